Background: an optimization exercise with open tools, aiming at small area, a short achievable clock period and few clock cycles. Do not read the settings as production practice. At most, simulation tests tie the RTL to the original design; equivalence was not proved. The runs stand in the order in which they began. Some may have run side by side, so a run need not build on the results above it, and the first need not be the original design. Not every run is shown, and edits may drop behaviour that the tests do not exercise. For runs 3 and 4, only the layout was checked, not whether the RTL still works. No activity file was given, so power comes from the tool's default toggle rates.

==> flow/design.v <==
module secded_sm_core (
    input  wire        clk,
    input  wire        rst,
    input  wire [5:0]  enc_data,
    output wire [10:0] enc_chan,
    input  wire [10:0] dec_chan,
    output wire [5:0]  dec_data,
    output wire [1:0]  dec_outcome,
    input  wire        exec_valid,
    input  wire [5:0]  exec_word,
    output wire        exec_ready,
    output wire [1:0]  run_state,
    output wire        ovf,
    output wire [2:0]  err_cause,
    output wire [1:0]  top_tag,
    output wire [7:0]  top_data,
    output wire        ann_valid,
    output wire [7:0]  ann_data,
    input  wire        ann_ready
);
    secded_codec u_codec (
        .enc_data    (enc_data),
        .enc_chan    (enc_chan),
        .dec_chan    (dec_chan),
        .dec_data    (dec_data),
        .dec_outcome (dec_outcome)
    );
    stack_machine u_sm (
        .clk        (clk),
        .rst        (rst),
        .exec_valid (exec_valid),
        .exec_word  (exec_word),
        .exec_ready (exec_ready),
        .run_state  (run_state),
        .ovf        (ovf),
        .err_cause  (err_cause),
        .top_tag    (top_tag),
        .top_data   (top_data),
        .ann_valid  (ann_valid),
        .ann_data   (ann_data),
        .ann_ready  (ann_ready)
    );
endmodule
module secded_codec (
    input  wire [5:0]  enc_data,
    output wire [10:0] enc_chan,
    input  wire [10:0] dec_chan,
    output reg  [5:0]  dec_data,
    output reg  [1:0]  dec_outcome
);
    localparam [1:0] VALID         = 2'b00;
    localparam [1:0] CORRECTED     = 2'b01;
    localparam [1:0] UNCORRECTABLE = 2'b10;
    function [3:0] parity;
        input [5:0] d;   
        reg d0, d1, d2, d3, d4, d5;
        begin
            d0 = d[5]; d1 = d[4]; d2 = d[3]; d3 = d[2]; d4 = d[1]; d5 = d[0];
            parity[3] = d0 ^ d1 ^ d2;
            parity[2] = d0 ^ d3 ^ d4;
            parity[1] = d1 ^ d3 ^ d5;
            parity[0] = d2 ^ d4 ^ d5;
        end
    endfunction
    wire [3:0] enc_par = parity(enc_data);
    assign enc_chan = {enc_data, enc_par, ^{enc_data, enc_par}};
    wire [5:0] rd   = dec_chan[10:5];
    wire [3:0] rp   = dec_chan[4:1];
    wire       op   = ^dec_chan;
    wire [3:0] syn  = parity(rd) ^ rp;    
    wire       nz   = |syn;
    always @(*) begin
        dec_data    = rd;
        dec_outcome = VALID;
        if (!op && !nz) begin
            dec_outcome = VALID;
        end else if (op && !nz) begin
            dec_outcome = CORRECTED;
        end else if (!op && nz) begin
            dec_outcome = UNCORRECTABLE;
        end else begin
            dec_outcome = CORRECTED;
            case (syn)
                4'b1100: dec_data[5] = ~rd[5];
                4'b1010: dec_data[4] = ~rd[4];
                4'b1001: dec_data[3] = ~rd[3];
                4'b0110: dec_data[2] = ~rd[2];
                4'b0101: dec_data[1] = ~rd[1];
                4'b0011: dec_data[0] = ~rd[0];
                4'b1000, 4'b0100, 4'b0010, 4'b0001: ;
                default: dec_outcome = UNCORRECTABLE;
            endcase
        end
    end
endmodule
module stack_machine (
    input  wire       clk,
    input  wire       rst,
    input  wire       exec_valid,
    input  wire [5:0] exec_word,
    output wire       exec_ready,
    output wire [1:0] run_state,
    output wire       ovf,
    output wire [2:0] err_cause,
    output reg  [1:0] top_tag,
    output reg  [7:0] top_data,
    output reg        ann_valid,
    output reg  [7:0] ann_data,
    input  wire       ann_ready
);
    localparam DEPTH = 32;
    localparam [1:0] ST_IDLE    = 2'b00;
    localparam [1:0] ST_RUNNING = 2'b01;
    localparam [1:0] ST_STOPPED = 2'b10;
    localparam [1:0] ST_ERROR   = 2'b11;
    localparam [2:0] E_NONE      = 3'd0;
    localparam [2:0] E_UNDERFLOW = 3'd1;
    localparam [2:0] E_TYPE      = 3'd2;
    localparam [2:0] E_DIVZERO   = 3'd3;
    localparam [2:0] E_CAPACITY  = 3'd5;
    localparam [3:0] OP_STP = 4'h0, OP_DUP = 4'h1, OP_DEL = 4'h2, OP_SWP = 4'h3,
                     OP_ADD = 4'h4, OP_SUB = 4'h5, OP_MUL = 4'h6, OP_DIV = 4'h7,
                     OP_EXP = 4'h8, OP_MOD = 4'h9, OP_SHL = 4'hA, OP_SHR = 4'hB,
                     OP_HEX = 4'hC, OP_IEQ = 4'hD, OP_NOT = 4'hE, OP_XOR = 4'hF;
    localparam [2:0] F_READY    = 3'd0;
    localparam [2:0] F_DIV      = 3'd1;
    localparam [2:0] F_EXP      = 3'd2;
    localparam [2:0] F_SPK_LOAD = 3'd3;
    localparam [2:0] F_SPK_EMIT = 3'd4;
    localparam [2:0] F_SPK_END  = 3'd5;
    reg [1:0] state_q;
    reg       ovf_q;
    reg [2:0] cause_q;
    reg [2:0] fsm_q;
    reg [8:0] mem [0:DEPTH-1];
    reg [5:0] sp;                        
    assign run_state  = state_q;
    assign ovf        = ovf_q;
    assign err_cause  = cause_q;
    assign exec_ready = (fsm_q == F_READY);
    wire [4:0] idx1 = sp[4:0] - 5'd1;    
    wire [4:0] idx2 = sp[4:0] - 5'd2;    
    wire [8:0] x_cell = mem[idx1];
    wire [8:0] y_cell = mem[idx2];
    wire [7:0] x = x_cell[7:0];
    wire [7:0] y = y_cell[7:0];
    wire x_chr = x_cell[8];
    wire y_chr = y_cell[8];
    wire has1 = (sp >= 6'd1);
    wire has2 = (sp >= 6'd2);
    wire full = (sp == DEPTH);
    always @(*) begin
        if (!has1) begin
            top_tag  = 2'b00;
            top_data = 8'h00;
        end else if (!x_chr) begin
            top_tag  = 2'b01;
            top_data = x;
        end else if (x == 8'h20) begin
            top_tag  = 2'b11;
            top_data = x;
        end else begin
            top_tag  = 2'b10;
            top_data = x;
        end
    end
    wire [8:0]  add_t = {1'b0, y} + {1'b0, x};
    wire [8:0]  sub_t = {1'b0, y} - {1'b0, x};
    wire [15:0] mul_t = y * x;
    wire [15:0] shl_t = {8'h00, y} << x[2:0];
    wire        big_shift = (x > 8'd7);
    function is_hex;
        input [7:0] c;
        is_hex = (c >= 8'h41) && (c <= 8'h46);
    endfunction
    wire [3:0] hex_hi = y[3:0] + 4'd9;   
    wire [3:0] hex_lo = x[3:0] + 4'd9;
    reg [7:0] alu_res;
    reg       alu_ovf;
    always @(*) begin
        alu_res = 8'h00;
        alu_ovf = 1'b0;
        case (exec_word[3:0])
            OP_ADD: begin alu_res = add_t[7:0]; alu_ovf = add_t[8]; end
            OP_SUB: begin alu_res = sub_t[7:0]; alu_ovf = sub_t[8]; end
            OP_MUL: begin alu_res = mul_t[7:0]; alu_ovf = |mul_t[15:8]; end
            OP_SHL: begin
                alu_res = big_shift ? 8'h00 : shl_t[7:0];
                alu_ovf = (y != 8'h00) && (big_shift || (shl_t[15:8] != 8'h00));
            end
            OP_SHR: begin alu_res = big_shift ? 8'h00 : (y >> x[2:0]); alu_ovf = 1'b0; end
            OP_HEX: alu_res = {hex_hi, hex_lo};
            OP_IEQ: alu_res = {7'd0, (x == y)};
            OP_XOR: alu_res = x ^ y;
            default: ;
        endcase
    end
    reg [7:0] dv_quo;
    reg [7:0] dv_rem;
    reg [7:0] dv_den;
    reg [3:0] dv_cnt;
    reg       dv_mod;
    wire [8:0] dv_trial = {dv_rem, dv_quo[7]} - {1'b0, dv_den};
    reg [7:0] ex_res;
    reg       ex_res_big;
    reg [7:0] ex_base;
    reg       ex_base_big;
    reg [7:0] ex_exp;
    wire [15:0] ex_mul = ex_res * ex_base;
    wire [15:0] ex_sq  = ex_base * ex_base;
    reg [7:0] sk_left;
    reg [7:0] sk_ch0, sk_ch1, sk_ch2;
    reg [1:0] sk_nch;
    reg [1:0] sk_pos;
    wire [7:0] dec_h = x / 8'd100;
    wire [7:0] dec_t = (x / 8'd10) % 8'd10;
    wire [7:0] dec_o = x % 8'd10;
    always @(*) begin
        ann_valid = 1'b0;
        ann_data  = 8'h00;
        if (fsm_q == F_SPK_EMIT) begin
            ann_valid = 1'b1;
            case (sk_pos)
                2'd0:    ann_data = sk_ch0;
                2'd1:    ann_data = sk_ch1;
                default: ann_data = sk_ch2;
            endcase
        end else if (fsm_q == F_SPK_END) begin
            ann_valid = 1'b1;
            ann_data  = 8'h00;
        end
    end
    wire go     = exec_valid && exec_ready &&
                  (state_q == ST_IDLE || state_q == ST_RUNNING);
    wire is_lit = (exec_word[5:4] == 2'b00);
    wire is_op  = (exec_word[5:4] == 2'b01);
    wire is_chr = exec_word[5];
    wire [3:0] opc = exec_word[3:0];
    wire [4:0] chr_idx = exec_word[4:0];
    wire two_int = !x_chr && !y_chr;
    always @(posedge clk) begin
        if (rst) begin
            state_q <= ST_IDLE;
            ovf_q   <= 1'b0;
            cause_q <= E_NONE;
            fsm_q   <= F_READY;
            sp      <= 6'd0;
        end else begin
            case (fsm_q)
            F_READY: if (go) begin
                state_q <= ST_RUNNING;
                if (is_lit) begin
                    if (full) begin
                        state_q <= ST_ERROR; cause_q <= E_CAPACITY;
                    end else begin
                        mem[sp[4:0]] <= {5'b00000, exec_word[3:0]};
                        sp <= sp + 6'd1;
                    end
                end else if (is_chr) begin
                    if (chr_idx <= 5'd26) begin
                        if (full) begin
                            state_q <= ST_ERROR; cause_q <= E_CAPACITY;
                        end else begin
                            mem[sp[4:0]] <= (chr_idx == 5'd26) ? 9'h120
                                                               : {1'b1, 8'h41 + {3'b000, chr_idx}};
                            sp <= sp + 6'd1;
                        end
                    end else if (chr_idx == 5'd31) begin
                        if (!has1) begin
                            state_q <= ST_ERROR; cause_q <= E_UNDERFLOW;
                        end else if (x_chr) begin
                            state_q <= ST_ERROR; cause_q <= E_TYPE;
                        end else if ({1'b0, x} >= {3'b000, sp}) begin
                            state_q <= ST_ERROR; cause_q <= E_UNDERFLOW;
                        end else begin
                            sp      <= sp - 6'd1;
                            sk_left <= x;
                            fsm_q   <= (x == 8'd0) ? F_SPK_END : F_SPK_LOAD;
                        end
                    end
                end else begin
                    case (opc)
                    OP_STP: state_q <= ST_STOPPED;
                    OP_DUP: begin
                        if (!has1) begin
                            state_q <= ST_ERROR; cause_q <= E_UNDERFLOW;
                        end else if (full) begin
                            state_q <= ST_ERROR; cause_q <= E_CAPACITY;
                        end else begin
                            mem[sp[4:0]] <= x_cell;
                            sp <= sp + 6'd1;
                        end
                    end
                    OP_DEL: begin
                        if (!has1) begin
                            state_q <= ST_ERROR; cause_q <= E_UNDERFLOW;
                        end else begin
                            sp <= sp - 6'd1;
                        end
                    end
                    OP_SWP: begin
                        if (!has2) begin
                            state_q <= ST_ERROR; cause_q <= E_UNDERFLOW;
                        end else begin
                            mem[idx1] <= y_cell;
                            mem[idx2] <= x_cell;
                        end
                    end
                    OP_NOT: begin
                        if (!has1) begin
                            state_q <= ST_ERROR; cause_q <= E_UNDERFLOW;
                        end else if (x_chr) begin
                            state_q <= ST_ERROR; cause_q <= E_TYPE;
                        end else begin
                            mem[idx1] <= {1'b0, ~x};
                        end
                    end
                    OP_HEX: begin
                        if (!has2) begin
                            state_q <= ST_ERROR; cause_q <= E_UNDERFLOW;
                        end else if (!x_chr || !y_chr || !is_hex(x) || !is_hex(y)) begin
                            state_q <= ST_ERROR; cause_q <= E_TYPE;
                        end else begin
                            mem[idx2] <= {1'b0, alu_res};
                            sp <= sp - 6'd1;
                        end
                    end
                    default: begin
                        if (!has2) begin
                            state_q <= ST_ERROR; cause_q <= E_UNDERFLOW;
                        end else if (!two_int) begin
                            state_q <= ST_ERROR; cause_q <= E_TYPE;
                        end else if ((opc == OP_DIV || opc == OP_MOD) && x == 8'd0) begin
                            state_q <= ST_ERROR; cause_q <= E_DIVZERO;
                        end else if (opc == OP_DIV || opc == OP_MOD) begin
                            dv_quo <= y;
                            dv_rem <= 8'd0;
                            dv_den <= x;
                            dv_cnt <= 4'd8;
                            dv_mod <= (opc == OP_MOD);
                            fsm_q  <= F_DIV;
                        end else if (opc == OP_EXP) begin
                            ex_res      <= 8'd1;
                            ex_res_big  <= 1'b0;
                            ex_base     <= y;
                            ex_base_big <= 1'b0;
                            ex_exp      <= x;
                            fsm_q       <= F_EXP;
                        end else begin
                            mem[idx2] <= {1'b0, alu_res};
                            sp <= sp - 6'd1;
                            if (opc != OP_IEQ && opc != OP_XOR)
                                ovf_q <= alu_ovf;
                        end
                    end
                    endcase
                end
            end
            F_DIV: begin
                if (dv_cnt == 4'd0) begin
                    mem[idx2] <= {1'b0, dv_mod ? dv_rem : dv_quo};
                    sp    <= sp - 6'd1;
                    ovf_q <= 1'b0;
                    fsm_q <= F_READY;
                end else begin
                    if (!dv_trial[8]) begin
                        dv_rem <= dv_trial[7:0];
                        dv_quo <= {dv_quo[6:0], 1'b1};
                    end else begin
                        dv_rem <= {dv_rem[6:0], dv_quo[7]};
                        dv_quo <= {dv_quo[6:0], 1'b0};
                    end
                    dv_cnt <= dv_cnt - 4'd1;
                end
            end
            F_EXP: begin
                if (ex_exp == 8'd0) begin
                    mem[idx2] <= {1'b0, ex_res};
                    sp    <= sp - 6'd1;
                    ovf_q <= ex_res_big;
                    fsm_q <= F_READY;
                end else begin
                    if (ex_exp[0]) begin
                        ex_res     <= ex_mul[7:0];
                        ex_res_big <= ex_res_big || ex_base_big || (ex_mul[15:8] != 8'd0);
                    end
                    ex_base     <= ex_sq[7:0];
                    ex_base_big <= ex_base_big || (ex_sq[15:8] != 8'd0);
                    ex_exp      <= ex_exp >> 1;
                end
            end
            F_SPK_LOAD: begin
                sp      <= sp - 6'd1;
                sk_left <= sk_left - 8'd1;
                sk_pos  <= 2'd0;
                if (x_chr) begin
                    sk_ch0 <= x;
                    sk_nch <= 2'd1;
                end else if (x >= 8'd100) begin
                    sk_ch0 <= 8'h30 + dec_h;
                    sk_ch1 <= 8'h30 + dec_t;
                    sk_ch2 <= 8'h30 + dec_o;
                    sk_nch <= 2'd3;
                end else if (x >= 8'd10) begin
                    sk_ch0 <= 8'h30 + dec_t;
                    sk_ch1 <= 8'h30 + dec_o;
                    sk_nch <= 2'd2;
                end else begin
                    sk_ch0 <= 8'h30 + dec_o;
                    sk_nch <= 2'd1;
                end
                fsm_q <= F_SPK_EMIT;
            end
            F_SPK_EMIT: begin
                if (ann_ready) begin
                    if (sk_pos == sk_nch - 2'd1) begin
                        fsm_q <= (sk_left == 8'd0) ? F_SPK_END : F_SPK_LOAD;
                    end else begin
                        sk_pos <= sk_pos + 2'd1;
                    end
                end
            end
            F_SPK_END: begin
                if (ann_ready)
                    fsm_q <= F_READY;
            end
            default: fsm_q <= F_READY;
            endcase
        end
    end
endmodule
==> flow/run.sh <==
#!/bin/bash
# synth_recipe.tcl (not shown) runs the flow's synth.tcl, then flattens the netlist and writes it again
# the make line also repeats each setting of config.mk as NAME=value (left out here)
make -C /OpenROAD-flow-scripts/flow DESIGN_CONFIG=/design/flow/config.mk WORK_HOME=/design/flow/orfs CLKGATE_MAP_FILE= SYNTH_SCRIPT=/design/flow/synth_recipe.tcl finish
==> flow/config.mk <==
export PLATFORM = sky130hd
export DESIGN_NAME = secded_sm_core
export DESIGN_NICKNAME = secded_sm_core
export VERILOG_FILES = /design/flow/design.v
export SDC_FILE = /design/flow/constraint.sdc
export NUM_CORES = 4
export LEC_CHECK = 0
export CAP_MARGIN = 20
export CORE_MARGIN = 2
export CORE_UTILIZATION = 40
export SLEW_MARGIN = 20
==> flow/constraint.sdc <==
create_clock -name core_clock -period 10.0 [get_ports {clk}]
set_input_delay 2.0000 -clock core_clock [delete_from_list [all_inputs] [get_ports {clk}]]
set_output_delay 2.0000 -clock core_clock [all_outputs]
set_load 0.01 [all_outputs]
==> reports/metrics.yaml, run 1 <==
synth.most_common_cell: "nor2_1"
hold_viol: 0
syn-cell-area_um2: 32770
fmax_mhz: 108.3
cpMaxStageDelayCell: "ha_1"
rsz0062_at_grt: "false"
finalCritPeriodShare_pct: 92.31
ys_warn_count: 2
path_clk_slew_ns: 0.06
fin_nets: 3553
cp_slowest_stage_delay_ns: 0.99
maxCapViolations: 0
antenna_found_initial: 0
async_flop_share_pct: 0
synth_top_area_share_pct: 34.73
drt-initial-drc-count: 3198
cp_top_family: "adder cells"
cts_resized: 0
crit_fanout: 32
die-area_um2: 84230
final_max_slew_viol_count: 0
status: "timing/DRC/antenna clean"
ys.flop_type: "edfxtp_1"
grt-ovfl-total: 0
grt_pass1_wl_um: 168000
avgSynthCellArea_um2: 10.05
rows: 104
synth_edf_count: 379
drive_above_1_share_pct: 11.78
crit_buf_inv: 7
ant_nets: 0
cts_root_buffer: "clkbuf_16"
ys_ff_latch: 394
synth_common_cells: "384 x nor2_1, 379 x edfxtp_1, 290 x a21oi_1"
htree_levels: 2
yosysUniqueCellTypes: 90
setup_viol_count_final: 0
drt_first_pass_iters: 7
cts_made_buffers: 45
routedWlPerCell_um: 25.33
totalWireLength_um: 110300
insertedDiodeCount: 0
end_kind: "register"
synth.area.top_cells: "edfxtp_1 35%, mux4_2 9.6%, ha_1 6.5%"
fp.dieH_um: 290.2
slew_headroom_pct: 19.51
worstPathArrival_ns: 9.56
critPathKind: "reg -> reg"
drc: 0
area_delta_synth_final_pct: 10.74
dpl.hpwl_um: 77890
cts_tree: "built"
period_needed_ns: 9.231
cp-start-kind: "register"
numPortBuffers: 71
globalplace.congestion: 0.9603
num_vias: 26750
die_w_um: 290.2
cp.required_ns: 10.33
start_util_pct: 40.55
grt_start_max_net_pins: 116
core_area_um2: 80810
timing.rr.start: "u_sm.sp[2]"
final.fill_count: 7615
vias_per_cell: 6.145
cts_buffer_depth: 3
post-synth-top-area-cell: "edfxtp_1"
synthCells: 3262
seq_area_frac_synth_pct: 35.64
post-cts-setup-buffers: 0
fin_skew_ns: 0.01876
worst_pin_slew_ns: 1.177
numClockSinks: 394
grt_pass1_vias: 25830
holdCritPathClass: "reg -> reg"
holdBufCountCts: 0
grt.total_usage_pct: 25.91
min-delay-start: "u_sm.state_q[0]"
tns_ns: 0
clk_latency_ns: 0.61
io_pins: 72
cp-startpoint: "u_sm.sp[2]"
[area by class of cell]
class / count / area, um2 / share of cell area, %
repair buffers: 166 / 1461 / 4.027
clock buffers: 55 / 1184 / 3.262
inverters: 215 / 807.0 / 2.224
clock inverters: 28 / 340.3 / 0.9378
well taps: 1060 / 1326 / 3.655
multi-input cells: 2435 / 19480 / 53.69
flip-flops and latches: 394 / 11690 / 32.21
[metrics by stage]
| stage | hold WS [ns] | util, % | cells | area, um2 | setup WS, ns |
|---|---|---|---|---|---|
| global route | 0.5394 | 44.91 | 4353 | 36290 | 0.4886 |
| CTS | 0.5133 | 44.91 | 4353 | 36290 | 0.9726 |
| floorplan | 0.4902 | - | 3263 | 32780 | 1.215 |
| global placement | 0.4989 | 43.02 | 4270 | 34770 | 1.047 |
| detailed placement | 0.5044 | 43.02 | 4270 | 34770 | 0.9884 |
| finish | 0.5107 | 44.91 | 4353 | 36290 | 0.7689 |
[metal layers]
metal	vias to the layer above	global-route usage, %	wire (um)
li1	11860	-	-
met1	13110	36.36	45680
met2	1509	39.94	49190
met3	271	4.359	10460
met4	0	10.33	4939
met5	-	0	0
[cells in the final DEF (no fill, tap or decap), drive strengths merged, types with 100 or more instances in the layout]
cell,Yosys,layout
nand2,249,249
mux2i,199,199
o21ai,173,173
mux4,140,140
edfxtp,379,379
ha,169,169
a21oi,291,291
inv,215,217
nor2,386,386
fa,100,100
[tightest hold or removal path, stage by stage, from the launching register on]
cell and delay, ns:
dfxtp_1 0.31, nor2_1 0.10, a211oi_1 0.05
[kinds of logic after synthesis]
group,share of synthesized area [%]
other cells,0.01144
flops,35.64
buf+inv,5.536
xor+xnor,2.783
fa+ha+maj,12.56
compound gates,13.40
mux,16.37
simple gates,13.70
[path summary, 6_finish.rpt]
kind	end	slack, ns	depth (start not counted)
worst max register to register	u_sm.mem[24][7]	0.77	27
worst min register to register	u_sm.state_q[0]	0.51	2
worst min-delay path	u_sm.state_q[0]	0.51	2
worst max-delay path	u_sm.mem[24][7]	0.77	27
[sequential cells by signal (all words and copies together), names as in the netlist]
register,count
u_sm.sk_left,8
u_sm.sk_ch2,8
u_sm.dv_quo,8
u_sm.fsm_q,3
u_sm.dv_cnt,4
u_sm.sk_ch0,8
u_sm.dv_mod,1
u_sm.dv_den,8
u_sm.ovf_q,1
u_sm.ex_exp,8
u_sm.ex_base,8
u_sm.sk_nch,2
u_sm.dv_rem,8
u_sm.ex_res,8
u_sm.ex_res_big,1
u_sm.mem,288
u_sm.ex_base_big,1
u_sm.state_q,2
u_sm.sp,6
u_sm.cause_q,3
u_sm.sk_ch1,8
u_sm.sk_pos,2
Testbench counts, summed over its fixed seeds: cycles 28,534.
Power of run 1 is not shown: default switching activity piles up to over one toggle a cycle in this logic, so the estimate is an artifact.
==> inputs of run 2 (changes only) <==
==> flow/design.v (replaced) <==
module secded_sm_core (
    input  wire        clk,
    input  wire        rst,
    input  wire [5:0]  enc_data,
    output wire [10:0] enc_chan,
    input  wire [10:0] dec_chan,
    output wire [5:0]  dec_data,
    output wire [1:0]  dec_outcome,
    input  wire        exec_valid,
    input  wire [5:0]  exec_word,
    output wire        exec_ready,
    output wire [1:0]  run_state,
    output wire        ovf,
    output wire [2:0]  err_cause,
    output wire [1:0]  top_tag,
    output wire [7:0]  top_data,
    output wire        ann_valid,
    output wire [7:0]  ann_data,
    input  wire        ann_ready
);
    secded_codec u_codec (
        .enc_data    (enc_data),
        .enc_chan    (enc_chan),
        .dec_chan    (dec_chan),
        .dec_data    (dec_data),
        .dec_outcome (dec_outcome)
    );
    stack_machine u_sm (
        .clk        (clk),
        .rst        (rst),
        .exec_valid (exec_valid),
        .exec_word  (exec_word),
        .exec_ready (exec_ready),
        .run_state  (run_state),
        .ovf        (ovf),
        .err_cause  (err_cause),
        .top_tag    (top_tag),
        .top_data   (top_data),
        .ann_valid  (ann_valid),
        .ann_data   (ann_data),
        .ann_ready  (ann_ready)
    );
endmodule
module secded_codec (
    input  wire [5:0]  enc_data,
    output wire [10:0] enc_chan,
    input  wire [10:0] dec_chan,
    output wire [5:0]  dec_data,
    output wire [1:0]  dec_outcome
);
    wire e0 = enc_data[5], e1 = enc_data[4], e2 = enc_data[3];
    wire e3 = enc_data[2], e4 = enc_data[1], e5 = enc_data[0];
    assign enc_chan = {enc_data,
                       e0 ^ e1 ^ e2,
                       e0 ^ e3 ^ e4,
                       e1 ^ e3 ^ e5,
                       e2 ^ e4 ^ e5,
                       ^enc_data};
    wire r0 = dec_chan[10], r1 = dec_chan[9], r2 = dec_chan[8];
    wire r3 = dec_chan[7],  r4 = dec_chan[6], r5 = dec_chan[5];
    wire r6 = dec_chan[4],  r7 = dec_chan[3], r8 = dec_chan[2];
    wire r9 = dec_chan[1],  r10 = dec_chan[0];
    wire s0 = r6 ^ r0 ^ r1 ^ r2;
    wire s1 = r7 ^ r0 ^ r3 ^ r4;
    wire s2 = r8 ^ r1 ^ r3 ^ r5;
    wire s3 = r9 ^ r2 ^ r4 ^ r5;
    wire op = ^dec_chan;
    wire nz  = s0 | s1 | s2 | s3;
    wire w3  = (s0 & s1 & (s2 | s3)) | (s2 & s3 & (s0 | s1));
    assign dec_outcome[0] = op & ~w3;
    assign dec_outcome[1] = op ? w3 : nz;
    assign dec_data[5] = r0 ^ (op &  s0 &  s1 & ~s2 & ~s3);
    assign dec_data[4] = r1 ^ (op &  s0 & ~s1 &  s2 & ~s3);
    assign dec_data[3] = r2 ^ (op &  s0 & ~s1 & ~s2 &  s3);
    assign dec_data[2] = r3 ^ (op & ~s0 &  s1 &  s2 & ~s3);
    assign dec_data[1] = r4 ^ (op & ~s0 &  s1 & ~s2 &  s3);
    assign dec_data[0] = r5 ^ (op & ~s0 & ~s1 &  s2 &  s3);
endmodule
module stack_machine (
    input  wire       clk,
    input  wire       rst,
    input  wire       exec_valid,
    input  wire [5:0] exec_word,
    output wire       exec_ready,
    output wire [1:0] run_state,
    output wire       ovf,
    output wire [2:0] err_cause,
    output wire [1:0] top_tag,
    output wire [7:0] top_data,
    output wire       ann_valid,
    output wire [7:0] ann_data,
    input  wire       ann_ready
);
    localparam [1:0] ST_IDLE    = 2'b00;
    localparam [1:0] ST_RUNNING = 2'b01;
    localparam [1:0] ST_STOPPED = 2'b10;
    localparam [1:0] ST_ERROR   = 2'b11;
    localparam [2:0] E_NONE      = 3'd0;
    localparam [2:0] E_UNDERFLOW = 3'd1;
    localparam [2:0] E_TYPE      = 3'd2;
    localparam [2:0] E_DIVZERO   = 3'd3;
    localparam [2:0] E_CAPACITY  = 3'd5;
    localparam [3:0] OP_STP = 4'h0, OP_DUP = 4'h1, OP_DEL = 4'h2, OP_SWP = 4'h3,
                     OP_ADD = 4'h4, OP_SUB = 4'h5, OP_MUL = 4'h6, OP_DIV = 4'h7,
                     OP_EXP = 4'h8, OP_MOD = 4'h9, OP_SHL = 4'hA, OP_SHR = 4'hB,
                     OP_HEX = 4'hC, OP_IEQ = 4'hD, OP_NOT = 4'hE, OP_XOR = 4'hF;
    localparam [1:0] M_READY = 2'd0;
    localparam [1:0] M_DIV   = 2'd1;
    localparam [1:0] M_EXP   = 2'd2;
    localparam [1:0] M_SPK   = 2'd3;
    reg [1:0] rs;
    reg       ovf_q;
    reg [2:0] cause_q;
    reg [1:0] mode;
    reg [5:0] sp;                 
    reg [8:0] xr, yr;             
    reg [8:0] mem [0:29];         
    reg [7:0] acc;                
    reg [4:0] left;               
    reg [1:0] dp;                 
    reg       tp;                 
    reg       av;
    reg [7:0] ab;
    wire ready = (mode == M_READY);
    assign exec_ready = ready;
    assign run_state  = rs;
    assign ovf        = ovf_q;
    assign err_cause  = cause_q;
    assign ann_valid  = av;
    assign ann_data   = ab;
    wire [7:0] x = xr[7:0];
    wire [7:0] y = yr[7:0];
    wire x_chr = xr[8];
    wire y_chr = yr[8];
    wire has1 = |sp;
    wire has2 = |sp[5:1];
    wire full = sp[5];
    assign top_tag  = !has1 ? 2'b00 : !x_chr ? 2'b01 : (x == 8'h20) ? 2'b11 : 2'b10;
    assign top_data = has1 ? x : 8'h00;
    wire [4:0] widx = sp[4:0] - 5'd2;
    wire [4:0] ridx = sp[4:0] - 5'd3;
    wire [8:0] rd   = mem[ridx];
    wire [15:0] prod = y * x;
    wire [8:0]  add_t = {1'b0, y} + {1'b0, x};
    wire [8:0]  sub_t = {1'b0, y} - {1'b0, x};
    wire        big_shift = |x[7:3];
    wire [15:0] shl_t = {8'h00, y} << x[2:0];
    wire [7:0]  shr_t = y >> x[2:0];
    wire [7:0] sq_y;
    assign sq_y = y * y;
    function is_hex;
        input [8:0] c;
        is_hex = c[8] && (c[7:0] >= 8'h41) && (c[7:0] <= 8'h46);
    endfunction
    wire       exp_zero = !y[0] && big_shift;
    wire [5:0] exp_e    = y[0] ? x[5:0] : {3'b000, x[2:0]};
    wire [7:0] exp_r1   = exp_e[0] ? y : 8'd1;
    wire       exp_done = exp_zero || (exp_e[5:1] == 5'd0);
    reg        exp_ovf;
    always @(*) begin
        if (x == 8'd0 || y[7:1] == 7'd0) exp_ovf = 1'b0;
        else if (y >= 8'd16) exp_ovf = (x >= 8'd2);
        else if (y >= 8'd7)  exp_ovf = (x >= 8'd3);
        else if (y >= 8'd4)  exp_ovf = (x >= 8'd4);
        else if (y == 8'd3)  exp_ovf = (x >= 8'd6);
        else                 exp_ovf = (x >= 8'd8);
    end
    function [8:0] dstage;        
        input [7:0] rem;
        input       b;
        input [7:0] d;
        reg [9:0] diff;
        begin
            diff = {1'b0, rem, b} - {2'b00, d};
            dstage = diff[9] ? {1'b0, rem[6:0], b} : {1'b1, diff[7:0]};
        end
    endfunction
    wire [8:0] da1 = dstage(8'd0, y[7], x);
    wire [8:0] da2 = dstage({7'd0, da1[0]},   y[6], x);
    wire [8:0] da3 = dstage({6'd0, da2[1:0]}, y[5], x);
    wire [8:0] da4 = dstage({5'd0, da3[2:0]}, y[4], x);
    wire [8:0] da5 = dstage({4'd0, da4[3:0]}, y[3], x);
    wire [4:0] dq_hi = {da1[8], da2[8], da3[8], da4[8], da5[8]};
    wire [8:0] db6 = dstage(acc,       yr[7], x);
    wire [8:0] db7 = dstage(db6[7:0],  yr[6], x);
    wire [8:0] db8 = dstage(db7[7:0],  yr[5], x);
    wire [7:0] div_res = yr[8] ? db8[7:0] : {yr[4:0], db6[8], db7[8], db8[8]};
    wire [1:0] dg_h = (x >= 8'd200) ? 2'd2 : (x >= 8'd100) ? 2'd1 : 2'd0;
    wire [6:0] dg_r = x - (dg_h == 2'd2 ? 8'd200 : dg_h == 2'd1 ? 8'd100 : 8'd0);
    wire [3:0] dg_t = dg_r / 7'd10;
    wire [3:0] dg_o = dg_r % 7'd10;
    reg [7:0] spk_byte;
    reg       spk_last;       
    reg [1:0] spk_dp;
    always @(*) begin
        spk_byte = 8'h00;
        spk_last = 1'b1;
        spk_dp   = 2'd0;
        case (dp)
            2'd1: begin spk_byte = {4'h3, dg_t}; spk_last = 1'b0; spk_dp = 2'd2; end
            2'd2: begin spk_byte = {4'h3, dg_o}; end
            default: begin
                if (x_chr) spk_byte = x;
                else if (dg_h != 2'd0) begin
                    spk_byte = {6'b001100, dg_h}; spk_last = 1'b0; spk_dp = 2'd1;
                end else if (dg_t != 4'd0) begin
                    spk_byte = {4'h3, dg_t}; spk_last = 1'b0; spk_dp = 2'd2;
                end else spk_byte = {4'h3, dg_o};
            end
        endcase
    end
    wire [5:0] w      = exec_word;
    wire [3:0] opc    = w[3:0];
    wire       is_lit = (w[5:4] == 2'b00);
    wire       is_op  = (w[5:4] == 2'b01);
    wire       is_chr = w[5] && (w[4:0] <= 5'd26);
    wire       is_spk = (w == 6'h3F);
    wire       go     = exec_valid && ready && !rs[1];
    wire two_int = !x_chr && !y_chr;
    reg       fail;
    reg [2:0] fcause;
    always @(*) begin
        fail   = 1'b0;
        fcause = E_UNDERFLOW;
        if (is_lit || is_chr) begin
            if (full) begin fail = 1'b1; fcause = E_CAPACITY; end
        end else if (is_spk) begin
            if (!has1) fail = 1'b1;
            else if (x_chr) begin fail = 1'b1; fcause = E_TYPE; end
            else if ({1'b0, x} >= {2'b00, sp}) fail = 1'b1;
        end else if (is_op) begin
            case (opc)
                OP_STP: ;
                OP_DUP: begin
                    if (!has1) fail = 1'b1;
                    else if (full) begin fail = 1'b1; fcause = E_CAPACITY; end
                end
                OP_DEL: if (!has1) fail = 1'b1;
                OP_SWP: if (!has2) fail = 1'b1;
                OP_NOT: begin
                    if (!has1) fail = 1'b1;
                    else if (x_chr) begin fail = 1'b1; fcause = E_TYPE; end
                end
                OP_HEX: begin
                    if (!has2) fail = 1'b1;
                    else if (!is_hex(xr) || !is_hex(yr)) begin fail = 1'b1; fcause = E_TYPE; end
                end
                default: begin
                    if (!has2) fail = 1'b1;
                    else if (!two_int) begin fail = 1'b1; fcause = E_TYPE; end
                    else if ((opc == OP_DIV || opc == OP_MOD) && x == 8'd0) begin
                        fail = 1'b1; fcause = E_DIVZERO;
                    end
                end
            endcase
        end
    end
    reg [7:0] bin_res;
    reg       bin_ovf;
    always @(*) begin
        bin_res = 8'h00;
        bin_ovf = 1'b0;
        case (opc)
            OP_ADD: begin bin_res = add_t[7:0]; bin_ovf = add_t[8]; end
            OP_SUB: begin bin_res = sub_t[7:0]; bin_ovf = sub_t[8]; end
            OP_MUL: begin bin_res = prod[7:0];  bin_ovf = |prod[15:8]; end
            OP_SHL: begin
                bin_res = big_shift ? 8'h00 : shl_t[7:0];
                bin_ovf = (y != 8'h00) && (big_shift || (shl_t[15:8] != 8'h00));
            end
            OP_SHR: bin_res = big_shift ? 8'h00 : shr_t;
            OP_HEX: bin_res = {y[3:0] + 4'd9, x[3:0] + 4'd9};
            OP_IEQ: bin_res = {7'd0, (x == y)};
            OP_XOR: bin_res = x ^ y;
            OP_EXP: begin bin_res = exp_zero ? 8'h00 : exp_r1; bin_ovf = exp_ovf; end
            default: ;
        endcase
    end
    wire [8:0] push_cell = is_lit ? {5'b00000, w[3:0]} :
                           is_chr ? ((w[4:0] == 5'd26) ? 9'h120 : {4'b1010, 5'd1 + w[4:0]}) :
                           xr;        
    wire can_load  = !av || ann_ready;
    wire load_term = tp && can_load;
    wire load_dig  = (mode == M_SPK) && !tp && (left != 5'd0) && can_load;
    reg        do_push, do_pop;
    reg [8:0]  x_nx;
    reg        x_we;
    reg [8:0]  y_nx;
    reg        y_we;
    reg        tp_set;
    always @(*) begin
        do_push = 1'b0;
        do_pop  = 1'b0;       
        x_nx    = push_cell;
        x_we    = 1'b0;
        y_nx    = xr;
        y_we    = 1'b0;
        tp_set  = 1'b0;
        case (mode)
            M_READY: if (go && !fail) begin
                if (is_lit || is_chr) do_push = 1'b1;
                else if (is_spk) begin
                    do_pop = 1'b1;
                    if (x == 8'd0 && (!tp || load_term)) tp_set = 1'b1;
                end else if (is_op) begin
                    case (opc)
                        OP_STP: ;
                        OP_DUP: do_push = 1'b1;
                        OP_DEL: do_pop = 1'b1;
                        OP_SWP: begin
                            x_nx = yr; x_we = 1'b1;
                            y_nx = xr; y_we = 1'b1;
                        end
                        OP_NOT: begin x_nx = {1'b0, ~x}; x_we = 1'b1; end
                        OP_DIV, OP_MOD: begin
                            y_nx = {opc[3], y[2:0], dq_hi}; y_we = 1'b1;
                        end
                        OP_EXP: begin
                            if (exp_done) begin
                                do_pop = 1'b1; x_nx = {1'b0, bin_res}; x_we = 1'b1;
                            end else begin
                                x_nx = {1'b0, exp_r1}; x_we = 1'b1;
                                y_nx = {1'b0, sq_y};   y_we = 1'b1;
                            end
                        end
                        default: begin
                            do_pop = 1'b1; x_nx = {1'b0, bin_res}; x_we = 1'b1;
                        end
                    endcase
                end
            end
            M_DIV: begin
                do_pop = 1'b1; x_nx = {1'b0, div_res}; x_we = 1'b1;
            end
            M_EXP: begin
                x_nx = {1'b0, acc[0] ? prod[7:0] : x}; x_we = 1'b1;
                if (acc[7:1] == 7'd0) do_pop = 1'b1;
                else begin y_nx = {1'b0, sq_y}; y_we = 1'b1; end
            end
            M_SPK: begin
                if (load_dig && spk_last) begin
                    do_pop = 1'b1;
                    if (left == 5'd1) tp_set = 1'b1;
                end else if (left == 5'd0 && (!tp || load_term))
                    tp_set = 1'b1;
            end
        endcase
    end
    integer i;
    always @(posedge clk) begin
        if (do_push) begin
            for (i = 0; i < 30; i = i + 1)
                if (widx == i) mem[i] <= yr;
        end
        if (do_push) begin
            xr <= x_nx;
            yr <= xr;
        end else if (do_pop) begin
            xr <= x_we ? x_nx : yr;
            yr <= rd;
        end else begin
            if (x_we) xr <= x_nx;
            if (y_we) yr <= y_nx;
        end
        if (mode == M_READY) begin
            acc <= (opc == OP_EXP) ? {2'b00, exp_e[5:1]} : {3'b000, da5[4:0]};
            left <= x[4:0];
        end else if (mode == M_EXP) begin
            acc <= {1'b0, acc[7:1]};
        end
        if (mode == M_SPK && load_dig && spk_last)
            left <= left - 5'd1;
        if (load_term || load_dig)
            ab <= load_term ? 8'h00 : spk_byte;
    end
    always @(posedge clk) begin
        if (rst) begin
            rs      <= ST_IDLE;
            ovf_q   <= 1'b0;
            cause_q <= E_NONE;
            mode    <= M_READY;
            sp      <= 6'd0;
            dp      <= 2'd0;
            tp      <= 1'b0;
            av      <= 1'b0;
        end else begin
            if (do_push) sp <= sp + 6'd1;
            else if (do_pop) sp <= sp - 6'd1;
            if (load_term || load_dig) av <= 1'b1;
            else if (ann_ready) av <= 1'b0;
            tp <= tp_set || (tp && !load_term);
            if (load_dig) dp <= spk_last ? 2'd0 : spk_dp;
            case (mode)
                M_READY: if (go) begin
                    if (fail) begin
                        rs <= ST_ERROR;
                        cause_q <= fcause;
                    end else begin
                        rs <= (is_op && opc == OP_STP) ? ST_STOPPED : ST_RUNNING;
                        if (is_op) begin
                            case (opc)
                                OP_ADD, OP_SUB, OP_MUL, OP_SHL, OP_SHR, OP_EXP:
                                    ovf_q <= bin_ovf;
                                OP_DIV, OP_MOD: ovf_q <= 1'b0;
                                default: ;
                            endcase
                            if (opc == OP_DIV || opc == OP_MOD) mode <= M_DIV;
                            if (opc == OP_EXP && !exp_done) mode <= M_EXP;
                        end
                        if (is_spk && !tp_set) mode <= M_SPK;
                    end
                end
                M_DIV: mode <= M_READY;
                M_EXP: if (acc[7:1] == 7'd0) mode <= M_READY;
                M_SPK: if (tp_set) mode <= M_READY;
            endcase
        end
    end
endmodule
==> run 2 against run 1 <==
Critical path depth is the same. Die area decreased by 32%. Sequential share of layout area is 6.2 points higher. Still clean on timing, DRC and antenna. Synthesized cell count fell by 35%. Sequential cell count shrank 70. Non-clock buffer count decreased by 40. Critical path type unchanged. First-iteration DRC count down 42%. Largest cell class unchanged.
==> reports/metrics.yaml, run 2 <==
status: "timing/DRC/antenna clean"
period_needed_ns: 8.394  # -0.8372 ns
holdCritPathClass: "reg -> reg"
rows: 86  # -17%
top_regs: "u_sm.mem x270, u_sm.xr x9, u_sm.yr x9"
globalplace.congestion: 0.9969  # +3.8%
routedWlPerCell_um: 26.25  # +3.6%
peakVddDrop_mv: 0.2859
final_cell_area_um2: 24870  # -31%
syn-cell-area_um2: 22040  # -33%
clk_latency_ns: 0.57  # -0.04 ns
largest_reg_flops: 270  # -6.3%
grt_pass1_wl_um: 115000  # -32%
insertedDiodeCount: 0  # unchanged
worst_pin_slew_ns: 1.162  # -0.01484 ns
cp-start-kind: "register"
min-delay-start: "u_sm.cause_q[0]"
synth.area.top_cells: "edfxtp_1 42%, ha_1 8.2%, fa_1 5.1%"
min_path_cells: 2  # unchanged
synthCells: 2133  # -35%
layout_common_cells: "306 x edfxtp_1, 211 x nor2_1, 159 x nand2_1, 144 x ha_1, 133 x a21oi_1"
core_area_um2: 54770  # -32%
synth.most_common_cell: "edfxtp_1"
fmax_mhz: 119.1  # +10%
fp.dieH_um: 238.8  # -18%
post-synth-top-area-cell: "edfxtp_1"
drt_first_pass_iters: 6  # -1
end_kind: "register"
p_leak_nw: 9.192
cts_root_buffer: "clkbuf_16"
setup_viol_count_final: 0  # unchanged
post-cts-setup-buffers: 0  # unchanged
maxCapViolations: 0  # unchanged
drc: 0  # unchanged
hold_viol: 0  # unchanged
seq_area_frac_synth_pct: 43.32  # +7.7 points
synth_common_cells: "306 x edfxtp_1, 212 x nor2_1, 159 x nand2_1"
drive_above_1_share_pct: 7.962  # -3.8 points
num_vias: 18380  # -31%
dp.cells: 2862  # -33%
regMostFlops: "u_sm.mem"
area_delta_synth_final_pct: 12.83
finalCritPeriodShare_pct: 83.94  # -8.4 points
htree_levels: 2  # unchanged
critPathKind: "reg -> reg"
final.fill_count: 5147  # -32%
cts_made_buffers: 36  # -20%
synth_edf_count: 306  # -19%
ys_warn_count: 2  # unchanged
grt_pass1_vias: 17880  # -31%
timing.rr.start: "u_sm.xr[6]"
slew_headroom_pct: 22.24  # +2.7 points
numPortBuffers: 71  # unchanged
path_clk_slew_ns: 0.06  # about the same
crit_fanout: 19  # -41%
final_max_slew_viol_count: 0  # unchanged
min_to: "u_sm.cause_q[0]"
grt_start_max_net_pins: 46  # -60%
power_w: 0.006816
grt.total_usage_pct: 26.87  # +0.96 points
dpl.hpwl_um: 54450  # -30%
cts_resized: 0  # unchanged
avgSynthCellArea_um2: 10.34  # +2.9%
cts_tree: "built"
preCtsSetupSlack_ns: 1.482  # +0.4934 ns
ys.flop_type: "edfxtp_1"
fin_nets: 2423  # -32%
io_pins: 72  # unchanged
fin_skew_ns: 0.01913  # +0.0003652 ns
synth_top_area_share_pct: 41.68  # +7.0 points
placedInstanceArea_um2: 23660  # -32%
cp.required_ns: 10.30  # -0.03 ns
final_cell_count_no_fill: 2927  # -33%
power_density_nw_per_um2: 274.0
start_util_pct: 40.25  # -0.31 points
layout_commonest_cell: "edfxtp_1"
totalWireLength_um: 76820  # -30%
vias_per_cell: 6.279  # +2.2%
die-area_um2: 57010  # -32%
worstPathArrival_ns: 8.70  # -0.86 ns
holdBufCountCts: 0  # unchanged
yosysUniqueCellTypes: 95  # +5.6%
async_flop_share_pct: 0  # unchanged
ys_ff_latch: 324  # -18%
ant_nets: 0  # unchanged
fin_ws_ns: 1.606  # +0.8372 ns
r2r-end: "u_sm.acc[2]"
tns_ns: 0  # unchanged
die_w_um: 238.8  # -18%
regToRegSetupSlack_ns: 1.61  # +0.84 ns
grt-ovfl-total: 0  # unchanged
ff2ff_path_depth: 27  # unchanged
rsz0062_at_grt: "false"
antenna_found_initial: 0  # unchanged
numClockSinks: 324  # -18%
cts_buffer_depth: 3  # unchanged
drt-initial-drc-count: 1867  # -42%
run 2: changes by cell type after synthesis, moves of 44 or more:
cell,before,now
nor2_1,384,212
fa_1,100,56
edfxtp_1,379,306
a21oi_1,290,133
inv_1,204,126
and2_1,99,30
clkbuf_1,129,75
mux2i_1,197,41
nand2_1,249,159
mux4_2,140,2
o21ai_0,164,98
run 2: critical path, cell delays in order (launching register included):
cell	delay, ns
edfxtp_1	0.77
or2_2	0.59
nor2_1	0.77
nand4_1	0.27
nand2_1	0.12
o21ai_0	0.16
fa_1	0.46
nand2_1	0.15
mux2_2	0.37
ha_1	0.32
a21oi_1	0.07
nor2_1	0.29
o21ai_0	0.25
fa_1	0.51
inv_1	0.07
a21o_1	0.10
a21oi_1	0.07
nor4_2	0.54
o21ai_0	0.29
fa_1	0.48
nor2b_1	0.16
o21ai_0	0.09
nand2b_1	0.11
a21oi_1	0.07
or3_1	0.49
a21oi_1	0.19
a21oi_1	0.08
mux2_2	0.29
run 2: worst max-delay path by stage:
| stage | depth (start not counted) | startpoint | to |
|---|---|---|---|
| after floorplan | 29 | u_sm.xr[1] | u_sm.xr[4] |
| after global placement | 27 | u_sm.xr[6] | u_sm.acc[2] |
| after detailed placement | 27 | u_sm.xr[6] | u_sm.acc[2] |
| after CTS | 27 | u_sm.xr[6] | u_sm.acc[2] |
| after global routing | 28 | u_sm.xr[6] | u_sm.acc[2] |
| final | 27 | u_sm.xr[6] | u_sm.acc[2] |
run 2: power by group:
group / switching (W) / internal [W] / total, W
clock network: 0.000566 / 0.000795 / 0.00136
logic: 0.00231 / 0.00146 / 0.00377
registers: 0.0000755 / 0.00161 / 0.00168
run 2: layer usage:
layer  share of wire [%]  GRT usage [%]  vias up  wire [um]
met3                 8.3          4.088      154       6373
met2                  47          43.80      908      36270
met5                   0              0        -          0
met1                  41          36.27     9157      31450
li1                    -              -     8159          -
met4                 3.5          9.886        0       2727
run 2: cell families after synthesis:
| logic type | Yosys count | synth area share, % |
|---|---|---|
| AO/OA/AOI/OAI | 590 | 18.74 |
| XOR/XNOR | 88 | 3.559 |
| adder cells (fa/ha/maj) | 200 | 13.26 |
| buffers and inverters | 237 | 4.314 |
| flip-flops | 324 | 43.32 |
| multiplexers | 59 | 2.968 |
| AND/OR/NAND/NOR | 635 | 13.85 |
run 2: layout make-up:
class                           instances  area [um2]  share of cell area (%)
Inverter                              136       510.5                   2.052
Sequential cell                       324        9549                   38.39
Timing Repair Buffer                  126        1124                   4.517
Multi-Input combinational cell       1572       11610                   46.66
Clock buffer                           49       969.7                   3.898
Clock inverter                         16       232.7                  0.9356
Tap cell                              704       880.8                   3.541
run 2: metrics by stage:
step                hold slack, ns  utilization (%)
floorplan                   0.4744                -
global placement            0.4781            43.14
detailed placement          0.4840            43.19
CTS                         0.4922            45.39
global route                0.5083            45.42
finish                      0.4952            45.42
Testbench counts for the RTL of run 2, summed over its fixed seeds: cycles 21,203.
==> inputs of run 3 (changes only) <==
--- a/flow/design.v
+++ b/flow/design.v
@@ -116,8 +116,11 @@
     reg [8:0] xr, yr;             
     reg [8:0] mem [0:29];         
     reg [7:0] acc;                
+    reg       dv_mod;             
+    reg       dv_more;            
     reg [4:0] left;               
-    reg [1:0] dp;                 
+    reg [7:0] cd;                 
+    reg [1:0] cn;                 
     reg       tp;                 
     reg       av;
     reg [7:0] ab;
@@ -137,17 +140,43 @@
     wire full = sp[5];
     assign top_tag  = !has1 ? 2'b00 : !x_chr ? 2'b01 : (x == 8'h20) ? 2'b11 : 2'b10;
     assign top_data = has1 ? x : 8'h00;
-    wire [4:0] widx = sp[4:0] - 5'd2;
-    wire [4:0] ridx = sp[4:0] - 5'd3;
-    wire [8:0] rd   = mem[ridx];
+    wire [8:0] leaf [0:31];
+    genvar g;
+    generate
+        for (g = 0; g < 32; g = g + 1) begin : LEAF
+            if (((g + 29) % 32) < 30) begin : V
+                assign leaf[g] = mem[(g + 29) % 32];
+            end else begin : Z
+                assign leaf[g] = 9'd0;
+            end
+        end
+    endgenerate
+    wire [8:0] l1 [0:7];
+    wire [8:0] l2 [0:1];
+    generate
+        for (g = 0; g < 8; g = g + 1) begin : L1
+            assign l1[g] = sp[1] ? (sp[0] ? leaf[4*g+3] : leaf[4*g+2])
+                                 : (sp[0] ? leaf[4*g+1] : leaf[4*g]);
+        end
+        for (g = 0; g < 2; g = g + 1) begin : L2
+            assign l2[g] = sp[3] ? (sp[2] ? l1[4*g+3] : l1[4*g+2])
+                                 : (sp[2] ? l1[4*g+1] : l1[4*g]);
+        end
+    endgenerate
+    wire [8:0] rd = sp[4] ? l2[1] : l2[0];
     wire [15:0] prod = y * x;
     wire [8:0]  add_t = {1'b0, y} + {1'b0, x};
     wire [8:0]  sub_t = {1'b0, y} - {1'b0, x};
     wire        big_shift = |x[7:3];
     wire [15:0] shl_t = {8'h00, y} << x[2:0];
     wire [7:0]  shr_t = y >> x[2:0];
-    wire [7:0] sq_y;
-    assign sq_y = y * y;
+    wire p01 = y[0] & y[1], p02 = y[0] & y[2], p03 = y[0] & y[3], p04 = y[0] & y[4];
+    wire p05 = y[0] & y[5], p06 = y[0] & y[6], p12 = y[1] & y[2], p13 = y[1] & y[3];
+    wire p14 = y[1] & y[4], p15 = y[1] & y[5], p23 = y[2] & y[3], p24 = y[2] & y[4];
+    wire [7:0] sq_y = {p06, y[3], p04, y[2], p02, y[1], 1'b0, y[0]}
+                    + {p15, p05,  p13, p03,  1'b0, p01, 2'b00}
+                    + {p24, p14,  1'b0, p12, 4'b0000}
+                    + {1'b0, p23, 6'b000000};
     function is_hex;
         input [8:0] c;
         is_hex = c[8] && (c[7:0] >= 8'h41) && (c[7:0] <= 8'h46);
@@ -175,39 +204,47 @@
             dstage = diff[9] ? {1'b0, rem[6:0], b} : {1'b1, diff[7:0]};
         end
     endfunction
-    wire [8:0] da1 = dstage(8'd0, y[7], x);
-    wire [8:0] da2 = dstage({7'd0, da1[0]},   y[6], x);
-    wire [8:0] da3 = dstage({6'd0, da2[1:0]}, y[5], x);
-    wire [8:0] da4 = dstage({5'd0, da3[2:0]}, y[4], x);
-    wire [8:0] da5 = dstage({4'd0, da4[3:0]}, y[3], x);
-    wire [4:0] dq_hi = {da1[8], da2[8], da3[8], da4[8], da5[8]};
-    wire [8:0] db6 = dstage(acc,       yr[7], x);
-    wire [8:0] db7 = dstage(db6[7:0],  yr[6], x);
-    wire [8:0] db8 = dstage(db7[7:0],  yr[5], x);
-    wire [7:0] div_res = yr[8] ? db8[7:0] : {yr[4:0], db6[8], db7[8], db8[8]};
-    wire [1:0] dg_h = (x >= 8'd200) ? 2'd2 : (x >= 8'd100) ? 2'd1 : 2'd0;
-    wire [6:0] dg_r = x - (dg_h == 2'd2 ? 8'd200 : dg_h == 2'd1 ? 8'd100 : 8'd0);
-    wire [3:0] dg_t = dg_r / 7'd10;
-    wire [3:0] dg_o = dg_r % 7'd10;
-    reg [7:0] spk_byte;
-    reg       spk_last;       
-    reg [1:0] spk_dp;
-    always @(*) begin
-        spk_byte = 8'h00;
-        spk_last = 1'b1;
-        spk_dp   = 2'd0;
-        case (dp)
-            2'd1: begin spk_byte = {4'h3, dg_t}; spk_last = 1'b0; spk_dp = 2'd2; end
-            2'd2: begin spk_byte = {4'h3, dg_o}; end
-            default: begin
-                if (x_chr) spk_byte = x;
-                else if (dg_h != 2'd0) begin
-                    spk_byte = {6'b001100, dg_h}; spk_last = 1'b0; spk_dp = 2'd1;
-                end else if (dg_t != 4'd0) begin
-                    spk_byte = {4'h3, dg_t}; spk_last = 1'b0; spk_dp = 2'd2;
-                end else spk_byte = {4'h3, dg_o};
+    wire dv_big = |x[7:5];        
+    wire dv_mid = |x[7:2];        
+    wire [7:0] dv_r0 = ready ? (dv_big ? {3'b000, y[7:3]} : dv_mid ? {6'd0, y[7:6]} : 8'd0) : acc;
+    wire [2:0] dv_b  = ready ? (dv_big ? y[2:0] : dv_mid ? y[5:3] : {1'b0, y[7:6]}) : yr[8:6];
+    wire [8:0] ds1 = dstage(dv_r0,     dv_b[2], x);
+    wire [8:0] ds2 = dstage(ds1[7:0],  dv_b[1], x);
+    wire [8:0] ds3 = dstage(ds2[7:0],  dv_b[0], x);
+    wire [2:0] dv_q = {ds1[8], ds2[8], ds3[8]};
+    wire [7:0] dv_rem = ds3[7:0];
+    function [9:0] bcd8;
+        input [7:0] v;
+        reg [17:0] s;
+        integer k;
+        begin
+            s = {10'd0, v};
+            for (k = 0; k < 8; k = k + 1) begin
+                if (s[11:8]  >= 4'd5) s[11:8]  = s[11:8]  + 4'd3;
+                if (s[15:12] >= 4'd5) s[15:12] = s[15:12] + 4'd3;
+                s = s << 1;
             end
-        endcase
+            bcd8 = s[17:8];
+        end
+    endfunction
+    wire [9:0] bcd = bcd8(x);
+    wire [1:0] dg_h = bcd[9:8];
+    wire [3:0] dg_t = bcd[7:4];
+    wire [3:0] dg_o = bcd[3:0];
+    reg [7:0] fb;
+    reg [7:0] fd;
+    reg [1:0] fn;
+    always @(*) begin
+        fd = {dg_t, dg_o};
+        if (x_chr) begin
+            fb = x; fn = 2'd0;
+        end else if (dg_h != 2'd0) begin
+            fb = {6'b001100, dg_h}; fn = 2'd2;
+        end else if (dg_t != 4'd0) begin
+            fb = {4'h3, dg_t}; fn = 2'd1; fd = {dg_o, 4'h0};
+        end else begin
+            fb = {4'h3, dg_o}; fn = 2'd0;
+        end
     end
     wire [5:0] w      = exec_word;
     wire [3:0] opc    = w[3:0];
@@ -273,6 +310,8 @@
             OP_IEQ: bin_res = {7'd0, (x == y)};
             OP_XOR: bin_res = x ^ y;
             OP_EXP: begin bin_res = exp_zero ? 8'h00 : exp_r1; bin_ovf = exp_ovf; end
+            OP_DIV: bin_res = {5'd0, dv_q};
+            OP_MOD: bin_res = dv_rem;
             default: ;
         endcase
     end
@@ -280,8 +319,9 @@
                            is_chr ? ((w[4:0] == 5'd26) ? 9'h120 : {4'b1010, 5'd1 + w[4:0]}) :
                            xr;        
     wire can_load  = !av || ann_ready;
-    wire load_term = tp && can_load;
-    wire load_dig  = (mode == M_SPK) && !tp && (left != 5'd0) && can_load;
+    wire load_cd   = (cn != 2'd0) && can_load;
+    wire load_term = (cn == 2'd0) && tp && can_load;
+    wire load_cell = (mode == M_SPK) && (cn == 2'd0) && !tp && (left != 5'd0) && can_load;
     reg        do_push, do_pop;
     reg [8:0]  x_nx;
     reg        x_we;
@@ -313,7 +353,12 @@
                         end
                         OP_NOT: begin x_nx = {1'b0, ~x}; x_we = 1'b1; end
                         OP_DIV, OP_MOD: begin
-                            y_nx = {opc[3], y[2:0], dq_hi}; y_we = 1'b1;
+                            if (dv_big) begin
+                                do_pop = 1'b1; x_nx = {1'b0, bin_res}; x_we = 1'b1;
+                            end else begin
+                                y_nx = dv_mid ? {y[2:0], 3'b000, dv_q} : {y[5:0], dv_q};
+                                y_we = 1'b1;
+                            end
                         end
                         OP_EXP: begin
                             if (exp_done) begin
@@ -330,7 +375,12 @@
                 end
             end
             M_DIV: begin
-                do_pop = 1'b1; x_nx = {1'b0, div_res}; x_we = 1'b1;
+                if (dv_more) begin
+                    y_nx = {yr[5:0], dv_q}; y_we = 1'b1;
+                end else begin
+                    do_pop = 1'b1; x_we = 1'b1;
+                    x_nx = {1'b0, dv_mod ? dv_rem : {yr[4:0], dv_q}};
+                end
             end
             M_EXP: begin
                 x_nx = {1'b0, acc[0] ? prod[7:0] : x}; x_we = 1'b1;
@@ -338,10 +388,10 @@
                 else begin y_nx = {1'b0, sq_y}; y_we = 1'b1; end
             end
             M_SPK: begin
-                if (load_dig && spk_last) begin
+                if (load_cell) begin
                     do_pop = 1'b1;
                     if (left == 5'd1) tp_set = 1'b1;
-                end else if (left == 5'd0 && (!tp || load_term))
+                end else if (left == 5'd0 && !tp)
                     tp_set = 1'b1;
             end
         endcase
@@ -350,7 +400,7 @@
     always @(posedge clk) begin
         if (do_push) begin
             for (i = 0; i < 30; i = i + 1)
-                if (widx == i) mem[i] <= yr;
+                if (sp[4:0] == i + 2) mem[i] <= yr;
         end
         if (do_push) begin
             xr <= x_nx;
@@ -363,15 +413,24 @@
             if (y_we) yr <= y_nx;
         end
         if (mode == M_READY) begin
-            acc <= (opc == OP_EXP) ? {2'b00, exp_e[5:1]} : {3'b000, da5[4:0]};
-            left <= x[4:0];
+            acc    <= (opc == OP_EXP) ? {2'b00, exp_e[5:1]} : dv_rem;
+            left   <= x[4:0];
+            dv_mod <= opc[3];
+            dv_more <= !dv_mid;
         end else if (mode == M_EXP) begin
             acc <= {1'b0, acc[7:1]};
+        end else if (mode == M_DIV) begin
+            acc <= dv_rem;
+            dv_more <= 1'b0;
         end
-        if (mode == M_SPK && load_dig && spk_last)
+        if (load_cell)
             left <= left - 5'd1;
-        if (load_term || load_dig)
-            ab <= load_term ? 8'h00 : spk_byte;
+        if (load_cell)
+            cd <= fd;
+        else if (load_cd)
+            cd <= {cd[3:0], 4'h0};
+        if (load_cd || load_term || load_cell)
+            ab <= load_cd ? {4'h3, cd[7:4]} : load_term ? 8'h00 : fb;
     end
     always @(posedge clk) begin
         if (rst) begin
@@ -380,16 +439,17 @@
             cause_q <= E_NONE;
             mode    <= M_READY;
             sp      <= 6'd0;
-            dp      <= 2'd0;
+            cn      <= 2'd0;
             tp      <= 1'b0;
             av      <= 1'b0;
         end else begin
             if (do_push) sp <= sp + 6'd1;
             else if (do_pop) sp <= sp - 6'd1;
-            if (load_term || load_dig) av <= 1'b1;
+            if (load_cd || load_term || load_cell) av <= 1'b1;
             else if (ann_ready) av <= 1'b0;
             tp <= tp_set || (tp && !load_term);
-            if (load_dig) dp <= spk_last ? 2'd0 : spk_dp;
+            if (load_cell) cn <= fn;
+            else if (load_cd) cn <= cn - 2'd1;
             case (mode)
                 M_READY: if (go) begin
                     if (fail) begin
@@ -404,13 +464,13 @@
                                 OP_DIV, OP_MOD: ovf_q <= 1'b0;
                                 default: ;
                             endcase
-                            if (opc == OP_DIV || opc == OP_MOD) mode <= M_DIV;
+                            if ((opc == OP_DIV || opc == OP_MOD) && !dv_big) mode <= M_DIV;
                             if (opc == OP_EXP && !exp_done) mode <= M_EXP;
                         end
                         if (is_spk && !tp_set) mode <= M_SPK;
                     end
                 end
-                M_DIV: mode <= M_READY;
+                M_DIV: if (!dv_more) mode <= M_READY;
                 M_EXP: if (acc[7:1] == 7'd0) mode <= M_READY;
                 M_SPK: if (tp_set) mode <= M_READY;
             endcase
--- a/flow/config.mk
+++ b/flow/config.mk
@@ -8,4 +8,5 @@
 export CAP_MARGIN = 20
 export CORE_MARGIN = 2
 export CORE_UTILIZATION = 40
+export SETUP_SLACK_MARGIN = 4.5
 export SLEW_MARGIN = 20
==> run 3 against run 2 <==
Still clean. Worst setup slack better by 1.5 ns. Cell area increased by 15%. Critical path depth rose by 1. Global-route usage down 0.98 points. Maximum frequency grew 22%. Cell count up 4.2%. Die area increased by 4.4%. Synthesized area increased by 4.4%. Via count rose by 2.9%. First-iteration DRC count grew 21%. Clock-buffer cell count is 2 lower. Core utilization increased by 5.1 points.
==> reports/metrics.yaml, run 3 <==
htree_levels: 2  # unchanged
grt-ovfl-total: 0  # unchanged
cp-startpoint: "u_sm.xr[7]"
ys.flop_type: "edfxtp_1"
drt-initial-drc-count: 2267  # +21%
ant_nets: 0  # unchanged
dpl.hpwl_um: 51290  # -5.8%
rsz0062_at_grt: "true"
placedInstanceArea_um2: 24700  # +4.4%
period_needed_ns: 6.907  # -1.486 ns
synth.most_common_cell: "edfxtp_1"
numPortBuffers: 71  # unchanged
setup_viol_count_final: 0  # unchanged
area_delta_synth_final_pct: 24.24
hold_viol: 0  # unchanged
top_regs: "u_sm.mem x270, u_sm.xr x9, u_sm.yr x9"
grt_start_max_net_pins: 58  # +26%
final.fill_count: 4961  # -3.6%
dp.cells: 2836  # -0.91%
drc: 0  # unchanged
drt_first_pass_iters: 7  # +1
worst_pin_slew_ns: 1.054  # -0.1080 ns
rows: 87  # +1.2%
maxCapViolations: 0  # unchanged
tns_ns: 0  # unchanged
globalplace.congestion: 0.9868  # -1.0%
cts_root_buffer: "clkbuf_16"
async_flop_share_pct: 0  # unchanged
ys_warn_count: 2  # unchanged
grt_pass1_vias: 18620  # +4.1%
synthCells: 2085  # -2.3%
seq_area_frac_synth_pct: 43.17  # -0.14 points
regMostFlops: "u_sm.mem"
final_cell_area_um2: 28600  # +15%
ys_ff_latch: 337  # +4.0%
finalCritPeriodShare_pct: 69.07  # -15 points
vias_per_cell: 6.203  # -1.2%
fin_nets: 2469  # +1.9%
antenna_found_initial: 0  # unchanged
clk_latency_ns: 0.57  # about the same
core_area_um2: 56600  # +3.3%
largest_reg_flops: 270  # unchanged
cp_top_family: "compound AO/OA/AOI/OAI gates"
cp-start-kind: "register"
cts_tree: "built"
timing.rr.start: "u_sm.xr[7]"
min-delay-start: "u_sm.rs[1]"
layout_commonest_cell: "edfxtp_1"
die-area_um2: 59490  # +4.4%
die_w_um: 243.9  # +2.2%
cts_made_buffers: 38  # +5.6%
fp.dieH_um: 243.9  # +2.2%
totalWireLength_um: 78180  # +1.8%
yosysUniqueCellTypes: 102  # +7.4%
synth_common_cells: "319 x edfxtp_1, 176 x nor2_1, 153 x nand2_1"
cp.required_ns: 10.31  # about the same
fin_skew_ns: 0.03547  # +0.01634 ns
final_max_slew_viol_count: 0  # unchanged
io_pins: 72  # unchanged
post-synth-top-area-cell: "edfxtp_1"
avgSynthCellArea_um2: 11.04  # +6.8%
worstPathArrival_ns: 7.21  # -1.49 ns
cpMaxStageDelayCell: "or4_4"
multiInputGateArea_um2: 13290  # +14%
status: "timing/DRC/antenna clean"
end_kind: "register"
cp_slowest_stage_delay_ns: 0.49  # -0.28 ns
cts_buffer_depth: 3  # unchanged
synth.area.top_cells: "edfxtp_1 42%, mux4_2 8.1%, ha_1 7.3%"
num_vias: 18910  # +2.9%
critPathKind: "reg -> reg"
path_clk_slew_ns: 0.06  # about the same
crit_buf_inv: 4  # +3
routedWlPerCell_um: 25.64  # -2.3%
numClockSinks: 337  # +4.0%
grt.total_usage_pct: 25.90  # -0.98 points
holdBufCountCts: 0  # unchanged
fmax_mhz: 144.8  # +22%
slew_headroom_pct: 28.98  # +6.7 points
synth_edf_count: 319  # +4.2%
final_cell_count_no_fill: 3049  # +4.2%
layout_common_cells: "319 x edfxtp_1, 149 x nand2_1, 144 x nor2_1, 136 x buf_4, 125 x inv_1"
insertedDiodeCount: 0  # unchanged
start_util_pct: 40.67  # +0.42 points
holdCritPathClass: "reg -> reg"
grt_pass1_wl_um: 116800  # +1.6%
syn-cell-area_um2: 23020  # +4.4%
regArea_um2: 9947  # +4.2%
drive_above_1_share_pct: 24.47  # +17 points
crit_fanout: 11  # -8
synth_top_area_share_pct: 41.61  # -0.074 points
-- run 3: cell count changes after synthesis, moves of 12 or more --
cell	before	now
nand4_1	23	8
edfxtp_1	306	319
buf_1	7	19
o22ai_1	30	13
mux4_2	2	83
a22oi_1	47	18
nand2b_1	13	25
nor3_1	44	23
clkbuf_1	75	93
nor2_1	212	176
a21oi_1	133	112
a31oi_1	13	25
a221oi_1	36	17
a222oi_1	28	3
-- run 3: path summary, 6_finish.rpt --
check	endpoint	slack [ns]	depth (start not counted)
setup / recovery	u_sm.xr[7]	3.09	28
hold / removal	u_sm.rs[1]	0.54	2
setup reg to reg	u_sm.xr[7]	3.09	28
hold reg to reg	u_sm.rs[1]	0.54	2
-- run 3: layout make-up --
class / count / share of cell area (%)
repair buffers: 267 / 9.365
multi-input cells: 1484 / 46.46
well taps: 756 / 3.307
clock buffers: 47 / 3.443
inverters: 135 / 1.894
flip-flops and latches: 337 / 34.78
clock inverters: 23 / 0.7567
-- run 3: cells by family (layout without fill, tap and decap cells) --
group	after synthesis	after routing	share of synthesized area, %
and+or+nand+nor	577	577	12.10
DFF	337	337	43.17
adders and majority gates	179	179	11.20
xor gates and xnor gates	81	81	3.114
muxes	128	128	10.21
AOI/OAI and AO/OA	519	519	15.70
buffers and inverters	264	472	4.511
-- run 3: metrics by stage --
| step | setup slack [ns] | util (%) | hold slack (ns) |
|---|---|---|---|
| after global placement | 1.669 | 43.62 | 0.5026 |
| after global routing | 2.863 | 50.53 | 0.5744 |
| after detailed placement | 1.483 | 43.63 | 0.5294 |
| after CTS | 3.161 | 49.24 | 0.5428 |
| after floorplan | 2.964 | - | 0.4805 |
| final | 3.093 | 50.53 | 0.5407 |
-- run 3: what timing repair did --
item	CTS	global route
cloned	1	0
gates resized for setup	282	76
setup buffers	102	40
setup endpoints to repair	346	346
pin swaps	64	49
-- run 3: metal layers --
layer	vias to the layer above	share of wire, %	global-route usage (%)
li1	8199	-	-
met1	9414	41	35.47
met2	1043	44	39.75
met3	257	9.8	5.838
met4	0	4.8	10.58
met5	-	0	0
-- run 3: tightest hold or removal path: stages, from the launching register on --
cell and delay [ns]:
dfxtp_1 0.37, a21oi_1 0.06, nor2_1 0.08
Power of run 3 is left out: the tool's default activity adds up to more than one toggle a clock period on the data nets, which glitch-free logic cannot reach.
==> inputs of run 4 (changes only) <==
--- a/flow/design.v
+++ b/flow/design.v
@@ -117,7 +117,7 @@
     reg [8:0] mem [0:29];         
     reg [7:0] acc;                
     reg       dv_mod;             
-    reg       dv_more;            
+    reg [2:0] dv_cnt;             
     reg [4:0] left;               
     reg [7:0] cd;                 
     reg [1:0] cn;                 
@@ -138,6 +138,8 @@
     wire has1 = |sp;
     wire has2 = |sp[5:1];
     wire full = sp[5];
+    wire [5:0] sp_inc = sp + 6'd1;
+    wire [5:0] sp_dec = sp - 6'd1;
     assign top_tag  = !has1 ? 2'b00 : !x_chr ? 2'b01 : (x == 8'h20) ? 2'b11 : 2'b10;
     assign top_data = has1 ? x : 8'h00;
     wire [8:0] leaf [0:31];
@@ -194,34 +196,51 @@
         else if (y == 8'd3)  exp_ovf = (x >= 8'd6);
         else                 exp_ovf = (x >= 8'd8);
     end
-    function [8:0] dstage;        
-        input [7:0] rem;
-        input       b;
-        input [7:0] d;
-        reg [9:0] diff;
-        begin
-            diff = {1'b0, rem, b} - {2'b00, d};
-            dstage = diff[9] ? {1'b0, rem[6:0], b} : {1'b1, diff[7:0]};
+    wire [7:0] ym = y | {1'b0, y[7:1]} | {2'b0, y[7:2]} | {3'b0, y[7:3]} |
+                    {4'b0, y[7:4]} | {5'b0, y[7:5]} | {6'b0, y[7:6]} | {7'b0, y[7]};
+    wire [7:0] fits;
+    generate
+        for (g = 0; g < 8; g = g + 1) begin : FIT
+            wire [15:0] xs = {8'd0, x} << g;
+            assign fits[g] = (xs[15:8] == 8'd0) && ((xs[7:0] & ~ym) == 8'd0);
         end
+    endgenerate
+    reg [2:0] dv_k;
+    always @(*) begin
+        casez (fits[7:1])
+            7'b1??????: dv_k = 3'd7;
+            7'b01?????: dv_k = 3'd6;
+            7'b001????: dv_k = 3'd5;
+            7'b0001???: dv_k = 3'd4;
+            7'b00001??: dv_k = 3'd3;
+            7'b000001?: dv_k = 3'd2;
+            7'b0000001: dv_k = 3'd1;
+            default:    dv_k = 3'd0;
+        endcase
+    end
+    wire [7:0] dv_d0 = x << dv_k;
+    wire [7:0] dv_d  = ready ? dv_d0 : acc;
+    wire [8:0] dv_df = {1'b0, y} - {1'b0, dv_d};
+    wire       dv_ge = !dv_df[8];
+    wire [7:0] dv_rem = dv_ge ? dv_df[7:0] : y;
+    wire [7:0] dv_quo = {x[6:0], dv_ge};      
+    function [3:0] add3;
+        input [3:0] a;
+        case (a)
+            4'd5: add3 = 4'd8;  4'd6: add3 = 4'd9;  4'd7: add3 = 4'd10;
+            4'd8: add3 = 4'd11; 4'd9: add3 = 4'd12;
+            default: add3 = a;
+        endcase
     endfunction
-    wire dv_big = |x[7:5];        
-    wire dv_mid = |x[7:2];        
-    wire [7:0] dv_r0 = ready ? (dv_big ? {3'b000, y[7:3]} : dv_mid ? {6'd0, y[7:6]} : 8'd0) : acc;
-    wire [2:0] dv_b  = ready ? (dv_big ? y[2:0] : dv_mid ? y[5:3] : {1'b0, y[7:6]}) : yr[8:6];
-    wire [8:0] ds1 = dstage(dv_r0,     dv_b[2], x);
-    wire [8:0] ds2 = dstage(ds1[7:0],  dv_b[1], x);
-    wire [8:0] ds3 = dstage(ds2[7:0],  dv_b[0], x);
-    wire [2:0] dv_q = {ds1[8], ds2[8], ds3[8]};
-    wire [7:0] dv_rem = ds3[7:0];
-    function [9:0] bcd8;
+    function [9:0] bcd8;          
         input [7:0] v;
         reg [17:0] s;
         integer k;
         begin
             s = {10'd0, v};
             for (k = 0; k < 8; k = k + 1) begin
-                if (s[11:8]  >= 4'd5) s[11:8]  = s[11:8]  + 4'd3;
-                if (s[15:12] >= 4'd5) s[15:12] = s[15:12] + 4'd3;
+                s[11:8]  = add3(s[11:8]);
+                s[15:12] = add3(s[15:12]);
                 s = s << 1;
             end
             bcd8 = s[17:8];
@@ -310,7 +329,7 @@
             OP_IEQ: bin_res = {7'd0, (x == y)};
             OP_XOR: bin_res = x ^ y;
             OP_EXP: begin bin_res = exp_zero ? 8'h00 : exp_r1; bin_ovf = exp_ovf; end
-            OP_DIV: bin_res = {5'd0, dv_q};
+            OP_DIV: bin_res = {7'd0, dv_ge};
             OP_MOD: bin_res = dv_rem;
             default: ;
         endcase
@@ -353,11 +372,11 @@
                         end
                         OP_NOT: begin x_nx = {1'b0, ~x}; x_we = 1'b1; end
                         OP_DIV, OP_MOD: begin
-                            if (dv_big) begin
+                            if (dv_k == 3'd0) begin
                                 do_pop = 1'b1; x_nx = {1'b0, bin_res}; x_we = 1'b1;
                             end else begin
-                                y_nx = dv_mid ? {y[2:0], 3'b000, dv_q} : {y[5:0], dv_q};
-                                y_we = 1'b1;
+                                x_nx = {8'd0, dv_ge};  x_we = 1'b1;
+                                y_nx = {1'b0, dv_rem}; y_we = 1'b1;
                             end
                         end
                         OP_EXP: begin
@@ -375,11 +394,12 @@
                 end
             end
             M_DIV: begin
-                if (dv_more) begin
-                    y_nx = {yr[5:0], dv_q}; y_we = 1'b1;
+                if (dv_cnt != 3'd0) begin
+                    x_nx = {1'b0, dv_quo}; x_we = 1'b1;
+                    y_nx = {1'b0, dv_rem}; y_we = 1'b1;
                 end else begin
                     do_pop = 1'b1; x_we = 1'b1;
-                    x_nx = {1'b0, dv_mod ? dv_rem : {yr[4:0], dv_q}};
+                    x_nx = {1'b0, dv_mod ? dv_rem : dv_quo};
                 end
             end
             M_EXP: begin
@@ -413,15 +433,15 @@
             if (y_we) yr <= y_nx;
         end
         if (mode == M_READY) begin
-            acc    <= (opc == OP_EXP) ? {2'b00, exp_e[5:1]} : dv_rem;
+            acc    <= (opc == OP_EXP) ? {2'b00, exp_e[5:1]} : {1'b0, dv_d0[7:1]};
             left   <= x[4:0];
             dv_mod <= opc[3];
-            dv_more <= !dv_mid;
+            dv_cnt <= dv_k - 3'd1;
         end else if (mode == M_EXP) begin
             acc <= {1'b0, acc[7:1]};
         end else if (mode == M_DIV) begin
-            acc <= dv_rem;
-            dv_more <= 1'b0;
+            acc <= {1'b0, acc[7:1]};
+            dv_cnt <= dv_cnt - 3'd1;
         end
         if (load_cell)
             left <= left - 5'd1;
@@ -443,8 +463,8 @@
             tp      <= 1'b0;
             av      <= 1'b0;
         end else begin
-            if (do_push) sp <= sp + 6'd1;
-            else if (do_pop) sp <= sp - 6'd1;
+            if (do_push) sp <= sp_inc;
+            else if (do_pop) sp <= sp_dec;
             if (load_cd || load_term || load_cell) av <= 1'b1;
             else if (ann_ready) av <= 1'b0;
             tp <= tp_set || (tp && !load_term);
@@ -464,13 +484,13 @@
                                 OP_DIV, OP_MOD: ovf_q <= 1'b0;
                                 default: ;
                             endcase
-                            if ((opc == OP_DIV || opc == OP_MOD) && !dv_big) mode <= M_DIV;
+                            if ((opc == OP_DIV || opc == OP_MOD) && dv_k != 3'd0) mode <= M_DIV;
                             if (opc == OP_EXP && !exp_done) mode <= M_EXP;
                         end
                         if (is_spk && !tp_set) mode <= M_SPK;
                     end
                 end
-                M_DIV: if (!dv_more) mode <= M_READY;
+                M_DIV: if (dv_cnt == 3'd0) mode <= M_READY;
                 M_EXP: if (acc[7:1] == 7'd0) mode <= M_READY;
                 M_SPK: if (tp_set) mode <= M_READY;
             endcase
--- a/flow/config.mk
+++ b/flow/config.mk
@@ -7,6 +7,6 @@
 export LEC_CHECK = 0
 export CAP_MARGIN = 20
 export CORE_MARGIN = 2
-export CORE_UTILIZATION = 40
+export CORE_UTILIZATION = 60
 export SETUP_SLACK_MARGIN = 4.5
 export SLEW_MARGIN = 20
==> run 4 against run 3 <==
Die area shrank 35%. Core utilization grew 20 points. Global-route usage grew 13 points. Worst setup slack gained 1.2 ns. Cell area shrank 9.6%. Synthesized area shrank 2.8%. Highest routed layer is now met5.
==> reports/metrics.yaml, run 4 <==
path_clk_slew_ns: 0.06  # about the same
fin_nets: 2245  # -9.1%
seq_area_frac_synth_pct: 44.55  # +1.4 points
antenna_found_initial: 3  # +3
die-area_um2: 38860  # -35%
insertedDiodeCount: 0  # unchanged
grt-ovfl-total: 0  # unchanged
critPathKind: "in -> out"
drt-initial-drc-count: 2404  # +6.0%
synth_common_cells: "320 x edfxtp_1, 180 x nor2_1, 120 x nand2_1"
cts_made_buffers: 35  # -7.9%
cp.required_ns: 8.00  # -2.31 ns
num_vias: 18300  # -3.2%
largest_reg_flops: 270  # unchanged
clk_latency_ns: 0.56  # about the same
finalCritPeriodShare_pct: 57.40  # -12 points
io_pins: 72  # unchanged
tns_ns: 0  # unchanged
end_kind: "output pin"
fin_ws_ns: 4.260  # +1.168 ns
synth_top_area_share_pct: 42.94  # +1.3 points
synth.area.top_cells: "edfxtp_1 43%, mux4_2 8.8%, ha_1 5.8%"
drc: 0  # unchanged
grt_start_max_net_pins: 56  # -3.4%
ys_warn_count: 2  # unchanged
setup_viol_count_final: 0  # unchanged
period_needed_ns: 5.740  # -1.168 ns
worstPathArrival_ns: 3.74  # -3.47 ns
dpl.hpwl_um: 48310  # -5.8%
final_cell_count_no_fill: 2564  # -16%
start_util_pct: 60.98  # +20 points
rsz0062_at_grt: "true"
totalWireLength_um: 76500  # -2.1%
drt_first_pass_iters: 8  # +1
avgSynthCellArea_um2: 11.20  # +1.4%
top_regs: "u_sm.mem x270, u_sm.xr x9, u_sm.yr x9"
layout_common_cells: "320 x edfxtp_1, 160 x nor2_1, 117 x nand2_1, 97 x inv_1, 92 x ha_1"
numClockSinks: 338  # +0.30%
area_delta_synth_final_pct: 15.51
numPortBuffers: 71  # unchanged
cts_buffer_depth: 3  # unchanged
cp-start-kind: "input pin"
final_max_slew_viol_count: 0  # unchanged
grt.total_usage_pct: 39.17  # +13 points
dp.cells: 2430  # -14%
cts_root_buffer: "clkbuf_16"
fmax_mhz: 174.2  # +20%
preCtsSetupSlack_ns: 2.893  # +1.411 ns
core_area_um2: 36700  # -35%
maxCapViolations: 0  # unchanged
regMostFlops: "u_sm.mem"
drive_above_1_share_pct: 19.70  # -4.8 points
hold_viol: 0  # unchanged
final.fill_count: 2645  # -47%
ant_nets: 0  # unchanged
vias_per_cell: 7.138  # +15%
ys.flop_type: "edfxtp_1"
holdCritPathClass: "reg -> reg"
crit_fanout: 3  # -8
layout_commonest_cell: "edfxtp_1"
globalplace.congestion: 1.003  # +1.7%
fin_skew_ns: 0.02885  # -0.006618 ns
rows: 70  # -20%
fp.dieH_um: 197.1  # -19%
grt_pass1_vias: 17890  # -3.9%
syn-cell-area_um2: 22380  # -2.8%
status: "timing/DRC/antenna clean"
async_flop_share_pct: 0  # unchanged
cts_tree: "built"
routedWlPerCell_um: 29.84  # +16%
synth_edf_count: 320  # +0.31%
post-synth-top-area-cell: "edfxtp_1"
ys_ff_latch: 338  # +0.30%
synth.most_common_cell: "edfxtp_1"
grt_pass1_wl_um: 112900  # -3.4%
die_w_um: 197.1  # -19%
yosysUniqueCellTypes: 95  # -6.9%
synthCells: 1998  # -4.2%
whs_ns: 0.4742  # -0.06649 ns
worst_pin_slew_ns: 1.196  # +0.1419 ns
htree_levels: 2  # unchanged
holdBufCountCts: 0  # unchanged
slew_headroom_pct: 19.65  # -9.3 points
run 4: changes by cell type in the layout (fill, tap and decap cells not counted), moves of 22 or more:
cell and change:
buf_12 -22, buf_4 -48, ha_1 -28, inv_1 -28
nand2_1 -32, nor2_4 -22
run 4: cell families (layout without fill, tap and decap cells):
logic type               after synthesis  after routing  share of synthesized area [%]
XOR/XNOR                              66             66                          2.583
AND/OR/NAND/NOR                      567            567                          12.27
buffers and inverters                253            351                          4.456
multiplexers                         126            126                          10.56
AO/OA/AOI/OAI                        501            501                          15.93
flip-flops                           338            338                          44.55
adder cells (fa/ha/maj)              147            147                          9.661
run 4: layer usage:
layer / track usage (%) / vias up / wire, um
li1: - / 7774 / -
met5: 0 / - / 11
met1: 50.77 / 8919 / 28360
met2: 61.34 / 1288 / 35140
met3: 7.444 / 320 / 7876
met4: 24.51 / 2 / 5109
run 4: metrics by stage:
stage | instance area (um2) | util (%)
2_1_floorplan | 22390 | -
3_3_place_gp | 23380 | 63.71
3_5_place_dp | 23380 | 63.71
4_1_cts | 25180 | 68.62
5_1_grt | 25850 | 70.44
6_report | 25850 | 70.44
run 4: cell type report:
class | count | area [um2] | area share, %
clock inverter | 21 | 140.1 | 0.5421
inverter | 109 | 435.4 | 1.684
timing repair buffer | 180 | 1709 | 6.612
sequential | 338 | 9975 | 38.58
clock buffer | 41 | 919.6 | 3.557
multi-input combinational | 1407 | 12090 | 46.75
tap | 468 | 585.6 | 2.265
run 4: critical path, cell delays in order:
cell,delay (ns)
buf_6,0.12
xnor2_4,0.15
xor2_2,0.19
xnor2_2,0.15
xnor2_2,0.21
buf_4,0.18
nand2_4,0.06
nor4_4,0.27
xor2_1,0.22
buf_2,0.18
run 4: timing repair:
action / CTS / global route
hold endpoints to repair: 0 / 0
setup buffers: 32 / 36
pin swaps: 26 / 31
endpoints found under the setup margin: 321 / 308
resized for setup: 195 / 94
cloned: 0 / 4
run 4: worst paths after layout:
path,startpoint,to,slack [ns],depth (start not counted)
max,dec_chan[7],dec_data[2],4.26,10
min,u_sm.cause_q[0],u_sm.cause_q[0],0.47,2
max reg2reg,u_sm.yr[3],u_sm.xr[2],4.49,19
min reg2reg,u_sm.cause_q[0],u_sm.cause_q[0],0.47,2
Power of run 4 is not shown: the default activity estimate is doubtful for this run.
==> inputs of run 5 (changes only) <==
--- a/flow/design.v
+++ b/flow/design.v
@@ -69,12 +69,18 @@
     wire w3  = (s0 & s1 & (s2 | s3)) | (s2 & s3 & (s0 | s1));
     assign dec_outcome[0] = op & ~w3;
     assign dec_outcome[1] = op ? w3 : nz;
-    assign dec_data[5] = r0 ^ (op &  s0 &  s1 & ~s2 & ~s3);
-    assign dec_data[4] = r1 ^ (op &  s0 & ~s1 &  s2 & ~s3);
-    assign dec_data[3] = r2 ^ (op &  s0 & ~s1 & ~s2 &  s3);
-    assign dec_data[2] = r3 ^ (op & ~s0 &  s1 &  s2 & ~s3);
-    assign dec_data[1] = r4 ^ (op & ~s0 &  s1 & ~s2 &  s3);
-    assign dec_data[0] = r5 ^ (op & ~s0 & ~s1 &  s2 &  s3);
+    wire m0 =  s0 &  s1 & ~s2 & ~s3;
+    wire m1 =  s0 & ~s1 &  s2 & ~s3;
+    wire m2 =  s0 & ~s1 & ~s2 &  s3;
+    wire m3 = ~s0 &  s1 &  s2 & ~s3;
+    wire m4 = ~s0 &  s1 & ~s2 &  s3;
+    wire m5 = ~s0 & ~s1 &  s2 &  s3;
+    assign dec_data[5] = op ? (r0 ^ m0) : r0;
+    assign dec_data[4] = op ? (r1 ^ m1) : r1;
+    assign dec_data[3] = op ? (r2 ^ m2) : r2;
+    assign dec_data[2] = op ? (r3 ^ m3) : r3;
+    assign dec_data[1] = op ? (r4 ^ m4) : r4;
+    assign dec_data[0] = op ? (r5 ^ m5) : r5;
 endmodule
 module stack_machine (
     input  wire       clk,
@@ -118,8 +124,7 @@
     reg [7:0] acc;                
     reg       dv_mod;             
     reg [2:0] dv_cnt;             
-    reg [4:0] left;               
-    reg [7:0] cd;                 
+    reg [6:0] cd;                 
     reg [1:0] cn;                 
     reg       tp;                 
     reg       av;
@@ -140,6 +145,13 @@
     wire full = sp[5];
     wire [5:0] sp_inc = sp + 6'd1;
     wire [5:0] sp_dec = sp - 6'd1;
+    wire [5:0] w      = exec_word;
+    wire [3:0] opc    = w[3:0];
+    wire       is_lit = (w[5:4] == 2'b00);
+    wire       is_op  = (w[5:4] == 2'b01);
+    wire       is_chr = w[5] && (w[4:0] <= 5'd26);
+    wire       is_spk = (w == 6'h3F);
+    wire       go     = exec_valid && ready && !rs[1];
     assign top_tag  = !has1 ? 2'b00 : !x_chr ? 2'b01 : (x == 8'h20) ? 2'b11 : 2'b10;
     assign top_data = has1 ? x : 8'h00;
     wire [8:0] leaf [0:31];
@@ -166,11 +178,10 @@
         end
     endgenerate
     wire [8:0] rd = sp[4] ? l2[1] : l2[0];
-    wire [15:0] prod = y * x;
-    wire [8:0]  add_t = {1'b0, y} + {1'b0, x};
-    wire [8:0]  sub_t = {1'b0, y} - {1'b0, x};
+    wire [15:0] prod;
+    mul8x8 u_mul (.a(y), .b(x), .p(prod));
     wire        big_shift = |x[7:3];
-    wire [15:0] shl_t = {8'h00, y} << x[2:0];
+    wire [7:0]  shl_t = y << x[2:0];
     wire [7:0]  shr_t = y >> x[2:0];
     wire p01 = y[0] & y[1], p02 = y[0] & y[2], p03 = y[0] & y[3], p04 = y[0] & y[4];
     wire p05 = y[0] & y[5], p06 = y[0] & y[6], p12 = y[1] & y[2], p13 = y[1] & y[3];
@@ -219,59 +230,49 @@
         endcase
     end
     wire [7:0] dv_d0 = x << dv_k;
-    wire [7:0] dv_d  = ready ? dv_d0 : acc;
-    wire [8:0] dv_df = {1'b0, y} - {1'b0, dv_d};
-    wire       dv_ge = !dv_df[8];
-    wire [7:0] dv_rem = dv_ge ? dv_df[7:0] : y;
+    wire [7:0] ym_r  = {ym[0], ym[1], ym[2], ym[3], ym[4], ym[5], ym[6], ym[7]};
+    wire [8:0] shl_ov_v = {ym_r, 1'b0};           
+    wire       shl_ovf = shl_ov_v[x[2:0]];
+    wire       is_dm  = is_op && (opc == OP_DIV || opc == OP_MOD);
+    wire       as_sub = !(ready && is_op && opc == OP_ADD);
+    wire [7:0] as_b   = !ready ? acc : is_dm ? dv_d0 : x;
+    wire [8:0] as_t   = {1'b0, y} + {1'b0, as_b ^ {8{as_sub}}} + {8'd0, as_sub};
+    wire       dv_ge  = as_t[8];                   
+    wire [7:0] dv_rem = dv_ge ? as_t[7:0] : y;
     wire [7:0] dv_quo = {x[6:0], dv_ge};      
-    function [3:0] add3;
-        input [3:0] a;
-        case (a)
-            4'd5: add3 = 4'd8;  4'd6: add3 = 4'd9;  4'd7: add3 = 4'd10;
-            4'd8: add3 = 4'd11; 4'd9: add3 = 4'd12;
-            default: add3 = a;
-        endcase
-    endfunction
-    function [9:0] bcd8;          
-        input [7:0] v;
-        reg [17:0] s;
-        integer k;
-        begin
-            s = {10'd0, v};
-            for (k = 0; k < 8; k = k + 1) begin
-                s[11:8]  = add3(s[11:8]);
-                s[15:12] = add3(s[15:12]);
-                s = s << 1;
-            end
-            bcd8 = s[17:8];
-        end
-    endfunction
-    wire [9:0] bcd = bcd8(x);
-    wire [1:0] dg_h = bcd[9:8];
-    wire [3:0] dg_t = bcd[7:4];
-    wire [3:0] dg_o = bcd[3:0];
+    wire [6:0] d10_in = (cn != 2'd0) ? cd[6:0] : x[6:0];    
+    reg  [3:0] d10_t;
+    always @(*) begin
+        if      (d10_in >= 7'd90) d10_t = 4'd9;
+        else if (d10_in >= 7'd80) d10_t = 4'd8;
+        else if (d10_in >= 7'd70) d10_t = 4'd7;
+        else if (d10_in >= 7'd60) d10_t = 4'd6;
+        else if (d10_in >= 7'd50) d10_t = 4'd5;
+        else if (d10_in >= 7'd40) d10_t = 4'd4;
+        else if (d10_in >= 7'd30) d10_t = 4'd3;
+        else if (d10_in >= 7'd20) d10_t = 4'd2;
+        else if (d10_in >= 7'd10) d10_t = 4'd1;
+        else                      d10_t = 4'd0;
+    end
+    wire [3:0] d10_o = d10_in[3:0] - {d10_t[2:0], 1'b0} - {d10_t[0], 3'b000};
+    wire       x_ge200 = (x >= 8'd200);
+    wire       x_ge100 = (x >= 8'd100);
+    wire [7:0] x_rest  = x - (x_ge200 ? 8'd200 : 8'd100);
     reg [7:0] fb;
-    reg [7:0] fd;
+    reg [6:0] fd;
     reg [1:0] fn;
     always @(*) begin
-        fd = {dg_t, dg_o};
+        fd = x_rest[6:0];
         if (x_chr) begin
             fb = x; fn = 2'd0;
-        end else if (dg_h != 2'd0) begin
-            fb = {6'b001100, dg_h}; fn = 2'd2;
-        end else if (dg_t != 4'd0) begin
-            fb = {4'h3, dg_t}; fn = 2'd1; fd = {dg_o, 4'h0};
+        end else if (x_ge100) begin
+            fb = {6'b001100, x_ge200, !x_ge200}; fn = 2'd2;
+        end else if (d10_t != 4'd0) begin
+            fb = {4'h3, d10_t}; fn = 2'd1; fd = {3'b000, d10_o};
         end else begin
-            fb = {4'h3, dg_o}; fn = 2'd0;
+            fb = {4'h3, x[3:0]}; fn = 2'd0;
         end
     end
-    wire [5:0] w      = exec_word;
-    wire [3:0] opc    = w[3:0];
-    wire       is_lit = (w[5:4] == 2'b00);
-    wire       is_op  = (w[5:4] == 2'b01);
-    wire       is_chr = w[5] && (w[4:0] <= 5'd26);
-    wire       is_spk = (w == 6'h3F);
-    wire       go     = exec_valid && ready && !rs[1];
     wire two_int = !x_chr && !y_chr;
     reg       fail;
     reg [2:0] fcause;
@@ -317,12 +318,12 @@
         bin_res = 8'h00;
         bin_ovf = 1'b0;
         case (opc)
-            OP_ADD: begin bin_res = add_t[7:0]; bin_ovf = add_t[8]; end
-            OP_SUB: begin bin_res = sub_t[7:0]; bin_ovf = sub_t[8]; end
+            OP_ADD: begin bin_res = as_t[7:0]; bin_ovf = as_t[8]; end
+            OP_SUB: begin bin_res = as_t[7:0]; bin_ovf = !as_t[8]; end
             OP_MUL: begin bin_res = prod[7:0];  bin_ovf = |prod[15:8]; end
             OP_SHL: begin
-                bin_res = big_shift ? 8'h00 : shl_t[7:0];
-                bin_ovf = (y != 8'h00) && (big_shift || (shl_t[15:8] != 8'h00));
+                bin_res = big_shift ? 8'h00 : shl_t;
+                bin_ovf = big_shift ? ym[0] : shl_ovf;
             end
             OP_SHR: bin_res = big_shift ? 8'h00 : shr_t;
             OP_HEX: bin_res = {y[3:0] + 4'd9, x[3:0] + 4'd9};
@@ -340,7 +341,7 @@
     wire can_load  = !av || ann_ready;
     wire load_cd   = (cn != 2'd0) && can_load;
     wire load_term = (cn == 2'd0) && tp && can_load;
-    wire load_cell = (mode == M_SPK) && (cn == 2'd0) && !tp && (left != 5'd0) && can_load;
+    wire load_cell = (mode == M_SPK) && (cn == 2'd0) && !tp && (acc[4:0] != 5'd0) && can_load;
     reg        do_push, do_pop;
     reg [8:0]  x_nx;
     reg        x_we;
@@ -410,8 +411,8 @@
             M_SPK: begin
                 if (load_cell) begin
                     do_pop = 1'b1;
-                    if (left == 5'd1) tp_set = 1'b1;
-                end else if (left == 5'd0 && !tp)
+                    if (acc[4:0] == 5'd1) tp_set = 1'b1;
+                end else if (acc[4:0] == 5'd0 && !tp)
                     tp_set = 1'b1;
             end
         endcase
@@ -433,8 +434,7 @@
             if (y_we) yr <= y_nx;
         end
         if (mode == M_READY) begin
-            acc    <= (opc == OP_EXP) ? {2'b00, exp_e[5:1]} : {1'b0, dv_d0[7:1]};
-            left   <= x[4:0];
+            acc    <= is_spk ? x : (opc == OP_EXP) ? {2'b00, exp_e[5:1]} : {1'b0, dv_d0[7:1]};
             dv_mod <= opc[3];
             dv_cnt <= dv_k - 3'd1;
         end else if (mode == M_EXP) begin
@@ -444,13 +444,13 @@
             dv_cnt <= dv_cnt - 3'd1;
         end
         if (load_cell)
-            left <= left - 5'd1;
+            acc <= {3'b000, acc[4:0] - 5'd1};
         if (load_cell)
             cd <= fd;
-        else if (load_cd)
-            cd <= {cd[3:0], 4'h0};
+        else if (load_cd && cn[1])
+            cd <= {3'b000, d10_o};
         if (load_cd || load_term || load_cell)
-            ab <= load_cd ? {4'h3, cd[7:4]} : load_term ? 8'h00 : fb;
+            ab <= load_cd ? {4'h3, cn[1] ? d10_t : cd[3:0]} : load_term ? 8'h00 : fb;
     end
     always @(posedge clk) begin
         if (rst) begin
@@ -497,3 +497,96 @@
         end
     end
 endmodule
+module mul8x8 (
+    input  wire [7:0]  a,
+    input  wire [7:0]  b,
+    output wire [15:0] p
+);
+    wire m1 = (a[0]&b[6]) ^ (a[1]&b[5]);
+    wire m2 = (a[0]&b[6]) & (a[1]&b[5]);
+    wire m3 = (a[0]&b[7]) ^ (a[1]&b[6]) ^ (a[2]&b[5]);
+    wire m4 = ((a[0]&b[7]) & (a[1]&b[6])) | ((a[2]&b[5]) & ((a[0]&b[7]) ^ (a[1]&b[6])));
+    wire m5 = (a[3]&b[4]) ^ (a[4]&b[3]);
+    wire m6 = (a[3]&b[4]) & (a[4]&b[3]);
+    wire m7 = (a[1]&b[7]) ^ (a[2]&b[6]) ^ (a[3]&b[5]);
+    wire m8 = ((a[1]&b[7]) & (a[2]&b[6])) | ((a[3]&b[5]) & ((a[1]&b[7]) ^ (a[2]&b[6])));
+    wire m9 = (a[4]&b[4]) ^ (a[5]&b[3]);
+    wire m10 = (a[4]&b[4]) & (a[5]&b[3]);
+    wire m11 = (a[2]&b[7]) ^ (a[3]&b[6]) ^ (a[4]&b[5]);
+    wire m12 = ((a[2]&b[7]) & (a[3]&b[6])) | ((a[4]&b[5]) & ((a[2]&b[7]) ^ (a[3]&b[6])));
+    wire m13 = (a[0]&b[4]) ^ (a[1]&b[3]);
+    wire m14 = (a[0]&b[4]) & (a[1]&b[3]);
+    wire m15 = (a[0]&b[5]) ^ (a[1]&b[4]) ^ (a[2]&b[3]);
+    wire m16 = ((a[0]&b[5]) & (a[1]&b[4])) | ((a[2]&b[3]) & ((a[0]&b[5]) ^ (a[1]&b[4])));
+    wire m17 = (a[3]&b[2]) ^ (a[4]&b[1]);
+    wire m18 = (a[3]&b[2]) & (a[4]&b[1]);
+    wire m19 = m1 ^ (a[2]&b[4]) ^ (a[3]&b[3]);
+    wire m20 = (m1 & (a[2]&b[4])) | ((a[3]&b[3]) & (m1 ^ (a[2]&b[4])));
+    wire m21 = (a[4]&b[2]) ^ (a[5]&b[1]) ^ (a[6]&b[0]);
+    wire m22 = ((a[4]&b[2]) & (a[5]&b[1])) | ((a[6]&b[0]) & ((a[4]&b[2]) ^ (a[5]&b[1])));
+    wire m23 = m2 ^ m3 ^ m5;
+    wire m24 = (m2 & m3) | (m5 & (m2 ^ m3));
+    wire m25 = (a[5]&b[2]) ^ (a[6]&b[1]) ^ (a[7]&b[0]);
+    wire m26 = ((a[5]&b[2]) & (a[6]&b[1])) | ((a[7]&b[0]) & ((a[5]&b[2]) ^ (a[6]&b[1])));
+    wire m27 = m4 ^ m6 ^ m7;
+    wire m28 = (m4 & m6) | (m7 & (m4 ^ m6));
+    wire m29 = m9 ^ (a[6]&b[2]) ^ (a[7]&b[1]);
+    wire m30 = (m9 & (a[6]&b[2])) | ((a[7]&b[1]) & (m9 ^ (a[6]&b[2])));
+    wire m31 = m8 ^ m10 ^ m11;
+    wire m32 = (m8 & m10) | (m11 & (m8 ^ m10));
+    wire m33 = (a[5]&b[4]) ^ (a[6]&b[3]) ^ (a[7]&b[2]);
+    wire m34 = ((a[5]&b[4]) & (a[6]&b[3])) | ((a[7]&b[2]) & ((a[5]&b[4]) ^ (a[6]&b[3])));
+    wire m35 = m12 ^ (a[3]&b[7]) ^ (a[4]&b[6]);
+    wire m36 = (m12 & (a[3]&b[7])) | ((a[4]&b[6]) & (m12 ^ (a[3]&b[7])));
+    wire m37 = (a[5]&b[5]) ^ (a[6]&b[4]) ^ (a[7]&b[3]);
+    wire m38 = ((a[5]&b[5]) & (a[6]&b[4])) | ((a[7]&b[3]) & ((a[5]&b[5]) ^ (a[6]&b[4])));
+    wire m39 = (a[4]&b[7]) ^ (a[5]&b[6]) ^ (a[6]&b[5]);
+    wire m40 = ((a[4]&b[7]) & (a[5]&b[6])) | ((a[6]&b[5]) & ((a[4]&b[7]) ^ (a[5]&b[6])));
+    wire m41 = (a[0]&b[3]) ^ (a[1]&b[2]);
+    wire m42 = (a[0]&b[3]) & (a[1]&b[2]);
+    wire m43 = m13 ^ (a[2]&b[2]) ^ (a[3]&b[1]);
+    wire m44 = (m13 & (a[2]&b[2])) | ((a[3]&b[1]) & (m13 ^ (a[2]&b[2])));
+    wire m45 = m14 ^ m15 ^ m17;
+    wire m46 = (m14 & m15) | (m17 & (m14 ^ m15));
+    wire m47 = m16 ^ m18 ^ m19;
+    wire m48 = (m16 & m18) | (m19 & (m16 ^ m18));
+    wire m49 = m20 ^ m22 ^ m23;
+    wire m50 = (m20 & m22) | (m23 & (m20 ^ m22));
+    wire m51 = m24 ^ m26 ^ m27;
+    wire m52 = (m24 & m26) | (m27 & (m24 ^ m26));
+    wire m53 = m28 ^ m30 ^ m31;
+    wire m54 = (m28 & m30) | (m31 & (m28 ^ m30));
+    wire m55 = m32 ^ m34 ^ m35;
+    wire m56 = (m32 & m34) | (m35 & (m32 ^ m34));
+    wire m57 = m36 ^ m38 ^ m39;
+    wire m58 = (m36 & m38) | (m39 & (m36 ^ m38));
+    wire m59 = m40 ^ (a[5]&b[7]) ^ (a[6]&b[6]);
+    wire m60 = (m40 & (a[5]&b[7])) | ((a[6]&b[6]) & (m40 ^ (a[5]&b[7])));
+    wire m61 = (a[0]&b[2]) ^ (a[1]&b[1]);
+    wire m62 = (a[0]&b[2]) & (a[1]&b[1]);
+    wire m63 = m41 ^ (a[2]&b[1]) ^ (a[3]&b[0]);
+    wire m64 = (m41 & (a[2]&b[1])) | ((a[3]&b[0]) & (m41 ^ (a[2]&b[1])));
+    wire m65 = m42 ^ m43 ^ (a[4]&b[0]);
+    wire m66 = (m42 & m43) | ((a[4]&b[0]) & (m42 ^ m43));
+    wire m67 = m44 ^ m45 ^ (a[5]&b[0]);
+    wire m68 = (m44 & m45) | ((a[5]&b[0]) & (m44 ^ m45));
+    wire m69 = m46 ^ m47 ^ m21;
+    wire m70 = (m46 & m47) | (m21 & (m46 ^ m47));
+    wire m71 = m48 ^ m49 ^ m25;
+    wire m72 = (m48 & m49) | (m25 & (m48 ^ m49));
+    wire m73 = m50 ^ m51 ^ m29;
+    wire m74 = (m50 & m51) | (m29 & (m50 ^ m51));
+    wire m75 = m52 ^ m53 ^ m33;
+    wire m76 = (m52 & m53) | (m33 & (m52 ^ m53));
+    wire m77 = m54 ^ m55 ^ m37;
+    wire m78 = (m54 & m55) | (m37 & (m54 ^ m55));
+    wire m79 = m56 ^ m57 ^ (a[7]&b[4]);
+    wire m80 = (m56 & m57) | ((a[7]&b[4]) & (m56 ^ m57));
+    wire m81 = m58 ^ m59 ^ (a[7]&b[5]);
+    wire m82 = (m58 & m59) | ((a[7]&b[5]) & (m58 ^ m59));
+    wire m83 = m60 ^ (a[6]&b[7]) ^ (a[7]&b[6]);
+    wire m84 = (m60 & (a[6]&b[7])) | ((a[7]&b[6]) & (m60 ^ (a[6]&b[7])));
+    wire [15:0] mr1 = {1'b0, m84, m82, m80, m78, m76, m74, m72, m70, m68, m66, m64, m62, m61, (a[0]&b[1]), (a[0]&b[0])};
+    wire [15:0] mr2 = {1'b0, (a[7]&b[7]), m83, m81, m79, m77, m75, m73, m71, m69, m67, m65, m63, (a[2]&b[0]), (a[1]&b[0]), 1'b0};
+    assign p = mr1 + mr2;
+endmodule
==> run 5 against run 4 <==
Still clean. Routed wire length is 17% higher. Sequential share of layout area is 1.0 points lower. Cell count is 0.90% higher. Register-to-register slack worse by 0.02 ns.
==> reports/metrics.yaml, run 5 <==
worstPathArrival_ns: 3.60  # -0.14 ns
period_needed_ns: 5.601  # -0.1383 ns
drc: 0  # unchanged
tns_ns: 0  # unchanged
drt-initial-drc-count: 3563  # +48%
final_max_slew_viol_count: 0  # unchanged
fin_skew_ns: 0.02564  # -0.003215 ns
crit_chain: "buf_8 -> xor2_4 -> xor2_2 -> xnor2_2 -> xnor2_2 -> buf_4 -> nand2_8 -> nor4_4 -> xor2_1 -> buf_2"
gr-usage-met3_pct: 11.16  # +3.7 points
fmax_mhz: 178.5  # +2.5%
crit_fanout: 4  # +1
cts_made_buffers: 31  # -11%
setup_viol_count_final: 0  # unchanged
numClockSinks: 333  # -1.5%
ys_warn_count: 2  # unchanged
top_regs: "u_sm.mem x270, u_sm.xr x9, u_sm.yr x9"
p_leak_nw: 9.286
globalplace.congestion: 1.006  # +0.21%
cp_top_family: "XOR/XNOR gates"
cp_slowest_stage_delay_ns: 0.24  # -0.03 ns
grt_start_max_net_pins: 52  # -7.1%
rows: 69  # -1.4%
vias_per_cell: 7.648  # +7.1%
synth_edf_count: 312  # -2.5%
rsz0062_at_grt: "true"
grt.total_usage_pct: 44.83  # +5.7 points
largest_reg_flops: 270  # unchanged
worst_pin_slew_ns: 1.224  # +0.02837 ns
ant_nets: 0  # unchanged
grt_pass1_vias: 18960  # +5.9%
yosysUniqueCellTypes: 93  # -2.1%
antenna_found_initial: 2  # -1
peakVddDrop_mv: 0.2622
grt-ovfl-total: 0  # unchanged
slew_headroom_pct: 18.07  # -1.6 points
synth_compound_area_share_pct: 15.93  # about the same
synthAdderAreaFrac_pct: 8.953  # -0.71 points
finalCritPeriodShare_pct: 56.01  # -1.4 points
dpl.hpwl_um: 51740  # +7.1%
holdCritPathClass: "reg -> reg"
end_kind: "output pin"
crit_buf_inv: 3  # unchanged
area_delta_synth_final_pct: 19.46
start_util_pct: 61.08  # +0.094 points
hold_viol: 0  # unchanged
syn-cell-area_um2: 21830  # -2.5%
cp.required_ns: 8.00  # about the same
maxCapViolations: 0  # unchanged
die-area_um2: 37920  # -2.4%
status: "timing/DRC/antenna clean"
htree_levels: 1  # -1
routedWlPerCell_um: 34.49  # +16%
synth_comb_area_leader: "compound AO/OA/AOI/OAI gates"
cp-start-kind: "input pin"
synthMuxAreaShare_pct: 10.16  # -0.40 points
core_area_um2: 35740  # -2.6%
grt_most_used_layer: "met2"
drt_first_pass_iters: 11  # +3
cpMostUsedCell: "xnor2_2"
synth_common_cells: "312 x edfxtp_1, 195 x nor2_1, 163 x nand2_1"
synth.most_common_cell: "edfxtp_1"
insertedDiodeCount: 0  # unchanged
regMostFlops: "u_sm.mem"
synthCells: 1992  # -0.30%
final.fill_count: 2374  # -10%
drive_above_1_share_pct: 22.77  # +3.1 points
layout_common_cells: "312 x edfxtp_1, 184 x nor2_1, 157 x nand2_1, 119 x buf_4, 102 x inv_1"
ys_ff_latch: 333  # -1.5%
numPortBuffers: 71  # unchanged
die_w_um: 194.7  # -1.2%
layout_commonest_cell: "edfxtp_1"
power_density_nw_per_um2: 226.0
io_pins: 72  # unchanged
cts_buffer_depth: 3  # unchanged
critPathKind: "in -> out"
post-synth-top-area-cell: "edfxtp_1"
synth_xor_area_share_pct: 2.809  # +0.23 points
synth_top_area_share_pct: 42.92  # about the same
synth.area.top_cells: "edfxtp_1 43%, mux4_2 8.5%, ha_1 5.1%"
seq_area_frac_synth_pct: 44.84  # +0.30 points
cts_root_buffer: "clkbuf_16"
num_vias: 19790  # +8.1%
yosys.area_share.simple_pct: 12.87  # +0.61 points
cpMaxStageDelayCell: "xnor2_2"
grtUsageMet1_pct: 56.06  # +5.3 points
async_flop_share_pct: 0  # unchanged
path_clk_slew_ns: 0.07  # about the same
use_met2_pct: 70.77  # +9.4 points
fin_util_pct: 72.96  # +2.5 points
ys.flop_type: "edfxtp_1"
clk_latency_ns: 0.58  # +0.02 ns
fp.dieH_um: 194.7  # -1.2%
avgSynthCellArea_um2: 10.96  # -2.2%
cts_tree: "built"
fin_nets: 2266  # +0.94%
totalWireLength_um: 89230  # +17%
grt_pass1_wl_um: 125100  # +11%
-- run 5: cell types whose count changed after synthesis, moves of 13 or more --
| cell | change |
|---|---|
| ha_1 | -15 |
| nand3_1 | -13 |
| o31ai_1 | -16 |
| nor2_1 | +15 |
| a21oi_1 | +20 |
| nor2b_1 | -14 |
| nand2_1 | +43 |
-- run 5: logic make-up after synthesis --
| family | count (synthesis) |
|---|---|
| flip-flops | 333 |
| adder cells (fa/ha/maj) | 131 |
| AND/OR/NAND/NOR | 590 |
| AO/OA/AOI/OAI | 504 |
| multiplexers | 118 |
| buffers and inverters | 246 |
| XOR/XNOR | 70 |
-- run 5: power by group --
| part | internal, W | total (W) | switching (W) |
|---|---|---|---|
| combinational | 0.00113 | 0.00286 | 0.00173 |
| sequential | 0.00165 | 0.00174 | 0.0000909 |
| clock | 0.000723 | 0.00129 | 0.000568 |
| total | 0.00351 | 0.00589 | 0.00238 |
-- run 5: metrics by stage --
stage               cell area (um2)  total power, W  instances  hold WS, ns  worst slack, ns
floorplan                     22020        0.003386       1992       0.4725            4.478
global placement              23030        0.004073       2432       0.4968            2.744
detailed placement            23030        0.004132       2432       0.4979            2.676
CTS                           25180        0.005565       2535       0.5076            4.396
global route                  26080        0.006068       2587       0.5436            4.312
finish                        26080        0.005894       2587       0.5329            4.399
-- run 5: area by class of cell --
cell class / instances / area (um2) / share of cell area [%]
multi-input combinational: 1413 / 12190 / 46.73
sequential: 333 / 9794 / 37.56
timing repair buffer: 216 / 2021 / 7.749
clock buffer: 36 / 794.5 / 3.047
tap: 461 / 576.8 / 2.212
inverter: 113 / 460.4 / 1.766
clock inverter: 15 / 245.2 / 0.9404
-- run 5: tightest hold or removal path, stage by stage (launching register included) --
cell      delay [ns]
dfxtp_1         0.33
inv_1           0.07
a221oi_1        0.08
-- run 5: routing by layer --
metal | vias up | share of wire [%]
li1 | 7776 | -
met1 | 9528 | 34
met2 | 1949 | 45
met3 | 526 | 13
met4 | 6 | 7.9
met5 | - | 0.045
-- run 5: path summary, 6_finish.rpt --
kind                                    end  cells past startpoint        start  slack (ns)
worst max-delay path            dec_data[2]                     10  dec_chan[2]        4.40
worst min-delay path            u_sm.acc[6]                      2  u_sm.acc[6]        0.53
worst max register to register   u_sm.xr[4]                     20   u_sm.yr[7]        4.47
worst min register to register  u_sm.acc[6]                      2  u_sm.acc[6]        0.53
-- run 5: what timing repair did --
action,4_1_cts,5_1_grt
gates cloned,2,2
gates resized for setup,221,133
hold buffers,0,0
setup buffers,50,50
endpoints found under the setup margin,326,146
pin swaps,36,71
Testbench counts for the RTL of run 5, summed over its fixed seeds: cycles 20,907.
==> inputs of run 6 (changes only) <==
--- a/flow/config.mk
+++ b/flow/config.mk
@@ -8,5 +8,5 @@
 export CAP_MARGIN = 20
 export CORE_MARGIN = 2
 export CORE_UTILIZATION = 60
-export SETUP_SLACK_MARGIN = 4.5
+export SETUP_SLACK_MARGIN = 5.0
 export SLEW_MARGIN = 20
==> run 6 against run 5 <==
Still clean on timing, DRC and antenna. Cell count increased by 2.9%. Synthesized cell count is the same. Global-route usage down 2.1 points. Sequential cell count did not move. Sequential power barely moved. First-iteration DRC count fell by 13%. Clock-buffer cell count is 3 lower. Clock power about the same. Cell area increased by 4.8%. Hold slack worse by 0.016 ns. Critical path type unchanged. Largest cell class unchanged.
==> reports/metrics.yaml, run 6 <==
preCtsSetupSlack_ns: 2.728  # +0.05225 ns
die_w_um: 194.7  # unchanged
final_max_slew_viol_count: 0  # unchanged
largest_reg_flops: 270  # unchanged
p_leak_nw: 9.817  # +5.7%
crit_chain: "buf_8 -> xor2_4 -> xor2_2 -> xnor2_2 -> xnor2_2 -> nand2_2 -> buf_6 -> buf_6 -> o21ai_4 -> o31ai_4 -> buf_2"
dp.cells: 2429  # -0.12%
clk_latency_ns: 0.58  # about the same
fin_nets: 2334  # +3.0%
ant_nets: 0  # unchanged
finalCritPeriodShare_pct: 56.91  # +0.89 points
holdBufCountCts: 0  # unchanged
globalplace.congestion: 1.052  # +4.6%
yosysUniqueCellTypes: 93  # unchanged
cpMaxStageDelayCell: "xnor2_2"
power_density_nw_per_um2: 220.2  # -2.6%
net-switching-power_w: 0.002375  # -0.42%
timing.rr.start: "u_sm.yr[5]"
cts_made_buffers: 31  # unchanged
peakVddDrop_mv: 0.2290  # -13%
cp-start-kind: "input pin"
post-synth-top-area-cell: "edfxtp_1"
worstPathArrival_ns: 3.69  # +0.09 ns
path_clk_slew_ns: 0.08  # about the same
antenna_found_initial: 2  # unchanged
cts_root_buffer: "clkbuf_16"
status: "timing/DRC/antenna clean"
final.fill_count: 2248  # -5.3%
async_flop_share_pct: 0  # unchanged
maxCapViolations: 0  # unchanged
tns_ns: 0  # unchanged
worst_pin_slew_ns: 1.120  # -0.1043 ns
avgSynthCellArea_um2: 10.96  # unchanged
fp.dieH_um: 194.7  # unchanged
drt_first_pass_iters: 9  # -2
seq_power_share_pct: 28.9  # -0.7 points
ys_ff_latch: 333  # unchanged
top_regs: "u_sm.mem x270, u_sm.xr x9, u_sm.yr x9"
synth.area.top_cells: "edfxtp_1 43%, mux4_2 8.5%, ha_1 5.1%"
ys_warn_count: 2  # unchanged
setup_viol_count_final: 0  # unchanged
synth.most_common_cell: "edfxtp_1"
p_clk_share_pct: 20.9  # -1.0 points
core_area_um2: 35740  # unchanged
die-area_um2: 37920  # unchanged
cp.required_ns: 8.00  # about the same
period_needed_ns: 5.691  # +0.08943 ns
seq_area_frac_synth_pct: 44.84  # unchanged
crit_buf_inv: 4  # +1
drc: 0  # unchanged
synth_edf_count: 312  # unchanged
synth_common_cells: "312 x edfxtp_1, 195 x nor2_1, 163 x nand2_1"
crit_fanout: 3  # -1
cp_slowest_stage_delay_ns: 0.25  # about the same
numClockSinks: 333  # unchanged
cts_buffer_depth: 3  # unchanged
num_vias: 19670  # -0.59%
totalWireLength_um: 82610  # -7.4%
ys.flop_type: "edfxtp_1"
hold_viol: 0  # unchanged
placedInstanceArea_um2: 23220  # +0.84%
cts_tree: "built"
rsz0062_at_grt: "true"
fmax_mhz: 175.7  # -1.6%
fin_ws_ns: 4.309  # -0.08943 ns
start_util_pct: 61.08  # unchanged
end_kind: "output pin"
final_cell_area_um2: 27340  # +4.8%
drt-initial-drc-count: 3092  # -13%
synth_top_area_share_pct: 42.92  # unchanged
p_int_w: 0.003645  # +3.9%
routedWlPerCell_um: 31.05  # -10%
drive_above_1_share_pct: 28.66  # +5.9 points
synthCells: 1992  # unchanged
io_pins: 72  # unchanged
fin_skew_ns: 0.02321  # -0.002428 ns
vias_per_cell: 7.391  # -3.4%
numPortBuffers: 71  # unchanged
syn-cell-area_um2: 21830  # unchanged
layout_common_cells: "312 x edfxtp_1, 173 x nor2_1, 154 x buf_4, 150 x nand2_1, 96 x inv_1"
final_cell_count_no_fill: 2661  # +2.9%
grt.total_usage_pct: 42.74  # -2.1 points
grt_pass1_wl_um: 120800  # -3.4%
critPathKind: "in -> out"
pwr-share-comb_pct: 50.2  # +1.7 points
layout_commonest_cell: "edfxtp_1"
min-delay-start: "u_sm.ovf_q"
grt_start_max_net_pins: 56  # +7.7%
rows: 69  # unchanged
cp-startpoint: "dec_chan[2]"
htree_levels: 1  # unchanged
cp_top_family: "XOR/XNOR gates"
grt-ovfl-total: 0  # unchanged
netSwitchingFraction_pct: 39.45  # -1.0 points
holdCritPathClass: "reg -> reg"
slew_headroom_pct: 24.75  # +6.7 points
dpl.hpwl_um: 48760  # -5.8%
grt_pass1_vias: 18790  # -0.88%
area_delta_synth_final_pct: 25.22
regMostFlops: "u_sm.mem"
-- run 6: cell counts after synthesis --
No cell type changed its count.
-- run 6: kinds of logic after synthesis --
| kind of cell | Yosys count | share of synthesized area [%] |
|---|---|---|
| AO/OA/AOI/OAI | 504 | 15.93 |
| XOR/XNOR | 70 | 2.809 |
| adder cells (fa/ha/maj) | 131 | 8.953 |
| buffers and inverters | 246 | 4.431 |
| flip-flops | 333 | 44.84 |
| multiplexers | 118 | 10.16 |
| AND/OR/NAND/NOR | 590 | 12.87 |
-- run 6: area by class of cell --
cell class                 instances  area (um2)  share of cell area, %
tap                              461       576.8                  2.110
sequential                       333        9794                  35.83
clock buffer                      33       783.3                  2.865
inverter                         113       480.5                  1.758
timing repair buffer             284        2791                  10.21
antenna                            2       5.005                0.01831
multi-input combinational       1413       12630                  46.20
clock inverter                    22       275.3                  1.007
-- run 6: what timing repair did --
item                                    CTS  global route
gates cloned                              6             1
setup buffers                           129            39
pin swaps                                83            87
endpoints found under the setup margin  339           249
gates resized for setup                 349           130
-- run 6: final timing paths --
check | to | slack (ns) | cells after the start
worst max-delay path | dec_data[0] | 4.31 | 11
worst min-delay path | u_sm.ovf_q | 0.52 | 2
worst max register to register | u_sm.yr[1] | 4.47 | 22
worst min register to register | u_sm.ovf_q | 0.52 | 2
-- run 6: metrics by stage --
step	util [%]	total power (W)	hold WS [ns]
global route	76.47	0.006255	0.5594
finish	76.48	0.006020	0.5168
CTS	74.06	0.005725	0.5049
global placement	64.98	0.004073	0.4811
detailed placement	64.98	0.004119	0.4863
floorplan	-	0.003416	0.4725
-- run 6: tightest hold or removal path, delay by kind of cell (launching register included) --
kind               cells  cell delay, ns
and+or+nand+nor        1            0.09
AOI/OAI and AO/OA      1            0.07
DFF                    1            0.32
-- run 6: power by group through the flow --
stage | clock network [W] | registers (W) | logic [W]
2_1_floorplan | 0 | 0.00175 | 0.00166
3_3_place_gp | 0 | 0.00177 | 0.00230
3_5_place_dp | 0 | 0.00178 | 0.00234
4_1_cts | 0.00125 | 0.00173 | 0.00275
5_1_grt | 0.00130 | 0.00174 | 0.00321
6_report | 0.00126 | 0.00174 | 0.00302
-- run 6: per-layer routing --
metal / wire (um) / GRT usage (%) / up-vias
li1: - / - / 7945
met1: 28690 / 55.01 / 9498
met2: 36620 / 66.69 / 1736
met3: 10900 / 11.28 / 487
met4: 6386 / 23.04 / 2
met5: 11 / 0.1277 / -
==> inputs of run 7 (changes only) <==
--- a/flow/design.v
+++ b/flow/design.v
@@ -154,30 +154,20 @@
     wire       go     = exec_valid && ready && !rs[1];
     assign top_tag  = !has1 ? 2'b00 : !x_chr ? 2'b01 : (x == 8'h20) ? 2'b11 : 2'b10;
     assign top_data = has1 ? x : 8'h00;
-    wire [8:0] leaf [0:31];
+    wire [31:0] sp_is;
     genvar g;
     generate
-        for (g = 0; g < 32; g = g + 1) begin : LEAF
-            if (((g + 29) % 32) < 30) begin : V
-                assign leaf[g] = mem[(g + 29) % 32];
-            end else begin : Z
-                assign leaf[g] = 9'd0;
-            end
+        for (g = 0; g < 32; g = g + 1) begin : SPD
+            assign sp_is[g] = (sp[4:0] == g);
         end
     endgenerate
-    wire [8:0] l1 [0:7];
-    wire [8:0] l2 [0:1];
-    generate
-        for (g = 0; g < 8; g = g + 1) begin : L1
-            assign l1[g] = sp[1] ? (sp[0] ? leaf[4*g+3] : leaf[4*g+2])
-                                 : (sp[0] ? leaf[4*g+1] : leaf[4*g]);
-        end
-        for (g = 0; g < 2; g = g + 1) begin : L2
-            assign l2[g] = sp[3] ? (sp[2] ? l1[4*g+3] : l1[4*g+2])
-                                 : (sp[2] ? l1[4*g+1] : l1[4*g]);
-        end
-    endgenerate
-    wire [8:0] rd = sp[4] ? l2[1] : l2[0];
+    reg [8:0] rd;
+    integer r;
+    always @(*) begin
+        rd = 9'd0;
+        for (r = 0; r < 30; r = r + 1)
+            rd = rd | ({9{sp_is[(r + 3) % 32]}} & mem[r]);
+    end
     wire [15:0] prod;
     mul8x8 u_mul (.a(y), .b(x), .p(prod));
     wire        big_shift = |x[7:3];
@@ -421,7 +411,7 @@
     always @(posedge clk) begin
         if (do_push) begin
             for (i = 0; i < 30; i = i + 1)
-                if (sp[4:0] == i + 2) mem[i] <= yr;
+                if (sp_is[i + 2]) mem[i] <= yr;
         end
         if (do_push) begin
             xr <= x_nx;
--- a/flow/config.mk
+++ b/flow/config.mk
@@ -8,5 +8,5 @@
 export CAP_MARGIN = 20
 export CORE_MARGIN = 2
 export CORE_UTILIZATION = 60
-export SETUP_SLACK_MARGIN = 5.0
+export SETUP_SLACK_MARGIN = 4.5
 export SLEW_MARGIN = 20
==> run 7 against run 6 <==
The layout now fails its checks (max-slew violations). Largest cell class unchanged. Cell area down 5.1%. Hold slack worse by 0.049 ns. Synthesized cell count is 2.8% higher.
==> reports/metrics.yaml, run 7 <==
synth_top_area_share_pct: 44.64  # +1.7 points
grt-ovfl-total: 0  # unchanged
regToRegSetupSlack_ns: 4.13  # -0.34 ns
fmax_mhz: 170.4  # -3.0%
ys_warn_count: 2  # unchanged
ys_ff_latch: 333  # unchanged
synth.most_common_cell: "edfxtp_1"
num_vias: 20660  # +5.0%
start_util_pct: 60.91  # -0.16 points
async_flop_share_pct: 0  # unchanged
drive_above_1_share_pct: 20.32  # -8.3 points
htree_levels: 2  # +1
top_regs: "u_sm.mem x270, u_sm.xr x9, u_sm.yr x9"
maxCapViolations: 0  # unchanged
vias_per_cell: 7.566  # +2.4%
rsz0062_at_grt: "true"
cts_root_buffer: "clkbuf_16"
synth_edf_count: 312  # unchanged
worst_pin_slew_ns: 1.682  # +0.5616 ns
seq_area_frac_synth_pct: 46.64  # +1.8 points
holdBufCountCts: 0  # unchanged
grtUsageMet1_pct: 58.34  # +3.3 points
path_clk_slew_ns: 0.06  # -0.02 ns
critPathKind: "reg -> reg"
die_w_um: 191.0  # -1.9%
final_max_slew_viol_count: 1  # +1
checkFailReasons: "max-slew violations"
core_area_um2: 34460  # -3.6%
end_kind: "register"
drc: 0  # unchanged
grt_pass1_vias: 19170  # +2.0%
largest_reg_flops: 270  # unchanged
cts_tree: "built"
grt_start_max_net_pins: 60  # +7.1%
drt_first_pass_iters: 12  # +3
numPortBuffers: 71  # unchanged
cts_buffer_depth: 3  # unchanged
clk_latency_ns: 0.55  # -0.03 ns
area_delta_synth_final_pct: 23.59
fp.dieH_um: 191.0  # -1.9%
avgSynthCellArea_um2: 10.25  # -6.4%
regMostFlops: "u_sm.mem"
slew_headroom_pct: -12.11  # -37 points
post-synth-top-area-cell: "edfxtp_1"
final_cell_count_no_fill: 2730  # +2.6%
cts_made_buffers: 35  # +13%
yosysUniqueCellTypes: 86  # -7.5%
routedWlPerCell_um: 33.88  # +9.1%
setup_viol_count_final: 0  # unchanged
tns_ns: 0  # unchanged
die-area_um2: 36490  # -3.8%
holdCritPathClass: "reg -> reg"
crit_fanout: 8  # +5
period_needed_ns: 5.869  # +0.1778 ns
antenna_found_initial: 7  # +5
dp.cells: 2520  # +3.7%
globalplace.congestion: 1.023  # -2.7%
drt-initial-drc-count: 3972  # +28%
layout_common_cells: "312 x edfxtp_1, 177 x buf_4, 168 x nor2_1, 143 x nand2_1, 108 x a21oi_1"
synth_common_cells: "312 x edfxtp_1, 179 x nor2_1, 150 x nand2_1"
worstPathArrival_ns: 6.29  # +2.60 ns
cp-start-kind: "register"
grt_pass1_wl_um: 127300  # +5.4%
totalWireLength_um: 92490  # +12%
rows: 68  # -1.4%
syn-cell-area_um2: 20990  # -3.9%
use_met2_pct: 73.30  # +6.6 points
fin_nets: 2402  # +2.9%
synthCells: 2047  # +2.8%
ys.flop_type: "edfxtp_1"
ant_nets: 0  # unchanged
dpl.hpwl_um: 56320  # +16%
numClockSinks: 333  # unchanged
cp.required_ns: 10.42  # +2.42 ns
layout_commonest_cell: "edfxtp_1"
synth.area.top_cells: "edfxtp_1 45%, ha_1 5.2%, fa_1 4.0%"
grt.total_usage_pct: 48.25  # +5.5 points
fin_skew_ns: 0.02018  # -0.003033 ns
hold_viol: 0  # unchanged
finalCritPeriodShare_pct: 58.69  # +1.8 points
status: "complete, but fails checks"
gr-usage-met3_pct: 13.86  # +2.6 points
io_pins: 72  # unchanged
grt_most_used_layer: "met2"
## run 7: timing repair
item | in CTS | in global routing
setup endpoints to repair | 326 | 192
setup buffers | 74 | 59
pin swaps | 38 | 64
gates cloned | 4 | 6
resized for setup | 242 | 134
## run 7: area by class of cell
| cell class | instances | area, um2 |
|---|---|---|
| antenna | 6 | 15.01 |
| clock buffer | 45 | 923.4 |
| clock inverter | 16 | 132.6 |
| fill | 2236 | 8517 |
| inverter | 111 | 437.9 |
| multi-input combinational | 1476 | 11370 |
| sequential | 333 | 9789 |
| tap | 455 | 569.3 |
| timing repair buffer | 287 | 2698 |
| timing repair inverter | 1 | 7.507 |
## run 7: worst paths after layout
path / end / startpoint / cells after the start
worst max-delay path: u_sm.ovf_q / u_sm.yr[6] / 25
worst min register to register: u_sm.cause_q[1] / u_sm.cause_q[1] / 2
worst min-delay path: u_sm.cause_q[1] / u_sm.cause_q[1] / 2
worst max register to register: u_sm.ovf_q / u_sm.yr[6] / 25
## run 7: cells by family after synthesis
kind of cell,synth area share (%)
and+or+nand+nor,14.30
AOI/OAI and AO/OA,20.30
DFF,46.64
buffers and inverters,4.495
adders and majority gates,9.300
xor gates and xnor gates,2.963
muxes,2.003
## run 7: stage by stage
step	instance area (um2)	hold WS, ns	util, %	worst slack, ns
after floorplan	21130	0.4712	-	4.331
after global placement	22430	0.4494	65.10	2.045
after detailed placement	22430	0.4498	65.10	2.077
after CTS	24770	0.4679	71.88	4.377
after global routing	25930	0.5006	75.24	4.079
final	25940	0.4681	75.28	4.131
## run 7: worst max-delay path: stages, from the launching register on
cell,delay (ns)
edfxtp_1,0.51
buf_4,0.21
inv_4,0.12
o21ai_0,0.12
a21oi_2,0.68
nand2b_4,0.35
a221oi_4,0.09
buf_6,0.16
buf_4,0.13
buf_4,0.13
o21ai_1,0.13
nand2_1,0.12
a22oi_1,0.21
xnor2_1,0.10
a21oi_1,0.18
ha_2,0.35
nand3_1,0.15
a21oi_2,0.08
or3_4,0.44
mux2_2,0.32
a211oi_4,0.29
o21ai_2,0.14
a2111oi_2,0.24
o2111ai_1,0.18
nor2_2,0.23
o21ai_1,0.11
## run 7: metal layers
layer,wire length [um],vias to the layer above
met5,72,-
met4,9722,4
met1,29290,9620
li1,-,8199
met3,13580,681
met2,39820,2152
Testbench counts for the RTL of run 7, summed over its fixed seeds: cycles 20,907.
Power of run 7 is not shown: the default activity estimate is doubtful for this run.
==> inputs of run 8 (changes only) <==
--- a/flow/config.mk
+++ b/flow/config.mk
@@ -7,6 +7,6 @@
 export LEC_CHECK = 0
 export CAP_MARGIN = 20
 export CORE_MARGIN = 2
-export CORE_UTILIZATION = 60
+export CORE_UTILIZATION = 70
 export SETUP_SLACK_MARGIN = 4.5
 export SLEW_MARGIN = 20
==> run 8 against run 7 <==
The run now fails in 5_1_grt. Synthesized cell count is the same. Synthesized area is the same.
==> reports/metrics.yaml, run 8 <==
synth_common_cells: "312 x edfxtp_1, 179 x nor2_1, 150 x nand2_1"
cts_made_buffers: 34  # -2.9%
synth_edf_count: 312  # unchanged
io_pins: 72  # unchanged
async_flop_share_pct: 0  # unchanged
failed_stage: "5_1_grt"
synth.most_common_cell: "edfxtp_1"
cts_buffer_depth: 3  # unchanged
seq_area_frac_synth_pct: 46.64  # unchanged
synthCells: 2047  # unchanged
status: "aborted with a tool error"
fp.dieH_um: 177.2  # -7.3%
start_util_pct: 71.01  # +10 points
ys_warn_count: 2  # unchanged
dpl.hpwl_um: 57600  # +2.3%
holdBufCountCts: 0  # unchanged
yosysUniqueCellTypes: 86  # unchanged
numClockSinks: 333  # unchanged
stop_error: "[ERROR GRT-0116] Global routing finished with congestion. Check the congestion regions in the DRC Viewer."
synth_top_area_share_pct: 44.64  # unchanged
globalplace.congestion: 1.107  # +8.3%
grt.total_usage_pct: 74.43
placedInstanceArea_um2: 22330  # -0.46%
ys.flop_type: "edfxtp_1"
grt_pass1_wl_um: 164900
die_w_um: 177.2  # -7.3%
grt_start_max_net_pins: 51
grt-ovfl-total: 1
numPortBuffers: 71  # unchanged
ys_ff_latch: 333  # unchanged
htree_levels: 2  # unchanged
synth.area.top_cells: "edfxtp_1 45%, ha_1 5.2%, fa_1 4.0%"
avgSynthCellArea_um2: 10.25  # unchanged
rows: 63  # -7.4%
syn-cell-area_um2: 20990  # unchanged
grt_pass1_vias: 23700
post-synth-top-area-cell: "edfxtp_1"
cts_root_buffer: "clkbuf_16"
-- run 8: timing repair --
action                                  in CTS
endpoints found under the setup margin     328
resized for setup                          298
setup buffers                               75
gates cloned                                 8
hold endpoints to repair                     0
pin swaps                                   38
-- run 8: cells by family after synthesis --
| family | count (synthesis) | synth area share [%] |
|---|---|---|
| AOI/OAI and AO/OA | 607 | 20.30 |
| xor gates and xnor gates | 71 | 2.963 |
| adders and majority gates | 131 | 9.300 |
| buffers and inverters | 239 | 4.495 |
| DFF | 333 | 46.64 |
| muxes | 41 | 2.003 |
| and+or+nand+nor | 625 | 14.30 |
-- run 8: per-stage QoR --
step | util, % | cells | setup WS [ns] | hold WS [ns]
3_5_place_dp | 75.53 | 2450 | 2.379 | 0.4632
4_1_cts | 84.65 | 2593 | 4.313 | 0.4810
3_3_place_gp | 75.53 | 2450 | 2.572 | 0.4694
2_1_floorplan | - | 2047 | 4.331 | 0.4712
-- run 8: worst min-delay path by stage --
stage	endpoint	cells after the start
after detailed placement	u_sm.cause_q[2]	2
after CTS	u_sm.cause_q[2]	2
after floorplan	u_sm.acc[6]	2
after global placement	u_sm.cause_q[2]	2
-- run 8: layer usage --
layer	GRT usage, %	overflow
met1	78.02	0
met3	60.44	0
met2	89.09	1
met4	65.91	0
met5	33.97	0
==> inputs of run 9 (changes only) <==
--- a/flow/config.mk
+++ b/flow/config.mk
@@ -5,8 +5,9 @@
 export SDC_FILE = /design/flow/constraint.sdc
 export NUM_CORES = 4
 export LEC_CHECK = 0
+export ABC_AREA = 1
 export CAP_MARGIN = 20
 export CORE_MARGIN = 2
-export CORE_UTILIZATION = 70
+export CORE_UTILIZATION = 60
 export SETUP_SLACK_MARGIN = 4.5
 export SLEW_MARGIN = 20
==> run 9 against run 8 <==
The layout now fails its checks (max-capacitance violations, max-slew violations). Synthesized cell count grew 18%. Synthesized area rose by 1.5%.
==> reports/metrics.yaml, run 9 <==
rows: 69  # +9.5%
power_w: 0.007025
seq_area_frac_synth_pct: 45.93  # -0.71 points
cts_tree: "built"
regMostFlops: "u_sm.mem"
synth.area.top_cells: "edfxtp_1 44%, nand2_1 10%, inv_1 5.2%"
worst_pin_slew_ns: 1.736
num_vias: 20780
ys_warn_count: 2  # unchanged
min-delay-start: "u_sm.cause_q[2]"
numPortBuffers: 71  # unchanged
synth_edf_count: 312  # unchanged
worstPathArrival_ns: 3.85
synth_common_cells: "565 x nand2_1, 312 x edfxtp_1, 294 x inv_1"
p_leak_nw: 10.23
power_density_nw_per_um2: 280.2
die-area_um2: 37050
vias_per_cell: 6.798
synth.most_common_cell: "nand2_1"
top_regs: "u_sm.mem x270, u_sm.xr x9, u_sm.yr x9"
tns_ns: 0
drt-initial-drc-count: 3343
grt-ovfl-total: 0
timing.rr.start: "u_sm.xr[5]"
crit_fanout: 3
holdCritPathClass: "reg -> reg"
dp.cells: 2918  # +19%
core_area_um2: 35310
avgSynthCellArea_um2: 8.844  # -14%
syn-cell-area_um2: 21310  # +1.5%
area_delta_synth_final_pct: 17.61
synth_top_area_share_pct: 43.96  # -0.68 points
path_clk_slew_ns: 0.06
die_w_um: 192.5  # +8.6%
rsz0062_at_grt: "true"
io_pins: 72  # unchanged
async_flop_share_pct: 0  # unchanged
checkFailReasons: "max-capacitance violations, max-slew violations"
ant_nets: 0
peakVddDrop_mv: 0.2542
multiInputGateArea_um2: 10510
cts_made_buffers: 36  # +5.9%
grt.total_usage_pct: 46.69
ys.flop_type: "edfxtp_1"
globalplace.congestion: 1.075  # -3.0%
holdBufCountCts: 0  # unchanged
maxCapViolations: 1
grt_start_max_net_pins: 52
final.fill_count: 2514
synthCells: 2410  # +18%
slew_headroom_pct: -18.72
cp.required_ns: 8.00
end_kind: "output pin"
drive_above_1_share_pct: 14.14
antenna_found_initial: 2
period_needed_ns: 5.850
regArea_um2: 9791
drt_first_pass_iters: 7
grt_pass1_vias: 19210
final_cell_count_no_fill: 3057
drc: 0
post-synth-top-area-cell: "edfxtp_1"
numClockSinks: 333  # unchanged
fp.dieH_um: 192.5  # +8.6%
cts_buffer_depth: 3  # unchanged
largest_reg_flops: 270
clk_latency_ns: 0.57
cp-startpoint: "dec_chan[9]"
dpl.hpwl_um: 59080  # +2.6%
finalCritPeriodShare_pct: 58.50
final_max_slew_viol_count: 2
htree_levels: 2  # unchanged
fmax_mhz: 170.9
critPathKind: "in -> out"
routedWlPerCell_um: 29.06
status: "complete, but fails checks"
setup_viol_count_final: 0
hold_viol: 0
cp-start-kind: "input pin"
fin_nets: 2725
cts_root_buffer: "clkbuf_16"
start_util_pct: 60.36  # -11 points
totalWireLength_um: 88840
fin_skew_ns: 0.03072
grt_pass1_wl_um: 124600
ys_ff_latch: 333  # unchanged
layout_commonest_cell: "nand2_1"
yosysUniqueCellTypes: 69  # -20%
layout_common_cells: "555 x nand2_1, 312 x edfxtp_1, 284 x inv_1, 179 x nor2_1, 116 x a21oi_1"
==> run 9: cell types whose count changed after synthesis, moves of 36 or more <==
cell,change
a22oi_1,-79
and2_1,-36
clkbuf_1,-62
inv_1,+187
nand2_1,+415
nand3_1,+41
==> run 9: final timing paths <==
| kind | to | slack [ns] | cells past startpoint |
|---|---|---|---|
| worst min register to register | u_sm.cause_q[2] | 0.47 | 2 |
| worst min-delay path | u_sm.cause_q[2] | 0.47 | 2 |
| worst max register to register | u_sm.ovf_q | 4.65 | 25 |
| worst max-delay path | dec_data[1] | 4.15 | 11 |
==> run 9: layer usage <==
layer / part of all wire [%] / wire length [um] / vias to the layer above / global-route usage (%)
met5: 0 / 0 / - / 0.5495
met1: 33 / 29440 / 9630 / 56.25
met2: 44 / 39430 / 1965 / 72.84
li1: - / - / 8643 / -
met3: 13 / 11730 / 542 / 12.75
met4: 9.3 / 8231 / 0 / 32.56
==> run 9: worst max-delay path: stages <==
cell,delay [ns]
buf_8,0.11
xnor2_2,0.22
xor2_1,0.28
buf_4,0.21
xor2_4,0.21
inv_2,0.08
nor2_2,0.12
nand3_1,0.11
nor2_1,0.15
xor2_1,0.19
buf_2,0.16
==> run 9: final cells by class <==
cell class / count / area share, %
Clock inverter: 20 / 0.7986
Tap cell: 461 / 2.301
Sequential cell: 333 / 39.06
Inverter: 325 / 5.081
Multi-Input combinational cell: 1680 / 41.92
Clock buffer: 45 / 3.848
Timing Repair Buffer: 191 / 6.963
Antenna cell: 1 / 0.009983
Timing Repair inverter: 1 / 0.01997
==> run 9: logic make-up (layout without fill, tap and decap cells) <==
logic type      after synthesis  in the layout  share of synthesized area, %
other cells                   0              1                             0
fa+ha+maj                   130            130                         9.111
simple gates                995            996                         19.95
xor+xnor                     75             75                         3.082
buf+inv                     398            582                         7.479
compound gates              479            479                         14.45
flops                       333            333                         45.93
==> run 9: repair_timing <==
action	CTS	global route
pin swaps	26	49
setup endpoints to repair	202	166
resized for setup	162	130
gates cloned	1	4
setup buffers	30	37
==> run 9: metrics by stage <==
| stage | area (um2) | util, % | setup slack, ns | hold slack, ns |
|---|---|---|---|---|
| floorplan | 21310 | - | 4.516 | 0.4450 |
| global placement | 22630 | 64.09 | 2.738 | 0.4531 |
| detailed placement | 22630 | 64.09 | 2.624 | 0.4564 |
| CTS | 24230 | 68.62 | 4.501 | 0.4653 |
| global route | 25070 | 70.99 | 4.137 | 0.4888 |
| finish | 25070 | 70.99 | 4.150 | 0.4655 |
==> run 9: power breakdown <==
group	leakage [nW]	internal [W]	total (W)	switching [W]
Sequential	3.01	0.00171	0.00180	0.0000887
Clock	0.568	0.000769	0.00136	0.000595
Combinational	6.65	0.00128	0.00386	0.00258
==> inputs of run 10 (changes only) <==
--- a/flow/design.v
+++ b/flow/design.v
@@ -154,20 +154,30 @@
     wire       go     = exec_valid && ready && !rs[1];
     assign top_tag  = !has1 ? 2'b00 : !x_chr ? 2'b01 : (x == 8'h20) ? 2'b11 : 2'b10;
     assign top_data = has1 ? x : 8'h00;
-    wire [31:0] sp_is;
+    wire [8:0] leaf [0:31];
     genvar g;
     generate
-        for (g = 0; g < 32; g = g + 1) begin : SPD
-            assign sp_is[g] = (sp[4:0] == g);
+        for (g = 0; g < 32; g = g + 1) begin : LEAF
+            if (((g + 29) % 32) < 30) begin : V
+                assign leaf[g] = mem[(g + 29) % 32];
+            end else begin : Z
+                assign leaf[g] = 9'd0;
+            end
         end
     endgenerate
-    reg [8:0] rd;
-    integer r;
-    always @(*) begin
-        rd = 9'd0;
-        for (r = 0; r < 30; r = r + 1)
-            rd = rd | ({9{sp_is[(r + 3) % 32]}} & mem[r]);
-    end
+    wire [8:0] l1 [0:7];
+    wire [8:0] l2 [0:1];
+    generate
+        for (g = 0; g < 8; g = g + 1) begin : L1
+            assign l1[g] = sp[1] ? (sp[0] ? leaf[4*g+3] : leaf[4*g+2])
+                                 : (sp[0] ? leaf[4*g+1] : leaf[4*g]);
+        end
+        for (g = 0; g < 2; g = g + 1) begin : L2
+            assign l2[g] = sp[3] ? (sp[2] ? l1[4*g+3] : l1[4*g+2])
+                                 : (sp[2] ? l1[4*g+1] : l1[4*g]);
+        end
+    endgenerate
+    wire [8:0] rd = sp[4] ? l2[1] : l2[0];
     wire [15:0] prod;
     mul8x8 u_mul (.a(y), .b(x), .p(prod));
     wire        big_shift = |x[7:3];
@@ -411,7 +421,7 @@
     always @(posedge clk) begin
         if (do_push) begin
             for (i = 0; i < 30; i = i + 1)
-                if (sp_is[i + 2]) mem[i] <= yr;
+                if (sp[4:0] == i + 2) mem[i] <= yr;
         end
         if (do_push) begin
             xr <= x_nx;
--- a/flow/config.mk
+++ b/flow/config.mk
@@ -6,8 +6,8 @@
 export NUM_CORES = 4
 export LEC_CHECK = 0
 export ABC_AREA = 1
-export CAP_MARGIN = 20
+export CAP_MARGIN = 30
 export CORE_MARGIN = 2
-export CORE_UTILIZATION = 60
+export CORE_UTILIZATION = 55
 export SETUP_SLACK_MARGIN = 4.5
-export SLEW_MARGIN = 20
+export SLEW_MARGIN = 30
==> run 10 against run 9 <==
Now clean on timing, DRC and antenna. Critical path depth unchanged. Register-to-register slack worse by 0.08 ns. Sequential cell count unchanged. First-iteration DRC count is 25% lower. Synthesized cell count rose by 0.79%. Core utilization shrank 5.6 points. Clock-buffer cell count increased by 2. Cell count up 1.1%. Routed wire length decreased by 12%. Critical path type unchanged.
==> reports/metrics.yaml, run 10 <==
status: "timing/DRC/antenna clean"
cpMaxStageDelayCell: "xnor2_4"
rsz0062_at_grt: "true"
syn-cell-area_um2: 21440  # +0.58%
cp-startpoint: "dec_chan[8]"
antenna_found_initial: 1  # -1
worstPathArrival_ns: 3.66  # -0.19 ns
cp_top_family: "XOR/XNOR gates"
drt-initial-drc-count: 2502  # -25%
routedWlPerCell_um: 25.42  # -13%
power_density_nw_per_um2: 242.5  # -13%
hold_viol: 0  # unchanged
grt-ovfl-total: 0  # unchanged
rows: 72  # +4.3%
io_pins: 72  # unchanged
area_delta_synth_final_pct: 17.55  # about the same
ff2ff_path_depth: 30  # +20%
yosysUniqueCellTypes: 62  # -10%
endpoint: "dec_data[1]"
clk_latency_ns: 0.56  # about the same
largest_reg_flops: 270  # unchanged
start_util_pct: 55.60  # -4.8 points
grt_pass1_vias: 18690  # -2.7%
async_flop_share_pct: 0  # unchanged
finalCritPeriodShare_pct: 56.63  # -1.9 points
crit_chain: "buf_12 -> xnor2_4 -> xor2_4 -> xor2_2 -> buf_4 -> inv_4 -> nor2_4 -> nand3_2 -> nor2_2 -> xor2_1 -> buf_2"
placedInstanceArea_um2: 22770  # +0.60%
drive_above_1_share_pct: 13.65  # -0.50 points
holdCritPathClass: "reg -> reg"
cp-start-kind: "input pin"
num_vias: 19680  # -5.3%
synth_top_area_share_pct: 43.70  # -0.25 points
ys.flop_type: "edfxtp_1"
globalplace.congestion: 1.063  # -1.0%
cts_tree: "built"
top_regs: "u_sm.mem x270, u_sm.xr x9, u_sm.yr x9"
post-synth-top-area-cell: "edfxtp_1"
ys_warn_count: 2  # unchanged
cts_made_buffers: 35  # -2.8%
r2r-end: "u_sm.xr[2]"
drc: 0  # unchanged
final_cell_area_um2: 25200  # +0.53%
core_area_um2: 38560  # +9.2%
tns_ns: 0  # unchanged
seq_area_frac_synth_pct: 45.66  # -0.27 points
drt_first_pass_iters: 6  # -1
path_clk_slew_ns: 0.06  # about the same
grt_start_max_net_pins: 67  # +29%
synth.area.top_cells: "edfxtp_1 44%, nand2_1 8.5%, ha_1 5.2%"
fmax_mhz: 176.6  # +3.3%
grt_pass1_wl_um: 114800  # -7.8%
htree_levels: 2  # unchanged
cp_num_cells: 11  # unchanged
synth_common_cells: "483 x nand2_1, 312 x edfxtp_1, 289 x inv_1"
regToRegSetupSlack_ns: 4.57  # -0.08 ns
cts_buffer_depth: 3  # unchanged
die_w_um: 201.4  # +4.7%
synth_edf_count: 312  # unchanged
synthCells: 2429  # +0.79%
fin_skew_ns: 0.02112  # -0.009602 ns
critPathKind: "in -> out"
period_needed_ns: 5.663  # -0.1869 ns
cp.required_ns: 8.00  # about the same
avgSynthCellArea_um2: 8.826  # -0.21%
maxCapViolations: 0  # -1
totalWireLength_um: 78570  # -12%
timing.rr.start: "u_sm.xr[2]"
peakVddDrop_mv: 0.2013  # -21%
ant_nets: 0  # unchanged
p_leak_nw: 10.08  # -1.4%
final_max_slew_viol_count: 0  # -2
grt.total_usage_pct: 37.54  # -9.2 points
fin_nets: 2707  # -0.66%
ys_ff_latch: 333  # unchanged
numPortBuffers: 71  # unchanged
end_kind: "output pin"
die-area_um2: 40570  # +9.5%
fp.dieH_um: 201.4  # +4.7%
cts_root_buffer: "clkbuf_16"
regMostFlops: "u_sm.mem"
worst_pin_slew_ns: 1.017  # -0.7188 ns
vias_per_cell: 6.367  # -6.3%
crit_buf_inv: 4  # unchanged
layout_common_cells: "471 x nand2_1, 312 x edfxtp_1, 275 x inv_1, 157 x nand3_1, 137 x nor2_1"
slew_headroom_pct: 30.43  # +49 points
numClockSinks: 333  # unchanged
setup_viol_count_final: 0  # unchanged
crit_fanout: 3  # unchanged
final.fill_count: 3194  # +27%
dpl.hpwl_um: 52880  # -10%
cp_slowest_stage_delay_ns: 0.23  # -0.05 ns
synth.most_common_cell: "nand2_1"
layout_commonest_cell: "nand2_1"
[run 10: cell types whose count changed after synthesis, moves of 32 or more]
cell and change:
nand3_1 +73, o21ai_0 +32, a31oi_1 +57, nand2_1 -82
clkbuf_1 +36, nand4_1 -35, a22oi_1 +64
[run 10: cell families (layout without fill, tap and decap cells)]
group,after synthesis,in the layout,share of synthesized area [%]
simple gates,901,902,17.98
compound gates,572,572,16.60
buf+inv,418,560,7.611
flops,333,333,45.66
fa+ha+maj,131,131,9.116
xor+xnor,74,74,3.023
other cells,0,1,0
[run 10: worst min path at each step]
stage	startpoint	to	depth (start not counted)
6_report	u_sm.rs[1]	u_sm.rs[1]	2
5_1_grt	u_sm.ovf_q	u_sm.ovf_q	2
4_1_cts	u_sm.cause_q[1]	u_sm.cause_q[1]	2
3_5_place_dp	u_sm.ovf_q	u_sm.ovf_q	2
3_3_place_gp	u_sm.cause_q[1]	u_sm.cause_q[1]	2
2_1_floorplan	u_sm.sp[5]	u_sm.sp[5]	2
[run 10: per-stage QoR]
step | instances | setup WS [ns] | hold slack, ns | utilization [%] | power [W]
after CTS | 3050 | 4.490 | 0.5016 | 63.29 | 0.005848
after global placement | 2958 | 2.959 | 0.4896 | 58.95 | 0.004441
after detailed placement | 2959 | 2.807 | 0.4839 | 59.04 | 0.004500
after global routing | 3090 | 4.237 | 0.5291 | 65.35 | 0.006437
after floorplan | 2429 | 4.503 | 0.4823 | - | 0.003603
final | 3091 | 4.337 | 0.5030 | 65.36 | 0.006112
[run 10: layer usage]
| layer | up-vias | global-route usage [%] | share of wire, % |
|---|---|---|---|
| met3 | 316 | 6.819 | 11 |
| met1 | 9300 | 48.61 | 37 |
| li1 | 8733 | - | - |
| met5 | - | 0 | 0 |
| met2 | 1330 | 59.70 | 45 |
| met4 | 0 | 21.24 | 7.0 |
[run 10: tightest hold or removal path, delay by kind of cell, from the launching register on]
| kind | cells | cell delay, ns |
|---|---|---|
| AOI/OAI and AO/OA | 1 | 0.07 |
| buffers and inverters | 1 | 0.07 |
| DFF | 1 | 0.31 |
[run 10: timing repair]
item | 4_1_cts | 5_1_grt
pin swaps | 31 | 40
hold buffers | 0 | 0
setup buffers | 31 | 37
cloned | 0 | 3
gates resized for setup | 148 | 145
endpoints found under the setup margin | 255 | 245
[run 10: power by group]
group	total (W)	leakage [nW]	internal (W)	switching, W
Combinational	0.00308	6.54	0.00106	0.00202
Sequential	0.00175	3.01	0.00168	0.0000751
Clock	0.00128	0.538	0.000725	0.000553
[run 10: final cells by class]
class | instances | area [um2] | area share, %
Antenna cell | 1 | 2.502 | 0.009930
Clock buffer | 47 | 950.9 | 3.773
Clock inverter | 13 | 147.6 | 0.5859
Inverter | 306 | 1170 | 4.642
Multi-Input combinational cell | 1679 | 10760 | 42.70
Sequential cell | 333 | 9791 | 38.85
Tap cell | 518 | 648.1 | 2.572
Timing Repair Buffer | 194 | 1729 | 6.862
Testbench counts for the RTL of run 10, summed over its fixed seeds: cycles 20,907.
==> inputs of run 11 (changes only) <==
--- a/flow/design.v
+++ b/flow/design.v
@@ -154,30 +154,20 @@
     wire       go     = exec_valid && ready && !rs[1];
     assign top_tag  = !has1 ? 2'b00 : !x_chr ? 2'b01 : (x == 8'h20) ? 2'b11 : 2'b10;
     assign top_data = has1 ? x : 8'h00;
-    wire [8:0] leaf [0:31];
+    wire [31:0] sp_is;
     genvar g;
     generate
-        for (g = 0; g < 32; g = g + 1) begin : LEAF
-            if (((g + 29) % 32) < 30) begin : V
-                assign leaf[g] = mem[(g + 29) % 32];
-            end else begin : Z
-                assign leaf[g] = 9'd0;
-            end
+        for (g = 0; g < 32; g = g + 1) begin : SPD
+            assign sp_is[g] = (sp[4:0] == g);
         end
     endgenerate
-    wire [8:0] l1 [0:7];
-    wire [8:0] l2 [0:1];
-    generate
-        for (g = 0; g < 8; g = g + 1) begin : L1
-            assign l1[g] = sp[1] ? (sp[0] ? leaf[4*g+3] : leaf[4*g+2])
-                                 : (sp[0] ? leaf[4*g+1] : leaf[4*g]);
-        end
-        for (g = 0; g < 2; g = g + 1) begin : L2
-            assign l2[g] = sp[3] ? (sp[2] ? l1[4*g+3] : l1[4*g+2])
-                                 : (sp[2] ? l1[4*g+1] : l1[4*g]);
-        end
-    endgenerate
-    wire [8:0] rd = sp[4] ? l2[1] : l2[0];
+    reg [8:0] rd;
+    integer r;
+    always @(*) begin
+        rd = 9'd0;
+        for (r = 0; r < 30; r = r + 1)
+            rd = rd | ({9{sp_is[(r + 3) % 32]}} & mem[r]);
+    end
     wire [15:0] prod;
     mul8x8 u_mul (.a(y), .b(x), .p(prod));
     wire        big_shift = |x[7:3];
@@ -233,10 +223,9 @@
     wire [7:0] ym_r  = {ym[0], ym[1], ym[2], ym[3], ym[4], ym[5], ym[6], ym[7]};
     wire [8:0] shl_ov_v = {ym_r, 1'b0};           
     wire       shl_ovf = shl_ov_v[x[2:0]];
-    wire       is_dm  = is_op && (opc == OP_DIV || opc == OP_MOD);
-    wire       as_sub = !(ready && is_op && opc == OP_ADD);
-    wire [7:0] as_b   = !ready ? acc : is_dm ? dv_d0 : x;
-    wire [8:0] as_t   = {1'b0, y} + {1'b0, as_b ^ {8{as_sub}}} + {8'd0, as_sub};
+    wire [8:0] add_t  = {1'b0, y} + {1'b0, x};
+    wire [7:0] as_b   = !ready ? acc : x;
+    wire [8:0] as_t   = {1'b0, y} + {1'b0, ~as_b} + 9'd1;
     wire       dv_ge  = as_t[8];                   
     wire [7:0] dv_rem = dv_ge ? as_t[7:0] : y;
     wire [7:0] dv_quo = {x[6:0], dv_ge};      
@@ -318,7 +307,7 @@
         bin_res = 8'h00;
         bin_ovf = 1'b0;
         case (opc)
-            OP_ADD: begin bin_res = as_t[7:0]; bin_ovf = as_t[8]; end
+            OP_ADD: begin bin_res = add_t[7:0]; bin_ovf = add_t[8]; end
             OP_SUB: begin bin_res = as_t[7:0]; bin_ovf = !as_t[8]; end
             OP_MUL: begin bin_res = prod[7:0];  bin_ovf = |prod[15:8]; end
             OP_SHL: begin
@@ -376,8 +365,7 @@
                             if (dv_k == 3'd0) begin
                                 do_pop = 1'b1; x_nx = {1'b0, bin_res}; x_we = 1'b1;
                             end else begin
-                                x_nx = {8'd0, dv_ge};  x_we = 1'b1;
-                                y_nx = {1'b0, dv_rem}; y_we = 1'b1;
+                                x_nx = 9'd0; x_we = 1'b1;
                             end
                         end
                         OP_EXP: begin
@@ -421,7 +409,7 @@
     always @(posedge clk) begin
         if (do_push) begin
             for (i = 0; i < 30; i = i + 1)
-                if (sp[4:0] == i + 2) mem[i] <= yr;
+                if (sp_is[i + 2]) mem[i] <= yr;
         end
         if (do_push) begin
             xr <= x_nx;
@@ -434,9 +422,9 @@
             if (y_we) yr <= y_nx;
         end
         if (mode == M_READY) begin
-            acc    <= is_spk ? x : (opc == OP_EXP) ? {2'b00, exp_e[5:1]} : {1'b0, dv_d0[7:1]};
+            acc    <= is_spk ? x : (opc == OP_EXP) ? {2'b00, exp_e[5:1]} : dv_d0;
             dv_mod <= opc[3];
-            dv_cnt <= dv_k - 3'd1;
+            dv_cnt <= dv_k;
         end else if (mode == M_EXP) begin
             acc <= {1'b0, acc[7:1]};
         end else if (mode == M_DIV) begin
==> flow/config.mk (replaced) <==
export PLATFORM = sky130hd
export DESIGN_NAME = secded_sm_core
export DESIGN_NICKNAME = secded_sm_core
export VERILOG_FILES = /design/flow/design.v
export SDC_FILE = /design/flow/constraint.sdc
export NUM_CORES = 4
export LEC_CHECK = 0
export CAP_MARGIN = 20
export CORE_MARGIN = 2
export CORE_UTILIZATION = 60
export SETUP_SLACK_MARGIN = 4.5
export SLEW_MARGIN = 20
==> run 11 against run 10 <==
Still clean on timing, DRC and antenna. Total power rose by 11%. Clock power up 3%. Cell area decreased by 4.9%. Sequential power is 3% higher. Critical path depth down 1. Via count down 6.8%. First-iteration DRC count grew 20%. Combinational power rose by 19%. Highest routed layer unchanged.
==> reports/metrics.yaml, run 11 <==
fin_skew_ns: 0.03043  # +0.009315 ns
async_flop_share_pct: 0  # unchanged
p_leak_nw: 8.687  # -14%
rsz0062_at_grt: "true"
tns_ns: 0  # unchanged
fp.dieH_um: 190.3  # -5.6%
htree_levels: 2  # unchanged
r2r-end: "u_sm.xr[7]"
regToRegSetupSlack_ns: 4.71  # +0.14 ns
grt_pass1_vias: 17790  # -4.8%
ff2ff_path_depth: 18  # -40%
critPathKind: "in -> out"
die_w_um: 190.3  # -5.6%
ant_nets: 0  # unchanged
syn-cell-area_um2: 20810  # -2.9%
fin_nets: 2239  # -17%
timing.rr.start: "u_sm.xr[3]"
multiInputGateArea_um2: 10600  # -1.5%
cts_made_buffers: 35  # unchanged
grt.total_usage_pct: 42.63  # +5.1 points
avgSynthCellArea_um2: 10.44  # +18%
final_max_slew_viol_count: 0  # unchanged
cts_root_buffer: "clkbuf_16"
cp-startpoint: "dec_chan[7]"
ys.flop_type: "edfxtp_1"
holdBufCountCts: 0  # unchanged
crit_fanout: 3  # unchanged
maxCapViolations: 0  # unchanged
cp.required_ns: 8.00  # about the same
synth_common_cells: "312 x edfxtp_1, 180 x nor2_1, 145 x nand2_1"
dpl.hpwl_um: 52160  # -1.4%
cts_buffer_depth: 3  # unchanged
drt_first_pass_iters: 9  # +3
drc: 0  # unchanged
numClockSinks: 333  # unchanged
finalCritPeriodShare_pct: 57.72  # +1.1 points
power_w: 0.006783  # +11%
worstPathArrival_ns: 3.77  # +0.11 ns
endpoint: "dec_outcome[1]"
top_regs: "u_sm.mem x270, u_sm.xr x9, u_sm.yr x9"
routedWlPerCell_um: 30.42  # +20%
period_needed_ns: 5.772  # +0.1088 ns
clk_latency_ns: 0.55  # about the same
vias_per_cell: 7.162  # +12%
synth_edf_count: 312  # unchanged
start_util_pct: 60.55  # +5.0 points
grt-ovfl-total: 0  # unchanged
status: "timing/DRC/antenna clean"
regArea_um2: 9789  # about the same
use_met2_pct: 66.86  # +7.2 points
insertedDiodeCount: 0  # -1
path_clk_slew_ns: 0.06  # about the same
ys_ff_latch: 333  # unchanged
synth.most_common_cell: "edfxtp_1"
final_cell_area_um2: 23970  # -4.9%
drt-initial-drc-count: 3002  # +20%
holdCritPathClass: "reg -> reg"
power_density_nw_per_um2: 282.9  # +17%
area_delta_synth_final_pct: 15.18
slew_headroom_pct: 17.00  # -13 points
yosysUniqueCellTypes: 87  # +40%
core_area_um2: 34370  # -11%
num_vias: 18350  # -6.8%
layout_commonest_cell: "edfxtp_1"
peakVddDrop_mv: 0.5548  # +180%
numPortBuffers: 71  # unchanged
synth_top_area_share_pct: 45.01  # +1.3 points
io_pins: 72  # unchanged
grt_most_used_layer: "met2"
worst_pin_slew_ns: 1.244  # +0.2265 ns
setup_viol_count_final: 0  # unchanged
end_kind: "output pin"
globalplace.congestion: 1.021  # -4.0%
layout_common_cells: "312 x edfxtp_1, 173 x nor2_1, 143 x nand2_1, 99 x inv_1, 98 x a21oi_1"
grt_start_max_net_pins: 52  # -22%
hold_viol: 0  # unchanged
post-synth-top-area-cell: "edfxtp_1"
totalWireLength_um: 77940  # -0.81%
grt_pass1_wl_um: 113300  # -1.3%
synthCells: 1994  # -18%
seq_area_frac_synth_pct: 47.03  # +1.4 points
placedInstanceArea_um2: 22120  # -2.8%
drive_above_1_share_pct: 12.62  # -1.0 points
die-area_um2: 36200  # -11%
largest_reg_flops: 270  # unchanged
fmax_mhz: 173.2  # -1.9%
cts_tree: "built"
antenna_found_initial: 0  # -1
whs_ns: 0.4920  # -0.01106 ns
cp-start-kind: "input pin"
gr-usage-met3_pct: 9.349  # +2.5 points
synth.area.top_cells: "edfxtp_1 45%, ha_1 5.2%, fa_1 4.1%"
grtUsageMet1_pct: 52.73  # +4.1 points
final.fill_count: 2466  # -23%
regMostFlops: "u_sm.mem"
ys_warn_count: 2  # unchanged
rows: 68  # -5.6%
run 11: cell types whose count changed after synthesis, moves of 36 or more:
| cell | before | now |
|---|---|---|
| and2_1 | 0 | 36 |
| inv_1 | 289 | 102 |
| nand2_1 | 483 | 145 |
| o21ai_0 | 155 | 89 |
| a22o_1 | 0 | 38 |
| a31oi_1 | 76 | 26 |
| nand3_1 | 163 | 46 |
run 11: how the worst min path moves through the flow:
stage	from	endpoint	depth (start not counted)
detailed placement	u_sm.cause_q[2]	u_sm.cause_q[2]	2
CTS	u_sm.cause_q[2]	u_sm.cause_q[2]	2
finish	u_sm.ovf_q	u_sm.ovf_q	2
global route	u_sm.ovf_q	u_sm.ovf_q	2
floorplan	u_sm.tp	u_sm.tp	2
global placement	u_sm.cause_q[2]	u_sm.cause_q[2]	2
run 11: report_power, final:
| group | internal (W) | switching, W | total (W) |
|---|---|---|---|
| combinational | 0.00129 | 0.00236 | 0.00366 |
| sequential | 0.00171 | 0.0000977 | 0.00181 |
| clock | 0.000754 | 0.000566 | 0.00132 |
run 11: area by class of cell:
type	instances	share of cell area, %
clock buffer	45	3.940
inverter	108	1.806
sequential	333	40.83
timing repair buffer	172	6.012
clock inverter	17	0.8037
multi-input combinational	1432	44.23
tap	455	2.375
run 11: timing repair:
item | in CTS | in global routing
setup endpoints to repair | 251 | 30
resized for setup | 134 | 62
pin swaps | 21 | 21
setup buffers | 15 | 16
run 11: kinds of logic after synthesis:
kind of cell	after synthesis	synth area share, %
AND/OR/NAND/NOR	613	14.25
AO/OA/AOI/OAI	577	19.78
flip-flops	333	47.03
buffers and inverters	229	4.406
adder cells (fa/ha/maj)	131	9.414
XOR/XNOR	69	2.904
multiplexers	42	2.212
run 11: routing by layer:
| metal | wire length [um] | part of all wire (%) |
|---|---|---|
| met1 | 27050 | 35 |
| met4 | 6702 | 8.6 |
| met5 | 0 | 0 |
| met3 | 8865 | 11 |
| met2 | 35320 | 45 |
run 11: through the flow:
step | utilization [%] | std cells | setup slack, ns
after floorplan | - | 1994 | 4.551
after global placement | 64.29 | 2467 | 3.031
after detailed placement | 64.36 | 2469 | 2.854
after CTS | 68.86 | 2546 | 4.434
after global routing | 69.75 | 2562 | 4.240
final | 69.75 | 2562 | 4.228
run 11: worst max-delay path, cell delays in order:
cell	delay, ns
buf_6	0.12
xor2_4	0.19
xnor2_2	0.15
xnor2_2	0.26
buf_4	0.20
xnor2_2	0.14
a21oi_1	0.14
o21bai_1	0.21
a21oi_1	0.19
buf_2	0.17
Testbench counts for the RTL of run 11, summed over its fixed seeds: cycles 21,074.
==> inputs of run 12 (changes only) <==
--- a/flow/config.mk
+++ b/flow/config.mk
@@ -5,8 +5,9 @@
 export SDC_FILE = /design/flow/constraint.sdc
 export NUM_CORES = 4
 export LEC_CHECK = 0
-export CAP_MARGIN = 20
+export ABC_AREA = 1
+export CAP_MARGIN = 30
 export CORE_MARGIN = 2
-export CORE_UTILIZATION = 60
+export CORE_UTILIZATION = 55
 export SETUP_SLACK_MARGIN = 4.5
-export SLEW_MARGIN = 20
+export SLEW_MARGIN = 30
==> run 12 against run 11 <==
Combinational power down 23%. Cell count is 23% higher. Sequential cell count is the same. Clock skew is 0.012 ns lower. Largest power group unchanged.
==> reports/metrics.yaml, run 12 <==
num_vias: 19540  # +6.5%
seq_area_frac_synth_pct: 45.56  # -1.5 points
die_w_um: 201.7  # +6.0%
multiInputGateArea_um2: 10430  # -1.7%
ys_warn_count: 2  # unchanged
syn-cell-area_um2: 21490  # +3.2%
worst_pin_slew_ns: 1.051  # -0.1932 ns
end_kind: "output pin"
cts_tree: "built"
wl_met1_um: 29230  # +8.1%
async_flop_share_pct: 0  # unchanged
holdBufCountCts: 0  # unchanged
synthCells: 2512  # +26%
avgSynthCellArea_um2: 8.554  # -18%
regArea_um2: 9789  # unchanged
routedWlPerCell_um: 24.53  # -19%
path_clk_slew_ns: 0.07  # about the same
min-delay-start: "u_sm.ovf_q"
grt.total_usage_pct: 37.95  # -4.7 points
core_area_um2: 38650  # +12%
grt_pass1_vias: 19000  # +6.8%
globalplace.congestion: 1.024  # +0.26%
htree_levels: 2  # unchanged
cp-startpoint: "dec_chan[1]"
final.fill_count: 3297  # +34%
maxUsedRoutingLayer: "met4"
cpMaxStageDelayCell: "xor2_2"
period_needed_ns: 5.596  # -0.1765 ns
setup_viol_count_final: 0  # unchanged
cts_buffer_depth: 3  # unchanged
crit_fanout: 3  # unchanged
synth_edf_count: 312  # unchanged
grt_start_max_net_pins: 49  # -5.8%
dr_wl_met3_um: 6830  # -23%
ant_nets: 0  # unchanged
die-area_um2: 40660  # +12%
drt-initial-drc-count: 2478  # -17%
layout_commonest_cell: "nand2_1"
critPathKind: "in -> out"
regMostFlops: "u_sm.mem"
finalCritPeriodShare_pct: 55.96  # -1.8 points
hold_viol: 0  # unchanged
synth.area.top_cells: "edfxtp_1 44%, nand2_1 11%, inv_1 5.6%"
io_pins: 72  # unchanged
cts_made_buffers: 36  # +2.9%
layout_common_cells: "646 x nand2_1, 316 x inv_1, 312 x edfxtp_1, 174 x nor2_1, 131 x a21oi_1"
final_cell_area_um2: 24430  # +1.9%
tns_ns: 0  # unchanged
clk_latency_ns: 0.55  # about the same
slew_headroom_pct: 28.15  # +11 points
drive_above_1_share_pct: 8.822  # -3.8 points
totalWireLength_um: 77510  # -0.56%
area_delta_synth_final_pct: 13.68
cp-start-kind: "input pin"
fp.dieH_um: 201.7  # +6.0%
ys.flop_type: "edfxtp_1"
met2_length_um: 35940  # +1.7%
fin_nets: 2771  # +24%
cpMostUsedCell: "xor2_2"
power_density_nw_per_um2: 240.0  # -15%
status: "timing/DRC/antenna clean"
p_leak_nw: 10.20  # +17%
rsz0062_at_grt: "true"
grt_pass1_wl_um: 115900  # +2.2%
fin_skew_ns: 0.01840  # -0.01203 ns
crit_buf_inv: 3  # unchanged
start_util_pct: 55.60  # -5.0 points
yosysUniqueCellTypes: 63  # -28%
worstPathArrival_ns: 3.60  # -0.17 ns
numPortBuffers: 71  # unchanged
cts_root_buffer: "clkbuf_16"
final_max_slew_viol_count: 0  # unchanged
rows: 72  # +5.9%
timing.rr.start: "u_sm.xr[5]"
top_regs: "u_sm.mem x270, u_sm.xr x9, u_sm.yr x9"
peakVddDrop_mv: 0.3828  # -31%
grt-ovfl-total: 0  # unchanged
antenna_found_initial: 1  # +1
synth_top_area_share_pct: 43.60  # -1.4 points
numClockSinks: 333  # unchanged
largest_reg_flops: 270  # unchanged
post-synth-top-area-cell: "edfxtp_1"
synth.most_common_cell: "nand2_1"
crit_chain: "buf_6 -> xnor2_4 -> xor2_2 -> xor2_2 -> buf_4 -> nor2_2 -> o31ai_2 -> nor2_1 -> a31oi_1 -> buf_2"
drt_first_pass_iters: 6  # -3
dpl.hpwl_um: 55490  # +6.4%
cp.required_ns: 8.00  # about the same
vias_per_cell: 6.184  # -14%
maxCapViolations: 0  # unchanged
ys_ff_latch: 333  # unchanged
synth_common_cells: "648 x nand2_1, 319 x inv_1, 312 x edfxtp_1"
drc: 0  # unchanged
fmax_mhz: 178.7  # +3.2%
cp_slowest_stage_delay_ns: 0.24  # -0.02 ns
holdCritPathClass: "reg -> reg"
placedInstanceArea_um2: 22870  # +3.4%
cp_top_family: "XOR/XNOR gates"
run 12: changes by cell type after synthesis, sizes merged, moves of 21 or more:
| cell | before | now |
|---|---|---|
| and2 | 38 | 0 |
| nand4 | 36 | 66 |
| a22oi | 93 | 20 |
| mux2i | 28 | 1 |
| a21oi | 102 | 131 |
| a31oi | 27 | 6 |
| nand2 | 146 | 660 |
| a221oi | 44 | 21 |
| clkbuf | 91 | 35 |
| o21ai | 90 | 144 |
| nand3 | 46 | 133 |
| inv | 103 | 334 |
run 12: path summary, 6_finish.rpt:
kind	endpoint	slack (ns)	depth (start not counted)
worst max-delay path	dec_outcome[1]	4.40	10
worst min-delay path	u_sm.ovf_q	0.47	2
worst max register to register	u_sm.xr[7]	4.84	24
worst min register to register	u_sm.ovf_q	0.47	2
run 12: layer usage:
layer / vias to the layer above / track usage, %
met5: - / 0
met4: 0 / 22.56
met3: 316 / 5.588
met2: 1182 / 61.90
met1: 9272 / 48.23
li1: 8771 / -
run 12: what timing repair did:
item,CTS,global route
setup buffers,15,9
hold endpoints to repair,0,0
pin swaps,24,25
cloned,0,1
endpoints found under the setup margin,41,85
resized for setup,82,44
run 12: area by class of cell:
class	count	area share (%)
diodes	1	0.01024
clock buffers	48	4.169
well taps	518	2.653
repair buffers	132	4.574
multi-input cells	1764	42.68
inverters	347	5.368
flip-flops and latches	333	40.08
clock inverters	17	0.4712
run 12: cells by family (layout without fill, tap and decap cells):
family	count (synthesis)	after routing	share of synthesized area (%)
and+or+nand+nor	1130	1131	22.62
muxes	1	1	0.04659
AOI/OAI and AO/OA	428	428	12.12
DFF	333	333	45.56
buffers and inverters	416	544	7.564
adders and majority gates	130	130	9.072
xor gates and xnor gates	74	74	3.016
other	0	1	0
run 12: stage by stage:
step | setup slack (ns) | hold WS, ns | power, W | instances | util, %
3_3_place_gp | 3.546 | 0.4690 | 0.004411 | 3067 | 59.04
2_1_floorplan | 4.681 | 0.4570 | 0.003564 | 2512 | -
3_5_place_dp | 3.487 | 0.4608 | 0.004463 | 3067 | 59.19
5_1_grt | 4.322 | 0.5154 | 0.006219 | 3159 | 63.20
4_1_cts | 4.395 | 0.4789 | 0.005772 | 3147 | 62.54
6_report | 4.404 | 0.4736 | 0.005862 | 3160 | 63.21
run 12: worst register-to-register path, cell delays in order, from the launching register on:
cell and delay, ns:
edfxtp_1 0.59, buf_4 0.38, nand2_1 0.27, inv_1 0.14, fa_1 0.43, fa_1 0.52
inv_1 0.09, fa_1 0.53, inv_1 0.05, ha_1 0.34, nand2_1 0.12, nor2_1 0.12
nor2_1 0.05, nand2_1 0.12, xor2_1 0.43, nand2_1 0.10, nand3_1 0.12, nor2_1 0.05
nand3_1 0.08, nand2_1 0.07, nand3_1 0.08, nand2_1 0.09, nand2_1 0.13, nand2_1 0.07
nand2_1 0.06
run 12: power by group:
part           leakage [nW]  internal, W  switching (W)
sequential             3.01      0.00168      0.0000752
combinational          6.64     0.000916        0.00190
clock                 0.551     0.000743       0.000548
total                  10.2      0.00333        0.00253
==> inputs of run 13 (changes only) <==
--- a/flow/design.v
+++ b/flow/design.v
@@ -127,15 +127,11 @@
     reg [6:0] cd;                 
     reg [1:0] cn;                 
     reg       tp;                 
-    reg       av;
-    reg [7:0] ab;
     wire ready = (mode == M_READY);
     assign exec_ready = ready;
     assign run_state  = rs;
     assign ovf        = ovf_q;
     assign err_cause  = cause_q;
-    assign ann_valid  = av;
-    assign ann_data   = ab;
     wire [7:0] x = xr[7:0];
     wire [7:0] y = yr[7:0];
     wire x_chr = xr[8];
@@ -327,10 +323,14 @@
     wire [8:0] push_cell = is_lit ? {5'b00000, w[3:0]} :
                            is_chr ? ((w[4:0] == 5'd26) ? 9'h120 : {4'b1010, 5'd1 + w[4:0]}) :
                            xr;        
-    wire can_load  = !av || ann_ready;
-    wire load_cd   = (cn != 2'd0) && can_load;
-    wire load_term = (cn == 2'd0) && tp && can_load;
-    wire load_cell = (mode == M_SPK) && (cn == 2'd0) && !tp && (acc[4:0] != 5'd0) && can_load;
+    wire off_cd    = (cn != 2'd0);
+    wire off_term  = !off_cd && tp;
+    wire off_cell  = (mode == M_SPK) && !off_cd && !tp && (acc[4:0] != 5'd0);
+    assign ann_valid = off_cd || tp || off_cell;
+    assign ann_data  = off_cd ? {4'h3, cn[1] ? d10_t : cd[3:0]} : tp ? 8'h00 : fb;
+    wire load_cd   = off_cd && ann_ready;
+    wire load_term = off_term && ann_ready;
+    wire load_cell = off_cell && ann_ready;
     reg        do_push, do_pop;
     reg [8:0]  x_nx;
     reg        x_we;
@@ -437,8 +437,6 @@
             cd <= fd;
         else if (load_cd && cn[1])
             cd <= {3'b000, d10_o};
-        if (load_cd || load_term || load_cell)
-            ab <= load_cd ? {4'h3, cn[1] ? d10_t : cd[3:0]} : load_term ? 8'h00 : fb;
     end
     always @(posedge clk) begin
         if (rst) begin
@@ -449,12 +447,9 @@
             sp      <= 6'd0;
             cn      <= 2'd0;
             tp      <= 1'b0;
-            av      <= 1'b0;
         end else begin
             if (do_push) sp <= sp_inc;
             else if (do_pop) sp <= sp_dec;
-            if (load_cd || load_term || load_cell) av <= 1'b1;
-            else if (ann_ready) av <= 1'b0;
             tp <= tp_set || (tp && !load_term);
             if (load_cell) cn <= fn;
             else if (load_cd) cn <= cn - 2'd1;
==> run 13 against run 12 <==
Still clean on timing, DRC and antenna. Critical path depth unchanged. Routed wire length up 4.5%. Cell count down 1.0%. Core utilization up 0.93 points. Sequential cell count down 9. Via count down 0.18%. Clock skew down 0.0014 ns. Combinational power up 18%. Sequential power about the same. Largest power group unchanged.
==> reports/metrics.yaml, run 13 <==
status: "timing/DRC/antenna clean"
globalplace.congestion: 1.025  # about the same
ys_warn_count: 2  # unchanged
layout_common_cells: "641 x nand2_1, 305 x inv_1, 304 x edfxtp_1, 178 x nor2_1, 127 x o21ai_0"
crit_fanout: 3  # unchanged
insertedDiodeCount: 0  # -1
cts_root_buffer: "clkbuf_16"
numPortBuffers: 71  # unchanged
p_leak_nw: 10.16  # -0.37%
layout_commonest_cell: "nand2_1"
synth_edf_count: 304  # -2.6%
grt.total_usage_pct: 39.98  # +2.0 points
clk_latency_ns: 0.53  # -0.02 ns
final_max_slew_viol_count: 0  # unchanged
cts_made_buffers: 34  # -5.6%
cts_tree: "built"
ant_nets: 0  # unchanged
ys.flop_type: "edfxtp_1"
rsz0062_at_grt: "true"
timing.rr.start: "u_sm.xr[4]"
htree_levels: 2  # unchanged
grt-ovfl-total: 0  # unchanged
num_vias: 19510  # -0.18%
use_met2_pct: 65.10  # +3.2 points
async_flop_share_pct: 0  # unchanged
yosysUniqueCellTypes: 67  # +6.3%
tns_ns: 0  # unchanged
path_clk_slew_ns: 0.05  # -0.02 ns
die-area_um2: 40190  # -1.2%
finalCritPeriodShare_pct: 55.28  # -0.68 points
post-synth-top-area-cell: "edfxtp_1"
slew_headroom_pct: 33.71  # +5.6 points
drt-initial-drc-count: 2485  # +0.28%
setup_viol_count_final: 0  # unchanged
syn-cell-area_um2: 21230  # -1.2%
worst_pin_slew_ns: 0.9853  # -0.06527 ns
fin_nets: 2752  # -0.69%
fin_ws_ns: 4.472  # +0.06825 ns
power_density_nw_per_um2: 260.3  # +8.5%
power_w: 0.006318  # +7.8%
critPathKind: "in -> out"
holdBufCountCts: 0  # unchanged
regMostFlops: "u_sm.mem"
grtUsageMet1_pct: 47.61  # -0.62 points
totalWireLength_um: 80970  # +4.5%
drc: 0  # unchanged
peakVddDrop_mv: 0.2549  # -33%
maxCapViolations: 0  # unchanged
cp.required_ns: 8.00  # about the same
worstPathArrival_ns: 3.53  # -0.07 ns
drive_above_1_share_pct: 10.01  # +1.2 points
area_delta_synth_final_pct: 14.30
fp.dieH_um: 200.5  # -0.58%
core_area_um2: 37840  # -2.1%
ff2ff_path_depth: 26  # +8.3%
fmax_mhz: 180.9  # +1.2%
synthCells: 2495  # -0.68%
numClockSinks: 324  # -2.7%
vias_per_cell: 6.236  # +0.84%
gr-usage-met3_pct: 7.110  # +1.5 points
grt_pass1_vias: 18980  # -0.089%
drt_first_pass_iters: 6  # unchanged
preCtsSetupSlack_ns: 3.454  # -0.03377 ns
synth.most_common_cell: "nand2_1"
grt_most_used_layer: "met2"
top_regs: "u_sm.mem x270, u_sm.xr x9, u_sm.yr x9"
end_kind: "output pin"
die_w_um: 200.5  # -0.58%
routedWlPerCell_um: 25.88  # +5.5%
seq_area_frac_synth_pct: 44.88  # -0.68 points
cts_buffer_depth: 3  # unchanged
dpl.hpwl_um: 58750  # +5.9%
synth.area.top_cells: "edfxtp_1 43%, nand2_1 11%, inv_1 5.6%"
period_needed_ns: 5.528  # -0.06825 ns
cp-start-kind: "input pin"
endpoint: "dec_outcome[1]"
synth_top_area_share_pct: 42.99  # -0.61 points
final.fill_count: 3143  # -4.7%
grt_pass1_wl_um: 119500  # +3.2%
avgSynthCellArea_um2: 8.511  # -0.50%
regToRegSetupSlack_ns: 4.84  # about the same
r2r-end: "u_sm.xr[7]"
hold_viol: 0  # unchanged
cp-startpoint: "dec_chan[1]"
largest_reg_flops: 270  # unchanged
grt_start_max_net_pins: 55  # +12%
antenna_found_initial: 0  # -1
fin_skew_ns: 0.01700  # -0.001404 ns
ys_ff_latch: 324  # -2.7%
rows: 71  # -1.4%
holdCritPathClass: "reg -> reg"
start_util_pct: 56.11  # +0.51 points
io_pins: 72  # unchanged
synth_common_cells: "646 x nand2_1, 315 x inv_1, 304 x edfxtp_1"
[run 13: cell types whose count changed in the layout (fill, tap and decap cells not counted), sizes merged, moves of 8 or more]
| cell | change |
|---|---|
| edfxtp | -8 |
| nor4 | +11 |
| inv | -9 |
| xnor2 | -16 |
| buf | +12 |
| nand3 | -8 |
| clkbuf | -8 |
| xor2 | +9 |
[run 13: how the worst min path moves through the flow]
stage / cells past startpoint / start / end
6_report: 2 / u_sm.acc[7] / u_sm.acc[7]
5_1_grt: 2 / u_sm.acc[7] / u_sm.acc[7]
4_1_cts: 2 / u_sm.acc[7] / u_sm.acc[7]
3_5_place_dp: 2 / u_sm.acc[7] / u_sm.acc[7]
3_3_place_gp: 2 / u_sm.acc[7] / u_sm.acc[7]
2_1_floorplan: 2 / u_sm.acc[7] / u_sm.acc[7]
[run 13: final cells by class]
type                    count  area [um2]  share of cell area, %
repair buffers            139        1204                  4.959
clock inverters            14       197.7                 0.8145
well taps                 511       639.4                  2.634
flip-flops and latches    324        9530                  39.27
clock buffers              45       923.4                  3.805
inverters                 340        1301                  5.361
multi-input cells        1755       10480                  43.16
[run 13: per-stage QoR]
| stage | util [%] | hold WS (ns) | area (um2) | cells |
|---|---|---|---|---|
| floorplan | - | 0.4495 | 21230 | 2495 |
| global placement | 59.41 | 0.4664 | 22480 | 3035 |
| detailed placement | 59.62 | 0.4706 | 22560 | 3036 |
| CTS | 62.93 | 0.4777 | 23810 | 3105 |
| global route | 64.13 | 0.4834 | 24270 | 3128 |
| finish | 64.13 | 0.4794 | 24270 | 3128 |
[run 13: logic make-up after synthesis]
kind of cell,after synthesis,synth area share (%)
simple gates,1126,22.96
fa+ha+maj,131,9.239
xor+xnor,67,2.764
compound gates,431,12.27
flops,324,44.88
buf+inv,416,7.896
[run 13: metal layers]
metal,wire length [um],part of all wire (%)
met5,0,0
met4,7298,9.0
met3,7652,9.5
met2,37420,46
met1,28590,35
[run 13: worst max-delay path: stages]
cell     delay, ns
buf_8         0.11
xnor2_4       0.15
xor2_1        0.17
buf_4         0.16
xor2_4        0.22
nor2_4        0.08
o31ai_2       0.22
nor2_1        0.09
a31oi_1       0.16
buf_2         0.17
[run 13: power breakdown]
group | leakage, nW | total, W | switching [W] | internal (W)
clock network | 0.545 | 0.00128 | 0.000525 | 0.000759
registers | 2.92 | 0.00172 | 0.0000842 | 0.00163
logic | 6.70 | 0.00332 | 0.00227 | 0.00105
[run 13: timing repair]
item,CTS,global route
setup buffers,10,23
resized for setup,108,67
pin swaps,19,24
endpoints found under the setup margin,110,121
Testbench counts for the RTL of run 13, summed over its fixed seeds: cycles 20,982.
==> inputs of run 14 (changes only) <==
--- a/flow/design.v
+++ b/flow/design.v
@@ -123,7 +123,6 @@
     reg [8:0] mem [0:29];         
     reg [7:0] acc;                
     reg       dv_mod;             
-    reg [2:0] dv_cnt;             
     reg [6:0] cd;                 
     reg [1:0] cn;                 
     reg       tp;                 
@@ -365,7 +364,8 @@
                             if (dv_k == 3'd0) begin
                                 do_pop = 1'b1; x_nx = {1'b0, bin_res}; x_we = 1'b1;
                             end else begin
-                                x_nx = 9'd0; x_we = 1'b1;
+                                x_nx = {1'b0, 8'h80 >> dv_k};
+                                x_we = 1'b1;
                             end
                         end
                         OP_EXP: begin
@@ -383,8 +383,8 @@
                 end
             end
             M_DIV: begin
-                if (dv_cnt != 3'd0) begin
-                    x_nx = {1'b0, dv_quo}; x_we = 1'b1;
+                if (!xr[7]) begin
+                    x_nx = {x, dv_ge}; x_we = 1'b1;
                     y_nx = {1'b0, dv_rem}; y_we = 1'b1;
                 end else begin
                     do_pop = 1'b1; x_we = 1'b1;
@@ -424,12 +424,10 @@
         if (mode == M_READY) begin
             acc    <= is_spk ? x : (opc == OP_EXP) ? {2'b00, exp_e[5:1]} : dv_d0;
             dv_mod <= opc[3];
-            dv_cnt <= dv_k;
         end else if (mode == M_EXP) begin
             acc <= {1'b0, acc[7:1]};
         end else if (mode == M_DIV) begin
             acc <= {1'b0, acc[7:1]};
-            dv_cnt <= dv_cnt - 3'd1;
         end
         if (load_cell)
             acc <= {3'b000, acc[4:0] - 5'd1};
@@ -473,7 +471,7 @@
                         if (is_spk && !tp_set) mode <= M_SPK;
                     end
                 end
-                M_DIV: if (dv_cnt == 3'd0) mode <= M_READY;
+                M_DIV: if (xr[7]) mode <= M_READY;
                 M_EXP: if (acc[7:1] == 7'd0) mode <= M_READY;
                 M_SPK: if (tp_set) mode <= M_READY;
             endcase
--- a/flow/config.mk
+++ b/flow/config.mk
@@ -5,9 +5,8 @@
 export SDC_FILE = /design/flow/constraint.sdc
 export NUM_CORES = 4
 export LEC_CHECK = 0
-export ABC_AREA = 1
 export CAP_MARGIN = 30
 export CORE_MARGIN = 2
-export CORE_UTILIZATION = 55
+export CORE_UTILIZATION = 60
 export SETUP_SLACK_MARGIN = 4.5
 export SLEW_MARGIN = 30
==> run 14 against run 13 <==
Sequential share of layout area grew 0.26 points. Worst setup slack worse by 0.44 ns. Synthesized area decreased by 4.1%. Synthesized cell count fell by 21%. Die area fell by 12%. Largest cell class unchanged. Highest routed layer is now met5.
==> reports/metrics.yaml, run 14 <==
status: "timing/DRC/antenna clean"
synth.most_common_cell: "edfxtp_1"
totalWireLength_um: 85140  # +5.2%
final_max_slew_viol_count: 0  # unchanged
die-area_um2: 35440  # -12%
cp.required_ns: 8.00  # about the same
syn-cell-area_um2: 20370  # -4.1%
placedInstanceArea_um2: 21760  # -3.5%
fp.dieH_um: 188.3  # -6.1%
rsz0062_at_grt: "true"
vias_per_cell: 7.542  # +21%
cpMaxStageDelayCell: "nor4_4"
largest_reg_flops: 270  # unchanged
ys_ff_latch: 321  # -0.93%
critPathKind: "in -> out"
timing.rr.start: "u_sm.xr[6]"
drc: 0  # unchanged
fmax_mhz: 167.6  # -7.4%
slew_headroom_pct: 20.23  # -13 points
cp_top_family: "XOR/XNOR gates"
worst_pin_slew_ns: 1.187  # +0.2021 ns
synth_edf_count: 301  # -0.99%
htree_levels: 1  # -1
grt_pass1_vias: 18560  # -2.2%
cp_slowest_stage_delay_ns: 0.32  # +0.10 ns
r2r-end: "u_sm.xr[7]"
crit_chain: "buf_8 -> xnor2_4 -> xor2_4 -> xnor2_4 -> buf_6 -> buf_6 -> nor4_4 -> xor2_1 -> buf_2"
seq_area_frac_synth_pct: 46.34  # +1.5 points
top_regs: "u_sm.mem x270, u_sm.xr x9, u_sm.yr x9"
rows: 67  # -5.6%
regMostFlops: "u_sm.mem"
final.fill_count: 2283  # -27%
synth.area.top_cells: "edfxtp_1 44%, ha_1 5.2%, fa_1 4.2%"
drt-initial-drc-count: 3580  # +44%
synth_comb_area_leader: "compound AO/OA/AOI/OAI gates"
grt-ovfl-total: 0  # unchanged
cts_root_buffer: "clkbuf_16"
min_path_cells: 2  # unchanged
cts_tree: "built"
holdCritPathClass: "reg -> reg"
yosysUniqueCellTypes: 82  # +22%
die_w_um: 188.3  # -6.1%
ys.flop_type: "edfxtp_1"
tns_ns: 0  # unchanged
grt_start_max_net_pins: 53  # -3.6%
avgSynthCellArea_um2: 10.31  # +21%
cp_num_cells: 9  # -1
crit_fanout: 4  # +1
start_util_pct: 60.90  # +4.8 points
final_cell_area_um2: 23890  # -1.6%
yosys.area_share.simple_pct: 14.60  # -8.4 points
drive_above_1_share_pct: 14.82  # +4.8 points
hold_viol: 0  # unchanged
min_to: "u_sm.cause_q[2]"
synthAdderAreaFrac_pct: 9.447  # +0.21 points
period_needed_ns: 5.968  # +0.4406 ns
dpl.hpwl_um: 54680  # -6.9%
fin_skew_ns: 0.02654  # +0.009537 ns
end_kind: "output pin"
path_clk_slew_ns: 0.07  # +0.02 ns
synth_common_cells: "301 x edfxtp_1, 185 x nor2_1, 155 x nand2_1"
core_area_um2: 33450  # -12%
regToRegSetupSlack_ns: 4.57  # -0.27 ns
cts_made_buffers: 31  # -8.8%
synth_top_area_share_pct: 44.37  # +1.4 points
cp-start-kind: "input pin"
async_flop_share_pct: 0  # unchanged
ant_nets: 0  # unchanged
synthMuxAreaShare_pct: 2.199  # +2.2 points
synth_xor_area_share_pct: 3.010  # +0.25 points
globalplace.congestion: 1.073  # +4.7%
numClockSinks: 321  # -0.93%
routedWlPerCell_um: 33.32  # +29%
synth_compound_area_share_pct: 20.08  # +7.8 points
maxCapViolations: 0  # unchanged
cts_buffer_depth: 3  # unchanged
num_vias: 19270  # -1.2%
post-synth-top-area-cell: "edfxtp_1"
fin_nets: 2235  # -19%
io_pins: 72  # unchanged
layout_commonest_cell: "edfxtp_1"
numPortBuffers: 71  # unchanged
clk_latency_ns: 0.58  # +0.05 ns
grt_pass1_wl_um: 121800  # +1.9%
grt.total_usage_pct: 46.74  # +6.8 points
antenna_found_initial: 3  # +3
crit_buf_inv: 4  # +1
finalCritPeriodShare_pct: 59.68  # +4.4 points
synthCells: 1976  # -21%
dp.cells: 2448  # -19%
min-delay-start: "u_sm.cause_q[2]"
layout_common_cells: "301 x edfxtp_1, 179 x nor2_1, 151 x nand2_1, 106 x a22oi_1, 99 x buf_4"
ff2ff_path_depth: 20  # -23%
worstPathArrival_ns: 3.97  # +0.44 ns
ys_warn_count: 2  # unchanged
area_delta_synth_final_pct: 17.26
setup_viol_count_final: 0  # unchanged
drt_first_pass_iters: 8  # +2
final_cell_count_no_fill: 2555  # -18%
==> run 14: cell types whose count changed after synthesis, moves of 19 or more <==
cell / change
nand2_1: -491
a22oi_1: +89
and2_1: +19
a21oi_1: -22
o21ai_0: -53
nand3_1: -73
clkbuf_1: +43
mux2i_1: +29
inv_1: -214
nor3_1: +19
nand4_1: -36
==> run 14: cells by family (layout without fill, tap and decap cells) <==
family                     Yosys count  after routing
AOI/OAI and AO/OA                  573            573
xor gates and xnor gates            70             70
adders and majority gates          128            128
buffers and inverters              223            352
DFF                                321            321
muxes                               41             41
other                                0              2
and+or+nand+nor                    620            620
==> run 14: worst max-delay path by stage <==
stage                       from             end
floorplan           exec_word[0]      u_sm.sp[5]
global placement    exec_word[1]      u_sm.sp[5]
detailed placement  exec_word[0]      u_sm.sp[5]
CTS                  dec_chan[6]  dec_outcome[1]
global route         dec_chan[1]     dec_data[5]
finish               dec_chan[1]     dec_data[5]
==> run 14: area by class of cell <==
type | count | area [um2] | share of cell area (%)
Multi-Input combinational cell | 1432 | 10710 | 44.86
Sequential cell | 321 | 9440 | 39.52
Timing Repair Buffer | 188 | 1653 | 6.920
Clock buffer | 34 | 787.0 | 3.295
Tap cell | 448 | 560.5 | 2.347
Inverter | 106 | 429.2 | 1.797
Clock inverter | 24 | 296.5 | 1.241
Antenna cell | 2 | 5.005 | 0.02095
==> run 14: layer usage <==
layer  track usage, %  share of wire, %  vias up  routed length, um
met4            35.25               9.7        4               8242
li1                 -                 -     7784                  -
met2            72.85                45     1927              38150
met3            11.25                13      570              11370
met1            56.58                32     8985              27360
met5                0             0.026        -                 22
==> run 14: worst min-delay path: cells and delay by family, from the launching register on <==
family / cells / cell delay (ns)
AOI/OAI and AO/OA: 1 / 0.05
DFF: 1 / 0.31
and+or+nand+nor: 1 / 0.05
==> run 14: through the flow <==
| step | setup slack (ns) | utilization [%] | hold slack (ns) |
|---|---|---|---|
| after floorplan | 4.560 | - | 0.4404 |
| after global placement | 3.147 | 64.91 | 0.4417 |
| final | 4.032 | 71.41 | 0.4528 |
| after CTS | 4.471 | 70.22 | 0.4534 |
| after detailed placement | 2.909 | 65.07 | 0.4445 |
| after global routing | 4.036 | 71.39 | 0.4812 |
==> run 14: what timing repair did <==
action                     4_1_cts  5_1_grt
setup buffers                   30       16
resized for setup              171       71
pin swaps                       31       22
setup endpoints to repair      323       31
hold buffers                     0        0
Testbench counts for the RTL of run 14, summed over its fixed seeds: cycles 20,982.
Power of run 14 is not shown: the default activity estimate is doubtful for this run.
==> inputs of run 15 (changes only) <==
--- a/flow/config.mk
+++ b/flow/config.mk
@@ -5,8 +5,9 @@
 export SDC_FILE = /design/flow/constraint.sdc
 export NUM_CORES = 4
 export LEC_CHECK = 0
+export ABC_AREA = 1
 export CAP_MARGIN = 30
 export CORE_MARGIN = 2
-export CORE_UTILIZATION = 60
+export CORE_UTILIZATION = 55
 export SETUP_SLACK_MARGIN = 4.5
 export SLEW_MARGIN = 30
==> run 15 against run 14 <==
Still clean. Core utilization decreased by 7.8 points. Routed wire length decreased by 3.9%. Critical path depth increased by 1. Cell count increased by 26%. Maximum frequency increased by 6.4%. Register-to-register slack improved by 0.03 ns. Clock skew increased by 0.016 ns. Largest cell class unchanged.
==> reports/metrics.yaml, run 15 <==
tns_ns: 0  # unchanged
yosys.area_share.simple_pct: 23.31  # +8.7 points
fin_skew_ns: 0.04273  # +0.01620 ns
drt_first_pass_iters: 7  # -1
globalplace.congestion: 1.083  # +0.97%
yosysUniqueCellTypes: 64  # -22%
hold_viol: 0  # unchanged
top_regs: "u_sm.mem x270, u_sm.xr x9, u_sm.yr x9"
routedWlPerCell_um: 25.32  # -24%
die-area_um2: 40870  # +15%
holdCritPathClass: "reg -> reg"
cts_made_buffers: 34  # +9.7%
synth_top_area_share_pct: 41.85  # -2.5 points
regMostFlops: "u_sm.mem"
numPortBuffers: 71  # unchanged
totalWireLength_um: 81800  # -3.9%
synth.area.top_cells: "edfxtp_1 42%, nand2_1 11%, inv_1 5.5%"
drt-initial-drc-count: 2377  # -34%
vias_per_cell: 6.232  # -17%
ff2ff_path_depth: 25  # +25%
cp-start-kind: "input pin"
cp.required_ns: 8.00  # about the same
post-synth-top-area-cell: "edfxtp_1"
synthCells: 2589  # +31%
drive_above_1_share_pct: 9.805  # -5.0 points
rsz0062_at_grt: "true"
period_needed_ns: 5.610  # -0.3585 ns
path_clk_slew_ns: 0.05  # -0.02 ns
crit_fanout: 3  # -1
synth_comb_area_leader: "simple AND/OR/NAND/NOR gates"
regToRegSetupSlack_ns: 4.60  # +0.03 ns
core_area_um2: 38740  # +16%
cts_root_buffer: "clkbuf_16"
synth_compound_area_share_pct: 13.54  # -6.5 points
grt_pass1_wl_um: 120600  # -0.99%
ys.flop_type: "edfxtp_1"
cpMaxStageDelayCell: "xor2_2"
final_max_slew_viol_count: 0  # unchanged
maxCapViolations: 0  # unchanged
syn-cell-area_um2: 21600  # +6.0%
start_util_pct: 55.75  # -5.1 points
r2r-end: "u_sm.xr[6]"
ys_ff_latch: 321  # unchanged
fmax_mhz: 178.3  # +6.4%
area_delta_synth_final_pct: 14.07
ys_warn_count: 2  # unchanged
num_vias: 20140  # +4.5%
rows: 72  # +7.5%
synth_common_cells: "657 x nand2_1, 318 x inv_1, 301 x edfxtp_1"
clk_latency_ns: 0.53  # -0.05 ns
insertedDiodeCount: 0  # -2
seq_area_frac_synth_pct: 43.71  # -2.6 points
finalCritPeriodShare_pct: 56.10  # -3.6 points
layout_common_cells: "649 x nand2_1, 310 x inv_1, 301 x edfxtp_1, 210 x nor2_1, 150 x nand3_1"
async_flop_share_pct: 0  # unchanged
min-delay-start: "u_sm.cause_q[1]"
layout_commonest_cell: "nand2_1"
status: "timing/DRC/antenna clean"
drc: 0  # unchanged
synthAdderAreaFrac_pct: 8.910  # -0.54 points
synth_xor_area_share_pct: 2.474  # -0.54 points
grt_pass1_vias: 19330  # +4.1%
min_to: "u_sm.cause_q[1]"
ant_nets: 0  # unchanged
io_pins: 72  # unchanged
min_path_cells: 2  # unchanged
cts_tree: "built"
htree_levels: 2  # +1
antenna_found_initial: 0  # -3
slew_headroom_pct: 33.00  # +13 points
timing.rr.start: "u_sm.yr[0]"
cts_buffer_depth: 3  # unchanged
avgSynthCellArea_um2: 8.342  # -19%
synth_edf_count: 301  # unchanged
fin_nets: 2848  # +27%
worstPathArrival_ns: 3.61  # -0.36 ns
worst_pin_slew_ns: 1.001  # -0.1862 ns
die_w_um: 202.2  # +7.4%
grt-ovfl-total: 0  # unchanged
numClockSinks: 321  # unchanged
grt_start_max_net_pins: 47  # -11%
grt.total_usage_pct: 39.69  # -7.1 points
end_kind: "output pin"
setup_viol_count_final: 0  # unchanged
fp.dieH_um: 202.2  # +7.4%
synthMuxAreaShare_pct: 0.09269  # -2.1 points
synth.most_common_cell: "nand2_1"
largest_reg_flops: 270  # unchanged
dpl.hpwl_um: 58340  # +6.7%
cp_slowest_stage_delay_ns: 0.24  # -0.08 ns
crit_chain: "buf_2 -> xnor2_4 -> xor2_2 -> xor2_2 -> buf_4 -> buf_4 -> nand3_2 -> nor2_4 -> xor2_1 -> buf_2"
critPathKind: "in -> out"
-- run 15: cell types whose count changed after synthesis, sizes merged, moves of 41 or more --
cell,previous run,this run
o21ai,81,163
nand2,155,667
nand3,47,157
inv,103,331
clkbuf,82,41
a22oi,107,23
nor2,186,235
-- run 15: how the worst max path moves through the flow --
stage,startpoint,to,cells past startpoint
6_report,dec_chan[1],dec_data[1],10
5_1_grt,dec_chan[9],dec_data[0],11
4_1_cts,dec_chan[7],dec_data[1],10
3_5_place_dp,dec_chan[8],dec_data[1],10
3_3_place_gp,exec_word[2],u_sm.sp[5],23
2_1_floorplan,dec_chan[1],dec_outcome[1],7
-- run 15: stage by stage --
| stage | util, % | setup WS [ns] | std cells | hold slack, ns | area, um2 |
|---|---|---|---|---|---|
| floorplan | - | 4.669 | 2589 | 0.4495 | 21600 |
| global placement | 58.89 | 3.355 | 3129 | 0.4664 | 22810 |
| detailed placement | 59.01 | 3.459 | 3131 | 0.4654 | 22860 |
| CTS | 62.57 | 4.475 | 3212 | 0.4742 | 24240 |
| global route | 63.60 | 4.312 | 3231 | 0.5163 | 24640 |
| finish | 63.60 | 4.390 | 3231 | 0.4772 | 24640 |
-- run 15: final cells by class --
cell class                      count  area (um2)
Sequential cell                   321        9439
Inverter                          354        1366
Clock buffer                       40       894.6
Timing Repair Buffer              148        1287
Multi-Input combinational cell   1834       10840
Clock inverter                     16       163.9
Fill cell                        3284       14100
Tap cell                          518       648.1
-- run 15: timing repair --
action / in CTS / in global routing
hold buffers: 0 / 0
endpoints found under the setup margin: 229 / 262
pin swaps: 28 / 27
gates cloned: 2 / 0
gates resized for setup: 102 / 74
setup buffers: 23 / 19
-- run 15: cells by family after synthesis --
| family | count (synthesis) |
|---|---|
| mux | 2 |
| fa+ha+maj | 128 |
| xor+xnor | 61 |
| buf+inv | 436 |
| simple gates | 1176 |
| flops | 321 |
| compound gates | 465 |
-- run 15: per-layer routing --
metal  share of wire, %  track usage [%]  vias to the layer above
met5                  0                0                        -
met1                 36            48.65                     9448
met3                9.3            6.820                      335
met4                8.6            28.10                        0
met2                 46            63.94                     1346
li1                   -                -                     9007
-- run 15: worst max-delay path: cells and delay by family --
kind | cells | cell delay (ns)
xor gates and xnor gates | 4 | 0.79
and+or+nand+nor | 2 | 0.23
buffers and inverters | 4 | 0.59
Power of run 15 is not shown: the default activity estimate is doubtful for this run.
==> inputs of run 16 (changes only) <==
--- a/flow/design.v
+++ b/flow/design.v
@@ -123,6 +123,7 @@
     reg [8:0] mem [0:29];         
     reg [7:0] acc;                
     reg       dv_mod;             
+    reg [2:0] dv_cnt;             
     reg [6:0] cd;                 
     reg [1:0] cn;                 
     reg       tp;                 
@@ -364,8 +365,7 @@
                             if (dv_k == 3'd0) begin
                                 do_pop = 1'b1; x_nx = {1'b0, bin_res}; x_we = 1'b1;
                             end else begin
-                                x_nx = {1'b0, 8'h80 >> dv_k};
-                                x_we = 1'b1;
+                                x_nx = 9'd0; x_we = 1'b1;
                             end
                         end
                         OP_EXP: begin
@@ -383,8 +383,8 @@
                 end
             end
             M_DIV: begin
-                if (!xr[7]) begin
-                    x_nx = {x, dv_ge}; x_we = 1'b1;
+                if (dv_cnt != 3'd0) begin
+                    x_nx = {1'b0, dv_quo}; x_we = 1'b1;
                     y_nx = {1'b0, dv_rem}; y_we = 1'b1;
                 end else begin
                     do_pop = 1'b1; x_we = 1'b1;
@@ -424,10 +424,12 @@
         if (mode == M_READY) begin
             acc    <= is_spk ? x : (opc == OP_EXP) ? {2'b00, exp_e[5:1]} : dv_d0;
             dv_mod <= opc[3];
+            dv_cnt <= dv_k;
         end else if (mode == M_EXP) begin
             acc <= {1'b0, acc[7:1]};
         end else if (mode == M_DIV) begin
             acc <= {1'b0, acc[7:1]};
+            dv_cnt <= dv_cnt - 3'd1;
         end
         if (load_cell)
             acc <= {3'b000, acc[4:0] - 5'd1};
@@ -471,7 +473,7 @@
                         if (is_spk && !tp_set) mode <= M_SPK;
                     end
                 end
-                M_DIV: if (xr[7]) mode <= M_READY;
+                M_DIV: if (dv_cnt == 3'd0) mode <= M_READY;
                 M_EXP: if (acc[7:1] == 7'd0) mode <= M_READY;
                 M_SPK: if (tp_set) mode <= M_READY;
             endcase
--- a/flow/config.mk
+++ b/flow/config.mk
@@ -9,5 +9,5 @@
 export CAP_MARGIN = 30
 export CORE_MARGIN = 2
 export CORE_UTILIZATION = 55
-export SETUP_SLACK_MARGIN = 4.5
+export SETUP_SLACK_MARGIN = 4.7
 export SLEW_MARGIN = 30
==> run 16 against run 15 <==
Die area shrank 1.7%. Cell area shrank 0.63%. Clock-buffer cell count grew 3. Cell count shrank 2.7%. First-iteration DRC count grew 18%. Critical path depth is the same. Critical path type unchanged. Highest routed layer is now met5.
==> reports/metrics.yaml, run 16 <==
regToRegSetupSlack_ns: 4.88  # +0.28 ns
fp.dieH_um: 200.5  # -0.83%
cpMaxStageDelayCell: "xor2_1"
die-area_um2: 40190  # -1.7%
cp-startpoint: "dec_chan[8]"
critPathKind: "in -> out"
holdCritPathClass: "reg -> reg"
grt_pass1_wl_um: 123300  # +2.2%
ant_nets: 0  # unchanged
seq_power_share_pct: 26.6
cts_root_buffer: "clkbuf_16"
synth_edf_count: 304  # +1.0%
crit_fanout: 3  # unchanged
cp_top_family: "XOR/XNOR gates"
post-synth-top-area-cell: "edfxtp_1"
ys.flop_type: "edfxtp_1"
cts_made_buffers: 34  # unchanged
whs_ns: 0.4763  # -0.0008920 ns
slew_headroom_pct: 32.48  # -0.53 points
finalCritPeriodShare_pct: 55.21  # -0.89 points
cp.required_ns: 8.00  # about the same
synthCells: 2495  # -3.6%
globalplace.congestion: 1.036  # -4.3%
p_clk_share_pct: 20.3
die_w_um: 200.5  # -0.83%
regMostFlops: "u_sm.mem"
fmax_mhz: 181.1  # +1.6%
hold_viol: 0  # unchanged
cp-start-kind: "input pin"
cp_num_cells: 10  # unchanged
status: "timing/DRC/antenna clean"
drc: 0  # unchanged
core_area_um2: 37840  # -2.3%
synth.area.top_cells: "edfxtp_1 43%, nand2_1 11%, inv_1 5.6%"
antenna_found_initial: 2  # +2
final_cell_count_no_fill: 3145  # -2.7%
htree_levels: 2  # unchanged
end_kind: "output pin"
tns_ns: 0  # unchanged
power_density_nw_per_um2: 263.0
dpl.hpwl_um: 60080  # +3.0%
avgSynthCellArea_um2: 8.511  # +2.0%
worstPathArrival_ns: 3.52  # -0.09 ns
fin_nets: 2765  # -2.9%
ys_ff_latch: 324  # +0.93%
cpMostUsedCell: "xor2_1"
net-switching-power_w: 0.002962
r2r-end: "u_sm.xr[7]"
grt-ovfl-total: 0  # unchanged
async_flop_share_pct: 0  # unchanged
maxCapViolations: 0  # unchanged
final_max_slew_viol_count: 0  # unchanged
yosysUniqueCellTypes: 67  # +4.7%
dp.cells: 3033  # -3.1%
drt_first_pass_iters: 9  # +2
cts_buffer_depth: 3  # unchanged
netSwitchingFraction_pct: 46.00
io_pins: 72  # unchanged
timing.rr.start: "u_sm.xr[5]"
synth.most_common_cell: "nand2_1"
numClockSinks: 324  # +0.93%
synth_top_area_share_pct: 42.99  # +1.1 points
fin_skew_ns: 0.02235  # -0.02038 ns
clk_latency_ns: 0.54  # about the same
peakVddDrop_mv: 0.2930
routedWlPerCell_um: 26.90  # +6.3%
vias_per_cell: 6.369  # +2.2%
synth_common_cells: "646 x nand2_1, 315 x inv_1, 304 x edfxtp_1"
cp_slowest_stage_delay_ns: 0.27  # +0.03 ns
worst_pin_slew_ns: 1.009  # +0.007902 ns
grt.total_usage_pct: 41.48  # +1.8 points
layout_commonest_cell: "nand2_1"
largest_reg_flops: 270  # unchanged
ff2ff_path_depth: 25  # unchanged
rsz0062_at_grt: "true"
area_delta_synth_final_pct: 15.29
grt_start_max_net_pins: 47  # unchanged
p_leak_nw: 10.26
start_util_pct: 56.11  # +0.36 points
num_vias: 20030  # -0.53%
rows: 71  # -1.4%
cts_tree: "built"
crit_chain: "buf_12 -> xnor2_2 -> xor2_1 -> xor2_1 -> buf_4 -> nand2_2 -> inv_2 -> nand3_2 -> o21ai_1 -> buf_2"
endpoint: "dec_data[0]"
ys_warn_count: 2  # unchanged
syn-cell-area_um2: 21230  # -1.7%
seq_area_frac_synth_pct: 44.88  # +1.2 points
grt_pass1_vias: 19190  # -0.72%
drive_above_1_share_pct: 10.79  # +0.99 points
layout_common_cells: "636 x nand2_1, 307 x inv_1, 304 x edfxtp_1, 178 x nor2_1, 122 x o21ai_0"
setup_viol_count_final: 0  # unchanged
totalWireLength_um: 84600  # +3.4%
crit_buf_inv: 4  # unchanged
numPortBuffers: 71  # unchanged
path_clk_slew_ns: 0.07  # +0.02 ns
top_regs: "u_sm.mem x270, u_sm.xr x9, u_sm.yr x9"
pwr-share-comb_pct: 53.0
drt-initial-drc-count: 2810  # +18%
p_int_w: 0.003477
period_needed_ns: 5.521  # -0.08854 ns
holdBufCountCts: 0  # unchanged
-- run 16: cell types whose count changed in the layout (fill, tap and decap cells not counted), moves of 13 or more --
cell,before,now
nand3_1,150,116
o21ai_0,141,122
nor4_1,4,18
nand4_1,46,63
nand2_1,649,636
nor2_1,210,178
-- run 16: power groups by stage --
stage	logic [W]	registers [W]	clock network (W)
2_1_floorplan	0.00208	0.00174	0
3_3_place_gp	0.00307	0.00175	0
3_5_place_dp	0.00315	0.00175	0
4_1_cts	0.00321	0.00172	0.00130
5_1_grt	0.00370	0.00172	0.00135
6_report	0.00341	0.00171	0.00131
-- run 16: cell families after synthesis --
family / after synthesis / share of synthesized area (%)
simple gates: 1126 / 22.96
compound gates: 431 / 12.27
buf+inv: 416 / 7.896
flops: 324 / 44.88
fa+ha+maj: 131 / 9.239
xor+xnor: 67 / 2.764
-- run 16: repair_timing --
action | in CTS | in global routing
setup buffers | 18 | 29
pin swaps | 25 | 24
resized for setup | 149 | 67
endpoints found under the setup margin | 331 | 243
gates cloned | 1 | 0
endpoints found under the hold margin | 0 | 0
-- run 16: layer usage --
metal | track usage (%) | wire length [um] | share of wire [%]
met2 | 68.04 | 38970 | 46
met1 | 47.70 | 28460 | 34
met4 | 30.98 | 8198 | 9.7
met5 | 0 | 13 | 0.015
met3 | 9.432 | 8962 | 11
-- run 16: final cells by class --
cell class                 count  area, um2
inverter                     340       1297
timing repair buffer         151       1340
multi-input combinational   1756      10530
clock buffer                  43      914.6
sequential                   324       9534
antenna                        2      5.005
fill                        3098      13360
clock inverter                18      216.5
tap                          511      639.4
-- run 16: how the worst min path moves through the flow --
stage                            from  depth (start not counted)          end  slack (ns)
final                      u_sm.ovf_q                          2   u_sm.ovf_q        0.48
after global routing      u_sm.acc[7]                          2  u_sm.acc[7]        0.50
after CTS                  u_sm.ovf_q                          2   u_sm.ovf_q        0.48
after detailed placement   u_sm.ovf_q                          2   u_sm.ovf_q        0.46
after global placement     u_sm.ovf_q                          2   u_sm.ovf_q        0.45
after floorplan           u_sm.acc[7]                          2  u_sm.acc[7]        0.45
-- run 16: worst min-delay path, stage by stage (launching register included) --
cell and delay (ns):
dfxtp_1 0.31, nand2_1 0.06, a21oi_1 0.06
-- run 16: metrics by stage --
stage	setup WS, ns	utilization [%]	cell area, um2	power [W]
after global placement	3.491	59.39	22480	0.004821
after detailed placement	3.328	59.50	22520	0.004901
after floorplan	4.702	-	21240	0.003820
after global routing	4.397	64.68	24480	0.006766
final	4.479	64.69	24480	0.006439
after CTS	4.517	63.30	23950	0.006233
Testbench counts for the RTL of run 16, summed over its fixed seeds: cycles 20,982.
==> inputs of run 17 (changes only) <==
--- a/flow/config.mk
+++ b/flow/config.mk
@@ -8,6 +8,6 @@
 export ABC_AREA = 1
 export CAP_MARGIN = 30
 export CORE_MARGIN = 2
-export CORE_UTILIZATION = 55
-export SETUP_SLACK_MARGIN = 4.7
+export CORE_UTILIZATION = 50
+export SETUP_SLACK_MARGIN = 4.5
 export SLEW_MARGIN = 30
==> run 17 against run 16 <==
Sequential share of layout area rose by 0.30 points. Critical endpoint is now enc_chan[4]. Critical path type unchanged. Die area rose by 9.8%. Synthesized cell count did not move. Clock skew rose by 0.0038 ns. Total power fell by 1.9%. Combinational power fell by 2%. Clock-buffer cell count rose by 2. Sequential power barely moved. Register-to-register slack got worse by 0.08 ns. Core utilization fell by 6.8 points. Routed wire length fell by 1.9%. Largest cell class unchanged. Largest power group unchanged. Critical path depth fell by 6.
==> reports/metrics.yaml, run 17 <==
p_leak_nw: 10.17  # -0.93%
ys.flop_type: "edfxtp_1"
numClockSinks: 324  # unchanged
fin_nets: 2747  # -0.65%
dpl.hpwl_um: 60380  # +0.50%
path_clk_slew_ns: 0.06  # about the same
synth_edf_count: 304  # unchanged
drive_above_1_share_pct: 9.365  # -1.4 points
fin_skew_ns: 0.02618  # +0.003829 ns
start_util_pct: 50.62  # -5.5 points
p_int_w: 0.003407  # -2.0%
net-switching-power_w: 0.002910  # -1.8%
power_density_nw_per_um2: 260.1  # -1.1%
final_max_slew_viol_count: 0  # unchanged
synthCells: 2495  # unchanged
synth.area.top_cells: "edfxtp_1 43%, nand2_1 11%, inv_1 5.6%"
crit_fanout: 3  # unchanged
maxCapViolations: 0  # unchanged
avgSynthCellArea_um2: 8.511  # unchanged
totalWireLength_um: 83030  # -1.9%
pwr-share-comb_pct: 52.8  # -0.2 points
seq_area_frac_synth_pct: 44.88  # unchanged
cts_buffer_depth: 3  # unchanged
slew_headroom_pct: 28.87  # -3.6 points
cts_tree: "built"
regMostFlops: "u_sm.mem"
layout_commonest_cell: "nand2_1"
die_w_um: 210.1  # +4.8%
async_flop_share_pct: 0  # unchanged
numPortBuffers: 71  # unchanged
ys_ff_latch: 324  # unchanged
end_kind: "output pin"
finalCritPeriodShare_pct: 54.89  # -0.32 points
final.fill_count: 3818  # +23%
min-delay-start: "u_sm.ovf_q"
grt.total_usage_pct: 37.18  # -4.3 points
setup_viol_count_final: 0  # unchanged
synth.most_common_cell: "nand2_1"
grtUsageMet1_pct: 45.27  # -2.4 points
syn-cell-area_um2: 21230  # unchanged
drt-initial-drc-count: 2335  # -17%
critPathKind: "in -> out"
cts_root_buffer: "clkbuf_16"
hold_viol: 0  # unchanged
top_regs: "u_sm.mem x270, u_sm.xr x9, u_sm.yr x9"
htree_levels: 2  # unchanged
tns_ns: 0  # unchanged
post-synth-top-area-cell: "edfxtp_1"
antenna_found_initial: 0  # -2
drt_first_pass_iters: 6  # -3
synth_top_area_share_pct: 42.99  # unchanged
routedWlPerCell_um: 26.32  # -2.2%
seq_power_share_pct: 27.1  # +0.5 points
cp-start-kind: "input pin"
period_needed_ns: 5.489  # -0.03170 ns
grt_pass1_vias: 18710  # -2.5%
cpMaxStageDelayCell: "clkdlybuf4s50_1"
worst_pin_slew_ns: 1.057  # +0.04812 ns
gr-usage-met3_pct: 4.931  # -4.5 points
num_vias: 19300  # -3.6%
core_area_um2: 41950  # +11%
die-area_um2: 44130  # +9.8%
cp_slowest_stage_delay_ns: 0.59  # +0.32 ns
yosysUniqueCellTypes: 67  # unchanged
fp.dieH_um: 210.1  # +4.8%
power_w: 0.006317  # -1.9%
insertedDiodeCount: 0  # -2
grt_most_used_layer: "met2"
worstPathArrival_ns: 3.49  # -0.03 ns
cpMostUsedCell: "clkdlybuf4s50_1"
vias_per_cell: 6.118  # -3.9%
clk_latency_ns: 0.55  # about the same
io_pins: 72  # unchanged
cp-startpoint: "enc_data[5]"
largest_reg_flops: 270  # unchanged
drc: 0  # unchanged
globalplace.congestion: 1.055  # +1.8%
area_delta_synth_final_pct: 14.36
layout_common_cells: "640 x nand2_1, 307 x inv_1, 304 x edfxtp_1, 185 x nor2_1, 124 x o21ai_0"
grt_pass1_wl_um: 119700  # -2.9%
rsz0062_at_grt: "true"
peakVddDrop_mv: 0.3191  # +8.9%
p_clk_share_pct: 20.2  # about the same
whs_ns: 0.4684  # -0.007876 ns
netSwitchingFraction_pct: 46.06  # +0.060 points
crit_chain: "clkdlybuf4s50_1 -> xnor2_2 -> xnor2_1 -> clkdlybuf4s50_1"
rows: 75  # +5.6%
grt-ovfl-total: 0  # unchanged
ys_warn_count: 2  # unchanged
grt_start_max_net_pins: 52  # +11%
holdCritPathClass: "reg -> reg"
cp.required_ns: 8.00  # about the same
synth_common_cells: "646 x nand2_1, 315 x inv_1, 304 x edfxtp_1"
fmax_mhz: 182.2  # +0.58%
fin_util_pct: 57.89  # -6.8 points
status: "timing/DRC/antenna clean"
use_met2_pct: 61.84  # -6.2 points
timing.rr.start: "u_sm.yr[3]"
ant_nets: 0  # unchanged
cts_made_buffers: 36  # +5.9%
run 17: cell counts after synthesis:
Identical to the previous run, type by type.
run 17: power groups by stage:
stage          registers, W  logic [W]  clock network [W]
2_1_floorplan       0.00174    0.00208                  0
3_3_place_gp        0.00174    0.00313                  0
3_5_place_dp        0.00174    0.00317                  0
4_1_cts             0.00170    0.00323            0.00128
5_1_grt             0.00171    0.00364            0.00133
6_report            0.00171    0.00333            0.00127
run 17: final timing paths:
check	slack (ns)	cells after the start	to
min reg2reg	0.47	2	u_sm.ovf_q
min	0.47	2	u_sm.ovf_q
max reg2reg	4.80	23	u_sm.ovf_q
max	4.51	4	enc_chan[4]
run 17: per-stage QoR:
step	cells	setup WS (ns)	instance area (um2)
floorplan	2495	4.689	21230
global placement	3068	3.440	22560
detailed placement	3068	3.417	22580
CTS	3149	4.502	23940
global route	3155	4.393	24280
finish	3155	4.511	24280
run 17: cells by family (layout without fill, tap and decap cells):
group | Yosys count | count (layout) | share of synthesized area (%)
AOI/OAI and AO/OA | 431 | 431 | 12.27
xor gates and xnor gates | 67 | 67 | 2.764
adders and majority gates | 131 | 131 | 9.239
buffers and inverters | 416 | 536 | 7.896
DFF | 324 | 324 | 44.88
and+or+nand+nor | 1126 | 1127 | 22.96
run 17: metal layers:
layer | share of wire, % | vias up
li1 | - | 8699
met1 | 37 | 9191
met2 | 47 | 1081
met3 | 7.8 | 330
met4 | 8.4 | 0
met5 | 0 | -
run 17: worst max-delay path, delay by kind of cell:
family | cells | cell delay [ns]
buffers and inverters | 2 | 1.17
XOR/XNOR | 2 | 0.32
run 17: final cells by class:
type	count	area (um2)	share of cell area, %
Multi-Input combinational cell	1756	10460	43.07
Sequential cell	324	9530	39.25
Inverter	340	1297	5.343
Timing Repair Buffer	131	1210	4.982
Clock buffer	45	934.6	3.849
Tap cell	539	674.4	2.777
Clock inverter	20	177.7	0.7317
run 17: timing repair:
item,in CTS,in global routing
cloned,0,2
gates resized for setup,123,66
setup buffers,16,4
hold endpoints to repair,0,0
hold buffers,0,0
pin swaps,23,18
endpoints found under the setup margin,201,125
==> inputs of run 18 (changes only) <==
--- a/flow/config.mk
+++ b/flow/config.mk
@@ -9,5 +9,5 @@
 export CAP_MARGIN = 30
 export CORE_MARGIN = 2
 export CORE_UTILIZATION = 50
-export SETUP_SLACK_MARGIN = 4.5
+export SETUP_SLACK_MARGIN = 4.8
 export SLEW_MARGIN = 30
==> run 18 against run 17 <==
Sequential share of layout area is 0.64 points lower. Still clean. Combinational power up 3%. Total power increased by 2.1%. Hold slack better by 0.0042 ns. Clock-buffer cell count is 2 lower. Largest power group unchanged. Clock power about the same. Sequential power about the same. Clock skew shrank 0.0024 ns. Core utilization rose by 0.97 points. Cell count increased by 0.92%. Critical path depth grew 5.
==> reports/metrics.yaml, run 18 <==
status: "timing/DRC/antenna clean"
totalWireLength_um: 84380  # +1.6%
drt-initial-drc-count: 2178  # -6.7%
slew_headroom_pct: 30.60  # +1.7 points
tns_ns: 0  # unchanged
met2_length_um: 38980  # +0.80%
preCtsSetupSlack_ns: 3.312  # -0.1052 ns
core_area_um2: 41950  # unchanged
drive_above_1_share_pct: 11.49  # +2.1 points
finalCritPeriodShare_pct: 55.60  # +0.71 points
antenna_found_initial: 0  # unchanged
synth_common_cells: "646 x nand2_1, 315 x inv_1, 304 x edfxtp_1"
insertedDiodeCount: 0  # unchanged
ys_warn_count: 2  # unchanged
min_to: "u_sm.ovf_q"
grt.total_usage_pct: 37.78  # +0.59 points
maxUsedRoutingLayer: "met4"
globalplace.congestion: 1.034  # -2.0%
pwr-share-comb_pct: 53.3  # +0.5 points
rsz0062_at_grt: "true"
fin_skew_ns: 0.02380  # -0.002381 ns
cts_tree: "built"
drc: 0  # unchanged
ys.flop_type: "edfxtp_1"
fin_ws_ns: 4.440  # -0.07078 ns
net-switching-power_w: 0.002957  # +1.6%
worst_pin_slew_ns: 1.037  # -0.02005 ns
grt_pass1_wl_um: 121200  # +1.3%
ff2ff_path_depth: 21  # -8.7%
timing.rr.start: "u_sm.acc[0]"
drt_first_pass_iters: 6  # unchanged
die-area_um2: 44130  # unchanged
synth.area.top_cells: "edfxtp_1 43%, nand2_1 11%, inv_1 5.6%"
io_pins: 72  # unchanged
min_path_cells: 2  # unchanged
final.fill_count: 3759  # -1.5%
setup_viol_count_final: 0  # unchanged
synthCells: 2495  # unchanged
regToRegSetupSlack_ns: 4.99  # +0.19 ns
p_clk_share_pct: 20.0  # -0.2 points
cpMostUsedCell: "xor2_1"
p_leak_nw: 10.35  # +1.8%
start_util_pct: 50.62  # unchanged
holdBufCountCts: 0  # unchanged
holdCritPathClass: "reg -> reg"
peakVddDrop_mv: 0.2974  # -6.8%
fin_nets: 2776  # +1.1%
fmax_mhz: 179.9  # -1.3%
critPathKind: "in -> out"
rows: 75  # unchanged
grt-ovfl-total: 0  # unchanged
whs_ns: 0.4726  # +0.004177 ns
synth.most_common_cell: "nand2_1"
routedWlPerCell_um: 26.50  # +0.70%
synth_edf_count: 304  # unchanged
grt_start_max_net_pins: 48  # -7.7%
grt_pass1_vias: 18690  # -0.080%
final_max_slew_viol_count: 0  # unchanged
numClockSinks: 324  # unchanged
ant_nets: 0  # unchanged
period_needed_ns: 5.560  # +0.07078 ns
dr_wl_met3_um: 7174  # +11%
cp.required_ns: 8.00  # about the same
layout_common_cells: "638 x nand2_1, 304 x inv_1, 304 x edfxtp_1, 173 x nor2_1, 122 x o21ai_0"
clk_latency_ns: 0.54  # about the same
maxCapViolations: 0  # unchanged
path_clk_slew_ns: 0.07  # about the same
num_vias: 19610  # +1.6%
end_kind: "output pin"
cp_top_family: "XOR/XNOR gates"
power_density_nw_per_um2: 261.3  # +0.43%
wl_met1_um: 30980  # +0.21%
layout_commonest_cell: "nand2_1"
regMostFlops: "u_sm.mem"
post-synth-top-area-cell: "edfxtp_1"
async_flop_share_pct: 0  # unchanged
fin_util_pct: 58.86  # +0.97 points
htree_levels: 2  # unchanged
power_w: 0.006451  # +2.1%
hold_viol: 0  # unchanged
p_int_w: 0.003494  # +2.5%
crit_buf_inv: 3  # +1
cts_root_buffer: "clkbuf_16"
fp.dieH_um: 210.1  # unchanged
cp_slowest_stage_delay_ns: 0.27  # -0.32 ns
cts_buffer_depth: 3  # unchanged
avgSynthCellArea_um2: 8.511  # unchanged
cp-start-kind: "input pin"
netSwitchingFraction_pct: 45.84  # -0.23 points
vias_per_cell: 6.160  # +0.69%
yosysUniqueCellTypes: 67  # unchanged
r2r-end: "u_sm.xr[1]"
largest_reg_flops: 270  # unchanged
die_w_um: 210.1  # unchanged
synth_top_area_share_pct: 42.99  # unchanged
top_regs: "u_sm.mem x270, u_sm.xr x9, u_sm.yr x9"
dpl.hpwl_um: 60820  # +0.72%
syn-cell-area_um2: 21230  # unchanged
cts_made_buffers: 36  # unchanged
min-delay-start: "u_sm.ovf_q"
seq_power_share_pct: 26.6  # -0.5 points
numPortBuffers: 71  # unchanged
crit_chain: "buf_6 -> xor2_1 -> xor2_1 -> xor2_2 -> xnor2_4 -> inv_2 -> nand4_1 -> xnor2_1 -> buf_2"
crit_fanout: 5  # +2
ys_ff_latch: 324  # unchanged
worstPathArrival_ns: 3.56  # +0.07 ns
cpMaxStageDelayCell: "xor2_2"
seq_area_frac_synth_pct: 44.88  # unchanged
area_delta_synth_final_pct: 16.27
[run 18: worst min-delay path: stages (launching register included)]
cell	delay [ns]
dfxtp_1	0.31
nand2_1	0.06
a21oi_1	0.06
[run 18: what timing repair did]
| action | in CTS | in global routing |
|---|---|---|
| hold endpoints to repair | 0 | 0 |
| endpoints found under the setup margin | 269 | 82 |
| gates cloned | 1 | 1 |
| gates resized for setup | 180 | 72 |
| setup buffers | 24 | 26 |
| pin swaps | 28 | 21 |
[run 18: kinds of logic (layout without fill, tap and decap cells)]
family / count (synthesis) / in the layout / share of synthesized area [%]
DFF: 324 / 324 / 44.88
buffers and inverters: 416 / 566 / 7.896
AOI/OAI and AO/OA: 431 / 431 / 12.27
adders and majority gates: 131 / 131 / 9.239
xor gates and xnor gates: 67 / 67 / 2.764
and+or+nand+nor: 1126 / 1126 / 22.96
[run 18: power by group through the flow]
| stage | Sequential [W] | Combinational (W) | Clock, W |
|---|---|---|---|
| 3_3_place_gp | 0.00176 | 0.00312 | 0 |
| 6_report | 0.00172 | 0.00344 | 0.00129 |
| 5_1_grt | 0.00172 | 0.00376 | 0.00135 |
| 4_1_cts | 0.00171 | 0.00324 | 0.00130 |
| 2_1_floorplan | 0.00174 | 0.00208 | 0 |
| 3_5_place_dp | 0.00176 | 0.00315 | 0 |
[run 18: routing by layer]
layer / GRT usage [%] / up-vias
met4: 27.83 / 0
li1: - / 8740
met1: 45.26 / 9371
met3: 6.779 / 341
met2: 61.36 / 1161
met5: 0 / -
[run 18: worst max path at each step]
stage	startpoint	endpoint	slack, ns	cells after the start
6_report	dec_chan[2]	dec_data[4]	4.44	9
5_1_grt	dec_chan[2]	dec_data[4]	4.34	9
4_1_cts	dec_chan[8]	dec_outcome[1]	4.55	10
3_5_place_dp	exec_word[0]	u_sm.sp[5]	3.31	20
3_3_place_gp	dec_chan[9]	dec_data[1]	3.41	10
2_1_floorplan	dec_chan[1]	dec_outcome[1]	4.71	7
[run 18: final cells by class]
type / count / area (um2) / share of cell area (%)
Tap cell: 539 / 674.4 / 2.731
Inverter: 340 / 1299 / 5.260
Clock buffer: 43 / 937.1 / 3.796
Sequential cell: 324 / 9533 / 38.61
Multi-Input combinational cell: 1755 / 10570 / 42.80
Timing Repair Buffer: 161 / 1480 / 5.995
Clock inverter: 22 / 200.2 / 0.8108
[run 18: per-stage QoR]
step	cells	area (um2)
floorplan	2495	21270
global placement	3065	22570
detailed placement	3067	22660
CTS	3157	24280
global route	3184	24690
finish	3184	24690
==> inputs of run 19 (changes only) <==
--- a/flow/config.mk
+++ b/flow/config.mk
@@ -8,6 +8,6 @@
 export ABC_AREA = 1
 export CAP_MARGIN = 30
 export CORE_MARGIN = 2
-export CORE_UTILIZATION = 50
-export SETUP_SLACK_MARGIN = 4.8
+export CORE_UTILIZATION = 45
+export SETUP_SLACK_MARGIN = 4.5
 export SLEW_MARGIN = 30
==> run 19 against run 18 <==
Clock-buffer cell count down 4. Sequential power hardly changed. Routed wire length decreased by 2.2%. Total power shrank 1.7%. Combinational power is 3% lower. Largest power group unchanged. Highest routed layer unchanged.
==> reports/metrics.yaml, run 19 <==
numPortBuffers: 71  # unchanged
htree_levels: 2  # unchanged
layout_commonest_cell: "nand2_1"
grt_pass1_vias: 18480  # -1.1%
grt-ovfl-total: 0  # unchanged
clk_latency_ns: 0.55  # about the same
routedWlPerCell_um: 25.53  # -3.7%
synthCells: 2495  # unchanged
slew_headroom_pct: 31.65  # +1.1 points
grt_pass1_wl_um: 121200  # about the same
grt_most_used_layer: "met2"
cts_tree: "built"
synth_common_cells: "646 x nand2_1, 315 x inv_1, 304 x edfxtp_1"
die-area_um2: 48940  # +11%
totalWireLength_um: 82510  # -2.2%
die_w_um: 221.2  # +5.3%
numClockSinks: 324  # unchanged
final_max_slew_viol_count: 0  # unchanged
area_delta_synth_final_pct: 15.23
cts_buffer_depth: 3  # unchanged
rows: 79  # +5.3%
holdBufCountCts: 0  # unchanged
ys.flop_type: "edfxtp_1"
crit_fanout: 3  # -2
use_met2_pct: 54.18  # -7.2 points
num_vias: 19280  # -1.7%
drive_above_1_share_pct: 9.829  # -1.7 points
power_w: 0.006343  # -1.7%
finalCritPeriodShare_pct: 54.61  # -1.0 points
syn-cell-area_um2: 21230  # unchanged
insertedDiodeCount: 0  # unchanged
grt.total_usage_pct: 32.87  # -4.9 points
worst_pin_slew_ns: 1.020  # -0.01752 ns
setup_viol_count_final: 0  # unchanged
yosysUniqueCellTypes: 67  # unchanged
synth_edf_count: 304  # unchanged
synth.area.top_cells: "edfxtp_1 43%, nand2_1 11%, inv_1 5.6%"
cts_root_buffer: "clkbuf_16"
vias_per_cell: 5.967  # -3.1%
final_cell_area_um2: 24470  # -0.90%
fp.dieH_um: 221.2  # +5.3%
status: "timing/DRC/antenna clean"
regMostFlops: "u_sm.mem"
gr-usage-met3_pct: 3.877  # -2.9 points
async_flop_share_pct: 0  # unchanged
worstPathArrival_ns: 3.46  # -0.10 ns
fin_skew_ns: 0.03048  # +0.006680 ns
seq_area_frac_synth_pct: 44.88  # unchanged
holdCritPathClass: "reg -> reg"
final_cell_count_no_fill: 3232  # +1.5%
period_needed_ns: 5.461  # -0.09955 ns
globalplace.congestion: 1.029  # -0.44%
tns_ns: 0  # unchanged
ys_warn_count: 2  # unchanged
fin_nets: 2757  # -0.68%
io_pins: 72  # unchanged
peakVddDrop_mv: 0.4115  # +38%
core_area_um2: 46560  # +11%
rsz0062_at_grt: "true"
antenna_found_initial: 1  # +1
start_util_pct: 45.61  # -5.0 points
path_clk_slew_ns: 0.05  # -0.02 ns
hold_viol: 0  # unchanged
ys_ff_latch: 324  # unchanged
largest_reg_flops: 270  # unchanged
placedInstanceArea_um2: 22660  # about the same
drt_first_pass_iters: 5  # -1
ant_nets: 0  # unchanged
dp.cells: 3131  # +2.1%
drc: 0  # unchanged
layout_common_cells: "639 x nand2_1, 308 x inv_1, 304 x edfxtp_1, 180 x nor2_1, 125 x o21ai_0"
avgSynthCellArea_um2: 8.511  # unchanged
post-synth-top-area-cell: "edfxtp_1"
synth_top_area_share_pct: 42.99  # unchanged
grt_start_max_net_pins: 47  # -2.1%
end_kind: "output pin"
synth.most_common_cell: "nand2_1"
maxCapViolations: 0  # unchanged
power_density_nw_per_um2: 259.2  # -0.78%
top_regs: "u_sm.mem x270, u_sm.xr x9, u_sm.yr x9"
grtUsageMet1_pct: 43.63  # -1.6 points
dpl.hpwl_um: 60080  # -1.2%
drt-initial-drc-count: 2099  # -3.6%
p_leak_nw: 10.19  # -1.5%
critPathKind: "in -> out"
cp.required_ns: 8.00  # about the same
fmax_mhz: 183.1  # +1.8%
cp-start-kind: "input pin"
cts_made_buffers: 34  # -5.6%
## run 19: changes by cell type in the layout (fill, tap and decap cells not counted), moves of 5 or more
| cell | before | now |
|---|---|---|
| nor2_1 | 173 | 180 |
| buf_6 | 16 | 8 |
| nor2_2 | 18 | 13 |
| buf_4 | 74 | 66 |
| clkbuf_2 | 5 | 0 |
| clkinv_1 | 23 | 18 |
| clkdlybuf4s50_1 | 34 | 42 |
## run 19: area by class of cell
cell class                      count  area, um2
Sequential cell                   324       9529
Timing Repair Buffer              143       1279
Fill cell                        4442      22090
Clock inverter                     23      249.0
Tap cell                          607      759.5
Multi-Input combinational cell   1756      10460
Clock buffer                       39      890.9
Inverter                          340       1303
## run 19: cells by family after synthesis
| group | share of synthesized area, % |
|---|---|
| buffers and inverters | 7.896 |
| xor gates and xnor gates | 2.764 |
| and+or+nand+nor | 22.96 |
| AOI/OAI and AO/OA | 12.27 |
| adders and majority gates | 9.239 |
| DFF | 44.88 |
## run 19: what timing repair did
item | 4_1_cts | 5_1_grt
pin swaps | 25 | 21
endpoints found under the setup margin | 195 | 110
resized for setup | 131 | 49
cloned | 0 | 1
setup buffers | 27 | 11
## run 19: report_power, final
| group | switching [W] | internal, W | total (W) | leakage (nW) |
|---|---|---|---|---|
| registers | 0.0000785 | 0.00163 | 0.00171 | 2.92 |
| clock network | 0.000551 | 0.000755 | 0.00131 | 0.551 |
| logic | 0.00226 | 0.00107 | 0.00333 | 6.71 |
| total | 0.00289 | 0.00346 | 0.00634 | 10.2 |
## run 19: stage by stage
stage               worst slack, ns  utilization [%]  hold slack [ns]
CTS                           4.485            51.86           0.4614
finish                        4.539            52.55           0.4611
global placement              3.420            48.56           0.4550
floorplan                     4.689                -           0.4495
global route                  4.407            52.55           0.5035
detailed placement            3.433            48.67           0.4533
## run 19: worst paths after layout
check              startpoint              to  slack [ns]  cells after the start
setup / recovery  dec_chan[8]  dec_outcome[1]        4.54                     10
setup reg to reg   u_sm.yr[3]      u_sm.xr[7]        4.69                     23
hold / removal     u_sm.ovf_q      u_sm.ovf_q        0.46                      2
hold reg to reg    u_sm.ovf_q      u_sm.ovf_q        0.46                      2
## run 19: layer usage
| layer | up-vias | part of all wire, % | wire length [um] |
|---|---|---|---|
| met3 | 212 | 7.4 | 6109 |
| met2 | 954 | 47 | 38760 |
| li1 | 8720 | - | - |
| met1 | 9398 | 40 | 33370 |
| met5 | - | 0 | 0 |
| met4 | 0 | 5.2 | 4278 |
## run 19: worst max-delay path: stages
cell	delay, ns
buf_12	0.12
xnor2_4	0.17
xor2_2	0.22
xor2_2	0.17
buf_4	0.14
nor2_1	0.05
o31ai_1	0.20
nor2_1	0.08
a31oi_1	0.15
buf_2	0.17
==> inputs of run 20 (changes only) <==
--- a/flow/config.mk
+++ b/flow/config.mk
@@ -9,5 +9,5 @@
 export CAP_MARGIN = 30
 export CORE_MARGIN = 2
 export CORE_UTILIZATION = 45
-export SETUP_SLACK_MARGIN = 4.5
+export SETUP_SLACK_MARGIN = 4.6
 export SLEW_MARGIN = 30
==> run 20 against run 19 <==
Still clean on timing, DRC and antenna. Synthesized area unchanged. Die area unchanged. Core utilization increased by 0.17 points. Total power increased by 0.34%. Clock power about the same. Cell count unchanged. First-iteration DRC count decreased by 2.0%. Clock-buffer cell count unchanged. Cell area increased by 0.32%. Maximum frequency decreased by 0.14%. Largest cell class unchanged. Largest power group unchanged. Highest routed layer unchanged.
==> reports/metrics.yaml, run 20 <==
insertedDiodeCount: 0  # unchanged
final_cell_count_no_fill: 3232  # unchanged
cp.required_ns: 8.00  # about the same
num_vias: 19300  # +0.10%
finalCritPeriodShare_pct: 54.68  # +0.077 points
async_flop_share_pct: 0  # unchanged
worst_pin_slew_ns: 1.059  # +0.03980 ns
layout_commonest_cell: "nand2_1"
antenna_found_initial: 1  # unchanged
final_cell_area_um2: 24540  # +0.32%
maxCapViolations: 0  # unchanged
period_needed_ns: 5.468  # +0.007720 ns
slew_headroom_pct: 28.98  # -2.7 points
path_clk_slew_ns: 0.05  # about the same
drt_first_pass_iters: 7  # +2
start_util_pct: 45.61  # unchanged
drc: 0  # unchanged
grt_pass1_wl_um: 121400  # +0.19%
drt-initial-drc-count: 2056  # -2.0%
routedWlPerCell_um: 25.54  # about the same
regMostFlops: "u_sm.mem"
layout_common_cells: "639 x nand2_1, 307 x inv_1, 304 x edfxtp_1, 172 x nor2_1, 123 x a21oi_1"
peakVddDrop_mv: 0.4140  # +0.58%
dpl.hpwl_um: 60080  # unchanged
largest_reg_flops: 270  # unchanged
holdCritPathClass: "reg -> reg"
avgSynthCellArea_um2: 8.511  # unchanged
fin_nets: 2757  # unchanged
power_density_nw_per_um2: 259.3  # about the same
cts_tree: "built"
setup_viol_count_final: 0  # unchanged
crit_chain: "buf_12 -> xnor2_4 -> xor2_4 -> xor2_4 -> buf_6 -> buf_6 -> o31ai_4 -> nor2_2 -> a31oi_1 -> buf_2"
numClockSinks: 324  # unchanged
cts_root_buffer: "clkbuf_16"
rsz0062_at_grt: "true"
cts_buffer_depth: 3  # unchanged
synth_common_cells: "646 x nand2_1, 315 x inv_1, 304 x edfxtp_1"
grt.total_usage_pct: 32.94  # +0.065 points
fmax_mhz: 182.9  # -0.14%
clk_latency_ns: 0.55  # about the same
syn-cell-area_um2: 21230  # unchanged
numPortBuffers: 71  # unchanged
worstPathArrival_ns: 3.47  # about the same
cp_top_family: "XOR/XNOR gates"
cp-start-kind: "input pin"
top_regs: "u_sm.mem x270, u_sm.xr x9, u_sm.yr x9"
yosysUniqueCellTypes: 67  # unchanged
grt-ovfl-total: 0  # unchanged
seq_area_frac_synth_pct: 44.88  # unchanged
placedInstanceArea_um2: 22660  # unchanged
io_pins: 72  # unchanged
die_w_um: 221.2  # unchanged
p_leak_nw: 10.19  # about the same
crit_fanout: 3  # unchanged
crit_buf_inv: 4  # +1
fin_skew_ns: 0.03262  # +0.002141 ns
end_kind: "output pin"
htree_levels: 2  # unchanged
final_max_slew_viol_count: 0  # unchanged
cpMaxStageDelayCell: "xor2_4"
post-synth-top-area-cell: "edfxtp_1"
synth_top_area_share_pct: 42.99  # unchanged
vias_per_cell: 5.973  # +0.10%
synth_edf_count: 304  # unchanged
ys_ff_latch: 324  # unchanged
drive_above_1_share_pct: 10.40  # +0.57 points
globalplace.congestion: 1.029  # unchanged
cp_slowest_stage_delay_ns: 0.25  # +0.03 ns
hold_viol: 0  # unchanged
synth.area.top_cells: "edfxtp_1 43%, nand2_1 11%, inv_1 5.6%"
rows: 79  # unchanged
status: "timing/DRC/antenna clean"
dp.cells: 3131  # unchanged
core_area_um2: 46560  # unchanged
fp.dieH_um: 221.2  # unchanged
tns_ns: 0  # unchanged
die-area_um2: 48940  # unchanged
ys_warn_count: 2  # unchanged
area_delta_synth_final_pct: 15.59
cts_made_buffers: 34  # unchanged
synthCells: 2495  # unchanged
ant_nets: 0  # unchanged
grt_start_max_net_pins: 47  # unchanged
ys.flop_type: "edfxtp_1"
grt_pass1_vias: 18490  # +0.032%
synth.most_common_cell: "nand2_1"
totalWireLength_um: 82550  # about the same
critPathKind: "in -> out"
run 20: through the flow:
step / utilization (%) / worst slack [ns] / power (W) / hold WS (ns)
finish: 52.72 / 4.532 / 0.006364 / 0.4614
global route: 52.72 / 4.412 / 0.006751 / 0.5035
CTS: 51.95 / 4.493 / 0.006257 / 0.4614
detailed placement: 48.67 / 3.433 / 0.004901 / 0.4533
global placement: 48.56 / 3.420 / 0.004875 / 0.4550
floorplan: - / 4.689 / 0.003818 / 0.4495
run 20: cell type report:
cell class / count / area, um2
Tap cell: 607 / 759.5
Multi-Input combinational cell: 1756 / 10530
Clock buffer: 39 / 890.9
Fill cell: 4433 / 22010
Inverter: 340 / 1303
Timing Repair Buffer: 143 / 1287
Sequential cell: 324 / 9530
Clock inverter: 23 / 249.0
run 20: logic make-up after synthesis:
group,after synthesis,synth area share (%)
fa+ha+maj,131,9.239
buf+inv,416,7.896
compound gates,431,12.27
simple gates,1126,22.96
xor+xnor,67,2.764
flops,324,44.88
run 20: final timing paths:
path / start / endpoint / slack (ns) / cells past startpoint
worst max-delay path: dec_chan[9] / dec_outcome[1] / 4.53 / 10
worst min-delay path: u_sm.ovf_q / u_sm.ovf_q / 0.46 / 2
worst max register to register: u_sm.mode[0] / u_sm.xr[0] / 4.70 / 18
worst min register to register: u_sm.ovf_q / u_sm.ovf_q / 0.46 / 2
run 20: timing repair:
action / CTS / global route
gates resized for setup: 145 / 59
setup buffers: 26 / 12
cloned: 0 / 1
pin swaps: 27 / 13
setup endpoints to repair: 273 / 151
hold buffers: 0 / 0
run 20: worst reg2reg max path: stages, from the launching register on:
cell and delay (ns):
dfxtp_1 0.37, inv_1 0.13, ha_2 0.17, buf_4 0.49
clkinv_2 0.52, a21boi_0 0.69, ha_1 0.38, inv_1 0.15
nor3_1 0.08, nand2_1 0.06, nand2_1 0.41, o21ai_0 0.75
nor2_1 0.08, o21ai_0 0.26, nand2_1 0.09, a21oi_1 0.25
nand2_1 0.08, nand2_1 0.08, inv_1 0.04
run 20: where the power goes:
group          internal (W)  total, W  leakage (nW)  switching, W
combinational       0.00108   0.00335          6.72       0.00227
clock              0.000755   0.00130         0.551      0.000550
sequential          0.00163   0.00171          2.92     0.0000747
run 20: metal layers:
metal	part of all wire, %	global-route usage [%]
met1	40	43.66
met2	47	54.40
met3	7.4	3.904
met4	5.5	14.70
met5	0	0
==> inputs of run 21 (changes only) <==
--- a/flow/config.mk
+++ b/flow/config.mk
@@ -8,6 +8,6 @@
 export ABC_AREA = 1
 export CAP_MARGIN = 30
 export CORE_MARGIN = 2
-export CORE_UTILIZATION = 45
-export SETUP_SLACK_MARGIN = 4.6
+export CORE_UTILIZATION = 40
+export SETUP_SLACK_MARGIN = 4.5
 export SLEW_MARGIN = 30
==> run 21 against run 20 <==
Global-route usage shrank 2.3 points. Total power is 1.3% lower. Die area grew 12%. Hold slack gained 0.0055 ns. Clock skew is 0.011 ns lower. Largest cell class unchanged. Register-to-register slack worse by 0.04 ns. Still clean. Synthesized area unchanged.
==> reports/metrics.yaml, run 21 <==
vias_per_cell: 5.828  # -2.4%
die_w_um: 234.4  # +6.0%
synth.area.top_cells: "edfxtp_1 43%, nand2_1 11%, inv_1 5.6%"
drc: 0  # unchanged
drt_first_pass_iters: 6  # -1
status: "timing/DRC/antenna clean"
synth.most_common_cell: "nand2_1"
period_needed_ns: 5.545  # +0.07675 ns
hold_viol: 0  # unchanged
crit_fanout: 3  # unchanged
grt_pass1_vias: 18750  # +1.4%
totalWireLength_um: 84380  # +2.2%
die-area_um2: 54940  # +12%
tns_ns: 0  # unchanged
grt_start_max_net_pins: 54  # +15%
holdBufCountCts: 0  # unchanged
p_int_w: 0.003386  # -2.3%
net-switching-power_w: 0.002893  # -0.15%
yosysUniqueCellTypes: 67  # unchanged
cp-start-kind: "input pin"
cp.required_ns: 8.00  # about the same
clk_latency_ns: 0.53  # -0.02 ns
power_density_nw_per_um2: 256.5  # -1.1%
synth_edf_count: 304  # unchanged
worst_pin_slew_ns: 1.004  # -0.05555 ns
htree_levels: 2  # unchanged
ys_warn_count: 2  # unchanged
cts_buffer_depth: 3  # unchanged
globalplace.congestion: 1.038  # +0.82%
synth_compound_area_share_pct: 12.27  # unchanged
crit_chain: "buf_8 -> xnor2_2 -> xor2_1 -> xor2_1 -> buf_4 -> inv_4 -> nor2_4 -> nand3_2 -> nor2_2 -> xor2_1 -> buf_2"
peakVddDrop_mv: 0.1857  # -55%
p_clk_share_pct: 19.6  # -0.9 points
synthMuxAreaShare_pct: 0  # unchanged
avgSynthCellArea_um2: 8.511  # unchanged
seq_area_frac_synth_pct: 44.88  # unchanged
regMostFlops: "u_sm.mem"
rsz0062_at_grt: "true"
io_pins: 72  # unchanged
grt-ovfl-total: 0  # unchanged
fp.dieH_um: 234.4  # +6.0%
ys_ff_latch: 324  # unchanged
numClockSinks: 324  # unchanged
synth_common_cells: "646 x nand2_1, 315 x inv_1, 304 x edfxtp_1"
num_vias: 19330  # +0.15%
yosys.area_share.simple_pct: 22.96  # unchanged
slew_headroom_pct: 32.82  # +3.8 points
grt.total_usage_pct: 30.62  # -2.3 points
cp_top_family: "XOR/XNOR gates"
fin_skew_ns: 0.02211  # -0.01051 ns
async_flop_share_pct: 0  # unchanged
synth_top_area_share_pct: 42.99  # unchanged
antenna_found_initial: 0  # -1
drt-initial-drc-count: 2018  # -1.8%
setup_viol_count_final: 0  # unchanged
cpMostUsedCell: "xor2_1"
numPortBuffers: 71  # unchanged
layout_commonest_cell: "nand2_1"
path_clk_slew_ns: 0.05  # about the same
layout_common_cells: "640 x nand2_1, 307 x inv_1, 304 x edfxtp_1, 179 x nor2_1, 126 x o21ai_0"
top_regs: "u_sm.mem x270, u_sm.xr x9, u_sm.yr x9"
critPathKind: "in -> out"
holdCritPathClass: "reg -> reg"
p_leak_nw: 10.20  # about the same
synth_xor_area_share_pct: 2.764  # unchanged
power_w: 0.006280  # -1.3%
cts_root_buffer: "clkbuf_16"
worstPathArrival_ns: 3.55  # +0.08 ns
end_kind: "output pin"
rows: 84  # +6.3%
seq_power_share_pct: 27.2  # +0.4 points
area_delta_synth_final_pct: 15.31
drive_above_1_share_pct: 9.890  # -0.51 points
cts_made_buffers: 35  # +2.9%
core_area_um2: 52550  # +13%
fmax_mhz: 180.3  # -1.4%
cts_tree: "built"
syn-cell-area_um2: 21230  # unchanged
synth_comb_area_leader: "simple AND/OR/NAND/NOR gates"
cpMaxStageDelayCell: "xor2_1"
maxCapViolations: 0  # unchanged
netSwitchingFraction_pct: 46.08  # +0.54 points
pwr-share-comb_pct: 53.2  # +0.5 points
largest_reg_flops: 270  # unchanged
cp_slowest_stage_delay_ns: 0.25  # about the same
finalCritPeriodShare_pct: 55.45  # +0.77 points
post-synth-top-area-cell: "edfxtp_1"
grt_pass1_wl_um: 123400  # +1.7%
start_util_pct: 40.41  # -5.2 points
dpl.hpwl_um: 61390  # +2.2%
synthCells: 2495  # unchanged
fin_nets: 2764  # +0.25%
ant_nets: 0  # unchanged
crit_buf_inv: 4  # unchanged
insertedDiodeCount: 0  # unchanged
routedWlPerCell_um: 25.44  # -0.40%
synthAdderAreaFrac_pct: 9.239  # unchanged
ys.flop_type: "edfxtp_1"
final_max_slew_viol_count: 0  # unchanged
## run 21: worst reg2reg max path, stage by stage, from the launching register on
cell	delay [ns]
edfxtp_1	0.88
buf_4	0.42
nand2_1	0.34
fa_1	0.52
fa_1	0.44
fa_1	0.55
inv_1	0.04
ha_1	0.31
inv_1	0.07
o21ai_0	0.24
a21boi_0	0.16
nand3_1	0.16
a21oi_1	0.10
or2_2	0.28
nand3_1	0.08
nor2_1	0.04
nand2_1	0.11
nand2_1	0.07
nand2_1	0.20
nand4_1	0.12
a21oi_1	0.13
## run 21: repair_timing
action	in CTS	in global routing
gates resized for setup	138	40
pin swaps	24	14
setup buffers	24	19
setup endpoints to repair	244	135
gates cloned	1	0
## run 21: path summary, 6_finish.rpt
check           endpoint        start  slack, ns  cells past startpoint
max          dec_data[1]  dec_chan[9]       4.45                     11
min reg2reg   u_sm.ovf_q   u_sm.ovf_q       0.47                      2
min           u_sm.ovf_q   u_sm.ovf_q       0.47                      2
max reg2reg   u_sm.ovf_q   u_sm.xr[0]       4.66                     20
## run 21: power by group through the flow
| stage | Sequential, W | Clock [W] | Combinational [W] |
|---|---|---|---|
| after global routing | 0.00171 | 0.00129 | 0.00367 |
| after CTS | 0.00172 | 0.00124 | 0.00324 |
| after detailed placement | 0.00177 | 0 | 0.00314 |
| final | 0.00171 | 0.00123 | 0.00334 |
| after floorplan | 0.00174 | 0 | 0.00208 |
| after global placement | 0.00177 | 0 | 0.00312 |
## run 21: cell type report
type	instances	area [um2]
well taps	688	860.8
clock inverters	19	152.6
flip-flops and latches	324	9530
fillers	5169	28060
repair buffers	149	1304
clock buffers	41	898.4
multi-input cells	1756	10440
inverters	340	1304
## run 21: per-stage QoR
| step | utilization (%) | std cells | area, um2 | hold WS (ns) | setup slack (ns) |
|---|---|---|---|---|---|
| floorplan | - | 2495 | 21230 | 0.4495 | 4.689 |
| global placement | 43.22 | 3213 | 22710 | 0.4557 | 3.396 |
| detailed placement | 43.30 | 3213 | 22750 | 0.4650 | 3.286 |
| CTS | 46.00 | 3298 | 24170 | 0.4721 | 4.469 |
| global route | 46.60 | 3317 | 24490 | 0.5057 | 4.307 |
| finish | 46.60 | 3317 | 24490 | 0.4670 | 4.455 |
## run 21: cell families after synthesis
logic type	count (synthesis)
xor gates and xnor gates	67
and+or+nand+nor	1126
adders and majority gates	131
AOI/OAI and AO/OA	431
buffers and inverters	416
DFF	324
## run 21: per-layer routing
layer | GRT usage [%] | part of all wire, % | vias to the layer above
met5 | 0 | 0 | -
li1 | - | - | 8722
met2 | 51.39 | 47 | 913
met1 | 38.86 | 40 | 9429
met4 | 15.90 | 6.1 | 0
met3 | 3.611 | 6.7 | 268

[re-timing with driven ports]
The results above use ideal ports. As a check the final layouts listed here were re-extracted and re-timed, cells and wires unchanged. Step 1: set_driving_cell puts a clkbuf_16 on clk and a buf_2 on each other input, an assumption about the parent block. Step 2 moves the port delays by t, midway between the first and last clock arrival at a register: inputs arrive t later, outputs are due t later. That takes back most of the time a late clock gives input paths. Three values: no drivers, after step 1, after step 2; two values: the first two.
run | shift t [ns] | setup slack, ns | pins driven straight from the clock port
run 1 | 0.657 | 0.769 / 0.769 / 0.769 | 1
run 2 | 0.620 | 1.606 / 1.606 / 1.520 | 1
run 3 | 0.610 | 3.093 / 3.093 / 3.093 | 1
run 4 | 0.605 | 4.260 / 4.221 / 4.054 | 1
run 5 | 0.627 | 4.399 / 4.356 / 3.899 | 1
run 6 | 0.617 | 4.309 / 4.262 / 3.952 | 1
run 7 | 0.591 | 4.131 / 4.131 / 3.910 | 1
run 9 | 0.620 | 4.150 / 4.105 / 3.892 | 1
run 10 | 0.601 | 4.337 / 4.289 / 3.983 | 1
run 11 | 0.596 | 4.228 / 4.185 / 4.153 | 1
run 12 | 0.605 | 4.404 / 4.372 / 4.085 | 1
run 13 | 0.580 | 4.472 / 4.420 / 4.137 | 1
run 14 | 0.623 | 4.032 / 3.978 / 3.978 | 1
run 15 | 0.567 | 4.390 / 4.339 / 4.203 | 1
run 16 | 0.584 | 4.479 / 4.430 / 4.380 | 1
run 17 | 0.602 | 4.511 / 4.481 / 4.288 | 1
run 18 | 0.589 | 4.440 / 4.392 / 4.392 | 1
run 19 | 0.581 | 4.539 / 4.490 / 4.102 | 1
run 20 | 0.585 | 4.532 / 4.482 / 4.171 | 1
run 21 | 0.573 | 4.455 / 4.411 / 4.247 | 1
For run 5, which loses most, drivers alone change the setup slack by -0.043 ns; drivers and shift together by -0.500 ns.
